Source: an optimization exercise on an open RTL-to-GDS flow (aim: small area). Production flows keep margins and buffers that such runs may drop. RTL that was checked went through simulation tests only; none was proved equivalent to the original. Order is by start time. A run may have started before the one above it ended, and the first run may already hold edits. Some runs may be left out. An edit can pass the tests and still lose a function that they never use. No functional check of the RTL was part of runs 3 to 6. Power figures rest on the tool's default switching activity, not on a simulated workload.

===== design/flow/design.v =====
module sfs (
    input  wire        clk,
    input  wire        rst,
    input  wire        s_valid,
    input  wire        s_err,
    input  wire [7:0]  s_data,
    output wire        s_ready,
    output wire        m_valid,
    input  wire        m_ready,
    output reg  [31:0] m_seconds_index,
    output reg  [63:0] m_energy_count,
    output reg  [63:0] m_power,
    output reg  [63:0] m_power_l1,
    output reg  [63:0] m_power_l2,
    output reg  [63:0] m_power_l3,
    output reg  [15:0] m_voltage_l1,
    output reg  [15:0] m_voltage_l2,
    output reg  [15:0] m_voltage_l3,
    input  wire [63:0] ts_in,
    output reg  [63:0] m_timestamp,
    output wire        io_error,
    output reg         diag_valid,
    output reg  [1:0]  diag_reason
);
    localparam [2:0] ST_HUNT   = 3'b000;
    localparam [2:0] ST_ACC    = 3'b001;
    localparam [2:0] ST_TRL    = 3'b010;
    localparam [2:0] ST_VAL    = 3'b011;
    localparam [2:0] ST_EMIT   = 3'b100;
    localparam [2:0] ST_FAILED = 3'b101;
    localparam        FRAME_LEN   = 404;
    localparam [8:0]  PAYLOAD_END = 9'd396;
    localparam [8:0]  CRC_LO      = 9'd59;
    localparam [8:0]  CRC_HI      = 9'd365;
    localparam [7:0]  ESC = 8'h1b;
    localparam [7:0]  SOH = 8'h01;
    localparam [1:0]  REASON_END_MARKER = 2'b01;
    localparam [1:0]  REASON_CRC        = 2'b10;
    reg  [2:0] st;
    reg  [2:0] hc;        
    reg  [2:0] run;       
    reg  [8:0] pos;       
    reg  [8:0] vidx;      
    reg [15:0] crc;
    reg  [7:0] fbuf [0:FRAME_LEN-1];
    wire take    = s_valid && s_ready;
    wire take_b  = take && !s_err;
    wire take_e  = take && s_err;
    assign s_ready  = !rst && (st == ST_HUNT || st == ST_ACC || st == ST_TRL);
    assign m_valid  = !rst && (st == ST_EMIT);
    assign io_error = (st == ST_FAILED);
    function [15:0] crc16_byte;
        input [15:0] c_in;
        input [7:0]  b;
        integer k;
        reg [15:0] c;
        begin
            c = c_in ^ {8'h00, b};
            for (k = 0; k < 8; k = k + 1) begin
                if (c[0])
                    c = (c >> 1) ^ 16'h8408;
                else
                    c = c >> 1;
            end
            crc16_byte = c;
        end
    endfunction
    wire [7:0] hunt_pat = (hc < 3'd4) ? ESC : SOH;
    wire        crc_done  = (vidx == CRC_HI);
    wire [15:0] crc_final = crc ^ 16'hffff;
    wire        crc_ok    = ({crc_final[7:0], crc_final[15:8]} == {fbuf[366], fbuf[367]});
    wire        em_ok     = (fbuf[396] == ESC) && (fbuf[397] == ESC) &&
                            (fbuf[398] == ESC) && (fbuf[399] == ESC) &&
                            (fbuf[400] == 8'h1a);
    wire       buf_we = take_b && (st == ST_ACC || st == ST_TRL);
    always @(posedge clk) begin
        if (!rst && buf_we)
            fbuf[pos] <= s_data;
    end
    always @(posedge clk) begin
        if (rst) begin
            st          <= ST_HUNT;
            hc          <= 3'd0;
            run         <= 3'd0;
            pos         <= 9'd0;
            vidx        <= CRC_LO;
            crc         <= 16'hffff;
            diag_valid  <= 1'b0;
            diag_reason <= 2'b00;
        end else begin
            diag_valid  <= 1'b0;
            diag_reason <= 2'b00;
            case (st)
                ST_HUNT: begin
                    if (take_e) begin
                        st <= ST_FAILED;
                    end else if (take_b) begin
                        if (s_data == hunt_pat) begin
                            if (hc == 3'd7) begin
                                hc  <= 3'd0;
                                run <= 3'd0;
                                pos <= 9'd8;
                                st  <= ST_ACC;
                            end else begin
                                hc <= hc + 3'd1;
                            end
                        end else begin
                            hc <= 3'd0;
                        end
                    end
                end
                ST_ACC: begin
                    if (take_e) begin
                        st <= ST_FAILED;
                    end else if (take_b) begin
                        if (s_data == ESC && run == 3'd7) begin
                            pos <= pos - 9'd3;
                            run <= 3'd0;
                        end else begin
                            pos <= pos + 9'd1;
                            run <= (s_data == ESC) ? run + 3'd1 : 3'd0;
                            if (pos == PAYLOAD_END - 9'd1)
                                st <= ST_TRL;
                        end
                    end
                end
                ST_TRL: begin
                    if (take_e) begin
                        st <= ST_FAILED;
                    end else if (take_b) begin
                        pos <= pos + 9'd1;
                        if (pos == FRAME_LEN - 1) begin
                            st   <= ST_VAL;
                            vidx <= CRC_LO;
                            crc  <= 16'hffff;
                        end
                    end
                end
                ST_VAL: begin
                    if (!crc_done) begin
                        crc  <= crc16_byte(crc, fbuf[vidx]);
                        vidx <= vidx + 9'd1;
                    end else if (em_ok && crc_ok) begin
                        st <= ST_EMIT;
                    end else begin
                        diag_valid  <= 1'b1;
                        diag_reason <= em_ok ? REASON_CRC : REASON_END_MARKER;
                        st  <= ST_HUNT;
                        hc  <= 3'd0;
                        run <= 3'd0;
                        pos <= 9'd0;
                    end
                end
                ST_EMIT: begin
                    if (m_ready) begin
                        st  <= ST_HUNT;
                        hc  <= 3'd0;
                        run <= 3'd0;
                        pos <= 9'd0;
                    end
                end
                default: ;  
            endcase
        end
    end
    always @(posedge clk) begin
        if (!rst && st == ST_VAL && crc_done && em_ok && crc_ok) begin
            m_seconds_index <= {fbuf[104], fbuf[105], fbuf[106], fbuf[107]};
            m_energy_count  <= {fbuf[168], fbuf[169], fbuf[170], fbuf[171],
                                fbuf[172], fbuf[173], fbuf[174], fbuf[175]};
            m_power         <= {fbuf[192], fbuf[193], fbuf[194], fbuf[195],
                                fbuf[196], fbuf[197], fbuf[198], fbuf[199]};
            m_power_l1      <= {fbuf[216], fbuf[217], fbuf[218], fbuf[219],
                                fbuf[220], fbuf[221], fbuf[222], fbuf[223]};
            m_power_l2      <= {fbuf[240], fbuf[241], fbuf[242], fbuf[243],
                                fbuf[244], fbuf[245], fbuf[246], fbuf[247]};
            m_power_l3      <= {fbuf[264], fbuf[265], fbuf[266], fbuf[267],
                                fbuf[268], fbuf[269], fbuf[270], fbuf[271]};
            m_voltage_l1    <= {fbuf[288], fbuf[289]};
            m_voltage_l2    <= {fbuf[306], fbuf[307]};
            m_voltage_l3    <= {fbuf[324], fbuf[325]};
            m_timestamp     <= ts_in;
        end
    end
endmodule

===== design/flow/run.sh =====
#!/bin/bash
# synth_recipe.tcl (not shown) runs the flow's synth.tcl, then flattens the netlist and writes it again
# the make line also repeats each setting of config.mk as NAME=value (left out here)
make -C /OpenROAD-flow-scripts/flow DESIGN_CONFIG=/design/flow/config.mk WORK_HOME=/design/flow/orfs CLKGATE_MAP_FILE= SYNTH_SCRIPT=/design/flow/synth_recipe.tcl finish

===== design/flow/config.mk =====
export PLATFORM = sky130hd
export DESIGN_NAME = sfs
export DESIGN_NICKNAME = sfs
export VERILOG_FILES = /design/flow/design.v
export SDC_FILE = /design/flow/constraint.sdc
export NUM_CORES = 4
export LEC_CHECK = 0
export CAP_MARGIN = 20
export CORE_MARGIN = 2
export CORE_UTILIZATION = 40
export SLEW_MARGIN = 20
export SYNTH_MEMORY_MAX_BITS = 8192

===== design/flow/constraint.sdc =====
create_clock -name core_clock -period 10.0 [get_ports {clk}]
set_input_delay 2.0000 -clock core_clock [delete_from_list [all_inputs] [get_ports {clk}]]
set_output_delay 2.0000 -clock core_clock [all_outputs]
set_load 0.01 [all_outputs]

==> run summary, run 1 <==
- Detailed-route DRC error count: 0
- Antenna-violating nets left: 0
- Max stage delay on crit path: 0.94 ns
- Area leader, netlist: edfxtp_1
- Most frequent cells after synthesis: edfxtp_1, mux4_2, nor2_1
- Share of flip-flops with an asynchronous set or reset: 0%
- GPL Wtd Cong: 0.916
- Ys Warns: 1
- Synth Flop Type: edfxtp_1
- DP Area: 156000 um2
- Hold path startpoint: fbuf[288][4]
- Final Power: 32000 uW
- Post-synth EDFFs: 3728
- Total number of vias: 76200
- Power Density: 190 nW/um2
- Setup crit start kind: input port
- Clock skew: 0.0605 ns
- Placement Rows: 220
- RSZ-0062 raised after global routing: false
- Reg2Reg Capture Point: crc[3]
- Chip width: 605 um
- Min Clock Period, post-route: 6.51 ns
- Reg2Reg Setup Slack: 4.10 ns
- Die area: 366000 um2
- Final critical-path share of the clock period: 65.1%
- Clock tree buffer depth: 4
- Max rail drop VDD: 0.150 mV
- Post-synthesis mux area share: 14.0%
- Hold depth: 0
- Io pins: 547
- Vias in the first global route: 73600
- CTS tree: built
- Pin count of the biggest net entering global routing: 171
- Register-to-Register Path Depth: 12
- Nets: 7643
- Clk Latency, worst-skew pair: 0.97 ns
- Min-Delay Path Class: reg2reg
- Slew Viols, Final: 0
- Post-synth top area share: 77.4%
- DR pass1 iterations: 6
- DP Wirelength: 285000 um
- Max-cap violations: 0
- Xor/xnor share of the synthesized area: 0.278%
- Root Buffer: clkbuf_16
- Initial antenna violation count: 37
- Slew headroom: 14.1%
- Die height: 605 um
- H-Tree Depth: 5
- Simple-gate area share of the yosys netlist: 3.26%
- Critical path's slowest cell: nor3b_1
- CP Data Required Time: 10.57 ns
- Status: complete, no violations
- Clock transition at path regs: 0.06 ns
- Hold Crit Endpoint: m_voltage_l1[12]
- # port buffers: 546
- Syn-to-layout area delta: 16.2%
- Net Count, Synth: 6910
- CP Cell Sequence: clkdlybuf4s50_1 > buf_4 > a211oi_1 > nand3b_1 > or3_1 > nor3b_1 > nand2_1 > nor2_1
- Synth area leaders: edfxtp_1, mux4_2, mux2i_1, nor2_1, a22oi_1
- Crit path kind: in2reg
- Setup tns final: 0 ns
- FF+latch count, synth: 3783
- Clk sink count: 3783
- 1st-iter DRT viols: 12400
- Core Footprint: 359000 um2
- Post-synthesis sequential area ratio: 78.2%
- Post-CTS setup buffer count: 0
- CP arrival: 7.08 ns
- CTS resizes: 0
- Crit end category: register
- Layout cell share with drive strength beyond 1: 20.3%
- Drt total wl: 451000 um
- Least-Margin Pin Slew: 1.29 ns
- Synth Instances: 6823
- CTS Hold Bufs: 0
- Final Core Density: 46.7%
- Via-to-Cell Ratio: 6.02
- Synth unique cells: 93
- Avg Cell Area, Syn: 21.2 um2
- Total global-route track usage: 24.2%
- Max Fclk: 154 MHz
- LEAKAGE: 0.0536 uW
- Global-route wire length before repair: 617000 um
- Critical path fanouts, max: 33
- Post-route design area: 168000 um2
- Top-count cell post-synth: edfxtp_1
- Adder-Cell Fraction of Synth Area: 0.0866%
- Initial Util: 40.2%
- Compound-Gate Fraction of Synth Area: 2.55%
- Detailed-route wire length per cell: 35.6 um
- Final Hold Vio Count: 0
- Final Setup Violations: 0
- CTS Buf Count: 383
- Main combinational cell family by area after synthesis: multiplexers
- Congestion Overflow GR: 0
- Area of the mapped netlist: 145000 um2
-- logic make-up (layout without fill, tap and decap cells) --
family | Yosys count | count (layout)
compound gates | 517 | 517
xor+xnor | 40 | 40
fa+ha+maj | 10 | 10
buf+inv | 399 | 1446
flops | 3783 | 3783
mux | 1020 | 1020
other cells | 0 | 14
simple gates | 1054 | 1054
-- power breakdown --
group / total, uW / internal [uW] / switching [uW]
combinational: 351 / 47.1 / 304
sequential: 17400 / 17400 / 0.457
clock: 14200 / 8120 / 6110
-- worst max-delay path: cells and delay by family --
family | cells | cell delay, ns
AOI/OAI and AO/OA | 1 | 0.47
buffers and inverters | 2 | 0.77
and+or+nand+nor | 5 | 3.78
-- layer usage --
layer  vias up  routed length, um  share of wire (%)  GRT usage, %
met4        18              18400                4.1          8.87
met2      5630             205000                 46          36.9
met1     40000             174000                 38          33.9
met5         -                146              0.032             0
met3       782              53500                 12          5.70
li1      29800                  -                  -             -
-- state kept, by name, summed over array words and instances (netlist names), 32 cells and up, named ones only --
name and flops:
m_energy_count 64, m_power_l1 64, fbuf 3264, m_power 64, m_power_l2 64, m_power_l3 64, m_timestamp 64, m_seconds_index 32
-- how the worst max path moves through the flow --
stage          startpoint                 to  slack, ns  cells past startpoint
2_1_floorplan         rst  m_energy_count[0]      -3.50                      2
3_3_place_gp          rst       fbuf[160][1]       2.58                      8
3_5_place_dp          rst       fbuf[163][2]       2.55                      8
4_1_cts               rst       fbuf[174][2]       3.52                      8
5_1_grt               rst       fbuf[149][4]       3.29                      8
6_report              rst       fbuf[179][2]       3.49                      8
-- cells in the final DEF (no fill, tap or decap), drive strengths merged, types with 27 or more instances in the layout --
master and count:
bufinv 37, inv 29, clkbuf 467, nand2 248, mux2i 215, nand3 68, o21ai 41, nor2b 36
nand4 27, a21oi 95, nor2 490, a22oi 148, clkdlybuf4s50 538, edfxtp 3728, mux4 788, dfxtp 55
clkinv 162, buf 192, o22ai 35, nor3 46, a31oi 29
-- stage by stage --
stage / worst slack, ns / std cells / hold slack, ns
floorplan: -3.50 / 6823 / 0.417
global placement: 2.58 / 11900 / 0.430
detailed placement: 2.55 / 11900 / 0.432
CTS: 3.52 / 12600 / 0.403
global route: 3.29 / 12600 / 0.437
finish: 3.49 / 12700 / 0.405
-- layout make-up --
| cell class | instances | area [um2] |
|---|---|---|
| multi-input cells | 2641 | 29300 |
| clock inverters | 232 | 2290 |
| fillers | 29400 | 192000 |
| inverters | 17 | 70.1 |
| diodes | 14 | 35.0 |
| repair buffers | 730 | 7210 |
| clock buffers | 467 | 10000 |
| well taps | 4773 | 5970 |
| flip-flops and latches | 3783 | 113000 |
==> run 2: changes to the inputs <==
==> design/flow/design.v (replaced) <==
module sfs (
    input  wire        clk,
    input  wire        rst,
    input  wire        s_valid,
    input  wire        s_err,
    input  wire [7:0]  s_data,
    output wire        s_ready,
    output wire        m_valid,
    input  wire        m_ready,
    output reg  [31:0] m_seconds_index,
    output reg  [63:0] m_energy_count,
    output reg  [63:0] m_power,
    output reg  [63:0] m_power_l1,
    output reg  [63:0] m_power_l2,
    output reg  [63:0] m_power_l3,
    output reg  [15:0] m_voltage_l1,
    output reg  [15:0] m_voltage_l2,
    output reg  [15:0] m_voltage_l3,
    input  wire [63:0] ts_in,
    output reg  [63:0] m_timestamp,
    output wire        io_error,
    output reg         diag_valid,
    output reg  [1:0]  diag_reason
);
    localparam [1:0] ST_HUNT   = 2'd0;    
    localparam [1:0] ST_ACC    = 2'd1;
    localparam [1:0] ST_EMIT   = 2'd2;
    localparam [1:0] ST_FAILED = 2'd3;
    localparam [7:0] ESC = 8'h1b;
    reg  [1:0] st;
    reg  [8:0] pos;       
    reg  [2:0] run;       
    reg [15:0] crc;       
    reg [15:0] crc_sv;    
    reg        em_ok;     
    reg        c0_ok;     
    reg        c1_ok;     
    wire take   = s_valid && s_ready;
    wire take_b = take && !s_err;
    wire take_e = take && s_err;
    assign s_ready  = !rst && !st[1];
    assign m_valid  = !rst && (st == ST_EMIT);
    assign io_error = (st == ST_FAILED);
    function [15:0] crc16_byte;
        input [15:0] c_in;
        input [7:0]  b;
        integer k;
        reg [15:0] c;
        begin
            c = c_in ^ {8'h00, b};
            for (k = 0; k < 8; k = k + 1)
                c = c[0] ? ((c >> 1) ^ 16'h8408) : (c >> 1);
            crc16_byte = c;
        end
    endfunction
    wire        is_esc   = (s_data == ESC);
    wire        collapse = is_esc && (run == 3'd7);
    wire        trl      = (pos >= 9'd396);
    wire        in_crc   = (pos >= 9'd59) && (pos < 9'd365);
    wire [15:0] crc_nx   = in_crc ? crc16_byte(crc, s_data) : crc;
    wire        frame_ok = em_ok && c0_ok && c1_ok;
    wire wr = take_b && (st == ST_ACC);
    always @(posedge clk) begin
        if (rst) begin
            st          <= ST_HUNT;
            pos         <= 9'd0;
            diag_valid  <= 1'b0;
            diag_reason <= 2'b00;
        end else begin
            diag_valid  <= 1'b0;
            diag_reason <= 2'b00;
            case (st)
                ST_HUNT: begin
                    crc <= 16'hffff;
                    run <= 3'd0;
                    if (take_e) begin
                        st <= ST_FAILED;
                    end else if (take_b) begin
                        if (s_data == (pos[2] ? 8'h01 : ESC)) begin
                            pos <= pos + 9'd1;
                            if (pos[2:0] == 3'd7)
                                st <= ST_ACC;
                        end else begin
                            pos <= 9'd0;
                        end
                    end
                end
                ST_ACC: begin
                    if (take_e) begin
                        st <= ST_FAILED;
                    end else if (take_b) begin
                        if (!trl && collapse) begin
                            pos <= pos - 9'd3;
                            run <= 3'd0;
                            crc <= crc_sv;
                        end else begin
                            pos <= pos + 9'd1;
                            run <= is_esc ? run + 3'd1 : 3'd0;
                            crc <= crc_nx;
                            if (is_esc && run == 3'd3)
                                crc_sv <= crc_nx;
                            if (pos == 9'd403) begin
                                pos <= 9'd0;
                                if (frame_ok) begin
                                    st <= ST_EMIT;
                                end else begin
                                    st          <= ST_HUNT;
                                    diag_valid  <= 1'b1;
                                    diag_reason <= em_ok ? 2'b10 : 2'b01;
                                end
                            end
                        end
                    end
                end
                ST_EMIT: begin
                    if (m_ready)
                        st <= ST_HUNT;
                end
                default: ;  
            endcase
        end
    end
    always @(posedge clk) begin
        if (wr) begin
            if (pos == 9'd366) c0_ok <= (s_data == ~crc[7:0]);
            if (pos == 9'd367) c1_ok <= (s_data == ~crc[15:8]);
            if (pos == 9'd396) em_ok <= is_esc;
            if (pos == 9'd397 || pos == 9'd398 || pos == 9'd399)
                em_ok <= em_ok && is_esc;
            if (pos == 9'd400) em_ok <= em_ok && (s_data == 8'h1a);
        end
    end
    always @(posedge clk) begin
        if (wr) begin
            case (pos)
                9'd104: m_seconds_index[31:24] <= s_data;
                9'd105: m_seconds_index[23:16] <= s_data;
                9'd106: m_seconds_index[15: 8] <= s_data;
                9'd107: m_seconds_index[ 7: 0] <= s_data;
                9'd168: m_energy_count[63:56] <= s_data;
                9'd169: m_energy_count[55:48] <= s_data;
                9'd170: m_energy_count[47:40] <= s_data;
                9'd171: m_energy_count[39:32] <= s_data;
                9'd172: m_energy_count[31:24] <= s_data;
                9'd173: m_energy_count[23:16] <= s_data;
                9'd174: m_energy_count[15: 8] <= s_data;
                9'd175: m_energy_count[ 7: 0] <= s_data;
                9'd192: m_power[63:56] <= s_data;
                9'd193: m_power[55:48] <= s_data;
                9'd194: m_power[47:40] <= s_data;
                9'd195: m_power[39:32] <= s_data;
                9'd196: m_power[31:24] <= s_data;
                9'd197: m_power[23:16] <= s_data;
                9'd198: m_power[15: 8] <= s_data;
                9'd199: m_power[ 7: 0] <= s_data;
                9'd216: m_power_l1[63:56] <= s_data;
                9'd217: m_power_l1[55:48] <= s_data;
                9'd218: m_power_l1[47:40] <= s_data;
                9'd219: m_power_l1[39:32] <= s_data;
                9'd220: m_power_l1[31:24] <= s_data;
                9'd221: m_power_l1[23:16] <= s_data;
                9'd222: m_power_l1[15: 8] <= s_data;
                9'd223: m_power_l1[ 7: 0] <= s_data;
                9'd240: m_power_l2[63:56] <= s_data;
                9'd241: m_power_l2[55:48] <= s_data;
                9'd242: m_power_l2[47:40] <= s_data;
                9'd243: m_power_l2[39:32] <= s_data;
                9'd244: m_power_l2[31:24] <= s_data;
                9'd245: m_power_l2[23:16] <= s_data;
                9'd246: m_power_l2[15: 8] <= s_data;
                9'd247: m_power_l2[ 7: 0] <= s_data;
                9'd264: m_power_l3[63:56] <= s_data;
                9'd265: m_power_l3[55:48] <= s_data;
                9'd266: m_power_l3[47:40] <= s_data;
                9'd267: m_power_l3[39:32] <= s_data;
                9'd268: m_power_l3[31:24] <= s_data;
                9'd269: m_power_l3[23:16] <= s_data;
                9'd270: m_power_l3[15: 8] <= s_data;
                9'd271: m_power_l3[ 7: 0] <= s_data;
                9'd288: m_voltage_l1[15:8] <= s_data;
                9'd289: m_voltage_l1[ 7:0] <= s_data;
                9'd306: m_voltage_l2[15:8] <= s_data;
                9'd307: m_voltage_l2[ 7:0] <= s_data;
                9'd324: m_voltage_l3[15:8] <= s_data;
                9'd325: m_voltage_l3[ 7:0] <= s_data;
                default: ;
            endcase
        end
    end
    always @(posedge clk) begin
        if (!rst && wr && pos == 9'd403 && frame_ok)
            m_timestamp <= ts_in;
    end
endmodule
==> run 2 against run 1 <==
Effect of this change: critical path type is now in2out; global-route usage fell by 0.79 points; utilization rose by 11 points; via count fell by 86%; first-iteration DRC count fell by 94%; synthesized cell count fell by 87%; non-clock buffer count fell by 171; largest cell class unchanged; worst hold slack improved by 0.13 ns; critical path depth fell by 5; die area fell by 87%; total power fell by 87%; maximum frequency rose by 14%; still clean; critical endpoint is now m_valid; clock power fell by 87%.
==> run summary, run 2 <==
- Status: complete, no violations
- Critical path's slowest cell: clkdlybuf4s50_1
- Reg2Reg Capture Point: m_power_l2[44]
- CP Cell Sequence: clkdlybuf4s50_1 > nor2b_1 > clkdlybuf4s50_1
- CP Depth: 3 (-5)
- Area of the mapped netlist: 17700 um2 (-88%)
- Post-CTS setup buffer count: 0 (unchanged)
- 1st-iter DRT viols: 729 (-94%)
- Initial Util: 40.3% (+0.043 points)
- Detailed-route wire length per cell: 26.0 um (-27%)
- Layout cell share with drive strength beyond 1: 6.96% (-13 points)
- Chip width: 214 um (-65%)
- Final critical-path share of the clock period: 57.1% (-8.0 points)
- Initial antenna violation count: 0 (-100%)
- Max Fclk: 175 MHz (+14%)
- Clk Latency, worst-skew pair: 0.59 ns (-0.38 ns)
- Power Density: 168 nW/um2 (-12%)
- Cell internal pwr: 3410 uW (-87%)
- Most used cell, CP: clkdlybuf4s50_1
- Switching share of power: 20.0% (-0.078 points)
- Clk sink count: 516 (-86%)
- Least-Margin Pin Slew: 0.947 ns (-0.341 ns)
- Reg2Reg Setup Slack: 6.17 ns (+2.07 ns)
- Antenna-violating nets left: 0 (unchanged)
- Worst Setup Slack, final: 4.29 ns (+0.797 ns)
- Clock power frac: 41.8% (-2.7 points)
- LEAKAGE: 0.00819 uW (-85%)
- RSZ-0062 raised after global routing: false
- Avg Cell Area, Syn: 20.0 um2 (-5.5%)
- Total global-route track usage: 23.4% (-0.79 points)
- Nets: 1558 (-80%)
- Pre-CTS WS: 4.18 ns (+1.63 ns)
- Detailed-route DRC error count: 0 (unchanged)
- Final Power: 4260 uW (-87%)
- Post-synthesis sequential area ratio: 86.8% (+8.6 points)
- Syn-to-layout area delta: 43.7%
- Worst r2r src: st[1]
- Post-synth EDFFs: 502 (-87%)
- Synth Instances: 883 (-87%)
- Max rail drop VDD: 0.133 mV (-12%)
- Share of flip-flops with an asynchronous set or reset: 0% (unchanged)
- Final Core Density: 57.8% (+11 points)
- CP Data Required Time: 8.00 ns (-2.57 ns)
- FF+latch count, synth: 516 (-86%)
- Crit end category: output port
- DP Wirelength: 37600 um (-87%)
- Total number of vias: 10400 (-86%)
- GPL Wtd Cong: 0.836 (-8.8%)
- Die height: 214 um (-65%)
- # port buffers: 546 (unchanged)
- # diodes: 0 (-14)
- Comb pwr share: 2.5% (+1.4 points)
- Most frequent cells after synthesis: edfxtp_1, nor2_1, nand2_1
- Area leader, netlist: edfxtp_1
- Top-count cell post-synth: edfxtp_1
- Post-synth top area share: 85.2% (+7.8 points)
- Placement Rows: 77 (-65%)
- Setup tns final: 0 ns (unchanged)
- Die area: 45900 um2 (-87%)
- Max-cap violations: 0 (unchanged)
- Io pins: 547 (unchanged)
- CTS Buf Count: 51 (-87%)
- Crit path kind: in2out
- Clock skew: 0.0220 ns (-0.0384 ns)
- Root Buffer: clkbuf_16
- Commonest non-fill, non-tap cell in the layout: clkdlybuf4s50_1
- Synth Flop Type: edfxtp_1
- Clock tree buffer depth: 3 (-1)
- Critical Path Start: rst
- Slew Viols, Final: 0 (unchanged)
- Core Footprint: 43900 um2 (-88%)
- Drt total wl: 54600 um (-88%)
- Critical path fanouts, max: 18 (-45%)
- Vias in the first global route: 10300 (-86%)
- Delay-heaviest family, CP: buffers and inverters
- H-Tree Depth: 2 (-3)
- Min-Delay Path Class: reg2reg
- CTS Hold Bufs: 0 (unchanged)
- Slew headroom: 36.3% (+22 points)
- Seq pwr share: 55.7% (+1.3 points)
- Net Count, Synth: 972 (-86%)
- Min Clock Period, post-route: 5.71 ns (-0.797 ns)
- Worst hold slack: 0.534 ns (+0.129 ns)
- CTS tree: built
- CTS resizes: 0 (unchanged)
- Via-to-Cell Ratio: 4.94 (-18%)
- Register-to-Register Path Depth: 7 (-5)
- Setup crit start kind: input port
- Worst path bufs/invs: 2 (unchanged)
- Clock transition at path regs: 0.06 ns (about the same)
- DR pass1 iterations: 5 (-1)
- Final Hold Vio Count: 0 (unchanged)
- Worst setup path endpoint: m_valid
- Congestion Overflow GR: 0 (unchanged)
- Most frequent cells in the layout: clkdlybuf4s50_1, edfxtp_1, nor2_1, clkbuf_16, nand2_1
- Synth area leaders: edfxtp_1, dfxtp_1, nor2_1, xor2_1, ha_1
- Global-route wire length before repair: 76900 um (-88%)
- Final Setup Violations: 0 (unchanged)
- CP arrival: 3.71 ns (-3.37 ns)
- Pin count of the biggest net entering global routing: 65 (-62%)
- Net Sw Power: 851 uW (-87%)
- Number of fill cells: 3440 (-88%)
- Max stage delay on crit path: 0.84 ns (-0.10 ns)
- Synth unique cells: 55 (-41%)
- Ys Warns: 1 (unchanged)
==> run 2: worst reg2reg max path, cell delays in order, from the launching register on <==
cell and delay [ns]:
dfxtp_1 0.41, inv_1 0.12, ha_1 0.15, buf_4 0.27, inv_1 0.40, nor3_1 0.56
nand4_1 0.72, nor2_1 0.82
==> run 2: area by class of cell <==
cell class | instances | area [um2] | area share (%)
tap | 592 | 741 | 2.92
clock buffer | 58 | 1320 | 5.21
sequential | 516 | 15400 | 60.4
clock inverter | 35 | 223 | 0.877
inverter | 19 | 71.3 | 0.281
timing repair buffer | 559 | 5520 | 21.7
multi-input combinational | 322 | 2170 | 8.55
==> run 2: power groups by stage <==
stage               clock network (uW)  registers (uW)  logic, uW
floorplan                            0            2420       27.5
global placement                     0            2420        108
detailed placement                   0            2420        108
CTS                               1810            2370        109
global route                      1910            2370        115
finish                            1780            2370        106
==> run 2: cell families after synthesis <==
kind of cell / count (synthesis) / synth area share, %
flip-flops: 516 / 86.8
AND/OR/NAND/NOR: 186 / 5.49
AO/OA/AOI/OAI: 69 / 2.91
buffers and inverters: 45 / 1.01
XOR/XNOR: 36 / 1.78
multiplexers: 19 / 1.13
adder cells (fa/ha/maj): 12 / 0.849
==> run 2: worst min path at each step <==
stage / slack (ns) / start / cells after the start / end
floorplan: 0.47 / c0_ok / 1 / diag_reason[1]
global placement: 0.52 / crc_sv[9] / 2 / crc[9]
detailed placement: 0.53 / crc_sv[14] / 2 / crc[14]
CTS: 0.54 / crc_sv[10] / 2 / crc[10]
global route: 0.57 / crc_sv[11] / 2 / crc[11]
finish: 0.53 / crc_sv[10] / 2 / crc[10]
==> run 2: stage by stage <==
stage	instance area, um2	instances
finish	25400	2101
CTS	25400	2101
floorplan	17700	883
global route	25400	2101
detailed placement	23900	2008
global placement	23900	2008
==> run 2: layer usage <==
metal / wire length, um / vias to the layer above / global-route usage (%)
li1: - / 4594 / -
met1: 21700 / 5268 / 29.4
met2: 27600 / 435 / 39.6
met3: 3450 / 87 / 5.08
met4: 1800 / 0 / 9.17
met5: 0 / - / 0
==> run 3: changes to the inputs <==
--- a/design/flow/design.v
+++ b/design/flow/design.v
@@ -35,4 +35,2 @@
     reg        em_ok;     
-    reg        c0_ok;     
-    reg        c1_ok;     
     wire take   = s_valid && s_ready;
@@ -58,5 +56,5 @@
     wire        trl      = (pos >= 9'd396);
-    wire        in_crc   = (pos >= 9'd59) && (pos < 9'd365);
+    wire        in_crc   = (pos >= 9'd59) && (pos < 9'd368) && (pos != 9'd365);
     wire [15:0] crc_nx   = in_crc ? crc16_byte(crc, s_data) : crc;
-    wire        frame_ok = em_ok && c0_ok && c1_ok;
+    wire        frame_ok = em_ok && (crc == 16'hf0b8);
     wire wr = take_b && (st == ST_ACC);
@@ -124,4 +122,2 @@
         if (wr) begin
-            if (pos == 9'd366) c0_ok <= (s_data == ~crc[7:0]);
-            if (pos == 9'd367) c1_ok <= (s_data == ~crc[15:8]);
             if (pos == 9'd396) em_ok <= is_esc;
==> design/flow/flow/run.sh (new file) <==
#!/bin/bash
# Standard layout, except that the port buffers are the smallest buffer
# cell instead of the one buffer_ports picks by default.
set -euo pipefail
export BUFFER_PORTS_ARGS="-buffer_cell sky130_fd_sc_hd__buf_1"
bash standard.sh > standard.log 2>&1
==> design/flow/standard.sh (new file) <==
#!/bin/bash
# synth_recipe.tcl (not shown) runs the flow's synth.tcl, then flattens the netlist and writes it again
# the make line also repeats each setting of config.mk as NAME=value (left out here)
make -C /OpenROAD-flow-scripts/flow DESIGN_CONFIG=/design/flow/config.mk WORK_HOME=/design/flow/orfs CLKGATE_MAP_FILE= SYNTH_SCRIPT=/design/flow/synth_recipe.tcl "${@:-finish}"
removed: design/flow/run.sh
==> run 3 against run 2 <==
Effect of this change: clock skew is 0.00093 ns lower; largest cell class unchanged; die area fell by 0.38%; largest power group unchanged; still clean on timing, DRC and antenna; sequential cell count decreased by 2; final cell count is 0.76% lower; critical path type unchanged; non-clock buffer count is 4 higher; design area fell by 13%.
==> run summary, run 3 <==
- DP Wirelength: 35600 um (-5.3%)
- Vias in the first global route: 9996 (-2.6%)
- Status: complete, no violations
- Power Density: 194 nW/um2 (+16%)
- Main combinational cell family by area after synthesis: simple AND/OR/NAND/NOR gates
- Worst Setup Slack, final: 5.11 ns (+0.818 ns)
- Synth Flop Type: edfxtp_1
- Via-to-Cell Ratio: 5.00 (+1.1%)
- Clock power frac: 42.7% (+0.9 points)
- Final Setup Violations: 0 (unchanged)
- CTS Hold Bufs: 0 (unchanged)
- Final Power: 4270 uW (+0.34%)
- H-Tree Depth: 2 (unchanged)
- Clock skew: 0.0211 ns (-0.000930 ns)
- Synth area leaders: edfxtp_1, dfxtp_1, nor2_1, ha_1, mux2_2
- Placement Rows: 76 (-1.3%)
- Die area: 45700 um2 (-0.38%)
- Most frequent cells in the layout: buf_1, edfxtp_1, nor2_1, clkbuf_16, nand2_1
- CTS resizes: 0 (unchanged)
- Simple-gate area share of the yosys netlist: 6.26% (+0.77 points)
- CP Data Required Time: 8.00 ns (about the same)
- Worst r2r src: st[1]
- Post-synthesis mux area share: 0.831% (-0.30 points)
- Syn-to-layout area delta: 25.3%
- Min Clock Period, post-route: 4.89 ns (-0.818 ns)
- Total global-route track usage: 22.1% (-1.3 points)
- Commonest non-fill, non-tap cell in the layout: buf_1
- Crit path kind: in2out
- Top-count cell post-synth: edfxtp_1
- Compound-Gate Fraction of Synth Area: 3.08% (+0.17 points)
- Detailed-route DRC error count: 0 (unchanged)
- Final Hold Vio Count: 0 (unchanged)
- Switching share of power: 20.0% (+0.053 points)
- Congestion Overflow GR: 0 (unchanged)
- # port buffers: 546 (unchanged)
- Antenna-violating nets left: 0 (unchanged)
- Critical path fanouts, max: 18 (unchanged)
- Area of the mapped netlist: 17600 um2 (-0.39%)
- RSZ-0062 raised after global routing: false
- Clk Latency, worst-skew pair: 0.59 ns (about the same)
- Clock transition at path regs: 0.06 ns (about the same)
- Post-CTS setup buffer count: 0 (unchanged)
- Slew Viols, Final: 0 (unchanged)
- Hold path startpoint: pos[1]
- Max rail drop VDD: 0.154 mV (+16%)
- Total number of vias: 10400 (+0.36%)
- Synth unique cells: 71 (+29%)
- # diodes: 0 (unchanged)
- Drt total wl: 52600 um (-3.6%)
- CTS Buf Count: 51 (unchanged)
- Max Fclk: 204 MHz (+17%)
- Slew headroom: 28.8% (-7.5 points)
- DR pass1 iterations: 5 (unchanged)
- Post-synth EDFFs: 500 (-0.40%)
- Seq pwr share: 55.3% (-0.4 points)
- Io pins: 547 (unchanged)
- Net Sw Power: 856 uW (+0.61%)
- LEAKAGE: 0.00673 uW (-18%)
- Synth Instances: 870 (-1.5%)
- Core Footprint: 43300 um2 (-1.5%)
- Max-cap violations: 0 (unchanged)
- Cell internal pwr: 3420 uW (+0.28%)
- Comb pwr share: 2.0% (-0.5 points)
- Initial antenna violation count: 0 (unchanged)
- Ys Warns: 1 (unchanged)
- Layout cell share with drive strength beyond 1: 9.07% (+2.1 points)
- GPL Wtd Cong: 0.873 (+4.5%)
- Final critical-path share of the clock period: 48.9% (-8.2 points)
- Xor/xnor share of the synthesized area: 1.29% (-0.49 points)
- Chip width: 214 um (-0.19%)
- Share of flip-flops with an asynchronous set or reset: 0% (unchanged)
- Post-synthesis sequential area ratio: 86.8% (about the same)
- Avg Cell Area, Syn: 20.2 um2 (+1.1%)
- Nets: 1549 (-0.58%)
- CTS tree: built
- Pin count of the biggest net entering global routing: 65 (unchanged)
- Adder-Cell Fraction of Synth Area: 0.852% (+0.0033 points)
- FF+latch count, synth: 514 (-0.39%)
- Most frequent cells after synthesis: edfxtp_1, nor2_1, nand2_1
- Pre-CTS WS: 4.83 ns (+0.641 ns)
- Net Count, Synth: 959 (-1.3%)
- Setup tns final: 0 ns (unchanged)
- Post-synth top area share: 85.2% (about the same)
- Clk sink count: 514 (-0.39%)
- Global-route wire length before repair: 70900 um (-7.8%)
- Area leader, netlist: edfxtp_1
- Setup crit start kind: input port
- 1st-iter DRT viols: 962 (+32%)
- Min-Delay Path Class: reg2reg
- CP arrival: 2.89 ns (-0.82 ns)
- Detailed-route wire length per cell: 25.2 um (-2.8%)
- Crit end category: output port
- Least-Margin Pin Slew: 1.06 ns (+0.113 ns)
- Initial Util: 40.7% (+0.46 points)
- Die height: 214 um (-0.19%)
- Clock tree buffer depth: 3 (unchanged)
- Root Buffer: clkbuf_16
- Critical Path Start: rst
[run 3: power groups by stage]
stage | logic (uW) | registers, uW | clock network (uW)
global route | 94.0 | 2360 | 1940
global placement | 86.5 | 2410 | 0
finish | 86.3 | 2360 | 1820
detailed placement | 87.3 | 2410 | 0
floorplan | 26.4 | 2410 | 0
CTS | 87.6 | 2360 | 1860
[run 3: critical path: stages]
cell	delay [ns]
buf_1	0.63
nor2b_1	0.10
buf_1	0.16
[run 3: kinds of logic (layout without fill, tap and decap cells)]
group / Yosys count / in the layout
compound gates: 71 / 71
xor+xnor: 26 / 26
fa+ha+maj: 12 / 12
buf+inv: 34 / 664
flops: 514 / 514
mux: 13 / 13
simple gates: 200 / 200
[run 3: through the flow]
stage,instance area (um2),hold slack [ns],cells,utilization (%)
finish,22100,0.529,2085,51.0
global route,22100,0.571,2085,51.0
CTS,22000,0.531,2081,50.9
detailed placement,20400,0.524,1988,47.2
global placement,20400,0.520,1988,47.2
floorplan,17600,0.486,870,-
[run 3: routing by layer]
layer  wire [um]  vias up  track usage (%)
met5           0        -                0
met4        1060        0             6.20
met3        4050       68             5.07
met2       26900      522             37.9
met1       20600     5220             28.2
li1            -     4611                -
[run 3: final cells by class]
type	count	area, um2
inverter	8	30.0
clock buffer	67	1350
tap	585	732
fill	3628	21200
timing repair buffer	563	2180
sequential	514	15300
multi-input combinational	322	2230
clock inverter	26	256
[run 3: final timing paths]
path	endpoint	slack, ns	cells after the start
hold / removal	pos[1]	0.53	2
hold reg to reg	pos[1]	0.53	2
setup / recovery	m_valid	5.11	3
setup reg to reg	m_power_l1[5]	5.76	6
==> run 4: changes to the inputs <==
--- a/design/flow/config.mk
+++ b/design/flow/config.mk
@@ -10,2 +10,3 @@
 export CORE_UTILIZATION = 40
+export CTS_BUF_LIST = sky130_fd_sc_hd__clkbuf_4
 export SLEW_MARGIN = 20
==> run 4 against run 3 <==
Effect of this change: synthesized area unchanged; via count is 4.9% higher; non-clock buffer count shrank 2; wire length rose by 1.9%; combinational power up 0.9%; final cell count increased by 6.4%; design area up 0.19%; clock-buffer cell count grew 121; highest routed layer unchanged.
==> run summary, run 4 <==
- Die area: 45700 um2 (unchanged)
- Top-count cell post-synth: edfxtp_1
- Initial antenna violation count: 2 (+2)
- Critical path fanouts, max: 18 (unchanged)
- Final critical-path share of the clock period: 48.8% (-0.072 points)
- Synth unique cells: 71 (unchanged)
- Net Sw Power: 890 uW (+4.0%)
- Net Count, Synth: 959 (unchanged)
- Ys Warns: 1 (unchanged)
- Final Setup Violations: 0 (unchanged)
- Power Density: 191 nW/um2 (-1.6%)
- Post-synthesis sequential area ratio: 86.8% (unchanged)
- Final Core Density: 51.1% (+0.095 points)
- Max rail drop VDD: 0.145 mV (-5.9%)
- Sequential cell area: 15300 um2 (unchanged)
- Setup crit start kind: input port
- Slew Viols, Final: 0 (unchanged)
- Syn-to-layout area delta: 25.5%
- Share of flip-flops with an asynchronous set or reset: 0% (unchanged)
- Clock tree buffer depth: 3 (unchanged)
- CP arrival: 2.88 ns (about the same)
- Total global-route track usage: 23.0% (+0.87 points)
- Critical path's slowest cell: buf_1
- Max Fclk: 205 MHz (+0.15%)
- Layout cell share with drive strength beyond 1: 16.5% (+7.5 points)
- Final Hold Vio Count: 0 (unchanged)
- Reg2Reg Setup Slack: 5.75 ns (about the same)
- Max-cap violations: 0 (unchanged)
- Synth area leaders: edfxtp_1, dfxtp_1, nor2_1, ha_1, mux2_2
- Commonest non-fill, non-tap cell in the layout: buf_1
- Most frequent cells in the layout: buf_1, edfxtp_1, clkbuf_4, nor2_1, nand2_1
- Crit end category: output port
- CTS Buf Count: 130 (+150%)
- Antenna-violating nets left: 0 (unchanged)
- Via-to-Cell Ratio: 4.93 (-1.4%)
- Setup tns final: 0 ns (unchanged)
- Global-route wire length before repair: 72500 um (+2.2%)
- Crit path kind: in2out
- Chip width: 214 um (unchanged)
- CTS Hold Bufs: 0 (unchanged)
- Clock power frac: 41.8% (-0.9 points)
- Min-Delay Path Class: reg2reg
- Worst hold slack: 0.533 ns (+0.00416 ns)
- Synth Flop Type: edfxtp_1
- Slew headroom: 28.2% (-0.61 points)
- Synth Instances: 870 (unchanged)
- Number of fill cells: 3707 (+2.2%)
- Placement Rows: 76 (unchanged)
- Post-synth top area share: 85.2% (unchanged)
- Clock transition at path regs: 0.07 ns (about the same)
- LEAKAGE: 0.00692 uW (+2.9%)
- Vias in the first global route: 10700 (+6.7%)
- Max stage delay on crit path: 0.62 ns (about the same)
- Root Buffer: clkbuf_4
- Post-synth EDFFs: 500 (unchanged)
- Initial Util: 40.7% (unchanged)
- 1st-iter DRT viols: 886 (-7.9%)
- Post-CTS setup buffer count: 0 (unchanged)
- Congestion Overflow GR: 0 (unchanged)
- Cell internal pwr: 3320 uW (-2.8%)
- Core Footprint: 43300 um2 (unchanged)
- Multi-input gate area: 2230 um2 (+0.23%)
- Switching share of power: 21.1% (+1.1 points)
- DP Wirelength: 35600 um (unchanged)
- Clk sink count: 514 (unchanged)
- Die height: 214 um (unchanged)
- Io pins: 547 (unchanged)
- Min Clock Period, post-route: 4.88 ns (-0.00724 ns)
- Clk Latency, worst-skew pair: 0.97 ns (+0.38 ns)
- Avg Cell Area, Syn: 20.2 um2 (unchanged)
- CP Cell Sequence: buf_1 > nor2b_1 > buf_1
- Drt total wl: 53600 um (+1.9%)
- H-Tree Depth: 4 (+2)
- CTS tree: built
- Status: complete, no violations
- DR pass1 iterations: 6 (+1)
- Most used cell, CP: buf_1
- CP Data Required Time: 8.00 ns (about the same)
- Detailed-route wire length per cell: 24.2 um (-4.2%)
- Clock skew: 0.0608 ns (+0.0396 ns)
- RSZ-0062 raised after global routing: false
- # port buffers: 546 (unchanged)
- CTS resizes: 0 (unchanged)
- Pin count of the biggest net entering global routing: 65 (unchanged)
- Detailed-route DRC error count: 0 (unchanged)
- Seq pwr share: 56.1% (+0.8 points)
- Area of the mapped netlist: 17600 um2 (unchanged)
- GPL Wtd Cong: 0.873 (unchanged)
- Worst Setup Slack, final: 5.12 ns (+0.00724 ns)
- Comb pwr share: 2.1% (about the same)
- Total number of vias: 10900 (+4.9%)
- Pre-CTS WS: 4.83 ns (unchanged)
- Area leader, netlist: edfxtp_1
- Least-Margin Pin Slew: 1.07 ns (+0.00901 ns)
- FF+latch count, synth: 514 (unchanged)
- Nets: 1626 (+5.0%)
- Most frequent cells after synthesis: edfxtp_1, nor2_1, nand2_1
run 4: cell type report:
class | instances | area share, %
Sequential cell | 514 | 69.2
Multi-Input combinational cell | 322 | 10.1
Timing Repair Buffer | 561 | 9.81
Clock buffer | 188 | 6.38
Tap cell | 585 | 3.31
Clock inverter | 35 | 1.02
Inverter | 8 | 0.136
Antenna cell | 5 | 0.0566
run 4: power by group through the flow:
stage	sequential [uW]	clock (uW)	combinational, uW
after floorplan	2410	0	26.4
after global placement	2410	0	86.5
after detailed placement	2410	0	87.3
after CTS	2360	1800	87.8
after global routing	2360	1920	94.0
final	2360	1760	87.1
run 4: cells by family (layout without fill, tap and decap cells):
logic type	Yosys count	in the layout	share of synthesized area, %
AO/OA/AOI/OAI	71	71	3.08
XOR/XNOR	26	26	1.29
adder cells (fa/ha/maj)	12	12	0.852
buffers and inverters	34	792	0.852
flip-flops	514	514	86.8
multiplexers	13	13	0.831
other	0	5	0
AND/OR/NAND/NOR	200	200	6.26
run 4: metrics by stage:
step,area (um2),std cells,total power (uW)
after global routing,22100,2217,4370
final,22100,2218,4210
after floorplan,17600,870,2430
after CTS,22100,2211,4250
after global placement,20400,1988,2500
after detailed placement,20400,1988,2500
run 4: metal layers:
layer	share of wire (%)	GRT usage [%]	vias to the layer above
met3	8.4	8.10	79
met2	51	38.1	578
met5	0	0	-
li1	-	-	4848
met1	38	27.8	5425
met4	2.4	8.41	0
run 4: worst max-delay path, delay by kind of cell:
family,cells,cell delay [ns]
buffers and inverters,2,0.78
and+or+nand+nor,1,0.10
run 4: worst paths after layout:
check / from / endpoint / cells after the start
setup / recovery: rst / m_valid / 3
hold / removal: pos[1] / pos[1] / 2
setup reg to reg: st[1] / m_power_l1[1] / 6
hold reg to reg: pos[1] / pos[1] / 2
==> run 5: changes to the inputs <==
--- a/design/flow/design.v
+++ b/design/flow/design.v
@@ -21,3 +21,3 @@
     output wire        io_error,
-    output reg         diag_valid,
+    output wire        diag_valid,
     output reg  [1:0]  diag_reason
@@ -41,2 +41,3 @@
     assign io_error = (st == ST_FAILED);
+    assign diag_valid = |diag_reason;
     function [15:0] crc16_byte;
@@ -64,6 +65,4 @@
             pos         <= 9'd0;
-            diag_valid  <= 1'b0;
             diag_reason <= 2'b00;
         end else begin
-            diag_valid  <= 1'b0;
             diag_reason <= 2'b00;
@@ -105,3 +104,2 @@
                                     st          <= ST_HUNT;
-                                    diag_valid  <= 1'b1;
                                     diag_reason <= em_ok ? 2'b10 : 2'b01;
==> design/flow/flow/run.sh (replaced) <==
#!/bin/bash
# Standard layout, except: the port buffers are the smallest buffer cell
# instead of the one buffer_ports picks by default, and the clock tree is
# built from clkbuf_8 cells with sink clusters of at most 12 flip-flops.
set -euo pipefail
export BUFFER_PORTS_ARGS="-buffer_cell sky130_fd_sc_hd__buf_1"
export CTS_ARGS="-sink_clustering_enable -repair_clock_nets -sink_clustering_size 12 -sink_clustering_max_diameter 50 -buf_list sky130_fd_sc_hd__clkbuf_8"
bash standard.sh > standard.log 2>&1
--- a/design/flow/config.mk
+++ b/design/flow/config.mk
@@ -9,4 +9,4 @@
 export CORE_MARGIN = 2
-export CORE_UTILIZATION = 40
-export CTS_BUF_LIST = sky130_fd_sc_hd__clkbuf_4
+export CORE_UTILIZATION = 60
+export PLACE_DENSITY = 0.7
 export SLEW_MARGIN = 20
==> run 5 against run 4 <==
Effect of this change: non-clock buffer count down 2; via count down 3.5%; sequential cell count down 1; highest routed layer unchanged; still clean on timing, DRC and antenna; setup slack worse by 0.036 ns; first-iteration DRC count up 53%; critical path type is now in2reg; largest power group unchanged; synthesized area down 0.67%; die area down 33%; sequential power about the same; design area down 5.4%; clock-buffer cell count down 137; synthesized cell count up 0.80%; clock skew down 0.027 ns.
==> run summary, run 5 <==
- Drt total wl: 48900 um (-8.8%)
- Clk sink count: 513 (-0.19%)
- Number of fill cells: 1873 (-49%)
- Die height: 175 um (-18%)
- Max rail drop VDD: 0.132 mV (-8.7%)
- Post-synth top area share: 85.8% (+0.58 points)
- Root Buffer: clkbuf_8
- Max-cap violations: 0 (unchanged)
- CTS resizes: 0 (unchanged)
- Comb pwr share: 2.3% (+0.2 points)
- Clk Latency, worst-skew pair: 0.58 ns (-0.39 ns)
- Most frequent cells in the layout: buf_1, edfxtp_1, nor2_1, clkbuf_8, nand2_1
- CP arrival: 5.12 ns (+2.24 ns)
- Final Hold Vio Count: 0 (unchanged)
- GPL Wtd Cong: 0.849 (-2.8%)
- Synth Flop Type: edfxtp_1
- Final Setup Violations: 0 (unchanged)
- FF+latch count, synth: 513 (-0.19%)
- Clock power frac: 31.7% (-10 points)
- Chip width: 175 um (-18%)
- Critical path's slowest cell: nor3_1
- Core Footprint: 28700 um2 (-34%)
- Net Count, Synth: 966 (+0.73%)
- Global-route wire length before repair: 67800 um (-6.4%)
- CTS Buf Count: 50 (-62%)
- # diodes: 0 (-5)
- Status: complete, no violations
- # port buffers: 546 (unchanged)
- Post-CTS setup buffer count: 0 (unchanged)
- Min Clock Period, post-route: 4.92 ns (+0.0355 ns)
- M1 wire length: 18600 um (-9.6%)
- Antenna-violating nets left: 0 (unchanged)
- Synth Instances: 877 (+0.80%)
- Placement Rows: 62 (-18%)
- LEAKAGE: 0.00636 uW (-8.1%)
- CP Data Required Time: 10.20 ns (+2.20 ns)
- Vias in the first global route: 9682 (-9.3%)
- Detailed-route wire length per cell: 26.3 um (+8.6%)
- Ys Warns: 1 (unchanged)
- DP Wirelength: 33400 um (-6.0%)
- Area of the mapped netlist: 17500 um2 (-0.67%)
- Initial Util: 61.0% (+20 points)
- Crit end category: register
- Cell internal pwr: 2870 uW (-14%)
- Clock transition at path regs: 0.07 ns (about the same)
- Via-to-Cell Ratio: 5.66 (+15%)
- DR pass1 iterations: 6 (unchanged)
- Post-route design area: 20900 um2 (-5.4%)
- Least-Margin Pin Slew: 1.08 ns (+0.0130 ns)
- Area leader, netlist: edfxtp_1
- 1st-iter DRT viols: 1352 (+53%)
- Slew headroom: 27.3% (-0.87 points)
- Max Fclk: 203 MHz (-0.72%)
- Total global-route track usage: 31.2% (+8.2 points)
- Top-count cell post-synth: edfxtp_1
- Post-synth EDFFs: 500 (unchanged)
- Initial antenna violation count: 0 (-2)
- Final critical-path share of the clock period: 49.2% (+0.36 points)
- Share of flip-flops with an asynchronous set or reset: 0% (unchanged)
- Min-Delay Path Class: reg2reg
- Detailed-route DRC error count: 0 (unchanged)
- Most frequent cells after synthesis: edfxtp_1, nor2_1, nand2_1
- RSZ-0062 raised after global routing: false
- Net Sw Power: 703 uW (-21%)
- Clock skew: 0.0342 ns (-0.0265 ns)
- Io pins: 547 (unchanged)
- Synth unique cells: 55 (-23%)
- Synth area leaders: edfxtp_1, dfxtp_1, nor2_1, nand2_1, ha_1
- Post-synthesis sequential area ratio: 87.3% (+0.48 points)
- Commonest non-fill, non-tap cell in the layout: buf_1
- Seq pwr share: 66.0% (+9.9 points)
- Avg Cell Area, Syn: 20.0 um2 (-1.5%)
- Pin count of the biggest net entering global routing: 65 (unchanged)
- Switching share of power: 19.7% (-1.4 points)
- Metal2 WL: 24200 um (-11%)
- CTS Hold Bufs: 0 (unchanged)
- Total number of vias: 10500 (-3.5%)
- Max stage delay on crit path: 0.99 ns (+0.37 ns)
- Setup crit start kind: input port
- H-Tree Depth: 2 (-2)
- Crit path kind: in2reg
- DP Area: 20100 um2 (-1.8%)
- Critical path fanouts, max: 16 (-2)
- Nets: 1552 (-4.6%)
- Power Density: 171 nW/um2 (-10%)
- CTS tree: built
- Top sig layer: met4
- Congestion Overflow GR: 0 (unchanged)
- Slew Viols, Final: 0 (unchanged)
- Die area: 30500 um2 (-33%)
- CP Cell Sequence: buf_1 > nor4b_1 > nand2_1 > nor2_1 > nand4_1 > nor3_1
- Clock tree buffer depth: 3 (unchanged)
- Syn-to-layout area delta: 19.5%
- Setup tns final: 0 ns (unchanged)
- Layout cell share with drive strength beyond 1: 6.96% (-9.6 points)
- WL met3: 4840 um (+7.9%)
-- run 5: changes by cell type after synthesis, sizes merged, moves of 5 or more --
cell     delta
nand2      +20
a21o        +5
a2bb2oi     -5
inv         +5
-- run 5: path summary, 6_finish.rpt --
check / start / endpoint / slack [ns] / cells after the start
max: rst / m_power[22] / 5.08 / 6
min: em_ok / diag_reason[0] / 0.47 / 1
max reg2reg: st[1] / m_power_l3[34] / 5.80 / 7
min reg2reg: em_ok / diag_reason[0] / 0.47 / 1
-- run 5: kinds of logic after synthesis --
| logic type | count (synthesis) | share of synthesized area [%] |
|---|---|---|
| flops | 513 | 87.3 |
| compound gates | 66 | 2.81 |
| xor+xnor | 27 | 1.35 |
| mux | 13 | 0.808 |
| fa+ha+maj | 12 | 0.858 |
| buf+inv | 38 | 0.822 |
| simple gates | 208 | 6.05 |
-- run 5: layer usage --
metal	vias up	track usage, %
li1	4559	-
met2	702	49.7
met4	0	8.37
met3	64	6.51
met5	-	0
met1	5221	44.9
-- run 5: power by group through the flow --
stage / combinational, uW / clock [uW] / sequential [uW]
after floorplan: 23.6 / 0 / 2400
after global placement: 81.7 / 0 / 2400
after detailed placement: 82.0 / 0 / 2400
after CTS: 82.5 / 1140 / 2360
after global routing: 88.9 / 1220 / 2360
final: 82.4 / 1130 / 2360
-- run 5: layout make-up --
type | instances | area [um2] | area share, %
Clock buffer | 51 | 702 | 3.36
Clock inverter | 17 | 105 | 0.503
Sequential cell | 513 | 15300 | 73.1
Timing Repair Buffer | 559 | 2160 | 10.3
Tap cell | 384 | 480 | 2.30
Multi-Input combinational cell | 326 | 2130 | 10.2
Inverter | 13 | 48.8 | 0.233
-- run 5: critical path, delay by kind of cell --
kind / cells / cell delay [ns]
AND/OR/NAND/NOR: 5 / 2.83
buffers and inverters: 1 / 0.27
-- run 5: metrics by stage --
step | utilization [%] | worst slack (ns) | hold WS, ns | total power, uW | std cells
global route | 72.8 | 4.88 | 0.484 | 3670 | 1863
global placement | 69.9 | 4.66 | 0.477 | 2490 | 1794
CTS | 72.7 | 5.18 | 0.477 | 3580 | 1862
floorplan | - | 0.298 | 0.421 | 2430 | 877
finish | 72.8 | 5.08 | 0.475 | 3570 | 1863
detailed placement | 69.9 | 4.53 | 0.466 | 2490 | 1794
==> run 6: changes to the inputs <==
--- a/design/flow/config.mk
+++ b/design/flow/config.mk
@@ -9,4 +9,3 @@
 export CORE_MARGIN = 2
-export CORE_UTILIZATION = 60
-export PLACE_DENSITY = 0.7
+export CORE_UTILIZATION = 40
 export SLEW_MARGIN = 20
==> run 6 against run 5 <==
Effect of this change: still clean; sequential cell count unchanged; register-to-register slack worse by 0.14 ns; global-route usage shrank 8.8 points; critical path type unchanged.
==> run summary, run 6 <==
- Initial antenna violation count: 0 (unchanged)
- Share of flip-flops with an asynchronous set or reset: 0% (unchanged)
- Xor/xnor share of the synthesized area: 1.35% (unchanged)
- Root Buffer: clkbuf_8
- Setup tns final: 0 ns (unchanged)
- Main combinational cell family by area after synthesis: simple AND/OR/NAND/NOR gates
- Clock skew: 0.0346 ns (+0.000324 ns)
- Top sig layer: met4
- CP arrival: 5.13 ns (about the same)
- H-Tree Depth: 2 (unchanged)
- Via-to-Cell Ratio: 5.01 (-12%)
- Post-synthesis sequential area ratio: 87.3% (unchanged)
- Syn-to-layout area delta: 21.7%
- Max rail drop VDD: 0.0906 mV (-31%)
- Layout cell share with drive strength beyond 1: 7.81% (+0.85 points)
- Core Footprint: 43200 um2 (+50%)
- Vias in the first global route: 10100 (+4.3%)
- Nets: 1559 (+0.45%)
- Clk sink count: 513 (unchanged)
- CTS Hold Bufs: 0 (unchanged)
- Post-route design area: 21300 um2 (+1.9%)
- M1 wire length: 20400 um (+9.8%)
- Max stage delay on crit path: 1.08 ns (+0.09 ns)
- RSZ-0062 raised after global routing: false
- DP Wirelength: 35300 um (+5.7%)
- Slew headroom: 28.4% (+1.1 points)
- FF+latch count, synth: 513 (unchanged)
- Congestion Overflow GR: 0 (unchanged)
- Clk Latency, worst-skew pair: 0.66 ns (+0.08 ns)
- Pin count of the biggest net entering global routing: 65 (unchanged)
- CTS Buf Count: 54 (+8.0%)
- Max-cap violations: 0 (unchanged)
- Setup crit start kind: input port
- Die area: 45400 um2 (+49%)
- Post-synth top area share: 85.8% (unchanged)
- Detailed-route DRC error count: 0 (unchanged)
- Synth Instances: 877 (unchanged)
- Metal2 WL: 26400 um (+8.9%)
- Synth Flop Type: edfxtp_1
- Top-count cell post-synth: edfxtp_1
- Adder-Cell Fraction of Synth Area: 0.858% (unchanged)
- Simple-gate area share of the yosys netlist: 6.05% (unchanged)
- Critical path fanouts, max: 16 (unchanged)
- Post-synthesis mux area share: 0.808% (unchanged)
- Net Count, Synth: 966 (unchanged)
- Crit end category: register
- Clock transition at path regs: 0.08 ns (about the same)
- Worst hold slack: 0.523 ns (+0.0485 ns)
- Critical path's slowest cell: nor3_1
- Final Power: 3680 uW (+3.1%)
- Most frequent cells after synthesis: edfxtp_1, nor2_1, nand2_1
- 1st-iter DRT viols: 962 (-29%)
- # port buffers: 546 (unchanged)
- Synth area leaders: edfxtp_1, dfxtp_1, nor2_1, nand2_1, ha_1
- Drt total wl: 52800 um (+8.0%)
- Register-to-Register Path Depth: 7 (unchanged)
- DR pass1 iterations: 7 (+1)
- Ys Warns: 1 (unchanged)
- Area leader, netlist: edfxtp_1
- Chip width: 213 um (+22%)
- Commonest non-fill, non-tap cell in the layout: buf_1
- Io pins: 547 (unchanged)
- GPL Wtd Cong: 0.830 (-2.2%)
- Area of the mapped netlist: 17500 um2 (unchanged)
- Final Core Density: 49.3% (-24 points)
- Synth unique cells: 55 (unchanged)
- Global-route wire length before repair: 71400 um (+5.3%)
- Crit path kind: in2reg
- Post-CTS setup buffer count: 0 (unchanged)
- Slew Viols, Final: 0 (unchanged)
- Antenna-violating nets left: 0 (unchanged)
- Max Fclk: 206 MHz (+1.5%)
- Avg Cell Area, Syn: 20.0 um2 (unchanged)
- Final critical-path share of the clock period: 48.5% (-0.73 points)
- WL met3: 4010 um (-17%)
- CTS tree: built
- Initial Util: 40.5% (-20 points)
- Total global-route track usage: 22.4% (-8.8 points)
- Total number of vias: 10400 (-1.1%)
- Final Setup Violations: 0 (unchanged)
- Power Density: 173 nW/um2 (+1.2%)
- CP Data Required Time: 10.28 ns (+0.08 ns)
- LEAKAGE: 0.00644 uW (+1.2%)
- Compound-Gate Fraction of Synth Area: 2.81% (unchanged)
- Min-Delay Path Class: reg2reg
- Post-synth EDFFs: 500 (unchanged)
- CTS resizes: 0 (unchanged)
- Most frequent cells in the layout: buf_1, edfxtp_1, clkbuf_8, nor2_1, nand2_1
- Placement Rows: 76 (+23%)
- Detailed-route wire length per cell: 25.4 um (-3.4%)
- Die height: 213 um (+22%)
- Hold depth: 1 (unchanged)
- Clock tree buffer depth: 3 (unchanged)
- CP Cell Sequence: buf_1 > or3b_2 > nor3_1 > nand4_1 > nor3_1
- DP Area: 20300 um2 (+1.4%)
- Status: complete, no violations
- Min Clock Period, post-route: 4.85 ns (-0.0731 ns)
- Most used cell, CP: nor3_1
- Least-Margin Pin Slew: 1.07 ns (-0.0159 ns)
- Final Hold Vio Count: 0 (unchanged)
run 6: cell counts after synthesis:
No cell type changed its count.
run 6: cell families after synthesis:
group,count (synthesis)
xor gates and xnor gates,27
DFF,513
and+or+nand+nor,208
AOI/OAI and AO/OA,66
muxes,13
buffers and inverters,38
adders and majority gates,12
run 6: through the flow:
| step | cells | worst slack (ns) |
|---|---|---|
| 2_1_floorplan | 877 | 0.298 |
| 3_3_place_gp | 1999 | 4.67 |
| 3_5_place_dp | 1999 | 4.53 |
| 4_1_cts | 2083 | 5.25 |
| 5_1_grt | 2083 | 4.99 |
| 6_report | 2084 | 5.15 |
run 6: path summary, 6_finish.rpt:
path          from              to  slack (ns)
max reg2reg  st[1]  m_power_l3[40]        5.66
min reg2reg  em_ok  diag_reason[0]        0.52
max            rst  m_power_l3[40]        5.15
min          em_ok  diag_reason[0]        0.52
run 6: cell type report:
| class | count | area (um2) |
|---|---|---|
| Tap cell | 585 | 732 |
| Clock inverter | 30 | 171 |
| Timing Repair Buffer | 562 | 2180 |
| Fill cell | 3711 | 21900 |
| Inverter | 13 | 48.8 |
| Sequential cell | 513 | 15300 |
| Multi-Input combinational cell | 326 | 2140 |
| Clock buffer | 54 | 743 |
| Antenna cell | 1 | 2.50 |
run 6: where the power goes:
part | internal, uW | total (uW) | leakage, uW | switching, uW
Combinational | 19.9 | 87.6 | 0.00137 | 67.7
Clock | 509 | 1240 | 0.000506 | 726
Sequential | 2350 | 2360 | 0.00456 | 1.65
run 6: critical path, delay by kind of cell:
| family | cells | cell delay, ns |
|---|---|---|
| and+or+nand+nor | 4 | 2.86 |
| buffers and inverters | 1 | 0.27 |
run 6: routing by layer:
metal  up-vias  GRT usage (%)
met5         -              0
li1       4585              -
met4         0           9.72
met3       106           5.29
met1      5234           28.0
met2       510           37.2
==> run 7: changes to the inputs <==
==> design/flow/design.v (replaced) <==
module sfs (
    input  wire        clk,
    input  wire        rst,
    input  wire        s_valid,
    input  wire        s_err,
    input  wire [7:0]  s_data,
    output wire        s_ready,
    output wire        m_valid,
    input  wire        m_ready,
    output reg  [31:0] m_seconds_index,
    output reg  [63:0] m_energy_count,
    output reg  [63:0] m_power,
    output reg  [63:0] m_power_l1,
    output reg  [63:0] m_power_l2,
    output reg  [63:0] m_power_l3,
    output reg  [15:0] m_voltage_l1,
    output reg  [15:0] m_voltage_l2,
    output reg  [15:0] m_voltage_l3,
    input  wire [63:0] ts_in,
    output reg  [63:0] m_timestamp,
    output wire        io_error,
    output wire        diag_valid,
    output reg  [1:0]  diag_reason
);
    localparam [1:0] ST_HUNT   = 2'd0;
    localparam [1:0] ST_ACC    = 2'd1;
    localparam [1:0] ST_EMIT   = 2'd2;
    localparam [1:0] ST_FAILED = 2'd3;
    reg  [1:0] st;
    reg  [8:0] pos;       
    reg  [2:0] run;       
    reg [15:0] crc;       
    reg [15:0] crc_sv;    
    reg        em_ok;     
    wire hunt = (st == ST_HUNT);
    wire acc  = (st == ST_ACC);
    assign s_ready    = !rst && !st[1];
    assign m_valid    = !rst && (st == ST_EMIT);
    assign io_error   = (st == ST_FAILED);
    assign diag_valid = |diag_reason;
    wire take   = s_valid && s_ready;
    wire take_b = take && !s_err;
    wire take_e = take && s_err;
    wire wr     = take_b && acc;
    function [15:0] crc16_byte;
        input [15:0] c_in;
        input [7:0]  b;
        integer k;
        reg [15:0] c;
        begin
            c = c_in ^ {8'h00, b};
            for (k = 0; k < 8; k = k + 1)
                c = c[0] ? ((c >> 1) ^ 16'h8408) : (c >> 1);
            crc16_byte = c;
        end
    endfunction
    wire        is_esc   = (s_data == 8'h1b);
    wire        is_soh   = (s_data == 8'h01);
    wire        hmatch   = pos[2] ? is_soh : is_esc;
    wire        trl      = (pos >= 9'd396);
    wire        last     = (pos == 9'd403);
    wire        collapse = !trl && is_esc && (run == 3'd7);
    wire        in_crc   = (pos >= 9'd59) && (pos < 9'd368) && (pos != 9'd365);
    wire [15:0] crc_nx   = crc16_byte(crc, s_data);
    wire        frame_ok = em_ok && (crc == 16'hf0b8);
    wire [8:0]  pos_sum  = pos + {{7{collapse && acc}}, 2'b01};
    always @(posedge clk) begin
        if (rst) begin
            pos <= 9'd0;
        end else if (take_b) begin
            if ((hunt && !hmatch) || (acc && last))
                pos <= 9'd0;
            else
                pos <= pos_sum;
        end
    end
    always @(posedge clk) begin
        if (take_b)
            run <= is_esc ? run + 3'd1 : 3'd0;
    end
    always @(posedge clk) begin
        if (rst) begin
            st          <= ST_HUNT;
            diag_reason <= 2'b00;
        end else begin
            diag_reason <= 2'b00;
            if (take_e) begin
                st <= ST_FAILED;
            end else if (take_b && hunt) begin
                if (hmatch && pos[2:0] == 3'd7)
                    st <= ST_ACC;
            end else if (wr && last) begin
                if (frame_ok) begin
                    st <= ST_EMIT;
                end else begin
                    st          <= ST_HUNT;
                    diag_reason <= em_ok ? 2'b10 : 2'b01;
                end
            end else if (st == ST_EMIT && m_ready) begin
                st <= ST_HUNT;
            end
        end
    end
    always @(posedge clk) begin
        if (hunt)
            crc <= 16'hffff;
        else if (wr && (collapse || in_crc))
            crc <= collapse ? crc_sv : crc_nx;
    end
    always @(posedge clk) begin
        if (wr && is_esc && run == 3'd4)
            crc_sv <= crc;
    end
    always @(posedge clk) begin
        if (wr) begin
            if (pos == 9'd396) em_ok <= is_esc;
            if (pos == 9'd397 || pos == 9'd398 || pos == 9'd399)
                em_ok <= em_ok && is_esc;
            if (pos == 9'd400) em_ok <= em_ok && (s_data == 8'h1a);
        end
    end
    wire [7:0] lo = 8'd1 << pos[2:0];
    wire grp_13 = (pos[8:3] == 6'd13);
    wire grp_21 = (pos[8:3] == 6'd21);
    wire grp_24 = (pos[8:3] == 6'd24);
    wire grp_27 = (pos[8:3] == 6'd27);
    wire grp_30 = (pos[8:3] == 6'd30);
    wire grp_33 = (pos[8:3] == 6'd33);
    wire grp_36 = (pos[8:3] == 6'd36);
    wire grp_38 = (pos[8:3] == 6'd38);
    wire grp_40 = (pos[8:3] == 6'd40);
    always @(posedge clk) begin
        if (wr && grp_13 && lo[0]) m_seconds_index[31:24] <= s_data;
        if (wr && grp_13 && lo[1]) m_seconds_index[23:16] <= s_data;
        if (wr && grp_13 && lo[2]) m_seconds_index[15:8] <= s_data;
        if (wr && grp_13 && lo[3]) m_seconds_index[7:0] <= s_data;
        if (wr && grp_21 && lo[0]) m_energy_count[63:56] <= s_data;
        if (wr && grp_21 && lo[1]) m_energy_count[55:48] <= s_data;
        if (wr && grp_21 && lo[2]) m_energy_count[47:40] <= s_data;
        if (wr && grp_21 && lo[3]) m_energy_count[39:32] <= s_data;
        if (wr && grp_21 && lo[4]) m_energy_count[31:24] <= s_data;
        if (wr && grp_21 && lo[5]) m_energy_count[23:16] <= s_data;
        if (wr && grp_21 && lo[6]) m_energy_count[15:8] <= s_data;
        if (wr && grp_21 && lo[7]) m_energy_count[7:0] <= s_data;
        if (wr && grp_24 && lo[0]) m_power[63:56] <= s_data;
        if (wr && grp_24 && lo[1]) m_power[55:48] <= s_data;
        if (wr && grp_24 && lo[2]) m_power[47:40] <= s_data;
        if (wr && grp_24 && lo[3]) m_power[39:32] <= s_data;
        if (wr && grp_24 && lo[4]) m_power[31:24] <= s_data;
        if (wr && grp_24 && lo[5]) m_power[23:16] <= s_data;
        if (wr && grp_24 && lo[6]) m_power[15:8] <= s_data;
        if (wr && grp_24 && lo[7]) m_power[7:0] <= s_data;
        if (wr && grp_27 && lo[0]) m_power_l1[63:56] <= s_data;
        if (wr && grp_27 && lo[1]) m_power_l1[55:48] <= s_data;
        if (wr && grp_27 && lo[2]) m_power_l1[47:40] <= s_data;
        if (wr && grp_27 && lo[3]) m_power_l1[39:32] <= s_data;
        if (wr && grp_27 && lo[4]) m_power_l1[31:24] <= s_data;
        if (wr && grp_27 && lo[5]) m_power_l1[23:16] <= s_data;
        if (wr && grp_27 && lo[6]) m_power_l1[15:8] <= s_data;
        if (wr && grp_27 && lo[7]) m_power_l1[7:0] <= s_data;
        if (wr && grp_30 && lo[0]) m_power_l2[63:56] <= s_data;
        if (wr && grp_30 && lo[1]) m_power_l2[55:48] <= s_data;
        if (wr && grp_30 && lo[2]) m_power_l2[47:40] <= s_data;
        if (wr && grp_30 && lo[3]) m_power_l2[39:32] <= s_data;
        if (wr && grp_30 && lo[4]) m_power_l2[31:24] <= s_data;
        if (wr && grp_30 && lo[5]) m_power_l2[23:16] <= s_data;
        if (wr && grp_30 && lo[6]) m_power_l2[15:8] <= s_data;
        if (wr && grp_30 && lo[7]) m_power_l2[7:0] <= s_data;
        if (wr && grp_33 && lo[0]) m_power_l3[63:56] <= s_data;
        if (wr && grp_33 && lo[1]) m_power_l3[55:48] <= s_data;
        if (wr && grp_33 && lo[2]) m_power_l3[47:40] <= s_data;
        if (wr && grp_33 && lo[3]) m_power_l3[39:32] <= s_data;
        if (wr && grp_33 && lo[4]) m_power_l3[31:24] <= s_data;
        if (wr && grp_33 && lo[5]) m_power_l3[23:16] <= s_data;
        if (wr && grp_33 && lo[6]) m_power_l3[15:8] <= s_data;
        if (wr && grp_33 && lo[7]) m_power_l3[7:0] <= s_data;
        if (wr && grp_36 && lo[0]) m_voltage_l1[15:8] <= s_data;
        if (wr && grp_36 && lo[1]) m_voltage_l1[7:0] <= s_data;
        if (wr && grp_38 && lo[2]) m_voltage_l2[15:8] <= s_data;
        if (wr && grp_38 && lo[3]) m_voltage_l2[7:0] <= s_data;
        if (wr && grp_40 && lo[4]) m_voltage_l3[15:8] <= s_data;
        if (wr && grp_40 && lo[5]) m_voltage_l3[7:0] <= s_data;
    end
    always @(posedge clk) begin
        if (wr && last && frame_ok)
            m_timestamp <= ts_in;
    end
endmodule
==> run 7 against run 6 <==
Effect of this change: sequential share of layout area rose by 0.84 points; still clean on timing, DRC and antenna; sequential cell count unchanged; die area fell by 1.7%; setup slack gained 0.033 ns; critical path type unchanged; design area shrank 2.2%.
==> run summary, run 7 <==
- Status: complete, no violations
- Post-CTS setup buffer count: 0 (unchanged)
- Io pins: 547 (unchanged)
- Clock skew: 0.0230 ns (-0.0115 ns)
- Synth unique cells: 58 (+5.5%)
- CTS tree: built
- FF+latch count, synth: 513 (unchanged)
- Drt total wl: 51700 um (-2.1%)
- Post-synthesis mux area share: 0.640% (-0.17 points)
- Antenna-violating nets left: 0 (unchanged)
- Max-cap violations: 0 (unchanged)
- H-Tree Depth: 2 (unchanged)
- Root Buffer: clkbuf_8
- CP Data Required Time: 10.28 ns (about the same)
- Layout cell share with drive strength beyond 1: 7.26% (-0.55 points)
- Main combinational cell family by area after synthesis: simple AND/OR/NAND/NOR gates
- 1st-iter DRT viols: 1269 (+32%)
- Vias in the first global route: 10000 (-0.55%)
- CP arrival: 5.09 ns (-0.04 ns)
- Area of the mapped netlist: 17200 um2 (-1.7%)
- Crit end category: register
- Synth Instances: 847 (-3.4%)
- Crit path kind: in2reg
- Area leader, netlist: edfxtp_1
- Final Power: 3670 uW (-0.16%)
- Detailed-route DRC error count: 0 (unchanged)
- Core Footprint: 42200 um2 (-2.2%)
- Nets: 1527 (-2.1%)
- Max Fclk: 208 MHz (+0.68%)
- Multi-input gate area: 1960 um2 (-8.5%)
- Pin count of the biggest net entering global routing: 66 (+1.5%)
- Chip width: 211 um (-0.84%)
- Initial antenna violation count: 2 (+2)
- # port buffers: 546 (unchanged)
- Global-route wire length before repair: 70500 um (-1.3%)
- Least-Margin Pin Slew: 0.939 ns (-0.127 ns)
- Post-synth EDFFs: 484 (-3.2%)
- Most frequent cells after synthesis: edfxtp_1, nor2_1, dfxtp_1
- Placed cell count: 1926 (-3.7%)
- LEAKAGE: 0.00645 uW (+0.22%)
- CTS Hold Bufs: 0 (unchanged)
- Most frequent cells in the layout: buf_1, edfxtp_1, nor2_1, clkbuf_8, dfxtp_1
- Reg2Reg Capture Point: m_power_l2[25]
- Clk Latency, worst-skew pair: 0.66 ns (about the same)
- Compound-Gate Fraction of Synth Area: 3.35% (+0.54 points)
- Clock tree buffer depth: 3 (unchanged)
- Setup crit start kind: input port
- Worst r2r src: st[1]
- Synth Flop Type: edfxtp_1
- Register-to-Register Path Depth: 5 (-2)
- Hold Crit Endpoint: crc[10]
- Reg2Reg Setup Slack: 6.29 ns (+0.63 ns)
- Net Count, Synth: 932 (-3.5%)
- RSZ-0062 raised after global routing: false
- Clk sink count: 513 (unchanged)
- CTS Buf Count: 53 (-1.9%)
- Xor/xnor share of the synthesized area: 1.22% (-0.13 points)
- Commonest non-fill, non-tap cell in the layout: buf_1
- Total global-route track usage: 22.4% (+0.027 points)
- Die area: 44700 um2 (-1.7%)
- Ys Warns: 1 (unchanged)
- Hold depth: 2 (+1)
- Critical path fanouts, max: 12 (-4)
- Slew headroom: 37.2% (+8.8 points)
- DP Wirelength: 34500 um (-2.2%)
- Final Instance Count excl. Fillers: 2000 (-4.0%)
- Share of flip-flops with an asynchronous set or reset: 0% (unchanged)
- Final Setup Violations: 0 (unchanged)
- Number of fill cells: 3678 (-0.89%)
- Post-synthesis sequential area ratio: 87.9% (+0.58 points)
- Top-count cell post-synth: edfxtp_1
- Final critical-path share of the clock period: 48.1% (-0.33 points)
- Congestion Overflow GR: 0 (unchanged)
- CTS resizes: 0 (unchanged)
- Total number of vias: 10400 (-0.49%)
- Sequential cell area: 15100 um2 (-1.0%)
- DR pass1 iterations: 6 (-1)
- Slew Viols, Final: 0 (unchanged)
- Clock transition at path regs: 0.08 ns (about the same)
- Post-synth top area share: 84.5% (-1.3 points)
- Setup tns final: 0 ns (unchanged)
- GPL Wtd Cong: 0.920 (+11%)
- Max rail drop VDD: 0.102 mV (+12%)
- Hold path startpoint: crc_sv[10]
- Min Clock Period, post-route: 4.81 ns (-0.0327 ns)
- Via-to-Cell Ratio: 5.19 (+3.7%)
- Final Core Density: 49.3% (about the same)
- Power Density: 176 nW/um2 (+2.1%)
- Synth area leaders: edfxtp_1, dfxtp_1, nor2_1, nand3_1, mux2i_1
- Die height: 211 um (-0.84%)
- Adder-Cell Fraction of Synth Area: 0.582% (-0.28 points)
- Min-Delay Path Class: reg2reg
- Syn-to-layout area delta: 21.1%
- Avg Cell Area, Syn: 20.3 um2 (+1.8%)
- Detailed-route wire length per cell: 25.9 um (+2.0%)
- Initial Util: 40.7% (+0.20 points)
- Placement Rows: 75 (-1.3%)
- Simple-gate area share of the yosys netlist: 5.46% (-0.59 points)
- Final Hold Vio Count: 0 (unchanged)
run 7: cell types whose count changed in the layout (fill, tap and decap cells not counted), moves of 6 or more:
cell	previous run	this run
nor2_1	53	78
mux2_2	9	0
edfxtp_1	500	484
nor3_1	21	8
o21ai_0	10	3
o211ai_2	0	7
mux2i_1	4	11
o21ai_1	0	10
and2_1	11	4
a21o_1	8	0
dfxtp_1	13	29
nand3_1	13	25
nand2_1	44	21
inv_1	27	21
run 7: layout make-up:
type	instances	share of cell area, %
Antenna cell	1	0.0120
Clock buffer	55	3.64
Clock inverter	18	0.577
Inverter	15	0.270
Multi-Input combinational cell	302	9.40
Sequential cell	513	72.6
Tap cell	539	3.24
Timing Repair Buffer	557	10.3
run 7: logic make-up after synthesis:
group                    Yosys count
flip-flops                       513
adder cells (fa/ha/maj)            8
buffers and inverters             32
AO/OA/AOI/OAI                     74
multiplexers                      11
AND/OR/NAND/NOR                  185
XOR/XNOR                          24
run 7: how the worst max path moves through the flow:
stage	to	from	cells past startpoint	slack [ns]
finish	m_power_l2[25]	rst	6	5.19
global route	m_power_l2[25]	rst	6	5.03
CTS	m_power_l2[31]	rst	6	5.22
detailed placement	m_power_l3[37]	rst	6	4.51
global placement	m_energy_count[32]	rst	6	4.59
floorplan	m_timestamp[0]	rst	4	0.11
run 7: critical path, stage by stage:
cell     delay, ns
buf_1         0.22
nor4b_4       0.74
nand3_1       0.19
nor2_1        0.26
nand4_1       0.78
nor2_1        0.89
run 7: per-stage QoR:
stage / hold WS [ns] / cell area [um2] / setup WS, ns
floorplan: 0.464 / 17200 / 0.106
global placement: 0.491 / 19900 / 4.59
detailed placement: 0.504 / 19900 / 4.51
CTS: 0.522 / 20800 / 5.22
global route: 0.539 / 20800 / 5.03
finish: 0.518 / 20800 / 5.19
run 7: routing by layer:
layer / vias to the layer above / global-route usage (%) / routed length (um)
met5: - / 0 / 0
met3: 110 / 4.47 / 3870
met1: 5248 / 27.9 / 19800
met4: 0 / 9.98 / 2050
li1: 4477 / - / -
met2: 549 / 38.0 / 26000
run 7: where the power goes:
group	total [uW]	switching (uW)	internal [uW]
Clock	1220	713	512
Combinational	98.3	74.0	24.3
Sequential	2350	5.24	2340
Total	3670	792	2880
==> run 8: changes to the inputs <==
--- a/design/flow/design.v
+++ b/design/flow/design.v
@@ -109,6 +109,6 @@
     end
-    always @(posedge clk) begin
-        if (wr && is_esc && run == 3'd4)
-            crc_sv <= crc;
-    end
+    wire sv_ld = (run == 3'd4);
+    wire sv_kp = !(wr && is_esc && sv_ld);
+    always @(posedge clk)
+        crc_sv <= ({16{sv_ld}} & crc) | ({16{sv_kp}} & crc_sv);
     always @(posedge clk) begin
@@ -131,58 +131,157 @@
     wire grp_40 = (pos[8:3] == 6'd40);
-    always @(posedge clk) begin
-        if (wr && grp_13 && lo[0]) m_seconds_index[31:24] <= s_data;
-        if (wr && grp_13 && lo[1]) m_seconds_index[23:16] <= s_data;
-        if (wr && grp_13 && lo[2]) m_seconds_index[15:8] <= s_data;
-        if (wr && grp_13 && lo[3]) m_seconds_index[7:0] <= s_data;
-        if (wr && grp_21 && lo[0]) m_energy_count[63:56] <= s_data;
-        if (wr && grp_21 && lo[1]) m_energy_count[55:48] <= s_data;
-        if (wr && grp_21 && lo[2]) m_energy_count[47:40] <= s_data;
-        if (wr && grp_21 && lo[3]) m_energy_count[39:32] <= s_data;
-        if (wr && grp_21 && lo[4]) m_energy_count[31:24] <= s_data;
-        if (wr && grp_21 && lo[5]) m_energy_count[23:16] <= s_data;
-        if (wr && grp_21 && lo[6]) m_energy_count[15:8] <= s_data;
-        if (wr && grp_21 && lo[7]) m_energy_count[7:0] <= s_data;
-        if (wr && grp_24 && lo[0]) m_power[63:56] <= s_data;
-        if (wr && grp_24 && lo[1]) m_power[55:48] <= s_data;
-        if (wr && grp_24 && lo[2]) m_power[47:40] <= s_data;
-        if (wr && grp_24 && lo[3]) m_power[39:32] <= s_data;
-        if (wr && grp_24 && lo[4]) m_power[31:24] <= s_data;
-        if (wr && grp_24 && lo[5]) m_power[23:16] <= s_data;
-        if (wr && grp_24 && lo[6]) m_power[15:8] <= s_data;
-        if (wr && grp_24 && lo[7]) m_power[7:0] <= s_data;
-        if (wr && grp_27 && lo[0]) m_power_l1[63:56] <= s_data;
-        if (wr && grp_27 && lo[1]) m_power_l1[55:48] <= s_data;
-        if (wr && grp_27 && lo[2]) m_power_l1[47:40] <= s_data;
-        if (wr && grp_27 && lo[3]) m_power_l1[39:32] <= s_data;
-        if (wr && grp_27 && lo[4]) m_power_l1[31:24] <= s_data;
-        if (wr && grp_27 && lo[5]) m_power_l1[23:16] <= s_data;
-        if (wr && grp_27 && lo[6]) m_power_l1[15:8] <= s_data;
-        if (wr && grp_27 && lo[7]) m_power_l1[7:0] <= s_data;
-        if (wr && grp_30 && lo[0]) m_power_l2[63:56] <= s_data;
-        if (wr && grp_30 && lo[1]) m_power_l2[55:48] <= s_data;
-        if (wr && grp_30 && lo[2]) m_power_l2[47:40] <= s_data;
-        if (wr && grp_30 && lo[3]) m_power_l2[39:32] <= s_data;
-        if (wr && grp_30 && lo[4]) m_power_l2[31:24] <= s_data;
-        if (wr && grp_30 && lo[5]) m_power_l2[23:16] <= s_data;
-        if (wr && grp_30 && lo[6]) m_power_l2[15:8] <= s_data;
-        if (wr && grp_30 && lo[7]) m_power_l2[7:0] <= s_data;
-        if (wr && grp_33 && lo[0]) m_power_l3[63:56] <= s_data;
-        if (wr && grp_33 && lo[1]) m_power_l3[55:48] <= s_data;
-        if (wr && grp_33 && lo[2]) m_power_l3[47:40] <= s_data;
-        if (wr && grp_33 && lo[3]) m_power_l3[39:32] <= s_data;
-        if (wr && grp_33 && lo[4]) m_power_l3[31:24] <= s_data;
-        if (wr && grp_33 && lo[5]) m_power_l3[23:16] <= s_data;
-        if (wr && grp_33 && lo[6]) m_power_l3[15:8] <= s_data;
-        if (wr && grp_33 && lo[7]) m_power_l3[7:0] <= s_data;
-        if (wr && grp_36 && lo[0]) m_voltage_l1[15:8] <= s_data;
-        if (wr && grp_36 && lo[1]) m_voltage_l1[7:0] <= s_data;
-        if (wr && grp_38 && lo[2]) m_voltage_l2[15:8] <= s_data;
-        if (wr && grp_38 && lo[3]) m_voltage_l2[7:0] <= s_data;
-        if (wr && grp_40 && lo[4]) m_voltage_l3[15:8] <= s_data;
-        if (wr && grp_40 && lo[5]) m_voltage_l3[7:0] <= s_data;
-    end
-    always @(posedge clk) begin
-        if (wr && last && frame_ok)
-            m_timestamp <= ts_in;
-    end
+    wire ld_104 = grp_13 & lo[0];
+    wire kp_104 = !(ld_104 & wr);
+    wire ld_105 = grp_13 & lo[1];
+    wire kp_105 = !(ld_105 & wr);
+    wire ld_106 = grp_13 & lo[2];
+    wire kp_106 = !(ld_106 & wr);
+    wire ld_107 = grp_13 & lo[3];
+    wire kp_107 = !(ld_107 & wr);
+    wire ld_168 = grp_21 & lo[0];
+    wire kp_168 = !(ld_168 & wr);
+    wire ld_169 = grp_21 & lo[1];
+    wire kp_169 = !(ld_169 & wr);
+    wire ld_170 = grp_21 & lo[2];
+    wire kp_170 = !(ld_170 & wr);
+    wire ld_171 = grp_21 & lo[3];
+    wire kp_171 = !(ld_171 & wr);
+    wire ld_172 = grp_21 & lo[4];
+    wire kp_172 = !(ld_172 & wr);
+    wire ld_173 = grp_21 & lo[5];
+    wire kp_173 = !(ld_173 & wr);
+    wire ld_174 = grp_21 & lo[6];
+    wire kp_174 = !(ld_174 & wr);
+    wire ld_175 = grp_21 & lo[7];
+    wire kp_175 = !(ld_175 & wr);
+    wire ld_192 = grp_24 & lo[0];
+    wire kp_192 = !(ld_192 & wr);
+    wire ld_193 = grp_24 & lo[1];
+    wire kp_193 = !(ld_193 & wr);
+    wire ld_194 = grp_24 & lo[2];
+    wire kp_194 = !(ld_194 & wr);
+    wire ld_195 = grp_24 & lo[3];
+    wire kp_195 = !(ld_195 & wr);
+    wire ld_196 = grp_24 & lo[4];
+    wire kp_196 = !(ld_196 & wr);
+    wire ld_197 = grp_24 & lo[5];
+    wire kp_197 = !(ld_197 & wr);
+    wire ld_198 = grp_24 & lo[6];
+    wire kp_198 = !(ld_198 & wr);
+    wire ld_199 = grp_24 & lo[7];
+    wire kp_199 = !(ld_199 & wr);
+    wire ld_216 = grp_27 & lo[0];
+    wire kp_216 = !(ld_216 & wr);
+    wire ld_217 = grp_27 & lo[1];
+    wire kp_217 = !(ld_217 & wr);
+    wire ld_218 = grp_27 & lo[2];
+    wire kp_218 = !(ld_218 & wr);
+    wire ld_219 = grp_27 & lo[3];
+    wire kp_219 = !(ld_219 & wr);
+    wire ld_220 = grp_27 & lo[4];
+    wire kp_220 = !(ld_220 & wr);
+    wire ld_221 = grp_27 & lo[5];
+    wire kp_221 = !(ld_221 & wr);
+    wire ld_222 = grp_27 & lo[6];
+    wire kp_222 = !(ld_222 & wr);
+    wire ld_223 = grp_27 & lo[7];
+    wire kp_223 = !(ld_223 & wr);
+    wire ld_240 = grp_30 & lo[0];
+    wire kp_240 = !(ld_240 & wr);
+    wire ld_241 = grp_30 & lo[1];
+    wire kp_241 = !(ld_241 & wr);
+    wire ld_242 = grp_30 & lo[2];
+    wire kp_242 = !(ld_242 & wr);
+    wire ld_243 = grp_30 & lo[3];
+    wire kp_243 = !(ld_243 & wr);
+    wire ld_244 = grp_30 & lo[4];
+    wire kp_244 = !(ld_244 & wr);
+    wire ld_245 = grp_30 & lo[5];
+    wire kp_245 = !(ld_245 & wr);
+    wire ld_246 = grp_30 & lo[6];
+    wire kp_246 = !(ld_246 & wr);
+    wire ld_247 = grp_30 & lo[7];
+    wire kp_247 = !(ld_247 & wr);
+    wire ld_264 = grp_33 & lo[0];
+    wire kp_264 = !(ld_264 & wr);
+    wire ld_265 = grp_33 & lo[1];
+    wire kp_265 = !(ld_265 & wr);
+    wire ld_266 = grp_33 & lo[2];
+    wire kp_266 = !(ld_266 & wr);
+    wire ld_267 = grp_33 & lo[3];
+    wire kp_267 = !(ld_267 & wr);
+    wire ld_268 = grp_33 & lo[4];
+    wire kp_268 = !(ld_268 & wr);
+    wire ld_269 = grp_33 & lo[5];
+    wire kp_269 = !(ld_269 & wr);
+    wire ld_270 = grp_33 & lo[6];
+    wire kp_270 = !(ld_270 & wr);
+    wire ld_271 = grp_33 & lo[7];
+    wire kp_271 = !(ld_271 & wr);
+    wire ld_288 = grp_36 & lo[0];
+    wire kp_288 = !(ld_288 & wr);
+    wire ld_289 = grp_36 & lo[1];
+    wire kp_289 = !(ld_289 & wr);
+    wire ld_306 = grp_38 & lo[2];
+    wire kp_306 = !(ld_306 & wr);
+    wire ld_307 = grp_38 & lo[3];
+    wire kp_307 = !(ld_307 & wr);
+    wire ld_324 = grp_40 & lo[4];
+    wire kp_324 = !(ld_324 & wr);
+    wire ld_325 = grp_40 & lo[5];
+    wire kp_325 = !(ld_325 & wr);
+    always @(posedge clk) begin
+        m_seconds_index[31:24] <= ({8{ld_104}} & s_data) | ({8{kp_104}} & m_seconds_index[31:24]);
+        m_seconds_index[23:16] <= ({8{ld_105}} & s_data) | ({8{kp_105}} & m_seconds_index[23:16]);
+        m_seconds_index[15:8] <= ({8{ld_106}} & s_data) | ({8{kp_106}} & m_seconds_index[15:8]);
+        m_seconds_index[7:0] <= ({8{ld_107}} & s_data) | ({8{kp_107}} & m_seconds_index[7:0]);
+        m_energy_count[63:56] <= ({8{ld_168}} & s_data) | ({8{kp_168}} & m_energy_count[63:56]);
+        m_energy_count[55:48] <= ({8{ld_169}} & s_data) | ({8{kp_169}} & m_energy_count[55:48]);
+        m_energy_count[47:40] <= ({8{ld_170}} & s_data) | ({8{kp_170}} & m_energy_count[47:40]);
+        m_energy_count[39:32] <= ({8{ld_171}} & s_data) | ({8{kp_171}} & m_energy_count[39:32]);
+        m_energy_count[31:24] <= ({8{ld_172}} & s_data) | ({8{kp_172}} & m_energy_count[31:24]);
+        m_energy_count[23:16] <= ({8{ld_173}} & s_data) | ({8{kp_173}} & m_energy_count[23:16]);
+        m_energy_count[15:8] <= ({8{ld_174}} & s_data) | ({8{kp_174}} & m_energy_count[15:8]);
+        m_energy_count[7:0] <= ({8{ld_175}} & s_data) | ({8{kp_175}} & m_energy_count[7:0]);
+        m_power[63:56] <= ({8{ld_192}} & s_data) | ({8{kp_192}} & m_power[63:56]);
+        m_power[55:48] <= ({8{ld_193}} & s_data) | ({8{kp_193}} & m_power[55:48]);
+        m_power[47:40] <= ({8{ld_194}} & s_data) | ({8{kp_194}} & m_power[47:40]);
+        m_power[39:32] <= ({8{ld_195}} & s_data) | ({8{kp_195}} & m_power[39:32]);
+        m_power[31:24] <= ({8{ld_196}} & s_data) | ({8{kp_196}} & m_power[31:24]);
+        m_power[23:16] <= ({8{ld_197}} & s_data) | ({8{kp_197}} & m_power[23:16]);
+        m_power[15:8] <= ({8{ld_198}} & s_data) | ({8{kp_198}} & m_power[15:8]);
+        m_power[7:0] <= ({8{ld_199}} & s_data) | ({8{kp_199}} & m_power[7:0]);
+        m_power_l1[63:56] <= ({8{ld_216}} & s_data) | ({8{kp_216}} & m_power_l1[63:56]);
+        m_power_l1[55:48] <= ({8{ld_217}} & s_data) | ({8{kp_217}} & m_power_l1[55:48]);
+        m_power_l1[47:40] <= ({8{ld_218}} & s_data) | ({8{kp_218}} & m_power_l1[47:40]);
+        m_power_l1[39:32] <= ({8{ld_219}} & s_data) | ({8{kp_219}} & m_power_l1[39:32]);
+        m_power_l1[31:24] <= ({8{ld_220}} & s_data) | ({8{kp_220}} & m_power_l1[31:24]);
+        m_power_l1[23:16] <= ({8{ld_221}} & s_data) | ({8{kp_221}} & m_power_l1[23:16]);
+        m_power_l1[15:8] <= ({8{ld_222}} & s_data) | ({8{kp_222}} & m_power_l1[15:8]);
+        m_power_l1[7:0] <= ({8{ld_223}} & s_data) | ({8{kp_223}} & m_power_l1[7:0]);
+        m_power_l2[63:56] <= ({8{ld_240}} & s_data) | ({8{kp_240}} & m_power_l2[63:56]);
+        m_power_l2[55:48] <= ({8{ld_241}} & s_data) | ({8{kp_241}} & m_power_l2[55:48]);
+        m_power_l2[47:40] <= ({8{ld_242}} & s_data) | ({8{kp_242}} & m_power_l2[47:40]);
+        m_power_l2[39:32] <= ({8{ld_243}} & s_data) | ({8{kp_243}} & m_power_l2[39:32]);
+        m_power_l2[31:24] <= ({8{ld_244}} & s_data) | ({8{kp_244}} & m_power_l2[31:24]);
+        m_power_l2[23:16] <= ({8{ld_245}} & s_data) | ({8{kp_245}} & m_power_l2[23:16]);
+        m_power_l2[15:8] <= ({8{ld_246}} & s_data) | ({8{kp_246}} & m_power_l2[15:8]);
+        m_power_l2[7:0] <= ({8{ld_247}} & s_data) | ({8{kp_247}} & m_power_l2[7:0]);
+        m_power_l3[63:56] <= ({8{ld_264}} & s_data) | ({8{kp_264}} & m_power_l3[63:56]);
+        m_power_l3[55:48] <= ({8{ld_265}} & s_data) | ({8{kp_265}} & m_power_l3[55:48]);
+        m_power_l3[47:40] <= ({8{ld_266}} & s_data) | ({8{kp_266}} & m_power_l3[47:40]);
+        m_power_l3[39:32] <= ({8{ld_267}} & s_data) | ({8{kp_267}} & m_power_l3[39:32]);
+        m_power_l3[31:24] <= ({8{ld_268}} & s_data) | ({8{kp_268}} & m_power_l3[31:24]);
+        m_power_l3[23:16] <= ({8{ld_269}} & s_data) | ({8{kp_269}} & m_power_l3[23:16]);
+        m_power_l3[15:8] <= ({8{ld_270}} & s_data) | ({8{kp_270}} & m_power_l3[15:8]);
+        m_power_l3[7:0] <= ({8{ld_271}} & s_data) | ({8{kp_271}} & m_power_l3[7:0]);
+        m_voltage_l1[15:8] <= ({8{ld_288}} & s_data) | ({8{kp_288}} & m_voltage_l1[15:8]);
+        m_voltage_l1[7:0] <= ({8{ld_289}} & s_data) | ({8{kp_289}} & m_voltage_l1[7:0]);
+        m_voltage_l2[15:8] <= ({8{ld_306}} & s_data) | ({8{kp_306}} & m_voltage_l2[15:8]);
+        m_voltage_l2[7:0] <= ({8{ld_307}} & s_data) | ({8{kp_307}} & m_voltage_l2[7:0]);
+        m_voltage_l3[15:8] <= ({8{ld_324}} & s_data) | ({8{kp_324}} & m_voltage_l3[15:8]);
+        m_voltage_l3[7:0] <= ({8{ld_325}} & s_data) | ({8{kp_325}} & m_voltage_l3[7:0]);
+    end
+    wire kp_ts = !(wr && last && frame_ok);
+    always @(posedge clk)
+        m_timestamp <= ({64{last}} & ts_in) | ({64{kp_ts}} & m_timestamp);
 endmodule
==> run 8 against run 7 <==
Effect of this change: still clean; register-to-register slack better by 0.11 ns; setup slack lost 0.11 ns; clock power rose by 6%; total power decreased by 6.3%; wire length is 16% higher; clock-buffer cell count increased by 2; sequential power fell by 13%; first-iteration DRC count is 23% lower; utilization shrank 0.61 points; critical path depth down 3; via count up 40%; critical endpoint is now s_ready; highest routed layer unchanged.
==> run summary, run 8 <==
- Status: complete, no violations
- CTS Hold Bufs: 0 (unchanged)
- H-Tree Depth: 2 (unchanged)
- Final critical-path share of the clock period: 49.2% (+1.1 points)
- Final Instance Count excl. Fillers: 2538 (+27%)
- Final Hold Vio Count: 0 (unchanged)
- Max Fclk: 203 MHz (-2.2%)
- CP arrival: 2.92 ns (-2.17 ns)
- Synth area leaders: dfxtp_1, a22o_1, clkbuf_1, nand2_1, nor2_1
- GPL Wtd Cong: 0.812 (-12%)
- Most used cell, CP: buf_1
- Commonest non-fill, non-tap cell in the layout: buf_1
- Detailed-route wire length per cell: 23.6 um (-8.7%)
- Post-synthesis sequential area ratio: 60.1% (-28 points)
- Least-Margin Pin Slew: 1.06 ns (+0.123 ns)
- Die area: 44600 um2 (-0.18%)
- Reg2Reg Capture Point: m_timestamp[35]
- Slew Viols, Final: 0 (unchanged)
- Vias in the first global route: 13700 (+37%)
- CTS tree: built
- Initial Util: 40.7% (about the same)
- Routing usage on met3: 6.29% (+1.8 points)
- Most frequent cells after synthesis: dfxtp_1, a22o_1, clkbuf_1
- Hold path startpoint: crc_sv[5]
- Total global-route track usage: 25.5% (+3.1 points)
- 1st-iter DRT viols: 971 (-23%)
- Drt total wl: 59900 um (+16%)
- Max-cap violations: 0 (unchanged)
- Clk Latency, worst-skew pair: 0.65 ns (about the same)
- Delay-heaviest family, CP: buffers and inverters
- Hold depth: 1 (-1)
- FF+latch count, synth: 513 (unchanged)
- Die height: 211 um (about the same)
- Syn-to-layout area delta: 19.5%
- Reg2Reg Setup Slack: 6.40 ns (+0.11 ns)
- Total number of vias: 14600 (+40%)
- Placement Rows: 75 (unchanged)
- # diodes: 0 (-1)
- # port buffers: 546 (unchanged)
- Clk sink count: 513 (unchanged)
- Layout cell share with drive strength beyond 1: 5.20% (-2.1 points)
- Clock skew: 0.0318 ns (+0.00879 ns)
- CP Data Required Time: 8.00 ns (-2.28 ns)
- Area of the mapped netlist: 17200 um2 (-0.18%)
- Crit path kind: in2out
- Io pins: 547 (unchanged)
- Congestion Overflow GR: 0 (unchanged)
- Share of flip-flops with an asynchronous set or reset: 0% (unchanged)
- Synth Instances: 1465 (+73%)
- DP Wirelength: 38400 um (+11%)
- Placed cell count: 2467 (+28%)
- Critical path fanouts, max: 16 (+4)
- Ys Warns: 1 (unchanged)
- Clock transition at path regs: 0.06 ns (-0.02 ns)
- Worst r2r src: pos[1]
- Root Buffer: clkbuf_8
- Critical path's slowest cell: buf_1
- Avg Cell Area, Syn: 11.7 um2 (-42%)
- Setup tns final: 0 ns (unchanged)
- Nets: 2068 (+35%)
- Worst path bufs/invs: 2 (+1)
- Post-synth EDFFs: 4 (-99%)
- Net Count, Synth: 1550 (+66%)
- Post-synth top area share: 59.4% (-25 points)
- Met1 usage: 33.1% (+5.2 points)
- Hold Crit Endpoint: crc_sv[5]
- Pin count of the biggest net entering global routing: 67 (+1.5%)
- Area leader, netlist: dfxtp_1
- Synth Flop Type: dfxtp_1
- CTS resizes: 0 (unchanged)
- Antenna-violating nets left: 0 (unchanged)
- Core Footprint: 42100 um2 (-0.22%)
- Final Core Density: 48.7% (-0.61 points)
- CTS Buf Count: 53 (unchanged)
- Setup crit start kind: input port
- Synth unique cells: 64 (+10%)
- Crit end category: output port
- LEAKAGE: 0.00761 uW (+18%)
- M2 GR Usage: 40.5% (+2.5 points)
- Detailed-route DRC error count: 0 (unchanged)
- Slew headroom: 29.2% (-8.0 points)
- Register-to-Register Path Depth: 7 (+2)
- Global-route wire length before repair: 87000 um (+23%)
- Power Density: 168 nW/um2 (-4.9%)
- Top-count cell post-synth: dfxtp_1
- Initial antenna violation count: 0 (-2)
- CP Cell Sequence: buf_1 > nor2_1 > buf_1
- Min Clock Period, post-route: 4.92 ns (+0.106 ns)
- Via-to-Cell Ratio: 5.74 (+10%)
- Final Setup Violations: 0 (unchanged)
- Post-CTS setup buffer count: 0 (unchanged)
- Gr busiest metal: met2
- Clock tree buffer depth: 3 (unchanged)
- DR pass1 iterations: 5 (-1)
- Most frequent cells in the layout: buf_1, dfxtp_1, a22o_1, nand2_1, nor2_1
- RSZ-0062 raised after global routing: false
- Max stage delay on crit path: 0.57 ns (-0.32 ns)
- Max rail drop VDD: 0.101 mV (-0.44%)
- Min-Delay Path Class: reg2reg
- Chip width: 211 um (about the same)
[run 8: cell count changes after synthesis, sizes merged, moves of 7 or more]
cell    delta
o21ai     +12
xor2       -7
a22o     +480
nor2      -14
dfxtp    +480
nand2     +55
mux2i      -7
clkbuf    +74
edfxtp   -480
[run 8: how the worst max path moves through the flow]
stage / start / endpoint / cells after the start / slack [ns]
3_3_place_gp: rst / m_timestamp[56] / 8 / 4.56
3_5_place_dp: rst / m_timestamp[35] / 8 / 4.46
2_1_floorplan: rst / m_valid / 2 / 5.50
5_1_grt: rst / s_ready / 3 / 4.96
4_1_cts: rst / s_ready / 3 / 5.11
6_report: rst / s_ready / 3 / 5.08
[run 8: kinds of logic after synthesis]
kind of cell	count (synthesis)	share of synthesized area (%)
AO/OA/AOI/OAI	584	28.7
adder cells (fa/ha/maj)	8	0.583
multiplexers	4	0.233
flip-flops	513	60.1
AND/OR/NAND/NOR	227	6.38
buffers and inverters	106	2.62
XOR/XNOR	23	1.41
[run 8: metrics by stage]
stage	setup slack (ns)	power, uW	hold WS (ns)	instance area (um2)
after floorplan	5.50	2150	0.438	17200
after global placement	4.56	2200	0.453	19600
after detailed placement	4.46	2200	0.452	19600
after CTS	5.11	3480	0.476	20500
after global routing	4.96	3560	0.488	20500
final	5.08	3440	0.473	20500
[run 8: final cells by class]
class | instances | area, um2
Clock inverter | 14 | 141
Sequential cell | 513 | 10300
Multi-Input combinational cell | 846 | 6410
Fill cell | 3965 | 21600
Inverter | 9 | 33.8
Clock buffer | 57 | 785
Timing Repair Buffer | 560 | 2160
Tap cell | 539 | 674
[run 8: report_power, final]
part           leakage, uW  total (uW)  switching [uW]  internal (uW)
Combinational      0.00298         105            77.8           27.4
Sequential         0.00414        2050            3.90           2040
Clock             0.000488        1290             714            573
Total              0.00761        3440             796           2640
[run 8: layer usage]
metal  wire length [um]  share of wire (%)
met1              25000                 42
met2              27800                 46
met3               4940                8.2
met4               2130                3.6
met5                  0                  0
[run 8: worst reg2reg max path: cells and delay by family, from the launching register on]
| family | cells | cell delay, ns |
|---|---|---|
| flops | 1 | 0.45 |
| compound gates | 1 | 0.35 |
| simple gates | 4 | 1.71 |
| fa+ha+maj | 1 | 0.46 |
| buf+inv | 1 | 0.55 |
==> run 9: changes to the inputs <==
--- a/design/flow/config.mk
+++ b/design/flow/config.mk
@@ -9,3 +9,4 @@
 export CORE_MARGIN = 2
-export CORE_UTILIZATION = 40
+export CORE_UTILIZATION = 60
+export PLACE_DENSITY = 0.7
 export SLEW_MARGIN = 20
==> run 9 against run 8 <==
Effect of this change: worst hold slack improved by 0.0018 ns; die area fell by 33%; maximum frequency rose by 5.7%; utilization grew 23 points; setup slack improved by 0.26 ns.
==> run summary, run 9 <==
- Critical path fanouts, max: 16 (unchanged)
- Die height: 173 um (-18%)
- FF+latch count, synth: 513 (unchanged)
- Max Fclk: 215 MHz (+5.7%)
- Synth area leaders: dfxtp_1, a22o_1, clkbuf_1, nand2_1, nor2_1
- Critical path's slowest cell: nor2_1
- Io pins: 547 (unchanged)
- CTS resizes: 0 (unchanged)
- Die area: 30000 um2 (-33%)
- Gr busiest metal: met2
- CP Cell Sequence: buf_1 > buf_4 > nor2_1 > buf_1
- Root Buffer: clkbuf_8
- Least-Margin Pin Slew: 1.06 ns (-0.00417 ns)
- Delay-heaviest family, CP: buffers and inverters
- Final Hold Vio Count: 0 (unchanged)
- Final Setup Violations: 0 (unchanged)
- H-Tree Depth: 2 (unchanged)
- Status: complete, no violations
- Pre-CTS WS: 4.93 ns (+0.477 ns)
- RSZ-0062 raised after global routing: false
- Avg Cell Area, Syn: 11.7 um2 (unchanged)
- Syn-to-layout area delta: 17.5%
- Post-synthesis sequential area ratio: 60.1% (unchanged)
- Synth unique cells: 64 (unchanged)
- GPL Wtd Cong: 0.905 (+11%)
- CTS tree: built
- Clock tree buffer depth: 3 (unchanged)
- Congestion Overflow GR: 0 (unchanged)
- Detailed-route wire length per cell: 23.2 um (-1.6%)
- Routing usage on met3: 8.69% (+2.4 points)
- Nets: 2066 (-0.097%)
- M2 GR Usage: 56.4% (+16 points)
- Antenna-violating nets left: 0 (unchanged)
- Setup tns final: 0 ns (unchanged)
- DP Wirelength: 35600 um (-7.1%)
- Worst path bufs/invs: 3 (+1)
- Worst setup path endpoint: s_ready
- Detailed-route DRC error count: 0 (unchanged)
- Setup crit start kind: input port
- Met1 usage: 44.6% (+12 points)
- Top-count cell post-synth: dfxtp_1
- Crit end category: output port
- Post-CTS setup buffer count: 0 (unchanged)
- Max rail drop VDD: 0.103 mV (+1.5%)
- Power Density: 164 nW/um2 (-2.3%)
- Clk sink count: 513 (unchanged)
- # diodes: 0 (unchanged)
- LEAKAGE: 0.00753 uW (-1.1%)
- Max stage delay on crit path: 0.21 ns (-0.36 ns)
- Net Count, Synth: 1550 (unchanged)
- Most used cell, CP: buf_1
- Min Clock Period, post-route: 4.66 ns (-0.265 ns)
- Register-to-Register Path Depth: 7 (unchanged)
- Area of the mapped netlist: 17200 um2 (unchanged)
- Synth Instances: 1465 (unchanged)
- Share of flip-flops with an asynchronous set or reset: 0% (unchanged)
- Total number of vias: 14700 (+0.91%)
- Chip width: 173 um (-18%)
- Initial Util: 61.3% (+21 points)
- Clk Latency, worst-skew pair: 0.59 ns (-0.06 ns)
- Placement Rows: 61 (-19%)
- Max-cap violations: 0 (unchanged)
- Slew Viols, Final: 0 (unchanged)
- Ys Warns: 1 (unchanged)
- CP Data Required Time: 8.00 ns (about the same)
- Most frequent cells in the layout: buf_1, dfxtp_1, a22o_1, nand2_1, nor2_1
- CP arrival: 2.66 ns (-0.26 ns)
- Clock skew: 0.0161 ns (-0.0157 ns)
- # port buffers: 546 (unchanged)
- Post-synth EDFFs: 4 (unchanged)
- Final critical-path share of the clock period: 46.6% (-2.6 points)
- Hold path startpoint: m_timestamp[36]
- CTS Hold Bufs: 0 (unchanged)
- Slew headroom: 29.5% (+0.28 points)
- Global-route wire length before repair: 83300 um (-4.3%)
- Worst Setup Slack, final: 5.34 ns (+0.265 ns)
- Reg2Reg Setup Slack: 6.29 ns (-0.11 ns)
- Reg2Reg Capture Point: st[1]
- Vias in the first global route: 14000 (+1.6%)
- Via-to-Cell Ratio: 6.21 (+8.3%)
- Most frequent cells after synthesis: dfxtp_1, a22o_1, clkbuf_1
- Clock transition at path regs: 0.08 ns (+0.02 ns)
- Min-Delay Path Class: reg2reg
- Post-synth top area share: 59.4% (unchanged)
- Crit path kind: in2out
- Pin count of the biggest net entering global routing: 67 (unchanged)
- Commonest non-fill, non-tap cell in the layout: buf_1
- Worst r2r src: pos[1]
- Drt total wl: 55000 um (-8.3%)
- Layout cell share with drive strength beyond 1: 4.68% (-0.52 points)
- Area leader, netlist: dfxtp_1
- 1st-iter DRT viols: 1327 (+37%)
- Critical Path Start: rst
- Synth Flop Type: dfxtp_1
- CP Depth: 4 (+1)
- Core Footprint: 28000 um2 (-34%)
- Total global-route track usage: 34.9% (+9.4 points)
- Initial antenna violation count: 0 (unchanged)
- CTS Buf Count: 50 (-5.7%)
- DR pass1 iterations: 6 (+1)
==> run 9: cell counts after synthesis <==
No cell type changed its count.
==> run 9: area by class of cell <==
| cell class | count | area, um2 |
|---|---|---|
| clock buffers | 51 | 702 |
| clock inverters | 7 | 71.3 |
| fillers | 2084 | 7840 |
| inverters | 9 | 33.8 |
| multi-input cells | 846 | 6410 |
| flip-flops and latches | 513 | 10300 |
| well taps | 378 | 473 |
| repair buffers | 561 | 2170 |
==> run 9: worst min-delay path by stage <==
| stage | endpoint | slack [ns] | depth (start not counted) |
|---|---|---|---|
| 6_report | m_timestamp[36] | 0.47 | 1 |
| 3_5_place_dp | m_timestamp[6] | 0.45 | 1 |
| 3_3_place_gp | crc_sv[7] | 0.45 | 1 |
| 2_1_floorplan | crc_sv[0] | 0.44 | 1 |
| 4_1_cts | crc_sv[4] | 0.48 | 1 |
| 5_1_grt | m_power[50] | 0.49 | 1 |
==> run 9: layer usage <==
metal / vias up / share of wire [%]
li1: 6645 / -
met1: 7076 / 40
met2: 832 / 46
met3: 137 / 9.9
met4: 0 / 4.2
met5: - / 0
==> run 9: kinds of logic after synthesis <==
group,share of synthesized area [%]
DFF,60.1
muxes,0.233
buffers and inverters,2.62
and+or+nand+nor,6.38
AOI/OAI and AO/OA,28.7
adders and majority gates,0.583
xor gates and xnor gates,1.41
==> run 9: power breakdown <==
group	switching, uW	internal, uW	leakage [uW]
logic	73.1	27.6	0.00299
clock network	666	488	0.000399
registers	4.05	2040	0.00414
==> run 9: through the flow <==
stage,utilization (%),cell area [um2],power [uW],std cells,hold slack (ns)
2_1_floorplan,-,17200,2150,1465,0.438
3_3_place_gp,69.3,19400,2190,2307,0.451
3_5_place_dp,69.3,19400,2190,2307,0.452
4_1_cts,72.0,20200,3310,2365,0.476
5_1_grt,72.0,20200,3400,2365,0.489
6_report,72.0,20200,3300,2365,0.475
==> run 10: changes to the inputs <==
==> design/flow/flow/run.sh (replaced) <==
#!/bin/bash
# Standard layout (standard.sh's make command), except:
# - synthesis maps the logic with an area-oriented ABC script (flow/synth.tcl),
# - the port buffers are the smallest buffer cell instead of the one
#   buffer_ports picks by default,
# - the clock tree is built from clkbuf_8 cells with sink clusters of at most
#   12 flip-flops.
set -euo pipefail
here=$(pwd)
export AREA_ABC_SCRIPT=$here/flow/area.script
export BUFFER_PORTS_ARGS="-buffer_cell sky130_fd_sc_hd__buf_1"
export CTS_ARGS="-sink_clustering_enable -repair_clock_nets -sink_clustering_size 12 -sink_clustering_max_diameter 50 -buf_list sky130_fd_sc_hd__clkbuf_8"
sed "s#SYNTH_SCRIPT=[^ ]*#SYNTH_SCRIPT=$here/flow/synth.tcl#" standard.sh > own.sh
grep -q "SYNTH_SCRIPT=$here/flow/synth.tcl" own.sh
bash own.sh > own.log 2>&1
==> design/flow/flow/area.script (new file) <==
&get -n
&st
&deepsyn -T 20
&dch
&nf -R 1000 -p
&put
==> design/flow/flow/synth.tcl (new file) <==
# The standard flow's synthesis script (synth_recipe.tcl), with ABC's technology mapping
# run by an area-oriented script (flow/area.script) instead of ORFS's speed
# script, which also buffers and upsizes; the layout repairs drive strength
# later anyway. Registers are mapped before ABC, so they are unchanged.
proc synth {args} { yosys synth -nofsm -noshare {*}$args }
proc abc {args} {
  set i [lsearch $args -script]
  if {$i >= 0} {
    set args [lreplace $args $i [expr {$i + 1}] -script $::env(AREA_ABC_SCRIPT)]
  }
  yosys abc {*}$args
}
source $::env(SCRIPTS_DIR)/synth.tcl
# left out here: clear keep_hierarchy, flatten, clean up, hide names made inside functions, write 1_2_yosys.v
==> run 10 against run 9 <==
Effect of this change: via count down 3.7%; clock-buffer cell count shrank 1; sequential cell count is the same; final cell count is 3.7% lower; combinational power up 8%; global-route usage rose by 1.7 points; utilization grew 1.1 points; largest power group unchanged.
==> run summary, run 10 <==
- Status: complete, no violations
- Clk Latency, worst-skew pair: 0.60 ns (about the same)
- Layout cell share with drive strength beyond 1: 3.98% (-0.70 points)
- Final Power: 3270 uW (-1.1%)
- Max Fclk: 167 MHz (-22%)
- Setup tns final: 0 ns (unchanged)
- Post-synth EDFFs: 4 (unchanged)
- DR pass1 iterations: 6 (unchanged)
- Synth unique cells: 44 (-31%)
- Pre-CTS WS: 3.52 ns (-1.42 ns)
- CP Data Required Time: 10.51 ns (+2.51 ns)
- Clk sink count: 513 (unchanged)
- Adder-Cell Fraction of Synth Area: 0.615% (+0.032 points)
- Min Clock Period, post-route: 5.98 ns (+1.33 ns)
- Switching share of power: 22.7% (+0.19 points)
- Max rail drop VDD: 0.116 mV (+13%)
- Simple-gate area share of the yosys netlist: 6.22% (-0.17 points)
- Setup crit start kind: input port
- Chip width: 169 um (-2.6%)
- Cell internal pwr: 2530 uW (-1.4%)
- Final critical-path share of the clock period: 59.8% (+13 points)
- Synth Flop Type: dfxtp_1
- Synth Instances: 1320 (-9.9%)
- Least-Margin Pin Slew: 0.990 ns (-0.0674 ns)
- CTS resizes: 0 (unchanged)
- Detailed-route DRC error count: 0 (unchanged)
- Worst hold slack: 0.474 ns (-0.00100 ns)
- Compound-Gate Fraction of Synth Area: 28.1% (-0.57 points)
- Net Count, Synth: 1405 (-9.4%)
- CTS Buf Count: 49 (-2.0%)
- Max-cap violations: 0 (unchanged)
- Hold Crit Endpoint: m_timestamp[29]
- Main combinational cell family by area after synthesis: compound AO/OA/AOI/OAI gates
- Syn-to-layout area delta: 20.5%
- Synth area leaders: dfxtp_1, a22o_1, nor2_1, nand2_1, xnor2_1
- Post-synthesis mux area share: 0.192% (-0.041 points)
- Final Hold Vio Count: 0 (unchanged)
- Vias in the first global route: 13400 (-4.3%)
- Commonest non-fill, non-tap cell in the layout: buf_1
- # port buffers: 546 (unchanged)
- Clock skew: 0.0339 ns (+0.0178 ns)
- Min-Delay Path Class: reg2reg
- Register-to-Register Path Depth: 10 (+3)
- Root Buffer: clkbuf_8
- Pin count of the biggest net entering global routing: 68 (+1.5%)
- RSZ-0062 raised after global routing: false
- Slew headroom: 33.9% (+4.5 points)
- Comb pwr share: 3.3% (+0.3 points)
- Area of the mapped netlist: 16300 um2 (-5.2%)
- CTS tree: built
- 1st-iter DRT viols: 1374 (+3.5%)
- Final Setup Violations: 0 (unchanged)
- Net Sw Power: 741 uW (-0.26%)
- Most frequent cells in the layout: buf_1, dfxtp_1, a22o_1, nor2_1, nand2_1
- Power Density: 167 nW/um2 (+1.7%)
- Hold path startpoint: m_timestamp[29]
- Worst Setup Slack, final: 4.02 ns (-1.33 ns)
- Post-CTS setup buffer count: 0 (unchanged)
- CTS Hold Bufs: 0 (unchanged)
- Antenna-violating nets left: 0 (unchanged)
- Congestion Overflow GR: 0 (unchanged)
- Clock tree buffer depth: 3 (unchanged)
- Global-route wire length before repair: 81100 um (-2.7%)
- Worst r2r src: pos[4]
- CP arrival: 6.49 ns (+3.83 ns)
- Xor/xnor share of the synthesized area: 1.29% (-0.12 points)
- Post-synth top area share: 62.6% (+3.2 points)
- Slew Viols, Final: 0 (unchanged)
- Drt total wl: 54300 um (-1.2%)
- Reg2Reg Capture Point: pos[8]
- Via-to-Cell Ratio: 6.21 (about the same)
- Core Footprint: 26800 um2 (-4.3%)
- Reg2Reg Setup Slack: 6.48 ns (+0.19 ns)
- Io pins: 547 (unchanged)
- Seq pwr share: 62.9% (+0.9 points)
- Nets: 2015 (-2.5%)
- H-Tree Depth: 2 (unchanged)
- Initial Util: 60.7% (-0.55 points)
- Clock power frac: 33.8% (-1.1 points)
- Die height: 169 um (-2.6%)
- Crit path kind: in2reg
- Total global-route track usage: 36.6% (+1.7 points)
- Avg Cell Area, Syn: 12.3 um2 (+5.2%)
- Ys Warns: 1 (unchanged)
- Die area: 28500 um2 (-5.1%)
- Post-synthesis sequential area ratio: 63.3% (+3.3 points)
- Hold depth: 1 (unchanged)
- Share of flip-flops with an asynchronous set or reset: 0% (unchanged)
- FF+latch count, synth: 513 (unchanged)
- Top-count cell post-synth: dfxtp_1
- Area leader, netlist: dfxtp_1
- DP Wirelength: 36500 um (+2.6%)
- LEAKAGE: 0.00738 uW (-2.0%)
- Detailed-route wire length per cell: 23.8 um (+2.5%)
- Most frequent cells after synthesis: dfxtp_1, a22o_1, nor2_1
- Placement Rows: 60 (-1.6%)
- Clock transition at path regs: 0.07 ns (about the same)
- Critical path fanouts, max: 53 (+37)
- GPL Wtd Cong: 0.853 (-5.8%)
- Initial antenna violation count: 0 (unchanged)
- Total number of vias: 14100 (-3.7%)
- Crit end category: register
## run 10: cell types whose count changed after synthesis, sizes merged, moves of 6 or more
cell	change
buf	-12
o2111ai	-7
o21ai	-19
inv	-9
clkbuf	-85
nand2b	+7
nor2	+21
clkinv	+9
o22ai	+13
nand3	-15
o311ai	-6
## run 10: cell type report
type | instances | area [um2]
Antenna cell | 1 | 2.50
Clock buffer | 50 | 688
Clock inverter | 7 | 42.5
Fill cell | 2010 | 7190
Inverter | 9 | 33.8
Multi-Input combinational cell | 798 | 5950
Sequential cell | 513 | 10300
Tap cell | 341 | 427
Timing Repair Buffer | 559 | 2160
## run 10: cells by family (layout without fill, tap and decap cells)
logic type                 Yosys count  count (layout)
other                                0               1
muxes                                3               3
xor gates and xnor gates            24              24
buffers and inverters                9             625
DFF                                513             513
AOI/OAI and AO/OA                  539             539
and+or+nand+nor                    224             224
adders and majority gates            8               8
## run 10: per-layer routing
metal  wire length, um  up-vias  part of all wire (%)  GRT usage [%]
met3              5160      152                   9.5           9.47
met4              2790        0                   5.1           17.8
met5                 0        -                     0              0
met2             24500      788                    45           57.7
li1                  -     6373                     -              -
met1             21800     6831                    40           47.0
## run 10: worst max path at each step
stage / from / end / slack (ns) / cells after the start
3_3_place_gp: s_data[4] / pos[8] / 3.66 / 13
4_1_cts: s_data[4] / pos[8] / 4.11 / 13
2_1_floorplan: rst / m_timestamp[0] / 1.94 / 5
3_5_place_dp: s_data[4] / pos[8] / 3.52 / 13
6_report: s_data[4] / pos[8] / 4.02 / 13
5_1_grt: s_data[4] / pos[8] / 3.65 / 13
## run 10: per-stage QoR
step           instance area, um2  util (%)  std cells
4_1_cts                     19600      73.2       2277
2_1_floorplan               16300         -       1320
6_report                    19600      73.2       2278
3_3_place_gp                18900      70.4       2219
3_5_place_dp                18900      70.4       2220
5_1_grt                     19600      73.2       2277
## run 10: worst max-delay path: stages
cell      delay (ns)
clkbuf_2        0.08
buf_4           0.58
nand2_1         0.14
nor4bb_1        0.83
nand2_1         0.26
nor3_1          0.78
nand2_1         0.48
nor2_1          0.23
ha_1            0.29
a21oi_1         0.15
mux2_1          0.34
nand2b_1        0.15
a31oi_1         0.15
## run 10: power groups by stage
stage | clock network, uW | logic (uW) | registers (uW)
floorplan | 0 | 35.3 | 2100
global placement | 0 | 104 | 2100
CTS | 1110 | 106 | 2050
detailed placement | 0 | 106 | 2100
global route | 1190 | 114 | 2060
finish | 1100 | 109 | 2050
==> run 11: changes to the inputs <==
--- a/design/flow/config.mk
+++ b/design/flow/config.mk
@@ -7,3 +7,3 @@
 export LEC_CHECK = 0
-export CAP_MARGIN = 20
+export CAP_MARGIN = 0
 export CORE_MARGIN = 2
@@ -11,3 +11,3 @@
 export PLACE_DENSITY = 0.7
-export SLEW_MARGIN = 20
+export SLEW_MARGIN = 0
 export SYNTH_MEMORY_MAX_BITS = 8192
==> run 11 against run 10 <==
Effect of this change: sequential share of layout area is 0.32 points lower; still clean on timing, DRC and antenna; worst hold slack improved by 0.0020 ns; synthesized cell count shrank 0.15%; critical path type unchanged; largest cell class unchanged.
==> run summary, run 11 <==
- Cell internal pwr: 2590 uW (+2.6%)
- Seq pwr share: 61.8% (-1.1 points)
- Area leader, netlist: dfxtp_1
- Via-to-Cell Ratio: 6.25 (+0.73%)
- Delay-heaviest family, CP: simple AND/OR/NAND/NOR gates
- Global-route wire length before repair: 83100 um (+2.6%)
- Xor/xnor share of the synthesized area: 1.34% (+0.053 points)
- Comb pwr share: 2.4% (-0.9 points)
- Detailed-route wire length per cell: 24.6 um (+3.3%)
- CP Cell Sequence: clkbuf_2 > nand4b_1 > nor4_1 > nand2_1 > nor2_1 > nand2_1 > nor2_1 > ha_1 > a21oi_1 > a21oi_1 > a21oi_1 > nor2b_1 > o21ai_0 > o21ai_0
- CTS resizes: 0 (unchanged)
- Switching share of power: 21.8% (-0.93 points)
- Detailed-route DRC error count: 0 (unchanged)
- Clk sink count: 513 (unchanged)
- LEAKAGE: 0.00747 uW (+1.2%)
- Slew Viols, Final: 0 (unchanged)
- CTS tree: built
- Final Setup Violations: 0 (unchanged)
- 1st-iter DRT viols: 1209 (-12%)
- Ys Warns: 1 (unchanged)
- Worst Setup Slack, final: 4.65 ns (+0.634 ns)
- DR pass1 iterations: 5 (-1)
- Most used cell, CP: a21oi_1
- Drt total wl: 56300 um (+3.7%)
- Synth area leaders: dfxtp_1, a22o_1, nor2_1, nand2_1, xnor2_1
- # port buffers: 546 (unchanged)
- Io pins: 547 (unchanged)
- Placement Rows: 60 (unchanged)
- Min Clock Period, post-route: 5.35 ns (-0.634 ns)
- Max Fclk: 187 MHz (+12%)
- Crit path kind: in2reg
- Commonest non-fill, non-tap cell in the layout: buf_1
- Post-synth top area share: 62.6% (about the same)
- Status: complete, no violations
- Total global-route track usage: 37.7% (+1.1 points)
- Min-Delay Path Class: reg2reg
- Clock transition at path regs: 0.08 ns (about the same)
- Clock skew: 0.0177 ns (-0.0162 ns)
- Final Hold Vio Count: 0 (unchanged)
- Pin count of the biggest net entering global routing: 68 (unchanged)
- Synth unique cells: 43 (-2.3%)
- Area of the mapped netlist: 16300 um2 (about the same)
- Initial antenna violation count: 5 (+5)
- FF+latch count, synth: 513 (unchanged)
- Syn-to-layout area delta: 21.2%
- Pre-CTS WS: 4.23 ns (+0.713 ns)
- Chip width: 169 um (about the same)
- Clock tree buffer depth: 3 (unchanged)
- Max-cap violations: 0 (unchanged)
- Max stage delay on crit path: 0.75 ns (-0.08 ns)
- Net Sw Power: 721 uW (-2.8%)
- Simple-gate area share of the yosys netlist: 6.04% (-0.18 points)
- Number of fill cells: 2000 (-0.50%)
- Main combinational cell family by area after synthesis: compound AO/OA/AOI/OAI gates
- Die area: 28500 um2 (about the same)
- Most frequent cells in the layout: buf_1, dfxtp_1, a22o_1, nor2_1, nand2_1
- CP Data Required Time: 10.47 ns (-0.04 ns)
- Share of flip-flops with an asynchronous set or reset: 0% (unchanged)
- Most frequent cells after synthesis: dfxtp_1, a22o_1, nor2_1
- H-Tree Depth: 2 (unchanged)
- GPL Wtd Cong: 0.929 (+9.0%)
- Critical path fanouts, max: 32 (-40%)
- Least-Margin Pin Slew: 1.18 ns (+0.192 ns)
- Setup tns final: 0 ns (unchanged)
- Nets: 2017 (+0.099%)
- Critical path's slowest cell: nor4_1
- Final critical-path share of the clock period: 53.5% (-6.3 points)
- DP Area: 18900 um2 (+0.15%)
- Power Density: 168 nW/um2 (+0.73%)
- CTS Buf Count: 49 (unchanged)
- Clock power frac: 35.8% (+2.0 points)
- Worst path bufs/invs: 1 (-1)
- DP Wirelength: 38300 um (+4.7%)
- Core Footprint: 26800 um2 (unchanged)
- Avg Cell Area, Syn: 12.4 um2 (+0.17%)
- Compound-Gate Fraction of Synth Area: 28.3% (+0.19 points)
- Die height: 169 um (about the same)
- Root Buffer: clkbuf_8
- RSZ-0062 raised after global routing: false
- Post-synthesis mux area share: 0.192% (about the same)
- Synth Flop Type: dfxtp_1
- Setup crit start kind: input port
- Initial Util: 60.8% (about the same)
- CTS Hold Bufs: 0 (unchanged)
- Layout cell share with drive strength beyond 1: 4.28% (+0.30 points)
- Net Count, Synth: 1403 (-0.14%)
- Post-CTS setup buffer count: 0 (unchanged)
- Top-count cell post-synth: dfxtp_1
- Total number of vias: 14300 (+1.1%)
- Post-synth EDFFs: 4 (unchanged)
- CP arrival: 5.82 ns (-0.67 ns)
- Adder-Cell Fraction of Synth Area: 0.615% (about the same)
- Crit end category: register
- Post-route design area: 19700 um2 (+0.61%)
- Congestion Overflow GR: 0 (unchanged)
- Antenna-violating nets left: 0 (unchanged)
- Post-synthesis sequential area ratio: 63.3% (about the same)
- Slew headroom: 20.4% (-14 points)
- Max rail drop VDD: 0.146 mV (+26%)
- Clk Latency, worst-skew pair: 0.59 ns (about the same)
- Synth Instances: 1318 (-0.15%)
- Vias in the first global route: 13500 (+0.84%)
run 11: final timing paths:
check / start / cells past startpoint / end / slack (ns)
setup reg to reg: pos[4] / 14 / pos[8] / 6.50
setup / recovery: s_data[3] / 14 / pos[8] / 4.65
hold / removal: m_power_l3[23] / 1 / m_power_l3[23] / 0.48
hold reg to reg: m_power_l3[23] / 1 / m_power_l3[23] / 0.48
run 11: power by group through the flow:
stage	logic [uW]	registers (uW)	clock network [uW]
2_1_floorplan	18.5	2090	0
3_3_place_gp	77.4	2090	0
3_5_place_dp	78.3	2090	0
4_1_cts	78.4	2050	1190
5_1_grt	84.3	2050	1270
6_report	80.6	2050	1180
run 11: area by class of cell:
type	instances	area [um2]	area share, %
repair buffers	563	2190	11.1
clock buffers	53	729	3.70
multi-input cells	798	5950	30.2
well taps	341	427	2.16
inverters	7	26.3	0.133
diodes	5	12.5	0.0634
clock inverters	7	82.6	0.419
flip-flops and latches	513	10300	52.3
run 11: stage by stage:
stage / hold slack [ns] / util, % / total power (uW) / cells
4_1_cts: 0.477 / 73.6 / 3310 / 2282
2_1_floorplan: 0.437 / - / 2110 / 1318
5_1_grt: 0.486 / 73.6 / 3400 / 2287
6_report: 0.476 / 73.6 / 3310 / 2287
3_5_place_dp: 0.452 / 70.5 / 2170 / 2222
3_3_place_gp: 0.452 / 70.5 / 2170 / 2222
run 11: cells by family after synthesis:
| logic type | after synthesis |
|---|---|
| XOR/XNOR | 25 |
| flip-flops | 513 |
| AND/OR/NAND/NOR | 221 |
| multiplexers | 3 |
| buffers and inverters | 7 |
| adder cells (fa/ha/maj) | 8 |
| AO/OA/AOI/OAI | 541 |
run 11: layer usage:
metal  share of wire (%)  vias to the layer above  global-route usage, %
met5                   0                        -                      0
met3                  10                      150                   11.0
met1                  39                     6935                   48.2
li1                    -                     6374                      -
met2                  45                      845                   58.1
met4                 5.3                        0                   19.9
==> run 12: changes to the inputs <==
--- a/design/flow/flow/run.sh
+++ b/design/flow/flow/run.sh
@@ -11,3 +11,3 @@
 export BUFFER_PORTS_ARGS="-buffer_cell sky130_fd_sc_hd__buf_1"
-export CTS_ARGS="-sink_clustering_enable -repair_clock_nets -sink_clustering_size 12 -sink_clustering_max_diameter 50 -buf_list sky130_fd_sc_hd__clkbuf_8"
+export CTS_ARGS="-sink_clustering_enable -repair_clock_nets -sink_clustering_size 12 -sink_clustering_max_diameter 60 -buf_list sky130_fd_sc_hd__clkbuf_8"
 sed "s#SYNTH_SCRIPT=[^ ]*#SYNTH_SCRIPT=$here/flow/synth.tcl#" standard.sh > own.sh
--- a/design/flow/config.mk
+++ b/design/flow/config.mk
@@ -7,7 +7,7 @@
 export LEC_CHECK = 0
-export CAP_MARGIN = 0
+export CAP_MARGIN = 20
 export CORE_MARGIN = 2
-export CORE_UTILIZATION = 60
-export PLACE_DENSITY = 0.7
-export SLEW_MARGIN = 0
+export CORE_UTILIZATION = 70
+export PLACE_DENSITY = 0.8
+export SLEW_MARGIN = 20
 export SYNTH_MEMORY_MAX_BITS = 8192
==> run 12 against run 11 <==
Effect of this change: clock-buffer cell count decreased by 4; largest cell class unchanged; clock skew rose by 0.0069 ns; clock power shrank 8%; maximum frequency is 9.5% lower; first-iteration DRC count grew 32%; design area shrank 1.0%; critical endpoint unchanged; global-route usage is 5.4 points higher; sequential power about the same; critical path depth fell by 1; sequential share of layout area increased by 0.54 points.
==> run summary, run 12 <==
- Max-cap violations: 0 (unchanged)
- Clk Latency, worst-skew pair: 0.59 ns (about the same)
- Drt total wl: 55300 um (-1.8%)
- Initial antenna violation count: 1 (-4)
- LEAKAGE: 0.00737 uW (-1.3%)
- Chip width: 157 um (-7.3%)
- Clock transition at path regs: 0.08 ns (about the same)
- Net Count, Synth: 1405 (+0.14%)
- DR pass1 iterations: 7 (+2)
- Share of flip-flops with an asynchronous set or reset: 0% (unchanged)
- Area of the mapped netlist: 16300 um2 (about the same)
- # diodes: 0 (-5)
- Root Buffer: clkbuf_8
- Congestion Overflow GR: 0 (unchanged)
- Min-Delay Path Class: reg2reg
- Most frequent cells after synthesis: dfxtp_1, a22o_1, nor2_1
- CP Depth: 13 (-1)
- Critical Path Start: s_data[4]
- Clk sink count: 513 (unchanged)
- Max rail drop VDD: 0.144 mV (-0.95%)
- Post-CTS setup buffer count: 0 (unchanged)
- Final Power: 3240 uW (-2.0%)
- Post-synth top area share: 62.6% (about the same)
- DP Wirelength: 37900 um (-0.90%)
- Via-to-Cell Ratio: 6.68 (+6.8%)
- Core Footprint: 22700 um2 (-15%)
- CTS Buf Count: 48 (-2.0%)
- Most frequent cells in the layout: buf_1, dfxtp_1, a22o_1, nor2_1, nand2_1
- CTS Hold Bufs: 0 (unchanged)
- Synth unique cells: 44 (+2.3%)
- Max stage delay on crit path: 0.83 ns (+0.08 ns)
- Hold depth: 1 (unchanged)
- Final Setup Violations: 0 (unchanged)
- Critical path fanouts, max: 53 (+66%)
- Clock tree buffer depth: 3 (unchanged)
- Total global-route track usage: 43.1% (+5.4 points)
- FF+latch count, synth: 513 (unchanged)
- CP Data Required Time: 10.52 ns (+0.05 ns)
- Slew Viols, Final: 0 (unchanged)
- Register-to-Register Path Depth: 10 (-4)
- CP Cell Sequence: clkbuf_2 > buf_4 > nand2_1 > nor4bb_1 > nand2_1 > nor3_1 > nand2_1 > nor2_1 > ha_1 > a21oi_1 > mux2_1 > nand2b_1 > a31oi_1
- Initial Util: 71.7% (+11 points)
- Crit path kind: in2reg
- Most used cell, CP: nand2_1
- Detailed-route DRC error count: 0 (unchanged)
- Layout cell share with drive strength beyond 1: 4.03% (-0.25 points)
- Synth area leaders: dfxtp_1, a22o_1, nor2_1, nand2_1, xnor2_1
- Final Hold Vio Count: 0 (unchanged)
- Top-count cell post-synth: dfxtp_1
- Synth Flop Type: dfxtp_1
- Power Density: 166 nW/um2 (-1.0%)
- Detailed-route wire length per cell: 24.9 um (+1.2%)
- Critical path's slowest cell: nor3_1
- Nets: 2017 (unchanged)
- H-Tree Depth: 2 (unchanged)
- Worst r2r src: pos[4]
- Io pins: 547 (unchanged)
- Antenna-violating nets left: 0 (unchanged)
- Slew headroom: 32.8% (+12 points)
- CTS tree: built
- Setup crit start kind: input port
- Hold path startpoint: m_power_l1[29]
- Commonest non-fill, non-tap cell in the layout: buf_1
- Ys Warns: 1 (unchanged)
- CP arrival: 6.43 ns (+0.61 ns)
- Number of fill cells: 1249 (-38%)
- Die height: 157 um (-7.3%)
- Clock skew: 0.0246 ns (+0.00689 ns)
- Vias in the first global route: 14000 (+4.0%)
- Min Clock Period, post-route: 5.91 ns (+0.564 ns)
- Total number of vias: 14800 (+3.6%)
- # port buffers: 546 (unchanged)
- Final critical-path share of the clock period: 59.1% (+5.6 points)
- Worst path bufs/invs: 2 (+1)
- Post-synthesis sequential area ratio: 63.3% (about the same)
- Crit end category: register
- Die area: 24500 um2 (-14%)
- GPL Wtd Cong: 0.967 (+4.0%)
- Syn-to-layout area delta: 19.9%
- CTS resizes: 0 (unchanged)
- RSZ-0062 raised after global routing: false
- Status: complete, no violations
- 1st-iter DRT viols: 1590 (+32%)
- Max Fclk: 169 MHz (-9.5%)
- Placement Rows: 55 (-8.3%)
- Post-synth EDFFs: 4 (unchanged)
- Least-Margin Pin Slew: 1.01 ns (-0.175 ns)
- Global-route wire length before repair: 81600 um (-1.8%)
- Delay-heaviest family, CP: simple AND/OR/NAND/NOR gates
- Setup tns final: 0 ns (unchanged)
- Synth Instances: 1320 (+0.15%)
- Area leader, netlist: dfxtp_1
- Avg Cell Area, Syn: 12.3 um2 (-0.17%)
- Pin count of the biggest net entering global routing: 68 (unchanged)
## run 12: cell count changes after synthesis, moves of 4 or more
cell and delta:
o21ai_0 -8, and2_0 +5, nand3_1 -5, nor2b_1 -4, o22ai_1 +5, a21oi_1 +6
## run 12: worst register-to-register path, cell delays in order, from the launching register on
cell and delay (ns):
dfxtp_1 0.59, nor4b_1 0.14, and3_1 0.22, nor3_1 0.79
nand2_1 0.48, nor2_1 0.24, ha_1 0.30, a21oi_1 0.16
mux2_1 0.36, nand2b_1 0.15, a31oi_1 0.17
## run 12: layout make-up
type | instances | area, um2 | share of cell area [%]
clock buffer | 49 | 674 | 3.45
clock inverter | 4 | 23.8 | 0.122
inverter | 9 | 33.8 | 0.173
multi-input combinational | 798 | 5950 | 30.5
sequential | 513 | 10300 | 52.8
tap | 285 | 357 | 1.83
timing repair buffer | 562 | 2180 | 11.2
## run 12: kinds of logic (layout without fill, tap and decap cells)
logic type                 count (synthesis)  after routing  synth area share, %
AOI/OAI and AO/OA                        539            539                 28.1
DFF                                      513            513                 63.3
and+or+nand+nor                          224            224                 6.22
xor gates and xnor gates                  24             24                 1.29
buffers and inverters                      9            624                0.208
adders and majority gates                  8              8                0.615
muxes                                      3              3                0.192
## run 12: power breakdown
part	switching, uW	internal, uW
sequential	7.56	2050
clock	641	440
combinational	80.7	28.2
## run 12: final timing paths
kind | endpoint | slack (ns)
max | pos[8] | 4.09
min | m_power_l1[29] | 0.48
max reg2reg | pos[8] | 6.35
min reg2reg | m_power_l1[29] | 0.48
## run 12: per-stage QoR
stage,std cells,hold slack [ns],worst slack [ns],instance area [um2],utilization (%)
after global placement,2166,0.451,4.07,18800,82.9
after detailed placement,2166,0.453,3.75,18800,82.9
after CTS,2219,0.477,4.33,19500,86.0
after floorplan,1320,0.437,1.94,16300,-
after global routing,2220,0.490,3.80,19500,86.0
final,2220,0.478,4.09,19500,86.0
## run 12: layer usage
layer  part of all wire (%)  track usage (%)  vias up
met5                  0.024                0        -
met4                    7.0             26.9        2
met3                     11             12.6      239
met2                     44             65.8     1063
met1                     38             53.9     7145
li1                       -                -     6376
==> run 13: changes to the inputs <==
--- a/design/flow/flow/run.sh
+++ b/design/flow/flow/run.sh
@@ -6,3 +6,3 @@
 # - the clock tree is built from clkbuf_8 cells with sink clusters of at most
-#   12 flip-flops.
+#   16 flip-flops.
 set -euo pipefail
@@ -11,3 +11,3 @@
 export BUFFER_PORTS_ARGS="-buffer_cell sky130_fd_sc_hd__buf_1"
-export CTS_ARGS="-sink_clustering_enable -repair_clock_nets -sink_clustering_size 12 -sink_clustering_max_diameter 60 -buf_list sky130_fd_sc_hd__clkbuf_8"
+export CTS_ARGS="-sink_clustering_enable -repair_clock_nets -sink_clustering_size 16 -sink_clustering_max_diameter 60 -buf_list sky130_fd_sc_hd__clkbuf_8"
 sed "s#SYNTH_SCRIPT=[^ ]*#SYNTH_SCRIPT=$here/flow/synth.tcl#" standard.sh > own.sh
==> run 13 against run 12 <==
Effect of this change: total power decreased by 3.1%; final cell count decreased by 0.45%; maximum frequency increased by 0.32%; non-clock buffer count unchanged; largest cell class unchanged; sequential power about the same; still clean on timing, DRC and antenna; critical endpoint unchanged; wire length increased by 0.39%.
==> run summary, run 13 <==
- H-Tree Depth: 2 (unchanged)
- Core Footprint: 22700 um2 (unchanged)
- Post-CTS setup buffer count: 0 (unchanged)
- Placed cell count: 2166 (unchanged)
- Synth Flop Type: dfxtp_1
- Critical path fanouts, max: 53 (unchanged)
- CP Data Required Time: 10.50 ns (-0.02 ns)
- Synth unique cells: 44 (unchanged)
- Global-route wire length before repair: 82200 um (+0.74%)
- Total number of vias: 14700 (-0.84%)
- Clock transition at path regs: 0.10 ns (+0.02 ns)
- Initial antenna violation count: 1 (unchanged)
- CTS Hold Bufs: 0 (unchanged)
- Post-synthesis sequential area ratio: 63.3% (unchanged)
- Most frequent cells after synthesis: dfxtp_1, a22o_1, nor2_1
- Final Hold Vio Count: 0 (unchanged)
- Synth Instances: 1320 (unchanged)
- Root Buffer: clkbuf_8
- Final Power: 3140 uW (-3.1%)
- Antenna-violating nets left: 0 (unchanged)
- Final critical-path share of the clock period: 58.9% (-0.19 points)
- 1st-iter DRT viols: 1801 (+13%)
- Via-to-Cell Ratio: 6.65 (-0.39%)
- Sequential cell area: 10300 um2 (unchanged)
- Congestion Overflow GR: 0 (unchanged)
- Max stage delay on crit path: 0.83 ns (about the same)
- Number of fill cells: 1281 (+2.6%)
- DR pass1 iterations: 6 (-1)
- Pre-CTS WS: 3.75 ns (unchanged)
- Placement Rows: 55 (unchanged)
- CTS resizes: 0 (unchanged)
- Clk Latency, worst-skew pair: 0.58 ns (about the same)
- # diodes: 0 (unchanged)
- FF+latch count, synth: 513 (unchanged)
- Nets: 2007 (-0.50%)
- Area leader, netlist: dfxtp_1
- Commonest non-fill, non-tap cell in the layout: buf_1
- Detailed-route wire length per cell: 25.1 um (+0.85%)
- Io pins: 547 (unchanged)
- Detailed-route DRC error count: 0 (unchanged)
- CTS Buf Count: 38 (-21%)
- CTS tree: built
- Post-synth EDFFs: 4 (unchanged)
- GPL Wtd Cong: 0.967 (unchanged)
- Max-cap violations: 0 (unchanged)
- Crit path kind: in2reg
- Vias in the first global route: 14000 (-0.16%)
- Setup tns final: 0 ns (unchanged)
- Clock tree buffer depth: 3 (unchanged)
- Pin count of the biggest net entering global routing: 68 (unchanged)
- Max rail drop VDD: 0.132 mV (-8.8%)
- Slew headroom: 34.2% (+1.4 points)
- Net Count, Synth: 1405 (unchanged)
- Die height: 157 um (unchanged)
- LEAKAGE: 0.00730 uW (-0.95%)
- Setup crit start kind: input port
- Final Instance Count excl. Fillers: 2210 (-0.45%)
- Synth area leaders: dfxtp_1, a22o_1, nor2_1, nand2_1, xnor2_1
- Multi-input gate area: 5950 um2 (unchanged)
- Least-Margin Pin Slew: 0.986 ns (-0.0211 ns)
- Status: complete, no violations
- Syn-to-layout area delta: 19.1%
- Most used cell, CP: nand2_1
- Power Density: 162 nW/um2 (-2.4%)
- Final Setup Violations: 0 (unchanged)
- Avg Cell Area, Syn: 12.3 um2 (unchanged)
- Clock skew: 0.0361 ns (+0.0115 ns)
- CP arrival: 6.40 ns (-0.03 ns)
- Min Clock Period, post-route: 5.89 ns (-0.0190 ns)
- Total global-route track usage: 43.4% (+0.36 points)
- Crit end category: register
- Chip width: 157 um (unchanged)
- DP Wirelength: 37900 um (unchanged)
- Min-Delay Path Class: reg2reg
- RSZ-0062 raised after global routing: false
- Max Fclk: 170 MHz (+0.32%)
- Clk sink count: 513 (unchanged)
- Initial Util: 71.7% (unchanged)
- Layout cell share with drive strength beyond 1: 3.53% (-0.50 points)
- Area of the mapped netlist: 16300 um2 (unchanged)
- Die area: 24500 um2 (unchanged)
- Top-count cell post-synth: dfxtp_1
- Critical path's slowest cell: nor3_1
- Slew Viols, Final: 0 (unchanged)
- CP Cell Sequence: clkbuf_2 > buf_4 > nand2_1 > nor4bb_1 > nand2_1 > nor3_1 > nand2_1 > nor2_1 > ha_1 > a21oi_1 > mux2_1 > nand2b_1 > a31oi_1
- Drt total wl: 55500 um (+0.39%)
- Worst Setup Slack, final: 4.11 ns (+0.0190 ns)
- # port buffers: 546 (unchanged)
- Most frequent cells in the layout: buf_1, dfxtp_1, a22o_1, nor2_1, nand2_1
- Ys Warns: 1 (unchanged)
- Share of flip-flops with an asynchronous set or reset: 0% (unchanged)
- Post-synth top area share: 62.6% (unchanged)
## run 13: critical path, delay by kind of cell
family | cells | cell delay (ns)
buffers and inverters | 2 | 0.70
and+or+nand+nor | 7 | 2.69
AOI/OAI and AO/OA | 2 | 0.33
muxes | 1 | 0.36
adders and majority gates | 1 | 0.30
## run 13: metal layers
metal	track usage, %	wire (um)
met4	27.0	3860
met3	12.2	6440
met5	0	13
met2	66.2	24700
met1	54.8	20500
## run 13: kinds of logic after synthesis
| group | Yosys count | synth area share, % |
|---|---|---|
| AOI/OAI and AO/OA | 539 | 28.1 |
| DFF | 513 | 63.3 |
| and+or+nand+nor | 224 | 6.22 |
| xor gates and xnor gates | 24 | 1.29 |
| buffers and inverters | 9 | 0.208 |
| adders and majority gates | 8 | 0.615 |
| muxes | 3 | 0.192 |
## run 13: stage by stage
step                      hold slack, ns  instance area, um2  utilization, %
after floorplan                    0.437               16300               -
after global placement             0.451               18800            82.9
after detailed placement           0.453               18800            82.9
after CTS                          0.481               19400            85.4
after global routing               0.495               19400            85.4
final                              0.481               19400            85.4
## run 13: final timing paths
path                 startpoint                  to  slack [ns]  cells after the start
max                   s_data[4]              pos[8]        4.11                     13
min          m_energy_count[32]  m_energy_count[32]        0.48                      1
max reg2reg              pos[4]              pos[8]        6.35                     10
min reg2reg  m_energy_count[32]  m_energy_count[32]        0.48                      1
## run 13: final cells by class
class / count / area share, %
inverters: 9 / 0.174
flip-flops and latches: 513 / 53.2
clock inverters: 4 / 0.155
well taps: 285 / 1.84
clock buffers: 39 / 2.77
repair buffers: 562 / 11.2
multi-input cells: 798 / 30.7
## run 13: report_power, final
group	leakage, uW	internal (uW)	switching (uW)
registers	0.00414	2050	7.42
clock network	0.000292	357	624
logic	0.00287	28.2	80.7

static timing again, ports no longer ideal:
In the flow no input, the clock included, has a driving cell. The finished layouts below were timed again as built, in two steps.
Step 1 assumes that a clkbuf_16 drives the clock port and a buf_2 every other input.
Step 2 adds t to the input delays and takes it off the output delays; t is the mean of the earliest and latest rising clock arrival at the registers after step 1. Input paths then give back, and output paths get back, about the clock's delay inside the block.
Slacks: no drivers / after step 1 / after step 2; pairs: no drivers / after step 1.
run | t, ns | setup slack, ns | worst setup path after step 2 | slew at the worst register clock pin (ns)
run 1 | 1.034 | 3.493 / 3.571 / 2.537 | input to register | 0.07 / 0.07
run 2 | 0.633 | 4.290 / 4.269 / 4.165 | input to register | 0.06 / 0.06
run 3 | 0.640 | 5.108 / 5.082 / 4.801 | input to register | 0.06 / 0.06
run 4 | 0.994 | 5.115 / 5.089 / 4.787 | input to register | 0.08 / 0.08
run 5 | 0.611 | 5.080 / 5.107 / 4.497 | input to register | 0.09 / 0.09
run 6 | 0.703 | 5.153 / 5.184 / 4.481 | input to register | 0.08 / 0.08
run 7 | 0.700 | 5.185 / 5.212 / 4.512 | input to register | 0.08 / 0.08
run 8 | 0.690 | 5.079 / 5.046 / 4.448 | input to register | 0.09 / 0.09
run 9 | 0.636 | 5.344 / 5.323 / 4.821 | input to register | 0.09 / 0.09
run 10 | 0.629 | 4.016 / 4.040 / 3.411 | input to register | 0.09 / 0.09
run 11 | 0.631 | 4.651 / 4.676 / 4.045 | input to register | 0.09 / 0.09
run 12 | 0.633 | 4.087 / 4.100 / 3.467 | input to register | 0.09 / 0.09
run 13 | 0.609 | 4.106 / 4.110 / 3.501 | input to register | 0.11 / 0.11
After both steps every run listed still meets setup and hold. For run 1, which loses most, drivers alone change the setup slack by +0.078 ns; drivers and shift together by -0.956 ns.
